From an optimization exercise on the open Yosys and OpenROAD flow, aimed at small area; shortcuts taken in it are not production practice.
Where RTL was checked, it was by simulation tests only, not by an equivalence proof against the original.
Order is by start time. A run may have started before the one above it ended, and the first run may already hold edits.
Not every run is shown, and edits may drop behaviour that the tests do not exercise.
Function not checked in runs 4, 5 and 12: the RTL went through the layout flow alone.
No driver is modelled on the clock port, so clocking that relies on it looks cheaper here than on a real chip.
Power is estimated from default activity; no workload was simulated.

<file path="flow/design.v">
module simplecvm_decode (
    input  wire [7:0] op,
    output wire       legal
);
    assign legal = (op[7:5] == 3'd0) && (op[4:0] <= 5'h12);
endmodule
module simplecvm_alu (
    input  wire a,
    input  wire b,
    input  wire ci,
    output wire s,
    output wire co
);
    assign s  = a ^ b ^ ci;
    assign co = (a & b) | (a & ci) | (b & ci);
endmodule
module simplecvm_core (
    input  wire        clk,
    input  wire        rst,
    output reg         mem_req,
    input  wire        mem_gnt,
    output wire        mem_we,
    output wire        mem_wide,
    output wire [14:0] mem_addr,
    output wire [15:0] mem_wdata,
    input  wire        mem_rvalid,
    input  wire [15:0] mem_rdata,
    output reg         out_valid,
    output wire        out_chr,
    output wire [15:0] out_data,
    output wire        halted,
    output wire        faulted,
    output wire [2:0]  fault_cause,
    output wire [15:0] fault_pc,
    output wire [15:0] fault_info
);
    localparam S_FA    = 5'd0;    
    localparam S_FAW   = 5'd1;    
    localparam S_FB    = 5'd2;    
    localparam S_FBW   = 5'd3;
    localparam S_FC    = 5'd4;    
    localparam S_FCW   = 5'd5;
    localparam S_EX    = 5'd6;    
    localparam S_ALIGN = 5'd7;    
    localparam S_PASS  = 5'd8;    
    localparam S_CHK   = 5'd9;    
    localparam S_MREQ  = 5'd10;   
    localparam S_MWAIT = 5'd11;
    localparam S_STW   = 5'd12;   
    localparam S_NEXT  = 5'd13;   
    localparam S_HALT  = 5'd16;
    localparam S_F1    = 5'd17;   
    localparam S_F1D   = 5'd18;   
    localparam S_F2    = 5'd19;   
    localparam S_F3    = 5'd20;   
    localparam S_F4    = 5'd21;   
    reg  [4:0]  state;
    reg  [3:0]  ph;
    reg         init;             
    reg  [15:0] pc;
    reg  [15:0] x0, x1, x2, x3;   
    reg         fz, fn, fo;
    reg         cy;               
    reg  [4:0]  op;
    reg  [7:0]  rb;               
    reg  [15:0] w;
    wire [1:0]  lo = rb[1:0];
    wire [1:0]  hi = rb[7:6];
    assign halted      = (state == S_HALT);
    assign faulted     = (state[4:3] == 2'b10) && (state[2:0] != 3'd0);
    assign fault_cause = (state == S_F2) ? 3'd2 :
                         (state == S_F3) ? 3'd3 :
                         (state == S_F4) ? 3'd4 : 3'd1;
    assign fault_pc    = pc;
    wire   f_fetch = (state == S_F1);
    wire   f_reg   = (state == S_F2);
    assign fault_info  = {w[15] & ~f_reg | f_fetch,
                          w[14:8] & {7{~(f_reg | f_fetch)}},
                          f_reg ? rb : (w[7:0] & {8{~f_fetch}})};
    wire op_load   = (op == 5'h01);
    wire op_loadi  = (op == 5'h02);
    wire op_store  = (op == 5'h03);
    wire op_storei = (op == 5'h04);
    wire op_jmp    = (op >= 5'h05) && (op <= 5'h08);
    wire op_addi   = (op == 5'h09) || (op == 5'h0B);
    wire op_addr   = (op == 5'h0A) || (op == 5'h0C);
    wire op_sub    = (op == 5'h0B) || (op == 5'h0C);
    wire op_outw   = (op == 5'h0D) || (op == 5'h0E);
    wire op_outr   = (op == 5'h0F) || (op == 5'h10);
    wire op_outi   = (op == 5'h11) || (op == 5'h12);
    wire op_alu    = op_addi || op_addr;
    wire f4        = op_load || op_store || op_jmp || op_addi || op_outw;
    wire fmt_p    = op_loadi || op_storei || op_addr;
    wire copy_hi   = op_loadi || op_storei;
    wire copy_op   = copy_hi || op_outr || op_outi;
    wire packed_bad = (rb[5:2] != 4'd0);
    wire single_bad = packed_bad || (hi != 2'd0);
    reg  reg_bad;
    always @(*) begin
        if (fmt_p)
            reg_bad = packed_bad || (copy_hi ? !hi[1] : (lo[1] || hi[1]));
        else if (op_load)
            reg_bad = single_bad;
        else if (op_store || op_addi || op_outr)
            reg_bad = single_bad || lo[1];
        else if (op_outi)
            reg_bad = single_bad || !lo[1];
        else
            reg_bad = 1'b0;
    end
    wire        base_w = (state == S_EX) || (state == S_CHK) ||
                         (state == S_MREQ) || (state == S_STW);
    reg  [2:0]  off;
    always @(*) begin
        case (state)
            S_FB:    off = 3'd1;
            S_FC:    off = 3'd2;
            S_NEXT:  off = f4 ? 3'd4 : 3'd2;
            default: off = 3'd0;
        endcase
    end
    wire [15:0] aout = (base_w ? w : pc) + {13'd0, off};
    wire        wide = (state == S_FC) || base_w;
    wire        oob  = aout[15] || (wide && (aout[14:0] == 15'h7FFF));
    wire        ph0  = (ph == 4'd0) && !init;
    wire [1:0]  rsel = (state == S_ALIGN && copy_hi) ? hi : lo;
    reg  [15:0] rp;
    always @(*) begin
        case (rsel)
            2'd0: rp = x0;
            2'd1: rp = x1;
            2'd2: rp = x2;
            default: rp = x3;
        endcase
    end
    assign mem_addr  = aout[14:0];
    assign mem_wide  = (state != S_FA) && (state != S_FB);
    assign mem_we    = (state == S_STW);
    assign mem_wdata = rp;
    always @(*) begin
        case (state)
            S_FA, S_FB, S_FC: mem_req = !oob;
            S_MREQ:           mem_req = 1'b1;
            S_STW:            mem_req = ph0;
            default:          mem_req = 1'b0;
        endcase
    end
    assign out_chr  = !op[0];
    assign out_data = {w[15:8] & {8{op[0]}}, w[7:0]};
    wire        pass_on = (state == S_PASS) || (state == S_ALIGN && ph0 && !copy_op);
    wire        first   = (ph == rb[5:2]);
    wire        last    = ((ph + 4'd1) == rb[5:2]);
    reg         b_lo, b_hi;
    always @(*) begin
        case (lo)
            2'd0: b_lo = x0[0];
            2'd1: b_lo = x1[0];
            2'd2: b_lo = x2[0];
            default: b_lo = x3[0];
        endcase
        case (hi)
            2'd0: b_hi = x0[0];
            2'd1: b_hi = x1[0];
            2'd2: b_hi = x2[0];
            default: b_hi = x3[0];
        endcase
    end
    wire        sa  = op_alu && b_lo;
    wire        sb  = (op_addr ? b_hi : w[ph]) ^ op_sub;
    wire        sci = first ? op_sub : cy;
    wire        ss, sco;
    simplecvm_alu u_alu (.a(sa), .b(sb), .ci(sci), .s(ss), .co(sco));
    wire        set_flags = op_alu || !lo[1];
    wire        wr  = pass_on || init;
    wire        wb  = ss && !init;
    always @(posedge clk) begin
        x0 <= {(wr && (init || lo == 2'd0)) ? wb : x0[0], x0[15:1]};
        x1 <= {(wr && (init || lo == 2'd1)) ? wb : x1[0], x1[15:1]};
        x2 <= {(wr && (init || lo == 2'd2)) ? wb : x2[0], x2[15:1]};
        x3 <= {(wr && (init || lo == 2'd3)) ? wb : x3[0], x3[15:1]};
    end
    wire        legal_new;
    simplecvm_decode u_dec (.op(mem_rdata[7:0]), .legal(legal_new));
    wire        jump_taken = (op == 5'h05) || (op == 5'h06 && fz) ||
                             (op == 5'h07 && fn) || (op == 5'h08 && fo);
    always @(posedge clk) begin
        if (rst) begin
            state     <= S_FA;
            ph        <= 4'd0;
            init      <= 1'b1;
            pc        <= 16'h0000;
            fz        <= 1'b0;
            fn        <= 1'b0;
            fo        <= 1'b0;
            out_valid <= 1'b0;
        end else begin
            ph        <= ph + 4'd1;
            if (ph == 4'd15) init <= 1'b0;
            out_valid <= 1'b0;
            if (pass_on) begin
                cy <= sco;
                if (set_flags) begin
                    fz <= (first || fz) && !ss;
                    if (ph == 4'd15) begin
                        fn <= ss;
                        if (op_alu) fo <= sci ^ sco;
                    end
                end
            end
            case (state)
                S_FA, S_FB, S_FC: begin
                    if (oob) state <= S_F1;
                    else if (mem_gnt) state <= state + 5'd1;
                end
                S_FAW: if (mem_rvalid) begin
                    op <= mem_rdata[4:0];
                    w  <= mem_rdata;
                    if (!legal_new) state <= S_F4;
                    else if (mem_rdata[4:0] == 5'h00) state <= S_HALT;
                    else state <= S_FB;
                end
                S_FBW: if (mem_rvalid) begin
                    rb <= mem_rdata[7:0];
                    state <= f4 ? S_FC : S_EX;
                end
                S_FCW: if (mem_rvalid) begin
                    w <= mem_rdata;
                    state <= S_EX;
                end
                S_EX: begin
                    if (reg_bad) state <= S_F2;
                    else if (op_store) state <= oob ? S_F1D : S_STW;
                    else if (op_jmp) begin
                        if (w[15]) state <= S_F3;
                        else if (jump_taken) begin pc <= aout; state <= S_FA; end
                        else state <= S_NEXT;
                    end else if (op_outw) begin
                        out_valid <= 1'b1;
                        state <= S_NEXT;
                    end else state <= S_ALIGN;
                end
                S_ALIGN: if (ph0) begin
                    if (copy_op) begin
                        w <= rp;
                        if (op_outr) begin
                            out_valid <= 1'b1;
                            state <= S_NEXT;
                        end else state <= S_CHK;
                    end else state <= S_PASS;
                end
                S_PASS: if (last) state <= S_NEXT;
                S_CHK: begin
                    if (oob) state <= S_F1D;
                    else if (op_storei) state <= S_STW;
                    else state <= S_MREQ;
                end
                S_MREQ: if (mem_gnt) state <= S_MWAIT;
                S_MWAIT: if (mem_rvalid) begin
                    w <= mem_rdata;
                    if (op_outi) begin
                        out_valid <= 1'b1;
                        state <= S_NEXT;
                    end else begin
                        rb[5:2] <= ph + 4'd1;
                        state <= S_PASS;
                    end
                end
                S_STW: if (ph0 && mem_gnt) state <= S_NEXT;
                S_NEXT: begin
                    pc <= aout;
                    rb[5:2] <= 4'd0;
                    state <= S_FA;
                end
                default: ;    
            endcase
        end
    end
endmodule
</file>
<file path="flow/run.sh">
#!/bin/bash
# synth_recipe.tcl (not shown) runs the flow's synth.tcl, then flattens the netlist and writes it again
# the make line also repeats each setting of config.mk as NAME=value (left out here)
make -C /OpenROAD-flow-scripts/flow DESIGN_CONFIG=/design/flow/config.mk WORK_HOME=/design/flow/orfs CLKGATE_MAP_FILE= SYNTH_SCRIPT=/design/flow/synth_recipe.tcl finish
</file>
<file path="flow/config.mk">
export PLATFORM = sky130hd
export DESIGN_NAME = simplecvm_core
export DESIGN_NICKNAME = simplecvm_core
export VERILOG_FILES = /design/flow/design.v
export SDC_FILE = /design/flow/constraint.sdc
export NUM_CORES = 4
export LEC_CHECK = 0
export CAP_MARGIN = 20
export CORE_MARGIN = 2
export CORE_UTILIZATION = 40
export SLEW_MARGIN = 20
</file>
<file path="flow/constraint.sdc">
create_clock -name core_clock -period 8.0 [get_ports {clk}]
set_input_delay 1.6000 -clock core_clock [delete_from_list [all_inputs] [get_ports {clk}]]
set_output_delay 1.6000 -clock core_clock [all_outputs]
set_load 0.01 [all_outputs]
</file>
==> results of run 1 <==
-- layout by cell type, fill, tap and decap left out, types with 7 or more instances in the layout --
| cell type | netlist | layout |
|---|---|---|
| nor2b_1 | 10 | 10 |
| nand2b_1 | 10 | 10 |
| ha_1 | 9 | 9 |
| mux2_2 | 20 | 20 |
| nand4_1 | 8 | 8 |
| buf_4 | 27 | 7 |
| nand3_1 | 16 | 16 |
| and2_1 | 28 | 28 |
| clkbuf_16 | 0 | 17 |
| clkdlybuf4s50_1 | 0 | 108 |
| and3_1 | 7 | 7 |
| dfxtp_1 | 94 | 94 |
| a22o_1 | 9 | 9 |
| o21ai_0 | 22 | 22 |
| a21oi_1 | 39 | 39 |
| nor3_1 | 16 | 16 |
| a211oi_1 | 26 | 25 |
| a22oi_1 | 7 | 7 |
| xor2_1 | 17 | 17 |
| nor2_1 | 73 | 73 |
| mux2i_1 | 27 | 25 |
| xnor2_1 | 17 | 17 |
| inv_1 | 27 | 27 |
| nand2_1 | 72 | 72 |
| edfxtp_1 | 30 | 30 |
| a31oi_1 | 26 | 26 |
-- final cells by class --
| cell class | count | area, sq um | area share [%] |
|---|---|---|---|
| Multi-Input combinational cell | 551 | 3810 | 43.8 |
| Sequential cell | 124 | 2780 | 32.0 |
| Timing Repair Buffer | 115 | 1130 | 13.0 |
| Clock buffer | 17 | 425 | 4.89 |
| Tap cell | 225 | 282 | 3.23 |
| Clock inverter | 15 | 164 | 1.88 |
| Inverter | 28 | 105 | 1.21 |
-- kinds of logic (layout without fill, tap and decap cells) --
logic type / after synthesis / count (layout) / share of synthesized area (%)
buf+inv: 89 / 175 / 6.60
flops: 124 / 124 / 39.5
xor+xnor: 34 / 34 / 4.23
compound gates: 177 / 177 / 17.8
mux: 55 / 55 / 9.64
simple gates: 274 / 274 / 20.1
fa+ha+maj: 11 / 11 / 2.17
-- worst reg2reg max path, stage by stage, from the launching register on --
cell and delay (ns):
dfxtp_1 0.75, inv_1 0.32, a221o_2 0.72, mux2_2 0.33
ha_1 0.21, inv_1 0.07, fa_1 0.41, nor2b_1 0.28
o211ai_1 0.14, xor2_1 0.17, mux2i_1 0.28, nand4_1 0.21
nor3_4 0.34, o21ai_4 0.17, a211o_1 0.32, o31a_1 0.23
-- Yosys cell counts (3+ instances only) --
master and number:
and4_1 4, nand2_1 72, o22ai_1 4, nor2b_1 10, mux4_2 6, nor4_1 4
buf_2 4, a211oi_1 26, ha_1 9, o21ai_0 22, a22oi_1 7, xor2_1 17
nor2_1 73, clkbuf_1 27, xnor2_1 17, and2_1 28, o211ai_1 4, mux2i_1 27
and3_1 7, nand3_1 16, nand4_1 8, dfxtp_1 94, a31oi_1 26, inv_1 27
a21oi_1 39, nand2b_1 10, or3_1 3, edfxtp_1 30, mux2_2 20, o32ai_1 3
or4_1 4, o2111ai_1 3, buf_4 27, a22o_1 9, o21a_1 3, nor3_1 16
-- state kept, by name, indices dropped and copies added, names as in the netlist --
| signal | flops |
|---|---|
| cy | 1 |
| fn | 1 |
| fo | 1 |
| fz | 1 |
| init | 1 |
| op | 5 |
| out_valid | 1 |
| pc | 16 |
| ph | 4 |
| rb | 8 |
| state | 5 |
| w | 16 |
| x0 | 16 |
| x1 | 16 |
| x2 | 16 |
| x3 | 16 |
-- metal layers --
layer,vias to the layer above,track usage [%],part of all wire (%)
met5,-,0,0
met4,0,8.33,2.2
met3,30,4.52,5.6
li1,2916,-,-
met1,2997,32.7,46
met2,221,37.6,47
-- path summary, 6_finish.rpt --
path,cells after the start,from,endpoint
worst max-delay path,16,state[2],mem_req
worst min-delay path,0,x3[13],x3[12]
worst max register to register,15,state[2],state[1]
worst min register to register,0,x3[13],x3[12]
-- through the flow --
| stage | instance area [sq um] | total power, mW | setup WS, ns |
|---|---|---|---|
| finish | 8700 | 2.19 | 0.716 |
| global route | 8700 | 2.30 | 0.279 |
| CTS | 8700 | 2.20 | 0.724 |
| detailed placement | 8120 | 1.42 | 1.19 |
| global placement | 8120 | 1.42 | 1.34 |
| floorplan | 7050 | 1.21 | 2.30 |
-- power by group --
| group | switching, mW | total (mW) | leakage, nW | internal, mW |
|---|---|---|---|---|
| sequential | 0.0703 | 0.745 | 1.03 | 0.675 |
| clock | 0.334 | 0.779 | 0.292 | 0.446 |
| combinational | 0.371 | 0.668 | 1.77 | 0.297 |
| total | 0.775 | 2.19 | 3.10 | 1.42 |
==> flow_summary.html, run 1 <==
<table>
<tr><th>Metric</th><th>Value</th></tr>
<tr><th colspan="2">Placement</th></tr>
<tr><td>Port Buffer Count</td><td>108</td></tr>
<tr><td>Final weighted congestion of routability-driven global placement</td><td>~0.9</td></tr>
<tr><td>Cell total after placement</td><td>between 1k and 1.5k</td></tr>
<tr><td>Half-perimeter wire length of the detailed placement result</td><td>approximately 16 mm</td></tr>
<tr><th colspan="2">Global routing</th></tr>
<tr><td>Antenna violations before repair</td><td>0</td></tr>
<tr><td>First-pass GRT wire length</td><td>~34 mm</td></tr>
<tr><td>Final global-route overflow total</td><td>0</td></tr>
<tr><td>Global routing usage summed across all routing layers</td><td>23.9%</td></tr>
<tr><td>Number of global-route vias before repair</td><td>about 6k</td></tr>
<tr><td>Pin count of the biggest net entering global routing</td><td>33</td></tr>
<tr><th colspan="2">Synthesis</th></tr>
<tr><td>Distinct cell type count after synthesis</td><td>84</td></tr>
<tr><td>Post-synthesis average cell area</td><td>9.23 sq um</td></tr>
<tr><td>Share of synthesized area occupied by flip-flops and latches</td><td>39.5%</td></tr>
<tr><td>Number of synthesized register bits</td><td>124</td></tr>
<tr><td>Asr flop ratio synth</td><td>0%</td></tr>
<tr><td>Primary flip-flop cell chosen by synthesis mapping</td><td>dfxtp_1</td></tr>
<tr><td>Dominant cell type by area after synthesis</td><td>dfxtp_1</td></tr>
<tr><td>Area share of the leading cell type in the synthesized netlist</td><td>26.7%</td></tr>
<tr><td>Cells after synthesis</td><td>764</td></tr>
<tr><td>Syn Nets</td><td>around 800</td></tr>
<tr><td>Mapped cell area</td><td>7050 sq um</td></tr>
<tr><td>Synth Warn #</td><td>1</td></tr>
<tr><td>Top cells by area, synth</td><td>dfxtp_1 (27%), edfxtp_1 (13%), nor2_1 (3.9%)</td></tr>
<tr><td>Post-synth EDFFs</td><td>30</td></tr>
<tr><th colspan="2">CTS</th></tr>
<tr><td>TritonCTS Buffers</td><td>17</td></tr>
<tr><td>Post-CTS setup repair buffer count</td><td>0</td></tr>
<tr><td>Insertion delay to the later sink of the worst-skew pair</td><td>0.43 ns</td></tr>
<tr><td>Clock net sink count</td><td>~120</td></tr>
<tr><td>TritonCTS clock tree</td><td>done</td></tr>
<tr><td>Hold buffer count at CTS</td><td>0</td></tr>
<tr><td>Maximum buffer depth of the clock tree</td><td>2</td></tr>
<tr><td>Post-CTS Resized</td><td>0</td></tr>
<tr><td>Master cell of the clock root buffer</td><td>clkbuf_16</td></tr>
<tr><td>Clock-pin slew on the worst setup and hold paths</td><td>0.07 ns</td></tr>
<tr><td>Number of H-tree branching levels</td><td>4</td></tr>
<tr><th colspan="2">STA</th></tr>
<tr><td>Final hold slack</td><td>0.345 ns</td></tr>
<tr><td>Tightest Pin Transition</td><td>0.972 ns</td></tr>
<tr><td>Hold Vio Cnt, Final</td><td>0</td></tr>
<tr><td>Setup tns final</td><td>0 ns</td></tr>
<tr><td>Maximum achievable frequency</td><td>137 MHz</td></tr>
<tr><td>Final critical-path share of the clock period</td><td>91.0%</td></tr>
<tr><td>Max-slew violation count</td><td>0</td></tr>
<tr><td>Final critical path time including I/O delays and setup</td><td>7.28 ns</td></tr>
<tr><td>Slew headroom</td><td>34.6%</td></tr>
<tr><td>Setup repair after global routing missed its margin</td><td>false</td></tr>
<tr><td>Fin Clk Skew</td><td>0.0121 ns</td></tr>
<tr><td>Final count of negative-setup-slack endpoints</td><td>0</td></tr>
<tr><th colspan="2">Setup path</th></tr>
<tr><td>Reg-to-reg setup timing slack</td><td>~2.9 ns</td></tr>
<tr><td>Data required, critical path</td><td>around 6.4 ns</td></tr>
<tr><td>Crit. End Element</td><td>primary output</td></tr>
<tr><td>Peak per-stage delay on the critical path</td><td>approximately 0.75 ns</td></tr>
<tr><td>Worst endpoint data arrival time</td><td>5.68 ns</td></tr>
<tr><td>Worst setup path category</td><td>reg2out</td></tr>
<tr><td>Top cell family by delay on the critical path</td><td>simple AND/OR/NAND/NOR gates</td></tr>
<tr><td>Ordered list of cells on the worst path</td><td>inv_1, a221o_2, mux2_2, ha_1, inv_1, fa_1, nand2b_1, a2111oi_2, xnor2_1, mux2i_4, nand2_2, nor3_4, nor2_1, nor2_1, nor3_1, clkdlybuf4s50_1</td></tr>
<tr><td>Element type at the critical path start</td><td>register</td></tr>
<tr><td>Critical path peak fanout</td><td>31</td></tr>
<tr><td>Buf+Inv Stages, Crit Path</td><td>3</td></tr>
<tr><td>Slowest CP cell</td><td>dfxtp_1</td></tr>
<tr><th colspan="2">Power</th></tr>
<tr><td>Pwr per Cell Area</td><td>252 nW/um^2</td></tr>
<tr><td>Leakage power</td><td>around 3.1 nW</td></tr>
<tr><td>Worst IR Drop VDD</td><td>0.157 mV</td></tr>
<tr><th colspan="2">Route</th></tr>
<tr><td>Overall routed net length</td><td>21.8 mm</td></tr>
<tr><td>Total via count in the routed design</td><td>6164</td></tr>
<tr><td>Routed WL per cell</td><td>20.3 microns</td></tr>
<tr><td>Initial detailed-routing violation count</td><td>~620</td></tr>
<tr><td>Via density per instance</td><td>5.73</td></tr>
<tr><td>Number of nets still failing antenna checks after routing</td><td>0</td></tr>
<tr><td>Detailed Routing Iterations Pass 1</td><td>6</td></tr>
<tr><td>Residual DRC</td><td>0</td></tr>
<tr><th colspan="2">Layout</th></tr>
<tr><td>Share of final-layout standard cells stronger than drive strength 1</td><td>10.9%</td></tr>
<tr><td>Cell Count, Final, Fillers Out</td><td>1075</td></tr>
<tr><td># fillers</td><td>between 1.5k and 2k</td></tr>
<tr><td>Fin util</td><td>around 51%</td></tr>
<tr><td>Number of nets in the finished design</td><td>868</td></tr>
<tr><td>Signed area change from the synthesized netlist to the final layout</td><td>23.5%</td></tr>
<tr><td>Antenna diode count</td><td>0</td></tr>
<tr><th colspan="2">Floorplan</th></tr>
<tr><td>Chip width</td><td>137 microns</td></tr>
<tr><td>Core outline area</td><td>approximately 17000 sq um</td></tr>
<tr><td>Initial Utilization</td><td>between 40% and 50%</td></tr>
<tr><td>Vert. Die Dim</td><td>137 microns</td></tr>
<tr><td>IO Count</td><td>between 100 and 150</td></tr>
<tr><td>Placement Rows</td><td>48</td></tr>
<tr><td>Die footprint</td><td>18700 sq um</td></tr>
<tr><th colspan="2">Hold path</th></tr>
<tr><td>Type of the tightest min-delay check</td><td>reg2reg</td></tr>
<tr><th colspan="2">Outcome</th></tr>
<tr><td>Status</td><td>complete, no violations</td></tr>
<tr><th colspan="2">Flow run</th></tr>
<tr><td>Max Cap Violations</td><td>0</td></tr>
</table>
==> inputs of run 2 (changes only) <==
--- a/flow/config.mk
+++ b/flow/config.mk
@@ -5,6 +5,7 @@
 export SDC_FILE = /design/flow/constraint.sdc
 export NUM_CORES = 4
 export LEC_CHECK = 0
+export ABC_AREA = 1
 export CAP_MARGIN = 20
 export CORE_MARGIN = 2
 export CORE_UTILIZATION = 40
==> run 2 against run 1 <==
Compared with the run above:
- utilization up 1.0 points
- sequential cell count unchanged
- highest routed layer unchanged
- worst setup slack better by 0.80 ns
- final area down 1.1%
==> flow_summary.html, run 2 <==
<table>
<tr><th>Metric</th><th>Value</th></tr>
<tr><th colspan="2">Synthesis</th></tr>
<tr><td>Cells after synthesis</td><td>955 (was 764)</td></tr>
<tr><td>Ranking of synthesized cells by instance count</td><td>nand2_1 (242), inv_1 (137), dfxtp_1 (94) (was dfxtp_1 (94), nor2_1 (73), nand2_1 (72))</td></tr>
<tr><td>Dominant cell type by area after synthesis</td><td>dfxtp_1 (unchanged)</td></tr>
<tr><td>Asr flop ratio synth</td><td>0% (unchanged)</td></tr>
<tr><td>Distinct cell type count after synthesis</td><td>48 (was 84)</td></tr>
<tr><td>Primary flip-flop cell chosen by synthesis mapping</td><td>dfxtp_1 (unchanged)</td></tr>
<tr><td>Share of synthesized area occupied by flip-flops and latches</td><td>40.4% (was 39.5%)</td></tr>
<tr><td>Mapped cell area</td><td>6880 sq um (was 7050 sq um)</td></tr>
<tr><td>Synth Warn #</td><td>1 (unchanged)</td></tr>
<tr><td>Post-synthesis average cell area</td><td>7.21 sq um (was 9.23 sq um)</td></tr>
<tr><td>Syn Nets</td><td>986 (was 795)</td></tr>
<tr><td>Top cells by area, synth</td><td>dfxtp_1 (27%), nand2_1 (13%), edfxtp_1 (13%) (was dfxtp_1 (27%), edfxtp_1 (13%), nor2_1 (3.9%))</td></tr>
<tr><td>Number of synthesized register bits</td><td>124 (unchanged)</td></tr>
<tr><td>Area share of the leading cell type in the synthesized netlist</td><td>27.3% (was 26.7%)</td></tr>
<tr><td>Post-synth EDFFs</td><td>30 (unchanged)</td></tr>
<tr><td>Most common cell in the synthesized netlist</td><td>nand2_1 (was dfxtp_1)</td></tr>
<tr><th colspan="2">CTS</th></tr>
<tr><td>Maximum buffer depth of the clock tree</td><td>2 (unchanged)</td></tr>
<tr><td>TritonCTS Buffers</td><td>17 (unchanged)</td></tr>
<tr><td>Master cell of the clock root buffer</td><td>clkbuf_16 (unchanged)</td></tr>
<tr><td>Hold buffer count at CTS</td><td>0 (unchanged)</td></tr>
<tr><td>Clock net sink count</td><td>124 (unchanged)</td></tr>
<tr><td>Clock-pin slew on the worst setup and hold paths</td><td>0.06 ns (was 0.07 ns)</td></tr>
<tr><td>Number of H-tree branching levels</td><td>4 (unchanged)</td></tr>
<tr><td>Post-CTS setup repair buffer count</td><td>0 (unchanged)</td></tr>
<tr><td>Insertion delay to the later sink of the worst-skew pair</td><td>0.41 ns (was 0.43 ns)</td></tr>
<tr><td>Post-CTS Resized</td><td>0 (unchanged)</td></tr>
<tr><td>TritonCTS clock tree</td><td>done (unchanged)</td></tr>
<tr><th colspan="2">Setup path</th></tr>
<tr><td>Element type at the critical path start</td><td>register (unchanged)</td></tr>
<tr><td>Crit. End Element</td><td>primary output (unchanged)</td></tr>
<tr><td>Data required, critical path</td><td>6.40 ns (about the same)</td></tr>
<tr><td>Worst setup path category</td><td>reg2out (unchanged)</td></tr>
<tr><td>Ordered list of cells on the worst path</td><td>nor2_1, inv_1, o22ai_1, inv_1, nor4_1, or2_2, inv_1, ha_1, nand2_1, nand2_1, a31oi_1, inv_1, nand3_1, nor2_1, nand3_1, nand2_1, nand2_1, nor2_1, nand2_1, nor2_2, nand2_2, nand2_4, o221ai_1, clkdlybuf4s50_1 (was inv_1, a221o_2, mux2_2, ha_1, inv_1, fa_1, nand2b_1, a2111oi_2, xnor2_1, mux2i_4, nand2_2, nor3_4, nor2_1, nor2_1, nor3_1, clkdlybuf4s50_1)</td></tr>
<tr><td>Top cell family by delay on the critical path</td><td>simple AND/OR/NAND/NOR gates (unchanged)</td></tr>
<tr><td>Buf+Inv Stages, Crit Path</td><td>5 (was 3)</td></tr>
<tr><td>Critical path peak fanout</td><td>13 (was 31)</td></tr>
<tr><td>Library cell appearing most often on the critical path</td><td>nand2_1</td></tr>
<tr><td>Peak per-stage delay on the critical path</td><td>0.58 ns (was 0.75 ns)</td></tr>
<tr><td>Worst endpoint data arrival time</td><td>4.89 ns (was 5.68 ns)</td></tr>
<tr><td>Slowest CP cell</td><td>edfxtp_1 (was dfxtp_1)</td></tr>
<tr><th colspan="2">Power</th></tr>
<tr><td>Pwr per Cell Area</td><td>258 nW/um^2 (was 252 nW/um^2)</td></tr>
<tr><td>Total power</td><td>2.22 mW (was 2.19 mW)</td></tr>
<tr><td>Leakage power</td><td>3.74 nW (was 3.10 nW)</td></tr>
<tr><td>Worst IR Drop VDD</td><td>0.202 mV (was 0.157 mV)</td></tr>
<tr><th colspan="2">Placement</th></tr>
<tr><td>Port Buffer Count</td><td>108 (unchanged)</td></tr>
<tr><td>Placed standard-cell area</td><td>7970 sq um (was 8120 sq um)</td></tr>
<tr><td>Half-perimeter wire length of the detailed placement result</td><td>15.6 mm (was 15.9 mm)</td></tr>
<tr><td>Final weighted congestion of routability-driven global placement</td><td>0.927 (was 0.897)</td></tr>
<tr><td>Cell total after placement</td><td>1239 (was 1043)</td></tr>
<tr><th colspan="2">Floorplan</th></tr>
<tr><td>Initial Utilization</td><td>41.2% (was 40.9%)</td></tr>
<tr><td>Placement Rows</td><td>47 (was 48)</td></tr>
<tr><td>Die footprint</td><td>18300 sq um (was 18700 sq um)</td></tr>
<tr><td>Vert. Die Dim</td><td>135 microns (was 137 microns)</td></tr>
<tr><td>Chip width</td><td>135 microns (was 137 microns)</td></tr>
<tr><td>IO Count</td><td>109 (unchanged)</td></tr>
<tr><td>Core outline area</td><td>16700 sq um (was 17200 sq um)</td></tr>
<tr><th colspan="2">Flow run</th></tr>
<tr><td>Max Cap Violations</td><td>0 (unchanged)</td></tr>
<tr><th colspan="2">STA</th></tr>
<tr><td>Final critical-path share of the clock period</td><td>81.1% (was 91.0%)</td></tr>
<tr><td>Maximum achievable frequency</td><td>154 MHz (was 137 MHz)</td></tr>
<tr><td>Slew headroom</td><td>28.3% (was 34.6%)</td></tr>
<tr><td>Hold Vio Cnt, Final</td><td>0 (unchanged)</td></tr>
<tr><td>Final count of negative-setup-slack endpoints</td><td>0 (unchanged)</td></tr>
<tr><td>Final critical path time including I/O delays and setup</td><td>6.49 ns (was 7.28 ns)</td></tr>
<tr><td>Tightest Pin Transition</td><td>1.07 ns (was 0.972 ns)</td></tr>
<tr><td>Fin Clk Skew</td><td>0.00970 ns (was 0.0121 ns)</td></tr>
<tr><td>Setup repair after global routing missed its margin</td><td>false (unchanged)</td></tr>
<tr><td>Setup tns final</td><td>0 ns (unchanged)</td></tr>
<tr><td>Max-slew violation count</td><td>0 (unchanged)</td></tr>
<tr><th colspan="2">Global routing</th></tr>
<tr><td>Final global-route overflow total</td><td>0 (unchanged)</td></tr>
<tr><td>Number of global-route vias before repair</td><td>6042 (was 5845)</td></tr>
<tr><td>Antenna violations before repair</td><td>0 (unchanged)</td></tr>
<tr><td>Pin count of the biggest net entering global routing</td><td>29 (was 33)</td></tr>
<tr><td>Global routing usage summed across all routing layers</td><td>22.9% (was 23.9%)</td></tr>
<tr><td>First-pass GRT wire length</td><td>32.3 mm (was 33.8 mm)</td></tr>
<tr><th colspan="2">Layout</th></tr>
<tr><td>Cell Count, Final, Fillers Out</td><td>1271 (was 1075)</td></tr>
<tr><td>Most common cell after layout, fill and taps aside</td><td>nand2_1 (was clkdlybuf4s50_1)</td></tr>
<tr><td>Antenna diode count</td><td>0 (unchanged)</td></tr>
<tr><td>Share of final-layout standard cells stronger than drive strength 1</td><td>8.94% (was 10.9%)</td></tr>
<tr><td>Area of all placed cells without fillers</td><td>8600 sq um (was 8700 sq um)</td></tr>
<tr><td>Number of nets in the finished design</td><td>1069 (was 868)</td></tr>
<tr><td>Leading cell types in the layout, fill and taps excluded</td><td>nand2_1 (242), inv_1 (137), clkdlybuf4s50_1 (108) (was clkdlybuf4s50_1 (108), dfxtp_1 (94), nor2_1 (73))</td></tr>
<tr><td>Signed area change from the synthesized netlist to the final layout</td><td>25.0% (was 23.5%)</td></tr>
<tr><th colspan="2">Route</th></tr>
<tr><td>Number of nets still failing antenna checks after routing</td><td>0 (unchanged)</td></tr>
<tr><td>Routed WL per cell</td><td>16.3 microns (was 20.3 microns)</td></tr>
<tr><td>Detailed Routing Iterations Pass 1</td><td>4 (was 6)</td></tr>
<tr><td>Residual DRC</td><td>0 (unchanged)</td></tr>
<tr><td>Via density per instance</td><td>5.09 (was 5.73)</td></tr>
<tr><td>Total via count in the routed design</td><td>6467 (was 6164)</td></tr>
<tr><td>Overall routed net length</td><td>20.7 mm (was 21.8 mm)</td></tr>
<tr><td>Initial detailed-routing violation count</td><td>566 (was 615)</td></tr>
<tr><th colspan="2">Hold path</th></tr>
<tr><td>Type of the tightest min-delay check</td><td>reg2reg (unchanged)</td></tr>
<tr><th colspan="2">Outcome</th></tr>
<tr><td>Status</td><td>complete, no violations (unchanged)</td></tr>
</table>
-- run 2: changes by cell type after synthesis, moves of 26 or more --
cell	delta
and2_1	-28
mux2i_1	-26
nand3_1	+30
o21ai_0	+43
nand2_1	+170
inv_1	+110
-- run 2: layout make-up --
type / count / area (sq um)
clock buffers: 17 / 425
multi-input cells: 639 / 3280
fillers: 1656 / 8100
inverters: 146 / 551
well taps: 220 / 275
flip-flops and latches: 124 / 2780
clock inverters: 15 / 191
repair buffers: 110 / 1100
-- run 2: logic make-up after synthesis --
kind of cell	synth area share [%]
multiplexers	0.145
adder cells (fa/ha/maj)	2.22
AO/OA/AOI/OAI	11.5
buffers and inverters	12.2
AND/OR/NAND/NOR	31.4
flip-flops	40.4
XOR/XNOR	2.05
-- run 2: path summary, 6_finish.rpt --
path | start | endpoint | slack (ns) | cells past startpoint
setup / recovery | op[0] | mem_req | 1.51 | 24
setup reg to reg | op[0] | state[3] | 3.65 | 26
hold / removal | x0[1] | x0[0] | 0.35 | 0
hold reg to reg | x0[1] | x0[0] | 0.35 | 0
-- run 2: power by group --
group	internal [mW]	switching, mW	leakage [nW]
registers	0.682	0.0454	1.03
logic	0.254	0.418	2.41
clock network	0.521	0.296	0.297
-- run 2: per-layer routing --
metal	wire length (microns)	GRT usage [%]
met5	0	0
met4	414	7.00
met3	1350	4.38
met2	9540	37.3
met1	9370	30.9
-- run 2: metrics by stage --
stage	hold slack (ns)	worst slack, ns	util, %
floorplan	0.331	3.12	-
global placement	0.335	2.10	47.7
detailed placement	0.336	1.99	47.7
CTS	0.349	1.52	51.4
global route	0.353	1.13	51.5
finish	0.348	1.51	51.5
-- run 2: worst reg2reg max path, delay by kind of cell, from the launching register on --
kind,cells,cell delay (ns)
adders and majority gates,1,0.34
buffers and inverters,4,0.34
and+or+nand+nor,19,2.45
AOI/OAI and AO/OA,2,0.54
DFF,1,0.58
==> inputs of run 3 (changes only) <==
==> flow/flow/run.sh (new file) <==
#!/bin/bash
set -o pipefail
export BUFFER_PORTS_ARGS="-buffer_cell sky130_fd_sc_hd__buf_1"
bash standard.sh finish > standard.log 2>&1
==> flow/standard.sh (new file) <==
#!/bin/bash
# synth_recipe.tcl (not shown) runs the flow's synth.tcl, then flattens the netlist and writes it again
# the make line also repeats each setting of config.mk as NAME=value (left out here)
make -C /OpenROAD-flow-scripts/flow DESIGN_CONFIG=/design/flow/config.mk WORK_HOME=/design/flow/orfs CLKGATE_MAP_FILE= SYNTH_SCRIPT=/design/flow/synth_recipe.tcl "${@:-finish}"
--- a/flow/config.mk
+++ b/flow/config.mk
@@ -5,7 +5,6 @@
 export SDC_FILE = /design/flow/constraint.sdc
 export NUM_CORES = 4
 export LEC_CHECK = 0
-export ABC_AREA = 1
 export CAP_MARGIN = 20
 export CORE_MARGIN = 2
 export CORE_UTILIZATION = 40
removed: flow/run.sh
==> run 3 against run 2 <==
Compared with the run above:
- still clean on timing, DRC and antenna
- combinational power fell by 12%
- non-clock buffer count rose by 6
- sequential power rose by 2%
- worst setup slack got worse by 0.39 ns
- sequential share of layout area rose by 2.4 points
- die area rose by 2.3%
- first-iteration DRC count rose by 5.8%
- final cell count fell by 15%
- count of clock-buffer cells in the layout rose by 1
- clock skew fell by 0.0024 ns
- wire length fell by 2.0%
- register-to-register slack got worse by 0.77 ns
- largest cell class unchanged
==> flow_summary.html, run 3 <==
<table>
<tr><th>Metric</th><th>Value</th></tr>
<tr><th colspan="2">Route</th></tr>
<tr><td>Routed WL per cell</td><td>18.9 microns (was 16.3 microns)</td></tr>
<tr><td>Detailed Routing Iterations Pass 1</td><td>6 (was 4)</td></tr>
<tr><td>Residual DRC</td><td>0 (unchanged)</td></tr>
<tr><td>Overall routed net length</td><td>20.3 mm (was 20.7 mm)</td></tr>
<tr><td>Via density per instance</td><td>5.62 (was 5.09)</td></tr>
<tr><td>Initial detailed-routing violation count</td><td>599 (was 566)</td></tr>
<tr><td>Number of nets still failing antenna checks after routing</td><td>0 (unchanged)</td></tr>
<tr><td>Total via count in the routed design</td><td>6043 (was 6467)</td></tr>
<tr><th colspan="2">Floorplan</th></tr>
<tr><td>Placement Rows</td><td>48 (was 47)</td></tr>
<tr><td>Die footprint</td><td>18700 sq um (was 18300 sq um)</td></tr>
<tr><td>Initial Utilization</td><td>40.9% (was 41.2%)</td></tr>
<tr><td>Core outline area</td><td>17200 sq um (was 16700 sq um)</td></tr>
<tr><td>Vert. Die Dim</td><td>137 microns (was 135 microns)</td></tr>
<tr><td>IO Count</td><td>109 (unchanged)</td></tr>
<tr><td>Chip width</td><td>137 microns (was 135 microns)</td></tr>
<tr><th colspan="2">STA</th></tr>
<tr><td>Maximum achievable frequency</td><td>145 MHz (was 154 MHz)</td></tr>
<tr><td>Setup repair after global routing missed its margin</td><td>false (unchanged)</td></tr>
<tr><td>Hold Vio Cnt, Final</td><td>0 (unchanged)</td></tr>
<tr><td>Final critical path time including I/O delays and setup</td><td>6.87 ns (was 6.49 ns)</td></tr>
<tr><td>Tightest Pin Transition</td><td>0.961 ns (was 1.07 ns)</td></tr>
<tr><td>Max-slew violation count</td><td>0 (unchanged)</td></tr>
<tr><td>Slew headroom</td><td>35.3% (was 28.3%)</td></tr>
<tr><td>Setup tns final</td><td>0 ns (unchanged)</td></tr>
<tr><td>Final count of negative-setup-slack endpoints</td><td>0 (unchanged)</td></tr>
<tr><td>Final hold slack</td><td>0.342 ns (was 0.348 ns)</td></tr>
<tr><td>Final critical-path share of the clock period</td><td>85.9% (was 81.1%)</td></tr>
<tr><td>Fin Clk Skew</td><td>0.00731 ns (was 0.00970 ns)</td></tr>
<tr><th colspan="2">Synthesis</th></tr>
<tr><td>Dominant cell type by area after synthesis</td><td>dfxtp_1 (unchanged)</td></tr>
<tr><td>Number of synthesized register bits</td><td>124 (unchanged)</td></tr>
<tr><td>Post-synthesis average cell area</td><td>9.23 sq um (was 7.21 sq um)</td></tr>
<tr><td>Synth Warn #</td><td>1 (unchanged)</td></tr>
<tr><td>Share of synthesized area occupied by flip-flops and latches</td><td>39.5% (was 40.4%)</td></tr>
<tr><td>Top cells by area, synth</td><td>dfxtp_1 (27%), edfxtp_1 (13%), nor2_1 (3.9%) (was dfxtp_1 (27%), nand2_1 (13%), edfxtp_1 (13%))</td></tr>
<tr><td>Most common cell in the synthesized netlist</td><td>dfxtp_1 (was nand2_1)</td></tr>
<tr><td>Cells after synthesis</td><td>764 (was 955)</td></tr>
<tr><td>Asr flop ratio synth</td><td>0% (unchanged)</td></tr>
<tr><td>Mapped cell area</td><td>7050 sq um (was 6880 sq um)</td></tr>
<tr><td>Syn Nets</td><td>795 (was 986)</td></tr>
<tr><td>Primary flip-flop cell chosen by synthesis mapping</td><td>dfxtp_1 (unchanged)</td></tr>
<tr><td>Ranking of synthesized cells by instance count</td><td>dfxtp_1 (94), nor2_1 (73), nand2_1 (72) (was nand2_1 (242), inv_1 (137), dfxtp_1 (94))</td></tr>
<tr><td>Post-synth EDFFs</td><td>30 (unchanged)</td></tr>
<tr><td>Distinct cell type count after synthesis</td><td>84 (was 48)</td></tr>
<tr><td>Area share of the leading cell type in the synthesized netlist</td><td>26.7% (was 27.3%)</td></tr>
<tr><th colspan="2">Hold path</th></tr>
<tr><td>Type of the tightest min-delay check</td><td>reg2reg (unchanged)</td></tr>
<tr><th colspan="2">Layout</th></tr>
<tr><td>Leading cell types in the layout, fill and taps excluded</td><td>buf_1 (108), dfxtp_1 (94), nor2_1 (73) (was nand2_1 (242), inv_1 (137), clkdlybuf4s50_1 (108))</td></tr>
<tr><td>Fin util</td><td>46.4% (was 51.5%)</td></tr>
<tr><td>Signed area change from the synthesized netlist to the final layout</td><td>13.6% (was 25.0%)</td></tr>
<tr><td>Most common cell after layout, fill and taps aside</td><td>buf_1 (was nand2_1)</td></tr>
<tr><td>Share of final-layout standard cells stronger than drive strength 1</td><td>10.9% (was 8.94%)</td></tr>
<tr><td>Antenna diode count</td><td>0 (unchanged)</td></tr>
<tr><td>Number of nets in the finished design</td><td>869 (was 1069)</td></tr>
<tr><th colspan="2">Global routing</th></tr>
<tr><td>Number of global-route vias before repair</td><td>5681 (was 6042)</td></tr>
<tr><td>Antenna violations before repair</td><td>0 (unchanged)</td></tr>
<tr><td>Final global-route overflow total</td><td>0 (unchanged)</td></tr>
<tr><td>Global routing usage summed across all routing layers</td><td>22.1% (was 22.9%)</td></tr>
<tr><td>Pin count of the biggest net entering global routing</td><td>33 (was 29)</td></tr>
<tr><td>First-pass GRT wire length</td><td>31.6 mm (was 32.3 mm)</td></tr>
<tr><th colspan="2">CTS</th></tr>
<tr><td>Clock-pin slew on the worst setup and hold paths</td><td>0.06 ns (about the same)</td></tr>
<tr><td>Master cell of the clock root buffer</td><td>clkbuf_16 (unchanged)</td></tr>
<tr><td>Hold buffer count at CTS</td><td>0 (unchanged)</td></tr>
<tr><td>Clock net sink count</td><td>124 (unchanged)</td></tr>
<tr><td>Insertion delay to the later sink of the worst-skew pair</td><td>0.42 ns (was 0.41 ns)</td></tr>
<tr><td>TritonCTS Buffers</td><td>17 (unchanged)</td></tr>
<tr><td>TritonCTS clock tree</td><td>done (unchanged)</td></tr>
<tr><td>Post-CTS Resized</td><td>0 (unchanged)</td></tr>
<tr><td>Number of H-tree branching levels</td><td>4 (unchanged)</td></tr>
<tr><td>Post-CTS setup repair buffer count</td><td>0 (unchanged)</td></tr>
<tr><td>Maximum buffer depth of the clock tree</td><td>2 (unchanged)</td></tr>
<tr><th colspan="2">Setup path</th></tr>
<tr><td>Ordered list of cells on the worst path</td><td>inv_1, a221o_2, mux2_2, ha_1, inv_1, fa_1, nand2b_1, a2111oi_2, xnor2_1, mux2i_4, nand2_2, nor3_4, nor2_1, nor2_1, nor3_1, buf_1 (was nor2_1, inv_1, o22ai_1, inv_1, nor4_1, or2_2, inv_1, ha_1, nand2_1, nand2_1, a31oi_1, inv_1, nand3_1, nor2_1, nand3_1, nand2_1, nand2_1, nor2_1, nand2_1, nor2_2, nand2_2, nand2_4, o221ai_1, clkdlybuf4s50_1)</td></tr>
<tr><td>Slowest CP cell</td><td>dfxtp_1 (was edfxtp_1)</td></tr>
<tr><td>Data required, critical path</td><td>6.40 ns (about the same)</td></tr>
<tr><td>Critical path peak fanout</td><td>31 (was 13)</td></tr>
<tr><td>Crit. End Element</td><td>primary output (unchanged)</td></tr>
<tr><td>Peak per-stage delay on the critical path</td><td>0.76 ns (was 0.58 ns)</td></tr>
<tr><td>Element type at the critical path start</td><td>register (unchanged)</td></tr>
<tr><td>Worst endpoint data arrival time</td><td>5.27 ns (was 4.89 ns)</td></tr>
<tr><td>Worst setup path category</td><td>reg2out (unchanged)</td></tr>
<tr><td>Top cell family by delay on the critical path</td><td>compound AO/OA/AOI/OAI gates (was simple AND/OR/NAND/NOR gates)</td></tr>
<tr><td>Buf+Inv Stages, Crit Path</td><td>3 (was 5)</td></tr>
<tr><th colspan="2">Power</th></tr>
<tr><td>Total power</td><td>2.06 mW (was 2.22 mW)</td></tr>
<tr><td>Worst IR Drop VDD</td><td>0.182 mV (was 0.202 mV)</td></tr>
<tr><td>Pwr per Cell Area</td><td>257 nW/um^2 (was 258 nW/um^2)</td></tr>
<tr><td>Leakage power</td><td>2.81 nW (was 3.74 nW)</td></tr>
<tr><th colspan="2">Placement</th></tr>
<tr><td>Port Buffer Count</td><td>108 (unchanged)</td></tr>
<tr><td>Final weighted congestion of routability-driven global placement</td><td>0.909 (was 0.927)</td></tr>
<tr><td>Half-perimeter wire length of the detailed placement result</td><td>14.6 mm (was 15.6 mm)</td></tr>
<tr><th colspan="2">Flow run</th></tr>
<tr><td>Max Cap Violations</td><td>0 (unchanged)</td></tr>
<tr><th colspan="2">Outcome</th></tr>
<tr><td>Status</td><td>complete, no violations (unchanged)</td></tr>
</table>
==> run 3: cell count changes in the layout (fill, tap and decap cells not counted), moves of 19 or more <==
| cell | delta |
|---|---|
| a211oi_1 | +19 |
| a31oi_1 | +24 |
| and2_1 | +28 |
| buf_1 | +108 |
| clkdlybuf4s50_1 | -108 |
| inv_1 | -110 |
| mux2_2 | +20 |
| mux2i_1 | +24 |
| nand2_1 | -170 |
| nand3_1 | -30 |
| o21ai_0 | -43 |
==> run 3: layout make-up <==
type / count / area (sq um)
flip-flops and latches: 124 / 2780
repair buffers: 116 / 465
well taps: 225 / 282
clock buffers: 18 / 450
fillers: 1668 / 9230
clock inverters: 13 / 108
multi-input cells: 551 / 3810
inverters: 28 / 105
==> run 3: path summary, 6_finish.rpt <==
kind | startpoint | slack, ns | cells after the start | to
setup reg to reg | state[2] | 2.88 | 15 | state[1]
hold reg to reg | x3[8] | 0.34 | 0 | x3[7]
setup / recovery | state[2] | 1.13 | 16 | mem_req
hold / removal | x3[8] | 0.34 | 0 | x3[7]
==> run 3: through the flow <==
| stage | cells | setup slack (ns) | cell area [sq um] |
|---|---|---|---|
| floorplan | 764 | 2.30 | 7050 |
| global placement | 1043 | 1.72 | 7440 |
| detailed placement | 1044 | 1.64 | 7450 |
| CTS | 1075 | 1.19 | 8010 |
| global route | 1075 | 0.785 | 8010 |
| finish | 1075 | 1.13 | 8010 |
==> run 3: worst register-to-register path: cells and delay by family, from the launching register on <==
kind,cells,cell delay [ns]
AO/OA/AOI/OAI,5,1.75
XOR/XNOR,1,0.09
adder cells (fa/ha/maj),2,0.63
buffers and inverters,2,0.40
flip-flops,1,0.76
multiplexers,2,0.60
AND/OR/NAND/NOR,3,0.80
==> run 3: power by group <==
| part | total (mW) | internal, mW | leakage, nW | switching [mW] |
|---|---|---|---|---|
| sequential | 0.742 | 0.675 | 1.03 | 0.0666 |
| clock | 0.725 | 0.419 | 0.275 | 0.306 |
| combinational | 0.592 | 0.226 | 1.51 | 0.366 |
==> run 3: kinds of logic after synthesis <==
family / after synthesis / synth area share, %
xor gates and xnor gates: 34 / 4.23
buffers and inverters: 89 / 6.60
AOI/OAI and AO/OA: 177 / 17.8
DFF: 124 / 39.5
muxes: 55 / 9.64
adders and majority gates: 11 / 2.17
and+or+nand+nor: 274 / 20.1
==> run 3: routing by layer <==
layer,global-route usage (%),vias to the layer above,part of all wire (%)
li1,-,2904,-
met2,34.3,257,45
met5,0,-,0
met3,5.11,29,7.1
met1,31.0,2853,46
met4,6.19,0,1.9
==> inputs of run 4 (changes only) <==
--- a/flow/design.v
+++ b/flow/design.v
@@ -25,7 +25,7 @@
     output wire [15:0] mem_wdata,
     input  wire        mem_rvalid,
     input  wire [15:0] mem_rdata,
-    output reg         out_valid,
+    output wire        out_valid,
     output wire        out_chr,
     output wire [15:0] out_data,
     output wire        halted,
@@ -145,6 +145,7 @@
             default:          mem_req = 1'b0;
         endcase
     end
+    assign out_valid = (state == S_NEXT) && (op >= 5'h0D);
     assign out_chr  = !op[0];
     assign out_data = {w[15:8] & {8{op[0]}}, w[7:0]};
     wire        pass_on = (state == S_PASS) || (state == S_ALIGN && ph0 && !copy_op);
@@ -192,11 +193,9 @@
             fz        <= 1'b0;
             fn        <= 1'b0;
             fo        <= 1'b0;
-            out_valid <= 1'b0;
         end else begin
             ph        <= ph + 4'd1;
             if (ph == 4'd15) init <= 1'b0;
-            out_valid <= 1'b0;
             if (pass_on) begin
                 cy <= sco;
                 if (set_flags) begin
@@ -234,18 +233,13 @@
                         if (w[15]) state <= S_F3;
                         else if (jump_taken) begin pc <= aout; state <= S_FA; end
                         else state <= S_NEXT;
-                    end else if (op_outw) begin
-                        out_valid <= 1'b1;
-                        state <= S_NEXT;
-                    end else state <= S_ALIGN;
+                    end else if (op_outw) state <= S_NEXT;
+                    else state <= S_ALIGN;
                 end
                 S_ALIGN: if (ph0) begin
                     if (copy_op) begin
                         w <= rp;
-                        if (op_outr) begin
-                            out_valid <= 1'b1;
-                            state <= S_NEXT;
-                        end else state <= S_CHK;
+                        state <= op_outr ? S_NEXT : S_CHK;
                     end else state <= S_PASS;
                 end
                 S_PASS: if (last) state <= S_NEXT;
@@ -257,10 +251,8 @@
                 S_MREQ: if (mem_gnt) state <= S_MWAIT;
                 S_MWAIT: if (mem_rvalid) begin
                     w <= mem_rdata;
-                    if (op_outi) begin
-                        out_valid <= 1'b1;
-                        state <= S_NEXT;
-                    end else begin
+                    if (op_outi) state <= S_NEXT;
+                    else begin
                         rb[5:2] <= ph + 4'd1;
                         state <= S_PASS;
                     end
@@ -268,7 +260,6 @@
                 S_STW: if (ph0 && mem_gnt) state <= S_NEXT;
                 S_NEXT: begin
                     pc <= aout;
-                    rb[5:2] <= 4'd0;
                     state <= S_FA;
                 end
                 default: ;    
==> flow/flow/run.sh (replaced) <==
#!/bin/bash
# The standard layout (standard.sh, with its standard synthesis), with two
# changes: the smallest buffer on the ports, and a smaller clock tree without
# dummy loads.  Each tool's output is in standard.log and orfs/logs/.
export BUFFER_PORTS_ARGS="-buffer_cell sky130_fd_sc_hd__buf_1"
export CTS_ARGS="-sink_clustering_enable -repair_clock_nets -dont_use_dummy_load -buf_list sky130_fd_sc_hd__clkbuf_8 -sink_clustering_size 30 -sink_clustering_max_diameter 100"
bash standard.sh finish > standard.log 2>&1
--- a/flow/config.mk
+++ b/flow/config.mk
@@ -5,6 +5,7 @@
 export SDC_FILE = /design/flow/constraint.sdc
 export NUM_CORES = 4
 export LEC_CHECK = 0
+export ABC_AREA = 1
 export CAP_MARGIN = 20
 export CORE_MARGIN = 2
 export CORE_UTILIZATION = 40
==> run 4 against run 3 <==
Compared with the run above:
- still clean on timing, DRC and antenna
- synthesized cell count increased by 26%
- worst setup slack better by 0.26 ns
- worst hold slack worse by 0.0018 ns
- clock skew up 0.018 ns
- critical path depth rose by 10
- non-clock buffer count decreased by 6
- utilization fell by 2.3 points
- wire length down 0.58%
- clock power shrank 46%
- area after synthesis is 1.3% lower
- critical endpoint unchanged
==> flow_summary.html, run 4 <==
<table>
<tr><th>Metric</th><th>Value</th></tr>
<tr><th colspan="2">Outcome</th></tr>
<tr><td>Status</td><td>complete, no violations (unchanged)</td></tr>
<tr><th colspan="2">Layout</th></tr>
<tr><td>Share of final-layout standard cells stronger than drive strength 1</td><td>10.0% (was 10.9%)</td></tr>
<tr><td>Number of nets in the finished design</td><td>1070 (was 869)</td></tr>
<tr><td>Signed area change from the synthesized netlist to the final layout</td><td>8.97% (was 13.6%)</td></tr>
<tr><td>Leading cell types in the layout, fill and taps excluded</td><td>nand2_1 (233), inv_1 (133), buf_1 (108) (was buf_1 (108), dfxtp_1 (94), nor2_1 (73))</td></tr>
<tr><td>Antenna diode count</td><td>0 (unchanged)</td></tr>
<tr><td>Most common cell after layout, fill and taps aside</td><td>nand2_1 (was buf_1)</td></tr>
<tr><td># fillers</td><td>1829 (was 1668)</td></tr>
<tr><td>Fin util</td><td>44.1% (was 46.4%)</td></tr>
<tr><th colspan="2">Synthesis</th></tr>
<tr><td>Post-synthesis average cell area</td><td>7.25 sq um (was 9.23 sq um)</td></tr>
<tr><td>Post-synth EDFFs</td><td>30 (unchanged)</td></tr>
<tr><td>Distinct cell type count after synthesis</td><td>51 (was 84)</td></tr>
<tr><td>Dominant cell type by area after synthesis</td><td>dfxtp_1 (unchanged)</td></tr>
<tr><td>Mapped cell area</td><td>6960 sq um (was 7050 sq um)</td></tr>
<tr><td>Asr flop ratio synth</td><td>0% (unchanged)</td></tr>
<tr><td>Primary flip-flop cell chosen by synthesis mapping</td><td>dfxtp_1 (unchanged)</td></tr>
<tr><td>Ranking of synthesized cells by instance count</td><td>nand2_1 (233), inv_1 (133), nor2_1 (97) (was dfxtp_1 (94), nor2_1 (73), nand2_1 (72))</td></tr>
<tr><td>Share of synthesized area occupied by flip-flops and latches</td><td>39.7% (was 39.5%)</td></tr>
<tr><td>Most common cell in the synthesized netlist</td><td>nand2_1 (was dfxtp_1)</td></tr>
<tr><td>Top cells by area, synth</td><td>dfxtp_1 (27%), edfxtp_1 (13%), nand2_1 (13%) (was dfxtp_1 (27%), edfxtp_1 (13%), nor2_1 (3.9%))</td></tr>
<tr><td>Cells after synthesis</td><td>959 (was 764)</td></tr>
<tr><td>Syn Nets</td><td>990 (was 795)</td></tr>
<tr><td>Area share of the leading cell type in the synthesized netlist</td><td>26.8% (was 26.7%)</td></tr>
<tr><td>Synth Warn #</td><td>1 (unchanged)</td></tr>
<tr><td>Number of synthesized register bits</td><td>123 (was 124)</td></tr>
<tr><th colspan="2">CTS</th></tr>
<tr><td>Insertion delay to the later sink of the worst-skew pair</td><td>0.44 ns (was 0.42 ns)</td></tr>
<tr><td>Maximum buffer depth of the clock tree</td><td>2 (unchanged)</td></tr>
<tr><td>Clock net sink count</td><td>123 (was 124)</td></tr>
<tr><td>Number of H-tree branching levels</td><td>4 (unchanged)</td></tr>
<tr><td>Post-CTS setup repair buffer count</td><td>0 (unchanged)</td></tr>
<tr><td>TritonCTS Buffers</td><td>17 (unchanged)</td></tr>
<tr><td>Clock-pin slew on the worst setup and hold paths</td><td>0.08 ns (was 0.06 ns)</td></tr>
<tr><td>Post-CTS Resized</td><td>0 (unchanged)</td></tr>
<tr><td>Master cell of the clock root buffer</td><td>clkbuf_8 (was clkbuf_16)</td></tr>
<tr><td>TritonCTS clock tree</td><td>done (unchanged)</td></tr>
<tr><td>Hold buffer count at CTS</td><td>0 (unchanged)</td></tr>
<tr><th colspan="2">Floorplan</th></tr>
<tr><td>Initial Utilization</td><td>40.5% (was 40.9%)</td></tr>
<tr><td>Core outline area</td><td>17200 sq um (about the same)</td></tr>
<tr><td>Vert. Die Dim</td><td>136 microns (was 137 microns)</td></tr>
<tr><td>IO Count</td><td>109 (unchanged)</td></tr>
<tr><td>Placement Rows</td><td>48 (unchanged)</td></tr>
<tr><td>Die footprint</td><td>18500 sq um (was 18700 sq um)</td></tr>
<tr><td>Chip width</td><td>136 microns (was 137 microns)</td></tr>
<tr><th colspan="2">Global routing</th></tr>
<tr><td>Antenna violations before repair</td><td>0 (unchanged)</td></tr>
<tr><td>Final global-route overflow total</td><td>0 (unchanged)</td></tr>
<tr><td>Number of global-route vias before repair</td><td>5871 (was 5681)</td></tr>
<tr><td>First-pass GRT wire length</td><td>31.5 mm (was 31.6 mm)</td></tr>
<tr><td>Pin count of the biggest net entering global routing</td><td>24 (was 33)</td></tr>
<tr><td>Global routing usage summed across all routing layers</td><td>22.3% (was 22.1%)</td></tr>
<tr><th colspan="2">Placement</th></tr>
<tr><td>Final weighted congestion of routability-driven global placement</td><td>0.883 (was 0.909)</td></tr>
<tr><td>Half-perimeter wire length of the detailed placement result</td><td>15.6 mm (was 14.6 mm)</td></tr>
<tr><td>Port Buffer Count</td><td>108 (unchanged)</td></tr>
<tr><td>Post-placement worst setup slack</td><td>1.85 ns (was 1.64 ns)</td></tr>
<tr><th colspan="2">STA</th></tr>
<tr><td>Final count of negative-setup-slack endpoints</td><td>0 (unchanged)</td></tr>
<tr><td>Maximum achievable frequency</td><td>151 MHz (was 145 MHz)</td></tr>
<tr><td>Hold Vio Cnt, Final</td><td>0 (unchanged)</td></tr>
<tr><td>Setup repair after global routing missed its margin</td><td>false (unchanged)</td></tr>
<tr><td>Setup tns final</td><td>0 ns (unchanged)</td></tr>
<tr><td>Fin Clk Skew</td><td>0.0251 ns (was 0.00731 ns)</td></tr>
<tr><td>Slack of the critical path</td><td>1.39 ns (was 1.13 ns)</td></tr>
<tr><td>Final hold slack</td><td>0.340 ns (was 0.342 ns)</td></tr>
<tr><td>Final critical path time including I/O delays and setup</td><td>6.61 ns (was 6.87 ns)</td></tr>
<tr><td>Tightest Pin Transition</td><td>0.821 ns (was 0.961 ns)</td></tr>
<tr><td>Final critical-path share of the clock period</td><td>82.6% (was 85.9%)</td></tr>
<tr><td>Max-slew violation count</td><td>0 (unchanged)</td></tr>
<tr><td>Slew headroom</td><td>43.8% (was 35.3%)</td></tr>
<tr><th colspan="2">Route</th></tr>
<tr><td>Detailed Routing Iterations Pass 1</td><td>7 (was 6)</td></tr>
<tr><td>Routed WL per cell</td><td>16.0 microns (was 18.9 microns)</td></tr>
<tr><td>Number of nets still failing antenna checks after routing</td><td>0 (unchanged)</td></tr>
<tr><td>Overall routed net length</td><td>20.2 mm (was 20.3 mm)</td></tr>
<tr><td>Via density per instance</td><td>5.01 (was 5.62)</td></tr>
<tr><td>Residual DRC</td><td>0 (unchanged)</td></tr>
<tr><td>Initial detailed-routing violation count</td><td>530 (was 599)</td></tr>
<tr><td>Total via count in the routed design</td><td>6323 (was 6043)</td></tr>
<tr><th colspan="2">Setup path</th></tr>
<tr><td>Data required, critical path</td><td>6.40 ns (about the same)</td></tr>
<tr><td>Worst endpoint data arrival time</td><td>5.01 ns (was 5.27 ns)</td></tr>
<tr><td>Crit. End Element</td><td>primary output (unchanged)</td></tr>
<tr><td>Worst setup path category</td><td>reg2out (unchanged)</td></tr>
<tr><td>Beginning of the critical path</td><td>op[0] (was state[2])</td></tr>
<tr><td>Beginning of the worst register-to-register path</td><td>op[0] (was state[2])</td></tr>
<tr><td>Reg2reg path depth</td><td>28 (was 15)</td></tr>
<tr><td>Critical path peak fanout</td><td>13 (was 31)</td></tr>
<tr><td>Reg-to-Reg End</td><td>state[4] (was state[1])</td></tr>
<tr><td>Reg-to-reg setup timing slack</td><td>3.27 ns (was 2.88 ns)</td></tr>
<tr><td>Worst setup path end</td><td>mem_req (unchanged)</td></tr>
<tr><td>Element type at the critical path start</td><td>register (unchanged)</td></tr>
<tr><th colspan="2">Power</th></tr>
<tr><td>Worst IR Drop VDD</td><td>0.150 mV (was 0.182 mV)</td></tr>
<tr><td>Leakage power</td><td>3.31 nW (was 2.81 nW)</td></tr>
<tr><td>Pwr per Cell Area</td><td>244 nW/um^2 (was 257 nW/um^2)</td></tr>
<tr><th colspan="2">Flow run</th></tr>
<tr><td>Max Cap Violations</td><td>0 (unchanged)</td></tr>
<tr><th colspan="2">Hold path</th></tr>
<tr><td>Type of the tightest min-delay check</td><td>reg2reg (unchanged)</td></tr>
</table>
## run 4: changes by cell type after synthesis, moves of 14 or more
cell | previous run | this run
xnor2_1 | 17 | 2
a31oi_1 | 26 | 2
a211oi_1 | 26 | 3
mux2_2 | 20 | 0
mux2i_1 | 27 | 0
nand2_2 | 1 | 30
and2_1 | 28 | 1
nand2_4 | 0 | 14
inv_1 | 27 | 133
nand2_1 | 72 | 233
o21ai_0 | 22 | 63
nor2_1 | 73 | 97
nand4_1 | 8 | 24
nand3_1 | 16 | 42
## run 4: cell families after synthesis
logic type	count (synthesis)	share of synthesized area [%]
flip-flops	123	39.7
AO/OA/AOI/OAI	139	11.3
adder cells (fa/ha/maj)	11	2.19
buffers and inverters	192	12.6
XOR/XNOR	12	1.62
AND/OR/NAND/NOR	482	32.6
## run 4: per-stage QoR
step,total power [mW],instance area (sq um),instances
floorplan,1.31,6960,959
global placement,1.46,7340,1245
detailed placement,1.46,7340,1245
CTS,1.85,7570,1262
global route,1.97,7580,1262
finish,1.85,7580,1262
## run 4: final cells by class
cell class              instances  area, sq um  area share (%)
multi-input cells             644         3340            44.0
inverters                     143          547            7.21
flip-flops and latches        123         2760            36.4
well taps                     225          282            3.71
repair buffers                110          420            5.55
clock buffers                  17          234            3.09
## run 4: worst min-delay path by stage
stage / start / to / slack, ns / cells after the start
floorplan: x0[1] / x0[0] / 0.33 / 0
global placement: x0[1] / x0[0] / 0.34 / 0
detailed placement: x2[1] / x2[0] / 0.34 / 0
CTS: x1[13] / x1[12] / 0.34 / 0
global route: x3[11] / x3[10] / 0.35 / 0
finish: x1[13] / x1[12] / 0.34 / 0
## run 4: where the power goes
group          switching, mW  total, mW  internal [mW]
clock network          0.207      0.394          0.186
logic                  0.511      0.725          0.214
registers             0.0514      0.728          0.677
total                  0.770       1.85           1.08
## run 4: worst max-delay path, stage by stage, from the launching register on
cell	delay, ns
edfxtp_1	0.64
nor2_1	0.15
inv_1	0.13
nor2_1	0.08
nand2_1	0.09
o21ai_0	0.16
nor2_1	0.19
inv_1	0.05
nor3_1	0.34
inv_1	0.07
o21ai_0	0.22
inv_1	0.10
fa_1	0.45
or2_2	0.32
nand2_1	0.08
nand3_1	0.17
nor2_4	0.23
xor2_1	0.26
nor2_1	0.08
nand2_1	0.11
nor2_4	0.05
nand2_4	0.09
nand2_4	0.09
inv_2	0.09
nand2_1	0.06
o211ai_1	0.10
buf_1	0.18
## run 4: layer usage
metal	routed length, microns	GRT usage (%)	share of wire (%)
met1	9360	31.0	46
met2	9170	35.7	45
met3	1390	4.03	6.9
met4	228	6.25	1.1
met5	0	0	0
==> inputs of run 5 (changes only) <==
==> flow/flow/run.sh (replaced) <==
#!/bin/bash
# The standard layout (standard.sh, with its standard synthesis), with two
# changes: the smallest buffer on the ports, and a smaller clock tree without
# dummy loads.  Each tool's output is in standard.log and orfs/logs/.
export BUFFER_PORTS_ARGS="-buffer_cell sky130_fd_sc_hd__buf_1"
export CTS_ARGS="-sink_clustering_enable -repair_clock_nets -dont_use_dummy_load -buf_list sky130_fd_sc_hd__clkbuf_4 -sink_clustering_size 20 -sink_clustering_max_diameter 60"
bash standard.sh finish > standard.log 2>&1
==> run 5 against run 4 <==
Compared with the run above:
- sequential power about the same
- worst hold slack got worse by 0.0064 ns
- clock skew increased by 0.012 ns
- highest routed layer unchanged
- clock power decreased by 27%
- combinational power about the same
- via count decreased by 0.44%
- wire length decreased by 0.19%
- critical path depth unchanged
- critical endpoint unchanged
- synthesized cell count unchanged
- critical path type unchanged
- final cell count about the same
- still clean
- area after synthesis unchanged
- register-to-register slack got worse by 0.02 ns
==> flow_summary.html, run 5 <==
<table>
<tr><th>Metric</th><th>Value</th></tr>
<tr><th colspan="2">Layout</th></tr>
<tr><td>Area of combinational cells with multiple inputs</td><td>3340 sq um (unchanged)</td></tr>
<tr><td>Number of nets in the finished design</td><td>1070 (unchanged)</td></tr>
<tr><td>Total area of sequential cells</td><td>2760 sq um (unchanged)</td></tr>
<tr><td>Leading cell types in the layout, fill and taps excluded</td><td>nand2_1 (233), inv_1 (133), buf_1 (108) (unchanged)</td></tr>
<tr><td>Signed area change from the synthesized netlist to the final layout</td><td>7.48% (was 8.97%)</td></tr>
<tr><td># fillers</td><td>1850 (was 1829)</td></tr>
<tr><td>Share of final-layout standard cells stronger than drive strength 1</td><td>10.0% (unchanged)</td></tr>
<tr><td>Most common cell after layout, fill and taps aside</td><td>nand2_1 (unchanged)</td></tr>
<tr><th colspan="2">Setup path</th></tr>
<tr><td>Data required, critical path</td><td>6.40 ns (about the same)</td></tr>
<tr><td>Worst endpoint data arrival time</td><td>5.10 ns (was 5.01 ns)</td></tr>
<tr><td>Critical path peak fanout</td><td>13 (unchanged)</td></tr>
<tr><td>Crit. End Element</td><td>primary output (unchanged)</td></tr>
<tr><td>Worst setup path category</td><td>reg2out (unchanged)</td></tr>
<tr><td>Peak per-stage delay on the critical path</td><td>0.66 ns (was 0.64 ns)</td></tr>
<tr><td>Element type at the critical path start</td><td>register (unchanged)</td></tr>
<tr><td>Slowest CP cell</td><td>edfxtp_1 (unchanged)</td></tr>
<tr><th colspan="2">STA</th></tr>
<tr><td>Maximum achievable frequency</td><td>149 MHz (was 151 MHz)</td></tr>
<tr><td>Tightest Pin Transition</td><td>0.747 ns (was 0.821 ns)</td></tr>
<tr><td>Final critical path time including I/O delays and setup</td><td>6.70 ns (was 6.61 ns)</td></tr>
<tr><td>Setup tns final</td><td>0 ns (unchanged)</td></tr>
<tr><td>Final critical-path share of the clock period</td><td>83.8% (was 82.6%)</td></tr>
<tr><td>Slew headroom</td><td>48.9% (was 43.8%)</td></tr>
<tr><td>Slack of the critical path</td><td>1.30 ns (was 1.39 ns)</td></tr>
<tr><td>Final count of negative-setup-slack endpoints</td><td>0 (unchanged)</td></tr>
<tr><td>Fin Clk Skew</td><td>0.0368 ns (was 0.0251 ns)</td></tr>
<tr><td>Final hold slack</td><td>0.334 ns (was 0.340 ns)</td></tr>
<tr><td>Hold Vio Cnt, Final</td><td>0 (unchanged)</td></tr>
<tr><td>Max-slew violation count</td><td>0 (unchanged)</td></tr>
<tr><td>Setup repair after global routing missed its margin</td><td>false (unchanged)</td></tr>
<tr><th colspan="2">Synthesis</th></tr>
<tr><td>Post-synthesis average cell area</td><td>7.25 sq um (unchanged)</td></tr>
<tr><td>Share of synthesized area occupied by flip-flops and latches</td><td>39.7% (unchanged)</td></tr>
<tr><td>Post-synth EDFFs</td><td>30 (unchanged)</td></tr>
<tr><td>Synth Warn #</td><td>1 (unchanged)</td></tr>
<tr><td>Cells after synthesis</td><td>959 (unchanged)</td></tr>
<tr><td>Distinct cell type count after synthesis</td><td>51 (unchanged)</td></tr>
<tr><td>Syn Nets</td><td>990 (unchanged)</td></tr>
<tr><td>Most common cell in the synthesized netlist</td><td>nand2_1 (unchanged)</td></tr>
<tr><td>Top cells by area, synth</td><td>dfxtp_1 (27%), edfxtp_1 (13%), nand2_1 (13%) (unchanged)</td></tr>
<tr><td>Area share of the leading cell type in the synthesized netlist</td><td>26.8% (unchanged)</td></tr>
<tr><td>Asr flop ratio synth</td><td>0% (unchanged)</td></tr>
<tr><td>Ranking of synthesized cells by instance count</td><td>nand2_1 (233), inv_1 (133), nor2_1 (97) (unchanged)</td></tr>
<tr><td>Dominant cell type by area after synthesis</td><td>dfxtp_1 (unchanged)</td></tr>
<tr><td>Mapped cell area</td><td>6960 sq um (unchanged)</td></tr>
<tr><td>Primary flip-flop cell chosen by synthesis mapping</td><td>dfxtp_1 (unchanged)</td></tr>
<tr><td>Number of synthesized register bits</td><td>123 (unchanged)</td></tr>
<tr><th colspan="2">Global routing</th></tr>
<tr><td>Global routing usage summed across all routing layers</td><td>22.3% (about the same)</td></tr>
<tr><td>Antenna violations before repair</td><td>1 (was 0)</td></tr>
<tr><td>Number of global-route vias before repair</td><td>5898 (was 5871)</td></tr>
<tr><td>First-pass GRT wire length</td><td>31.5 mm (unchanged)</td></tr>
<tr><td>Pin count of the biggest net entering global routing</td><td>24 (unchanged)</td></tr>
<tr><td>Final global-route overflow total</td><td>0 (unchanged)</td></tr>
<tr><th colspan="2">CTS</th></tr>
<tr><td>Clock net sink count</td><td>123 (unchanged)</td></tr>
<tr><td>Post-CTS setup repair buffer count</td><td>0 (unchanged)</td></tr>
<tr><td>Master cell of the clock root buffer</td><td>clkbuf_4 (was clkbuf_8)</td></tr>
<tr><td>Clock-pin slew on the worst setup and hold paths</td><td>0.12 ns (was 0.08 ns)</td></tr>
<tr><td>Post-CTS Resized</td><td>0 (unchanged)</td></tr>
<tr><td>Insertion delay to the later sink of the worst-skew pair</td><td>0.51 ns (was 0.44 ns)</td></tr>
<tr><td>TritonCTS clock tree</td><td>done (unchanged)</td></tr>
<tr><td>Number of H-tree branching levels</td><td>4 (unchanged)</td></tr>
<tr><td>TritonCTS Buffers</td><td>17 (unchanged)</td></tr>
<tr><td>Hold buffer count at CTS</td><td>0 (unchanged)</td></tr>
<tr><td>Maximum buffer depth of the clock tree</td><td>2 (unchanged)</td></tr>
<tr><th colspan="2">Route</th></tr>
<tr><td>Detailed Routing Iterations Pass 1</td><td>7 (unchanged)</td></tr>
<tr><td>Routed WL per cell</td><td>15.9 microns (was 16.0 microns)</td></tr>
<tr><td>Total via count in the routed design</td><td>6295 (was 6323)</td></tr>
<tr><td>Residual DRC</td><td>0 (unchanged)</td></tr>
<tr><td>Number of nets still failing antenna checks after routing</td><td>0 (unchanged)</td></tr>
<tr><td>Via density per instance</td><td>4.98 (was 5.01)</td></tr>
<tr><td>Overall routed net length</td><td>20.1 mm (was 20.2 mm)</td></tr>
<tr><td>Initial detailed-routing violation count</td><td>562 (was 530)</td></tr>
<tr><th colspan="2">Power</th></tr>
<tr><td>Leakage power</td><td>3.26 nW (was 3.31 nW)</td></tr>
<tr><td>Total power</td><td>1.74 mW (was 1.85 mW)</td></tr>
<tr><td>Worst IR Drop VDD</td><td>0.127 mV (was 0.150 mV)</td></tr>
<tr><td>Pwr per Cell Area</td><td>233 nW/um^2 (was 244 nW/um^2)</td></tr>
<tr><th colspan="2">Placement</th></tr>
<tr><td>Port Buffer Count</td><td>108 (unchanged)</td></tr>
<tr><td>Final weighted congestion of routability-driven global placement</td><td>0.883 (unchanged)</td></tr>
<tr><td>Half-perimeter wire length of the detailed placement result</td><td>15.6 mm (unchanged)</td></tr>
<tr><td>Post-placement worst setup slack</td><td>1.85 ns (unchanged)</td></tr>
<tr><th colspan="2">Floorplan</th></tr>
<tr><td>Vert. Die Dim</td><td>136 microns (unchanged)</td></tr>
<tr><td>Initial Utilization</td><td>40.5% (unchanged)</td></tr>
<tr><td>Die footprint</td><td>18500 sq um (unchanged)</td></tr>
<tr><td>IO Count</td><td>109 (unchanged)</td></tr>
<tr><td>Core outline area</td><td>17200 sq um (unchanged)</td></tr>
<tr><td>Chip width</td><td>136 microns (unchanged)</td></tr>
<tr><td>Placement Rows</td><td>48 (unchanged)</td></tr>
<tr><th colspan="2">Hold path</th></tr>
<tr><td>Type of the tightest min-delay check</td><td>reg2reg (unchanged)</td></tr>
<tr><th colspan="2">Outcome</th></tr>
<tr><td>Status</td><td>complete, no violations (unchanged)</td></tr>
<tr><th colspan="2">Flow run</th></tr>
<tr><td>Max Cap Violations</td><td>0 (unchanged)</td></tr>
</table>
## run 5: cells by family (layout without fill, tap and decap cells)
logic type      Yosys count  in the layout  share of synthesized area, %
fa+ha+maj                11             11                          2.19
xor+xnor                 12             12                          1.62
other cells               0              1                             0
simple gates            482            482                          32.6
buf+inv                 192            270                          12.6
compound gates          139            139                          11.3
flops                   123            123                          39.7
## run 5: final timing paths
path / start / to / slack [ns] / cells past startpoint
max: op[0] / mem_req / 1.30 / 26
min: x0[14] / x0[13] / 0.33 / 0
max reg2reg: op[0] / state[4] / 3.25 / 28
min reg2reg: x0[14] / x0[13] / 0.33 / 0
## run 5: metrics by stage
stage	util, %	cells	cell area, sq um
after CTS	43.5	1262	7460
final	43.5	1263	7480
after detailed placement	42.7	1245	7340
after global routing	43.5	1263	7480
after global placement	42.7	1245	7340
after floorplan	-	959	6960
## run 5: routing by layer
layer,vias up,global-route usage (%),wire length (microns)
met5,-,0,0
met4,0,5.61,188
met3,16,4.59,1210
met2,212,35.7,9200
met1,2857,31.0,9520
li1,3210,-,-
## run 5: final cells by class
type,instances,share of cell area (%)
multi-input cells,644,44.6
flip-flops and latches,123,36.9
inverters,143,7.31
repair buffers,110,5.62
well taps,225,3.77
clock buffers,17,1.71
diodes,1,0.0335
## run 5: power breakdown
| group | leakage (nW) | internal [mW] | switching, mW | total, mW |
|---|---|---|---|---|
| combinational | 2.16 | 0.214 | 0.511 | 0.725 |
| clock | 0.0782 | 0.0972 | 0.192 | 0.289 |
| sequential | 1.03 | 0.676 | 0.0518 | 0.728 |
## run 5: critical path: cells and delay by family (launching register included)
family / cells / cell delay [ns]
simple gates: 15 / 2.11
flops: 1 / 0.66
buf+inv: 6 / 0.62
compound gates: 3 / 0.48
fa+ha+maj: 1 / 0.45
xor+xnor: 1 / 0.26
==> inputs of run 6 (changes only) <==
--- a/flow/design.v
+++ b/flow/design.v
@@ -73,10 +73,7 @@
                          (state == S_F4) ? 3'd4 : 3'd1;
     assign fault_pc    = pc;
     wire   f_fetch = (state == S_F1);
-    wire   f_reg   = (state == S_F2);
-    assign fault_info  = {w[15] & ~f_reg | f_fetch,
-                          w[14:8] & {7{~(f_reg | f_fetch)}},
-                          f_reg ? rb : (w[7:0] & {8{~f_fetch}})};
+    assign fault_info  = {w[15] | f_fetch, w[14:0] & {15{~f_fetch}}};
     wire op_load   = (op == 5'h01);
     wire op_loadi  = (op == 5'h02);
     wire op_store  = (op == 5'h03);
@@ -175,6 +172,7 @@
     wire        wr  = pass_on || init;
     wire        wb  = ss && !init;
     always @(posedge clk) begin
+        cy <= sco;
         x0 <= {(wr && (init || lo == 2'd0)) ? wb : x0[0], x0[15:1]};
         x1 <= {(wr && (init || lo == 2'd1)) ? wb : x1[0], x1[15:1]};
         x2 <= {(wr && (init || lo == 2'd2)) ? wb : x2[0], x2[15:1]};
@@ -197,7 +195,6 @@
             ph        <= ph + 4'd1;
             if (ph == 4'd15) init <= 1'b0;
             if (pass_on) begin
-                cy <= sco;
                 if (set_flags) begin
                     fz <= (first || fz) && !ss;
                     if (ph == 4'd15) begin
@@ -220,11 +217,15 @@
                 end
                 S_FBW: if (mem_rvalid) begin
                     rb <= mem_rdata[7:0];
+                    w  <= mem_rdata;          
                     state <= f4 ? S_FC : S_EX;
                 end
                 S_FCW: if (mem_rvalid) begin
-                    w <= mem_rdata;
-                    state <= S_EX;
+                    if (reg_bad) state <= S_F2;    
+                    else begin
+                        w <= mem_rdata;
+                        state <= S_EX;
+                    end
                 end
                 S_EX: begin
                     if (reg_bad) state <= S_F2;
==> flow/flow/run.sh (replaced) <==
#!/bin/bash
# The standard layout (standard.sh, with its standard synthesis), with two
# changes: the smallest buffer on the ports, and a smaller clock tree without
# dummy loads.  Each tool's output is in standard.log and orfs/logs/.
export BUFFER_PORTS_ARGS="-buffer_cell sky130_fd_sc_hd__buf_1"
export CTS_ARGS="-sink_clustering_enable -repair_clock_nets -dont_use_dummy_load -buf_list sky130_fd_sc_hd__clkbuf_4 -sink_clustering_size 10 -sink_clustering_max_diameter 40"
bash standard.sh finish > standard.log 2>&1
==> run 6 against run 5 <==
Compared with the run above:
- fmax rose by 2.1%
- power down 16%
- global-route usage down 1.0 points
- synthesized cell count fell by 2.3%
- clock power hardly changed
- sequential power decreased by 3.2%
- critical path depth increased by 2
- final area decreased by 3.3%
- critical endpoint unchanged
- via count decreased by 2.0%
- clock skew is 0.012 ns higher
- utilization up 0.37 points
==> flow_summary.html, run 6 <==
<table>
<tr><th>Metric</th><th>Value</th></tr>
<tr><th colspan="2">Outcome</th></tr>
<tr><td>Status</td><td>complete, no violations (unchanged)</td></tr>
<tr><th colspan="2">Route</th></tr>
<tr><td>Overall routed net length</td><td>18.9 mm (was 20.1 mm)</td></tr>
<tr><td>Number of nets still failing antenna checks after routing</td><td>0 (unchanged)</td></tr>
<tr><td>Via density per instance</td><td>4.97 (was 4.98)</td></tr>
<tr><td>Initial detailed-routing violation count</td><td>540 (was 562)</td></tr>
<tr><td>Residual DRC</td><td>0 (unchanged)</td></tr>
<tr><td>Routed WL per cell</td><td>15.2 microns (was 15.9 microns)</td></tr>
<tr><td>Total via count in the routed design</td><td>6167 (was 6295)</td></tr>
<tr><td>Detailed Routing Iterations Pass 1</td><td>5 (was 7)</td></tr>
<tr><th colspan="2">CTS</th></tr>
<tr><td>Insertion delay to the later sink of the worst-skew pair</td><td>0.53 ns (was 0.51 ns)</td></tr>
<tr><td>TritonCTS Buffers</td><td>17 (unchanged)</td></tr>
<tr><td>Master cell of the clock root buffer</td><td>clkbuf_4 (unchanged)</td></tr>
<tr><td>Clock net sink count</td><td>123 (unchanged)</td></tr>
<tr><td>Maximum buffer depth of the clock tree</td><td>2 (unchanged)</td></tr>
<tr><td>Hold buffer count at CTS</td><td>0 (unchanged)</td></tr>
<tr><td>Clock-pin slew on the worst setup and hold paths</td><td>0.11 ns (was 0.12 ns)</td></tr>
<tr><td>TritonCTS clock tree</td><td>done (unchanged)</td></tr>
<tr><td>Post-CTS setup repair buffer count</td><td>0 (unchanged)</td></tr>
<tr><td>Number of H-tree branching levels</td><td>4 (unchanged)</td></tr>
<tr><td>Post-CTS Resized</td><td>0 (unchanged)</td></tr>
<tr><th colspan="2">Setup path</th></tr>
<tr><td>Crit. End Element</td><td>primary output (unchanged)</td></tr>
<tr><td>Slowest CP cell</td><td>edfxtp_1 (unchanged)</td></tr>
<tr><td>Worst endpoint data arrival time</td><td>4.96 ns (was 5.10 ns)</td></tr>
<tr><td>Peak per-stage delay on the critical path</td><td>0.64 ns (was 0.66 ns)</td></tr>
<tr><td>Data required, critical path</td><td>6.40 ns (about the same)</td></tr>
<tr><td>Critical path peak fanout</td><td>14 (was 13)</td></tr>
<tr><td>Worst setup path category</td><td>reg2out (unchanged)</td></tr>
<tr><td>Element type at the critical path start</td><td>register (unchanged)</td></tr>
<tr><td>Library cell appearing most often on the critical path</td><td>inv_1</td></tr>
<tr><td>Reg-to-reg setup timing slack</td><td>3.41 ns (was 3.25 ns)</td></tr>
<tr><th colspan="2">Layout</th></tr>
<tr><td>Number of nets in the finished design</td><td>1053 (was 1070)</td></tr>
<tr><td>Total area of sequential cells</td><td>2750 sq um (was 2760 sq um)</td></tr>
<tr><td>Leading cell types in the layout, fill and taps excluded</td><td>nand2_1 (268), inv_1 (123), buf_1 (108) (was nand2_1 (233), inv_1 (133), buf_1 (108))</td></tr>
<tr><td>Area of combinational cells with multiple inputs</td><td>3170 sq um (was 3340 sq um)</td></tr>
<tr><td>Share of final-layout standard cells stronger than drive strength 1</td><td>6.76% (was 10.0%)</td></tr>
<tr><td># fillers</td><td>1736 (was 1850)</td></tr>
<tr><td>Antenna diode count</td><td>0 (was 1)</td></tr>
<tr><td>Most common cell after layout, fill and taps aside</td><td>nand2_1 (unchanged)</td></tr>
<tr><td>Signed area change from the synthesized netlist to the final layout</td><td>8.36% (was 7.48%)</td></tr>
<tr><th colspan="2">Synthesis</th></tr>
<tr><td>Cells after synthesis</td><td>937 (was 959)</td></tr>
<tr><td>Xor/xnor share of the synthesized area</td><td>1.95% (was 1.62%)</td></tr>
<tr><td>Most common cell in the synthesized netlist</td><td>nand2_1 (unchanged)</td></tr>
<tr><td>Syn Nets</td><td>968 (was 990)</td></tr>
<tr><td>Mapped cell area</td><td>6670 sq um (was 6960 sq um)</td></tr>
<tr><td>Top cells by area, synth</td><td>dfxtp_1 (28%), nand2_1 (15%), edfxtp_1 (13%) (was dfxtp_1 (27%), edfxtp_1 (13%), nand2_1 (13%))</td></tr>
<tr><td>Simple-gate area share of the yosys netlist</td><td>32.4% (was 32.6%)</td></tr>
<tr><td>Post-synth EDFFs</td><td>29 (was 30)</td></tr>
<tr><td>Adder-cell area share of the yosys netlist</td><td>2.29% (was 2.19%)</td></tr>
<tr><td>Share of synthesized area occupied by flip-flops and latches</td><td>41.3% (was 39.7%)</td></tr>
<tr><td>Distinct cell type count after synthesis</td><td>46 (was 51)</td></tr>
<tr><td>Asr flop ratio synth</td><td>0% (unchanged)</td></tr>
<tr><td>Dominant cell type by area after synthesis</td><td>dfxtp_1 (unchanged)</td></tr>
<tr><td>Number of synthesized register bits</td><td>123 (unchanged)</td></tr>
<tr><td>Primary flip-flop cell chosen by synthesis mapping</td><td>dfxtp_1 (unchanged)</td></tr>
<tr><td>Post-synthesis average cell area</td><td>7.12 sq um (was 7.25 sq um)</td></tr>
<tr><td>Dominant combinational cell family by area after synthesis</td><td>simple AND/OR/NAND/NOR gates (unchanged)</td></tr>
<tr><td>Ranking of synthesized cells by instance count</td><td>nand2_1 (268), inv_1 (123), nor2_1 (95) (was nand2_1 (233), inv_1 (133), nor2_1 (97))</td></tr>
<tr><td>Area share of the leading cell type in the synthesized netlist</td><td>28.2% (was 26.8%)</td></tr>
<tr><td>Post-synthesis mux area share</td><td>0% (unchanged)</td></tr>
<tr><td>Synthesized-area fraction occupied by ao, oa, aoi and oai cells</td><td>10.7% (was 11.3%)</td></tr>
<tr><td>Synth Warn #</td><td>1 (unchanged)</td></tr>
<tr><th colspan="2">Floorplan</th></tr>
<tr><td>Chip width</td><td>133 microns (was 136 microns)</td></tr>
<tr><td>Core outline area</td><td>16500 sq um (was 17200 sq um)</td></tr>
<tr><td>IO Count</td><td>109 (unchanged)</td></tr>
<tr><td>Placement Rows</td><td>47 (was 48)</td></tr>
<tr><td>Die footprint</td><td>17700 sq um (was 18500 sq um)</td></tr>
<tr><td>Vert. Die Dim</td><td>133 microns (was 136 microns)</td></tr>
<tr><td>Initial Utilization</td><td>40.5% (about the same)</td></tr>
<tr><th colspan="2">Global routing</th></tr>
<tr><td>Final global-route overflow total</td><td>0 (unchanged)</td></tr>
<tr><td>Pin count of the biggest net entering global routing</td><td>26 (was 24)</td></tr>
<tr><td>Antenna violations before repair</td><td>0 (was 1)</td></tr>
<tr><td>Number of global-route vias before repair</td><td>5763 (was 5898)</td></tr>
<tr><td>First-pass GRT wire length</td><td>29.8 mm (was 31.5 mm)</td></tr>
<tr><td>Global routing usage summed across all routing layers</td><td>21.3% (was 22.3%)</td></tr>
<tr><th colspan="2">STA</th></tr>
<tr><td>Slew headroom</td><td>46.1% (was 48.9%)</td></tr>
<tr><td>Tightest Pin Transition</td><td>0.800 ns (was 0.747 ns)</td></tr>
<tr><td>Maximum achievable frequency</td><td>152 MHz (was 149 MHz)</td></tr>
<tr><td>Final critical-path share of the clock period</td><td>82.0% (was 83.8%)</td></tr>
<tr><td>Hold Vio Cnt, Final</td><td>0 (unchanged)</td></tr>
<tr><td>Setup tns final</td><td>0 ns (unchanged)</td></tr>
<tr><td>Max-slew violation count</td><td>0 (unchanged)</td></tr>
<tr><td>Final critical path time including I/O delays and setup</td><td>6.56 ns (was 6.70 ns)</td></tr>
<tr><td>Fin Clk Skew</td><td>0.0484 ns (was 0.0368 ns)</td></tr>
<tr><td>Setup repair after global routing missed its margin</td><td>false (unchanged)</td></tr>
<tr><td>Final count of negative-setup-slack endpoints</td><td>0 (unchanged)</td></tr>
<tr><th colspan="2">Placement</th></tr>
<tr><td>Port Buffer Count</td><td>108 (unchanged)</td></tr>
<tr><td>Half-perimeter wire length of the detailed placement result</td><td>14.3 mm (was 15.6 mm)</td></tr>
<tr><td>Final weighted congestion of routability-driven global placement</td><td>0.938 (was 0.883)</td></tr>
<tr><th colspan="2">Power</th></tr>
<tr><td>Worst IR Drop VDD</td><td>0.160 mV (was 0.127 mV)</td></tr>
<tr><td>Pwr per Cell Area</td><td>201 nW/um^2 (was 233 nW/um^2)</td></tr>
<tr><td>Total power</td><td>1.46 mW (was 1.74 mW)</td></tr>
<tr><td>Leakage power</td><td>3.06 nW (was 3.26 nW)</td></tr>
<tr><th colspan="2">Flow run</th></tr>
<tr><td>Max Cap Violations</td><td>0 (unchanged)</td></tr>
<tr><th colspan="2">Hold path</th></tr>
<tr><td>Type of the tightest min-delay check</td><td>reg2reg (unchanged)</td></tr>
</table>
## run 6: changes by cell type in the layout (fill, tap and decap cells not counted), moves of 7 or more
| cell | change |
|---|---|
| o22ai_1 | -7 |
| nand2_4 | -11 |
| inv_1 | -10 |
| nand2_1 | +35 |
| nand3_1 | +7 |
| nand2_2 | -17 |
## run 6: through the flow
step | hold WS (ns) | setup slack [ns] | instance area, sq um | util, % | std cells
6_report | 0.321 | 1.44 | 7230 | 43.9 | 1240
3_5_place_dp | 0.336 | 2.02 | 7090 | 43.1 | 1223
4_1_cts | 0.316 | 1.41 | 7220 | 43.8 | 1240
2_1_floorplan | 0.331 | 2.89 | 6670 | - | 937
5_1_grt | 0.318 | 0.836 | 7230 | 43.9 | 1240
3_3_place_gp | 0.337 | 2.19 | 7090 | 43.1 | 1223
## run 6: power breakdown
part           total, mW  internal (mW)  switching, mW
Sequential         0.705          0.667         0.0382
Clock              0.292         0.0970          0.195
Combinational      0.459          0.142          0.317
Total               1.46          0.906          0.550
## run 6: final cells by class
type	count	area share, %
clock buffers	17	1.77
well taps	220	3.81
multi-input cells	642	43.9
flip-flops and latches	123	38.1
inverters	128	6.68
repair buffers	110	5.82
## run 6: worst max-delay path, delay by kind of cell, from the launching register on
kind,cells,cell delay (ns)
simple gates,15,1.86
flops,1,0.64
buf+inv,8,0.72
fa+ha+maj,1,0.47
compound gates,4,0.75
## run 6: routing by layer
metal,wire [microns],global-route usage (%)
met1,9090,29.5
met2,8320,33.1
met3,1150,5.37
met4,333,6.44
met5,0,0
## run 6: cell families after synthesis
| kind of cell | count (synthesis) |
|---|---|
| and+or+nand+nor | 491 |
| buffers and inverters | 172 |
| AOI/OAI and AO/OA | 126 |
| DFF | 123 |
| adders and majority gates | 11 |
| xor gates and xnor gates | 14 |
## run 6: worst paths after layout
| kind | endpoint | cells past startpoint | startpoint |
|---|---|---|---|
| worst max register to register | state[0] | 28 | op[0] |
| worst min-delay path | x0[12] | 0 | x0[13] |
| worst min register to register | x0[12] | 0 | x0[13] |
| worst max-delay path | mem_req | 28 | op[0] |
==> inputs of run 7 (changes only) <==
==> flow/flow/run.sh (replaced) <==
#!/bin/bash
# The standard layout (standard.sh, with its standard synthesis), with two
# changes: the smallest buffer on the ports, and a smaller clock tree without
# dummy loads.  Each tool's output is in standard.log and orfs/logs/.
export BUFFER_PORTS_ARGS="-buffer_cell sky130_fd_sc_hd__buf_1"
export CTS_ARGS="-sink_clustering_enable -repair_clock_nets -dont_use_dummy_load -buf_list sky130_fd_sc_hd__clkbuf_4 -sink_clustering_size 20 -sink_clustering_max_diameter 60"
bash standard.sh finish > standard.log 2>&1
==> run 7 against run 6 <==
Compared with the run above:
- critical endpoint unchanged
- largest cell class unchanged
- critical path depth is the same
- final area is the same
- largest power group unchanged
- fmax is the same
==> flow_summary.html, run 7 <==
<table>
<tr><th>Metric</th><th>Value</th></tr>
<tr><th colspan="2">Outcome</th></tr>
<tr><td>Status</td><td>complete, no violations (unchanged)</td></tr>
<tr><th colspan="2">Floorplan</th></tr>
<tr><td>Initial Utilization</td><td>40.5% (unchanged)</td></tr>
<tr><td>Vert. Die Dim</td><td>133 microns (unchanged)</td></tr>
<tr><td>Die footprint</td><td>17700 sq um (unchanged)</td></tr>
<tr><td>Placement Rows</td><td>47 (unchanged)</td></tr>
<tr><td>Core outline area</td><td>16500 sq um (unchanged)</td></tr>
<tr><td>IO Count</td><td>109 (unchanged)</td></tr>
<tr><td>Chip width</td><td>133 microns (unchanged)</td></tr>
<tr><th colspan="2">Setup path</th></tr>
<tr><td>Peak per-stage delay on the critical path</td><td>0.64 ns (about the same)</td></tr>
<tr><td>Worst endpoint data arrival time</td><td>4.96 ns (about the same)</td></tr>
<tr><td>Worst setup path category</td><td>reg2out (unchanged)</td></tr>
<tr><td>Data required, critical path</td><td>6.40 ns (about the same)</td></tr>
<tr><td>Crit. End Element</td><td>primary output (unchanged)</td></tr>
<tr><td>Critical path peak fanout</td><td>14 (unchanged)</td></tr>
<tr><td>Element type at the critical path start</td><td>register (unchanged)</td></tr>
<tr><td>Library cell appearing most often on the critical path</td><td>inv_1 (unchanged)</td></tr>
<tr><td>Slowest CP cell</td><td>edfxtp_1 (unchanged)</td></tr>
<tr><th colspan="2">STA</th></tr>
<tr><td>Setup tns final</td><td>0 ns (unchanged)</td></tr>
<tr><td>Slack of the critical path</td><td>1.44 ns (unchanged)</td></tr>
<tr><td>Final count of negative-setup-slack endpoints</td><td>0 (unchanged)</td></tr>
<tr><td>Tightest Pin Transition</td><td>0.800 ns (unchanged)</td></tr>
<tr><td>Hold Vio Cnt, Final</td><td>0 (unchanged)</td></tr>
<tr><td>Setup repair after global routing missed its margin</td><td>false (unchanged)</td></tr>
<tr><td>Final critical path time including I/O delays and setup</td><td>6.56 ns (unchanged)</td></tr>
<tr><td>Final hold slack</td><td>0.321 ns (unchanged)</td></tr>
<tr><td>Slew headroom</td><td>46.1% (unchanged)</td></tr>
<tr><td>Fin Clk Skew</td><td>0.0484 ns (unchanged)</td></tr>
<tr><td>Final critical-path share of the clock period</td><td>82.0% (unchanged)</td></tr>
<tr><td>Max-slew violation count</td><td>0 (unchanged)</td></tr>
<tr><td>Maximum achievable frequency</td><td>152 MHz (unchanged)</td></tr>
<tr><th colspan="2">Layout</th></tr>
<tr><td>Cell Count, Final, Fillers Out</td><td>1240 (unchanged)</td></tr>
<tr><td>Area of combinational cells with multiple inputs</td><td>3170 sq um (unchanged)</td></tr>
<tr><td>Signed area change from the synthesized netlist to the final layout</td><td>8.36% (unchanged)</td></tr>
<tr><td>Fin util</td><td>43.9% (unchanged)</td></tr>
<tr><td>Leading cell types in the layout, fill and taps excluded</td><td>nand2_1 (268), inv_1 (123), buf_1 (108) (unchanged)</td></tr>
<tr><td>Share of final-layout standard cells stronger than drive strength 1</td><td>6.76% (unchanged)</td></tr>
<tr><td>Number of nets in the finished design</td><td>1053 (unchanged)</td></tr>
<tr><td>Area of all placed cells without fillers</td><td>7230 sq um (unchanged)</td></tr>
<tr><td>Antenna diode count</td><td>0 (unchanged)</td></tr>
<tr><td>Most common cell after layout, fill and taps aside</td><td>nand2_1 (unchanged)</td></tr>
<tr><td>Total area of sequential cells</td><td>2750 sq um (unchanged)</td></tr>
<tr><td># fillers</td><td>1736 (unchanged)</td></tr>
<tr><th colspan="2">Power</th></tr>
<tr><td>Worst IR Drop VDD</td><td>0.160 mV (unchanged)</td></tr>
<tr><td>Total power</td><td>1.46 mW (unchanged)</td></tr>
<tr><td>Leakage power</td><td>3.06 nW (unchanged)</td></tr>
<tr><td>Pwr per Cell Area</td><td>201 nW/um^2 (unchanged)</td></tr>
<tr><th colspan="2">Placement</th></tr>
<tr><td>Placed standard-cell area</td><td>7090 sq um (unchanged)</td></tr>
<tr><td>Half-perimeter wire length of the detailed placement result</td><td>14.3 mm (unchanged)</td></tr>
<tr><td>Cell total after placement</td><td>1223 (unchanged)</td></tr>
<tr><td>Port Buffer Count</td><td>108 (unchanged)</td></tr>
<tr><td>Post-placement worst setup slack</td><td>2.02 ns (unchanged)</td></tr>
<tr><td>Final weighted congestion of routability-driven global placement</td><td>0.938 (unchanged)</td></tr>
<tr><th colspan="2">Synthesis</th></tr>
<tr><td>Primary flip-flop cell chosen by synthesis mapping</td><td>dfxtp_1 (unchanged)</td></tr>
<tr><td>Ranking of synthesized cells by instance count</td><td>nand2_1 (268), inv_1 (123), nor2_1 (95) (unchanged)</td></tr>
<tr><td>Synth Warn #</td><td>1 (unchanged)</td></tr>
<tr><td>Dominant cell type by area after synthesis</td><td>dfxtp_1 (unchanged)</td></tr>
<tr><td>Top cells by area, synth</td><td>dfxtp_1 (28%), nand2_1 (15%), edfxtp_1 (13%) (unchanged)</td></tr>
<tr><td>Share of synthesized area occupied by flip-flops and latches</td><td>41.3% (unchanged)</td></tr>
<tr><td>Cells after synthesis</td><td>937 (unchanged)</td></tr>
<tr><td>Mapped cell area</td><td>6670 sq um (unchanged)</td></tr>
<tr><td>Number of synthesized register bits</td><td>123 (unchanged)</td></tr>
<tr><td>Distinct cell type count after synthesis</td><td>46 (unchanged)</td></tr>
<tr><td>Syn Nets</td><td>968 (unchanged)</td></tr>
<tr><td>Most common cell in the synthesized netlist</td><td>nand2_1 (unchanged)</td></tr>
<tr><td>Asr flop ratio synth</td><td>0% (unchanged)</td></tr>
<tr><td>Post-synthesis average cell area</td><td>7.12 sq um (unchanged)</td></tr>
<tr><td>Area share of the leading cell type in the synthesized netlist</td><td>28.2% (unchanged)</td></tr>
<tr><td>Post-synth EDFFs</td><td>29 (unchanged)</td></tr>
<tr><th colspan="2">Route</th></tr>
<tr><td>Overall routed net length</td><td>18.9 mm (unchanged)</td></tr>
<tr><td>Detailed Routing Iterations Pass 1</td><td>5 (unchanged)</td></tr>
<tr><td>Routed WL per cell</td><td>15.2 microns (unchanged)</td></tr>
<tr><td>Via density per instance</td><td>4.97 (unchanged)</td></tr>
<tr><td>Residual DRC</td><td>0 (unchanged)</td></tr>
<tr><td>Total via count in the routed design</td><td>6167 (unchanged)</td></tr>
<tr><td>Initial detailed-routing violation count</td><td>540 (unchanged)</td></tr>
<tr><td>Number of nets still failing antenna checks after routing</td><td>0 (unchanged)</td></tr>
<tr><th colspan="2">CTS</th></tr>
<tr><td>Hold buffer count at CTS</td><td>0 (unchanged)</td></tr>
<tr><td>Insertion delay to the later sink of the worst-skew pair</td><td>0.53 ns (about the same)</td></tr>
<tr><td>Number of H-tree branching levels</td><td>4 (unchanged)</td></tr>
<tr><td>Master cell of the clock root buffer</td><td>clkbuf_4 (unchanged)</td></tr>
<tr><td>Maximum buffer depth of the clock tree</td><td>2 (unchanged)</td></tr>
<tr><td>TritonCTS Buffers</td><td>17 (unchanged)</td></tr>
<tr><td>Post-CTS Resized</td><td>0 (unchanged)</td></tr>
<tr><td>Clock net sink count</td><td>123 (unchanged)</td></tr>
<tr><td>Post-CTS setup repair buffer count</td><td>0 (unchanged)</td></tr>
<tr><td>TritonCTS clock tree</td><td>done (unchanged)</td></tr>
<tr><td>Clock-pin slew on the worst setup and hold paths</td><td>0.11 ns (about the same)</td></tr>
<tr><th colspan="2">Hold path</th></tr>
<tr><td>Type of the tightest min-delay check</td><td>reg2reg (unchanged)</td></tr>
<tr><th colspan="2">Global routing</th></tr>
<tr><td>Antenna violations before repair</td><td>0 (unchanged)</td></tr>
<tr><td>Final global-route overflow total</td><td>0 (unchanged)</td></tr>
<tr><td>Pin count of the biggest net entering global routing</td><td>26 (unchanged)</td></tr>
<tr><td>Number of global-route vias before repair</td><td>5763 (unchanged)</td></tr>
<tr><td>Global routing usage summed across all routing layers</td><td>21.3% (unchanged)</td></tr>
<tr><td>First-pass GRT wire length</td><td>29.8 mm (unchanged)</td></tr>
<tr><th colspan="2">Flow run</th></tr>
<tr><td>Max Cap Violations</td><td>0 (unchanged)</td></tr>
</table>
run 7: cells by family (layout without fill, tap and decap cells):
logic type	Yosys count	after routing	synth area share [%]
simple gates	491	491	32.4
buf+inv	172	255	11.4
flops	123	123	41.3
xor+xnor	14	14	1.95
fa+ha+maj	11	11	2.29
compound gates	126	126	10.7
run 7: final timing paths:
check / startpoint / endpoint / slack [ns] / cells after the start
min: x0[13] / x0[12] / 0.32 / 0
max reg2reg: op[0] / state[0] / 3.41 / 28
min reg2reg: x0[13] / x0[12] / 0.32 / 0
max: op[0] / mem_req / 1.44 / 28
run 7: power breakdown:
part	switching, mW	total [mW]	internal (mW)
Clock	0.195	0.292	0.0970
Sequential	0.0382	0.705	0.667
Combinational	0.317	0.459	0.142
Total	0.550	1.46	0.906
run 7: routing by layer:
layer | wire (microns) | global-route usage (%) | up-vias
li1 | - | - | 3149
met1 | 9090 | 29.5 | 2827
met2 | 8320 | 33.1 | 170
met3 | 1150 | 5.37 | 21
met4 | 333 | 6.44 | 0
met5 | 0 | 0 | -
run 7: final cells by class:
class,count,share of cell area (%)
Tap cell,220,3.81
Clock buffer,17,1.77
Sequential cell,123,38.1
Timing Repair Buffer,110,5.82
Inverter,128,6.68
Multi-Input combinational cell,642,43.9
run 7: worst max-delay path, delay by kind of cell (launching register included):
kind	cells	cell delay, ns
AOI/OAI and AO/OA	4	0.75
adders and majority gates	1	0.47
buffers and inverters	8	0.72
DFF	1	0.64
and+or+nand+nor	15	1.86
==> inputs of run 8 (changes only) <==
==> flow/flow/run.sh (replaced) <==
#!/bin/bash
# The standard layout (standard.sh, with its standard synthesis), with two
# changes: the smallest buffer on the ports, and a smaller clock tree without
# dummy loads.  Each tool's output is in standard.log and orfs/logs/.
export BUFFER_PORTS_ARGS="-buffer_cell sky130_fd_sc_hd__buf_1"
export CTS_ARGS="-sink_clustering_enable -repair_clock_nets -dont_use_dummy_load -buf_list {sky130_fd_sc_hd__clkbuf_4 sky130_fd_sc_hd__clkbuf_8}"
bash standard.sh finish > standard.log 2>&1
==> run 8 against run 7 <==
Compared with the run above:
- still clean
- worst hold slack better by 0.0091 ns
- critical path depth stayed put
- area after synthesis stayed put
- utilization is 0.65 points higher
- sequential share of layout area is 0.55 points lower
- final cell count stayed put
- largest power group unchanged
==> flow_summary.html, run 8 <==
<table>
<tr><th>Metric</th><th>Value</th></tr>
<tr><th colspan="2">Outcome</th></tr>
<tr><td>Status</td><td>complete, no violations (unchanged)</td></tr>
<tr><th colspan="2">Global routing</th></tr>
<tr><td>Final global-route overflow total</td><td>0 (unchanged)</td></tr>
<tr><td>Met3 Track Usage GR</td><td>5.06% (was 5.37%)</td></tr>
<tr><td>Most congested layer reported by global routing</td><td>met2 (unchanged)</td></tr>
<tr><td>First-pass GRT wire length</td><td>29.9 mm (was 29.8 mm)</td></tr>
<tr><td>Met1 capacity usage during global routing</td><td>29.7% (was 29.5%)</td></tr>
<tr><td>Pin count of the biggest net entering global routing</td><td>26 (unchanged)</td></tr>
<tr><td>Antenna violations before repair</td><td>0 (unchanged)</td></tr>
<tr><td>Global routing usage summed across all routing layers</td><td>21.4% (was 21.3%)</td></tr>
<tr><td>Number of global-route vias before repair</td><td>5748 (was 5763)</td></tr>
<tr><td>Global-route track usage on met2</td><td>33.2% (was 33.1%)</td></tr>
<tr><th colspan="2">STA</th></tr>
<tr><td>Hold Vio Cnt, Final</td><td>0 (unchanged)</td></tr>
<tr><td>Slew headroom</td><td>45.8% (was 46.1%)</td></tr>
<tr><td>Final count of negative-setup-slack endpoints</td><td>0 (unchanged)</td></tr>
<tr><td>Final critical path time including I/O delays and setup</td><td>6.45 ns (was 6.56 ns)</td></tr>
<tr><td>Final critical-path share of the clock period</td><td>80.7% (was 82.0%)</td></tr>
<tr><td>Tightest Pin Transition</td><td>0.805 ns (was 0.800 ns)</td></tr>
<tr><td>Final hold slack</td><td>0.330 ns (was 0.321 ns)</td></tr>
<tr><td>Maximum achievable frequency</td><td>155 MHz (was 152 MHz)</td></tr>
<tr><td>Fin Clk Skew</td><td>0.0333 ns (was 0.0484 ns)</td></tr>
<tr><td>Setup tns final</td><td>0 ns (unchanged)</td></tr>
<tr><td>Setup repair after global routing missed its margin</td><td>false (unchanged)</td></tr>
<tr><td>Max-slew violation count</td><td>0 (unchanged)</td></tr>
<tr><th colspan="2">Synthesis</th></tr>
<tr><td>Post-synth EDFFs</td><td>29 (unchanged)</td></tr>
<tr><td>Mapped cell area</td><td>6670 sq um (unchanged)</td></tr>
<tr><td>Most common cell in the synthesized netlist</td><td>nand2_1 (unchanged)</td></tr>
<tr><td>Area share of the leading cell type in the synthesized netlist</td><td>28.2% (unchanged)</td></tr>
<tr><td>Share of synthesized area occupied by flip-flops and latches</td><td>41.3% (unchanged)</td></tr>
<tr><td>Top cells by area, synth</td><td>dfxtp_1 (28%), nand2_1 (15%), edfxtp_1 (13%) (unchanged)</td></tr>
<tr><td>Distinct cell type count after synthesis</td><td>46 (unchanged)</td></tr>
<tr><td>Asr flop ratio synth</td><td>0% (unchanged)</td></tr>
<tr><td>Primary flip-flop cell chosen by synthesis mapping</td><td>dfxtp_1 (unchanged)</td></tr>
<tr><td>Ranking of synthesized cells by instance count</td><td>nand2_1 (268), inv_1 (123), nor2_1 (95) (unchanged)</td></tr>
<tr><td>Dominant cell type by area after synthesis</td><td>dfxtp_1 (unchanged)</td></tr>
<tr><td>Post-synthesis average cell area</td><td>7.12 sq um (unchanged)</td></tr>
<tr><td>Cells after synthesis</td><td>937 (unchanged)</td></tr>
<tr><td>Syn Nets</td><td>968 (unchanged)</td></tr>
<tr><td>Number of synthesized register bits</td><td>123 (unchanged)</td></tr>
<tr><td>Synth Warn #</td><td>1 (unchanged)</td></tr>
<tr><th colspan="2">Placement</th></tr>
<tr><td>Cell total after placement</td><td>1223 (unchanged)</td></tr>
<tr><td>Half-perimeter wire length of the detailed placement result</td><td>14.3 mm (unchanged)</td></tr>
<tr><td>Final weighted congestion of routability-driven global placement</td><td>0.938 (unchanged)</td></tr>
<tr><td>Port Buffer Count</td><td>108 (unchanged)</td></tr>
<tr><th colspan="2">Power</th></tr>
<tr><td>Pwr per Cell Area</td><td>213 nW/um^2 (was 201 nW/um^2)</td></tr>
<tr><td>Total power</td><td>1.56 mW (was 1.46 mW)</td></tr>
<tr><td>Sequential fraction of design power</td><td>45.2% (was 48.4%)</td></tr>
<tr><td>Leakage power</td><td>3.10 nW (was 3.06 nW)</td></tr>
<tr><td>Int Pwr</td><td>0.996 mW (was 0.906 mW)</td></tr>
<tr><td>Fraction of power spent switching nets</td><td>36.2% (was 37.8%)</td></tr>
<tr><td>Power share of the clock group</td><td>25.4% (was 20.1%)</td></tr>
<tr><td>Combinational Power Share</td><td>29.4% (was 31.5%)</td></tr>
<tr><td>Net switching power figure</td><td>0.565 mW (was 0.550 mW)</td></tr>
<tr><td>Worst IR Drop VDD</td><td>0.116 mV (was 0.160 mV)</td></tr>
<tr><th colspan="2">Floorplan</th></tr>
<tr><td>Placement Rows</td><td>47 (unchanged)</td></tr>
<tr><td>Core outline area</td><td>16500 sq um (unchanged)</td></tr>
<tr><td>Die footprint</td><td>17700 sq um (unchanged)</td></tr>
<tr><td>IO Count</td><td>109 (unchanged)</td></tr>
<tr><td>Chip width</td><td>133 microns (unchanged)</td></tr>
<tr><td>Vert. Die Dim</td><td>133 microns (unchanged)</td></tr>
<tr><td>Initial Utilization</td><td>40.5% (unchanged)</td></tr>
<tr><th colspan="2">Setup path</th></tr>
<tr><td>Data required, critical path</td><td>6.40 ns (about the same)</td></tr>
<tr><td>Worst setup path category</td><td>reg2out (unchanged)</td></tr>
<tr><td>Crit. End Element</td><td>primary output (unchanged)</td></tr>
<tr><td>Beginning of the critical path</td><td>op[0] (unchanged)</td></tr>
<tr><td>Levels on crit path</td><td>28 (unchanged)</td></tr>
<tr><td>Reg-to-reg setup timing slack</td><td>3.45 ns (was 3.41 ns)</td></tr>
<tr><td>Critical path peak fanout</td><td>14 (unchanged)</td></tr>
<tr><td>Worst endpoint data arrival time</td><td>4.85 ns (was 4.96 ns)</td></tr>
<tr><td>Element type at the critical path start</td><td>register (unchanged)</td></tr>
<tr><td>Reg-to-Reg End</td><td>state[4] (was state[0])</td></tr>
<tr><td>Reg2reg path depth</td><td>29 (was 28)</td></tr>
<tr><td>Beginning of the worst register-to-register path</td><td>op[0] (unchanged)</td></tr>
<tr><td>Peak per-stage delay on the critical path</td><td>0.62 ns (was 0.64 ns)</td></tr>
<tr><td>Slowest CP cell</td><td>edfxtp_1 (unchanged)</td></tr>
<tr><td>Buf+Inv Stages, Crit Path</td><td>8 (unchanged)</td></tr>
<tr><td>Library cell appearing most often on the critical path</td><td>inv_1 (unchanged)</td></tr>
<tr><td>Top cell family by delay on the critical path</td><td>simple AND/OR/NAND/NOR gates (unchanged)</td></tr>
<tr><th colspan="2">Route</th></tr>
<tr><td>Routed WL per cell</td><td>15.2 microns (about the same)</td></tr>
<tr><td>Total via count in the routed design</td><td>6202 (was 6167)</td></tr>
<tr><td>Overall routed net length</td><td>18.8 mm (was 18.9 mm)</td></tr>
<tr><td>Detailed Routing Iterations Pass 1</td><td>6 (was 5)</td></tr>
<tr><td>Via density per instance</td><td>5.00 (was 4.97)</td></tr>
<tr><td>Residual DRC</td><td>0 (unchanged)</td></tr>
<tr><td>Number of nets still failing antenna checks after routing</td><td>0 (unchanged)</td></tr>
<tr><td>Initial detailed-routing violation count</td><td>510 (was 540)</td></tr>
<tr><th colspan="2">CTS</th></tr>
<tr><td>Clock-pin slew on the worst setup and hold paths</td><td>0.07 ns (was 0.11 ns)</td></tr>
<tr><td>Post-CTS setup repair buffer count</td><td>0 (unchanged)</td></tr>
<tr><td>Hold buffer count at CTS</td><td>0 (unchanged)</td></tr>
<tr><td>TritonCTS Buffers</td><td>17 (unchanged)</td></tr>
<tr><td>Post-CTS Resized</td><td>0 (unchanged)</td></tr>
<tr><td>Clock net sink count</td><td>123 (unchanged)</td></tr>
<tr><td>Maximum buffer depth of the clock tree</td><td>2 (unchanged)</td></tr>
<tr><td>Number of H-tree branching levels</td><td>4 (unchanged)</td></tr>
<tr><td>TritonCTS clock tree</td><td>done (unchanged)</td></tr>
<tr><td>Insertion delay to the later sink of the worst-skew pair</td><td>0.44 ns (was 0.53 ns)</td></tr>
<tr><td>Master cell of the clock root buffer</td><td>clkbuf_8 (was clkbuf_4)</td></tr>
<tr><th colspan="2">Layout</th></tr>
<tr><td>Leading cell types in the layout, fill and taps excluded</td><td>nand2_1 (268), inv_1 (123), buf_1 (108) (unchanged)</td></tr>
<tr><td>Antenna diode count</td><td>0 (unchanged)</td></tr>
<tr><td># fillers</td><td>1714 (was 1736)</td></tr>
<tr><td>Fin util</td><td>44.6% (was 43.9%)</td></tr>
<tr><td>Number of nets in the finished design</td><td>1053 (unchanged)</td></tr>
<tr><td>Signed area change from the synthesized netlist to the final layout</td><td>9.96% (was 8.36%)</td></tr>
<tr><td>Most common cell after layout, fill and taps aside</td><td>nand2_1 (unchanged)</td></tr>
<tr><td>Share of final-layout standard cells stronger than drive strength 1</td><td>6.76% (unchanged)</td></tr>
<tr><td>Cell Count, Final, Fillers Out</td><td>1240 (unchanged)</td></tr>
<tr><th colspan="2">Flow run</th></tr>
<tr><td>Max Cap Violations</td><td>0 (unchanged)</td></tr>
<tr><th colspan="2">Hold path</th></tr>
<tr><td>End of the worst hold path</td><td>x0[12] (unchanged)</td></tr>
<tr><td>Type of the tightest min-delay check</td><td>reg2reg (unchanged)</td></tr>
<tr><td>Hold path startpoint</td><td>x0[13] (unchanged)</td></tr>
<tr><td>Number of cells traversed by the worst hold path</td><td>0 (unchanged)</td></tr>
</table>
run 8: changes by cell type in the layout (fill, tap and decap cells not counted):
cell / before / now
clkbuf_4: 17 / 0
clkbuf_8: 0 / 17
run 8: logic make-up (layout without fill, tap and decap cells):
group	count (synthesis)	in the layout	share of synthesized area (%)
flip-flops	123	123	41.3
adder cells (fa/ha/maj)	11	11	2.29
buffers and inverters	172	255	11.4
XOR/XNOR	14	14	1.95
AO/OA/AOI/OAI	126	126	10.7
AND/OR/NAND/NOR	491	491	32.4
run 8: per-layer routing:
layer	up-vias	wire length, microns
li1	3149	-
met1	2824	8860
met2	204	8340
met3	25	1300
met4	0	349
met5	-	0
run 8: power by group through the flow:
stage / registers [mW] / logic [mW] / clock network [mW]
2_1_floorplan: 0.700 / 0.364 / 0
3_3_place_gp: 0.717 / 0.454 / 0
3_5_place_dp: 0.718 / 0.452 / 0
4_1_cts: 0.705 / 0.454 / 0.408
5_1_grt: 0.709 / 0.513 / 0.431
6_report: 0.705 / 0.459 / 0.396
run 8: metrics by stage:
stage / worst slack [ns] / cell area [sq um]
4_1_cts: 1.52 / 7320
5_1_grt: 0.957 / 7340
6_report: 1.55 / 7340
3_3_place_gp: 2.19 / 7090
2_1_floorplan: 2.89 / 6670
3_5_place_dp: 2.02 / 7090
run 8: worst reg2reg max path, delay by kind of cell (launching register included):
kind | cells | cell delay (ns)
AND/OR/NAND/NOR | 18 | 2.25
adder cells (fa/ha/maj) | 1 | 0.47
buffers and inverters | 6 | 0.53
flip-flops | 1 | 0.62
AO/OA/AOI/OAI | 4 | 0.61
run 8: worst max-delay path by stage:
stage / slack, ns / to
3_3_place_gp: 2.19 / mem_req
2_1_floorplan: 2.89 / mem_req
3_5_place_dp: 2.02 / mem_req
5_1_grt: 0.96 / mem_req
6_report: 1.55 / mem_req
4_1_cts: 1.52 / mem_req
run 8: area by class of cell:
type	instances	area [sq um]	share of cell area (%)
clock buffers	17	234	3.19
inverters	128	483	6.58
multi-input cells	642	3170	43.2
flip-flops and latches	123	2750	37.5
well taps	220	275	3.75
repair buffers	110	420	5.73
==> inputs of run 9 (changes only) <==
==> flow/flow/run.sh (replaced) <==
#!/bin/bash
# The standard layout (standard.sh, with its standard synthesis), with two
# changes: the smallest buffer on the ports, and a smaller clock tree without
# dummy loads.  Each tool's output is in standard.log and orfs/logs/.
export BUFFER_PORTS_ARGS="-buffer_cell sky130_fd_sc_hd__buf_1"
export CTS_ARGS="-sink_clustering_enable -repair_clock_nets -dont_use_dummy_load -buf_list {sky130_fd_sc_hd__clkbuf_4}"
bash standard.sh finish > standard.log 2>&1
--- a/flow/config.mk
+++ b/flow/config.mk
@@ -8,5 +8,5 @@
 export ABC_AREA = 1
 export CAP_MARGIN = 20
 export CORE_MARGIN = 2
-export CORE_UTILIZATION = 40
+export CORE_UTILIZATION = 60
 export SLEW_MARGIN = 20
==> run 9 against run 8 <==
Compared with the run above:
- power decreased by 7.5%
- still clean
- combinational power decreased by 0.9%
- worst setup slack got worse by 0.035 ns
==> flow_summary.html, run 9 <==
<table>
<tr><th>Metric</th><th>Value</th></tr>
<tr><th colspan="2">Route</th></tr>
<tr><td>Total via count in the routed design</td><td>6223 (was 6202)</td></tr>
<tr><td>Overall routed net length</td><td>17.8 mm (was 18.8 mm)</td></tr>
<tr><td>Routed WL per cell</td><td>15.3 microns (was 15.2 microns)</td></tr>
<tr><td>Residual DRC</td><td>0 (unchanged)</td></tr>
<tr><td>Via density per instance</td><td>5.35 (was 5.00)</td></tr>
<tr><td>Detailed Routing Iterations Pass 1</td><td>5 (was 6)</td></tr>
<tr><td>Initial detailed-routing violation count</td><td>522 (was 510)</td></tr>
<tr><td>Number of nets still failing antenna checks after routing</td><td>0 (unchanged)</td></tr>
<tr><th colspan="2">Hold path</th></tr>
<tr><td>Type of the tightest min-delay check</td><td>reg2reg (unchanged)</td></tr>
<tr><th colspan="2">Outcome</th></tr>
<tr><td>Status</td><td>complete, no violations (unchanged)</td></tr>
<tr><th colspan="2">Global routing</th></tr>
<tr><td>First-pass GRT wire length</td><td>27.4 mm (was 29.9 mm)</td></tr>
<tr><td>Pin count of the biggest net entering global routing</td><td>26 (unchanged)</td></tr>
<tr><td>Final global-route overflow total</td><td>0 (unchanged)</td></tr>
<tr><td>Antenna violations before repair</td><td>0 (unchanged)</td></tr>
<tr><td>Global routing usage summed across all routing layers</td><td>30.2% (was 21.4%)</td></tr>
<tr><td>Number of global-route vias before repair</td><td>5485 (was 5748)</td></tr>
<tr><th colspan="2">CTS</th></tr>
<tr><td>Maximum buffer depth of the clock tree</td><td>2 (unchanged)</td></tr>
<tr><td>Number of H-tree branching levels</td><td>4 (unchanged)</td></tr>
<tr><td>Master cell of the clock root buffer</td><td>clkbuf_4 (was clkbuf_8)</td></tr>
<tr><td>Clock-pin slew on the worst setup and hold paths</td><td>0.09 ns (was 0.07 ns)</td></tr>
<tr><td>Post-CTS Resized</td><td>0 (unchanged)</td></tr>
<tr><td>TritonCTS Buffers</td><td>17 (unchanged)</td></tr>
<tr><td>Clock net sink count</td><td>123 (unchanged)</td></tr>
<tr><td>TritonCTS clock tree</td><td>done (unchanged)</td></tr>
<tr><td>Hold buffer count at CTS</td><td>0 (unchanged)</td></tr>
<tr><td>Insertion delay to the later sink of the worst-skew pair</td><td>0.52 ns (was 0.44 ns)</td></tr>
<tr><td>Post-CTS setup repair buffer count</td><td>0 (unchanged)</td></tr>
<tr><th colspan="2">Setup path</th></tr>
<tr><td>Library cell appearing most often on the critical path</td><td>inv_1 (unchanged)</td></tr>
<tr><td>Slowest CP cell</td><td>edfxtp_1 (unchanged)</td></tr>
<tr><td>Data required, critical path</td><td>6.40 ns (about the same)</td></tr>
<tr><td>Peak per-stage delay on the critical path</td><td>0.63 ns (was 0.62 ns)</td></tr>
<tr><td>Worst setup path category</td><td>reg2out (unchanged)</td></tr>
<tr><td>Beginning of the worst register-to-register path</td><td>op[0] (unchanged)</td></tr>
<tr><td>Reg-to-Reg End</td><td>state[0] (was state[4])</td></tr>
<tr><td>Crit. End Element</td><td>primary output (unchanged)</td></tr>
<tr><td>Element type at the critical path start</td><td>register (unchanged)</td></tr>
<tr><td>Reg2reg path depth</td><td>28 (was 29)</td></tr>
<tr><td>Beginning of the critical path</td><td>op[0] (unchanged)</td></tr>
<tr><td>Worst setup path end</td><td>mem_req (unchanged)</td></tr>
<tr><td>Critical path peak fanout</td><td>14 (unchanged)</td></tr>
<tr><td>Reg-to-reg setup timing slack</td><td>3.49 ns (was 3.45 ns)</td></tr>
<tr><td>Worst endpoint data arrival time</td><td>4.89 ns (was 4.85 ns)</td></tr>
<tr><th colspan="2">Power</th></tr>
<tr><td>Leakage power</td><td>3.08 nW (was 3.10 nW)</td></tr>
<tr><td>Pwr per Cell Area</td><td>202 nW/um^2 (was 213 nW/um^2)</td></tr>
<tr><td>Worst IR Drop VDD</td><td>0.179 mV (was 0.116 mV)</td></tr>
<tr><td>Total power</td><td>1.44 mW (was 1.56 mW)</td></tr>
<tr><th colspan="2">Layout</th></tr>
<tr><td>Total area of sequential cells</td><td>2750 sq um (unchanged)</td></tr>
<tr><td>Area of combinational cells with multiple inputs</td><td>3160 sq um (was 3170 sq um)</td></tr>
<tr><td>Cell Count, Final, Fillers Out</td><td>1163 (was 1240)</td></tr>
<tr><td>Antenna diode count</td><td>0 (unchanged)</td></tr>
<tr><td>Number of nets in the finished design</td><td>1056 (was 1053)</td></tr>
<tr><td>Signed area change from the synthesized netlist to the final layout</td><td>7.15% (was 9.96%)</td></tr>
<tr><td>Most common cell after layout, fill and taps aside</td><td>nand2_1 (unchanged)</td></tr>
<tr><td>Fin util</td><td>65.9% (was 44.6%)</td></tr>
<tr><td># fillers</td><td>1051 (was 1714)</td></tr>
<tr><td>Leading cell types in the layout, fill and taps excluded</td><td>nand2_1 (268), inv_1 (123), buf_1 (108) (unchanged)</td></tr>
<tr><td>Share of final-layout standard cells stronger than drive strength 1</td><td>6.74% (was 6.76%)</td></tr>
<tr><th colspan="2">STA</th></tr>
<tr><td>Final critical-path share of the clock period</td><td>81.1% (was 80.7%)</td></tr>
<tr><td>Fin Clk Skew</td><td>0.0424 ns (was 0.0333 ns)</td></tr>
<tr><td>Hold Vio Cnt, Final</td><td>0 (unchanged)</td></tr>
<tr><td>Slack of the critical path</td><td>1.51 ns (was 1.55 ns)</td></tr>
<tr><td>Tightest Pin Transition</td><td>1.07 ns (was 0.805 ns)</td></tr>
<tr><td>Final count of negative-setup-slack endpoints</td><td>0 (unchanged)</td></tr>
<tr><td>Setup repair after global routing missed its margin</td><td>false (unchanged)</td></tr>
<tr><td>Setup tns final</td><td>0 ns (unchanged)</td></tr>
<tr><td>Maximum achievable frequency</td><td>154 MHz (was 155 MHz)</td></tr>
<tr><td>Max-slew violation count</td><td>0 (unchanged)</td></tr>
<tr><td>Slew headroom</td><td>28.6% (was 45.8%)</td></tr>
<tr><td>Final critical path time including I/O delays and setup</td><td>6.49 ns (was 6.45 ns)</td></tr>
<tr><th colspan="2">Placement</th></tr>
<tr><td>Post-placement worst setup slack</td><td>2.11 ns (was 2.02 ns)</td></tr>
<tr><td>Port Buffer Count</td><td>108 (unchanged)</td></tr>
<tr><td>Half-perimeter wire length of the detailed placement result</td><td>13.8 mm (was 14.3 mm)</td></tr>
<tr><td>Final weighted congestion of routability-driven global placement</td><td>0.932 (was 0.938)</td></tr>
<tr><td>Cell total after placement</td><td>1146 (was 1223)</td></tr>
<tr><th colspan="2">Synthesis</th></tr>
<tr><td>Number of synthesized register bits</td><td>123 (unchanged)</td></tr>
<tr><td>Ranking of synthesized cells by instance count</td><td>nand2_1 (268), inv_1 (123), nor2_1 (95) (unchanged)</td></tr>
<tr><td>Cells after synthesis</td><td>937 (unchanged)</td></tr>
<tr><td>Asr flop ratio synth</td><td>0% (unchanged)</td></tr>
<tr><td>Syn Nets</td><td>968 (unchanged)</td></tr>
<tr><td>Post-synth EDFFs</td><td>29 (unchanged)</td></tr>
<tr><td>Dominant cell type by area after synthesis</td><td>dfxtp_1 (unchanged)</td></tr>
<tr><td>Top cells by area, synth</td><td>dfxtp_1 (28%), nand2_1 (15%), edfxtp_1 (13%) (unchanged)</td></tr>
<tr><td>Primary flip-flop cell chosen by synthesis mapping</td><td>dfxtp_1 (unchanged)</td></tr>
<tr><td>Post-synthesis average cell area</td><td>7.12 sq um (unchanged)</td></tr>
<tr><td>Distinct cell type count after synthesis</td><td>46 (unchanged)</td></tr>
<tr><td>Area share of the leading cell type in the synthesized netlist</td><td>28.2% (unchanged)</td></tr>
<tr><td>Synth Warn #</td><td>1 (unchanged)</td></tr>
<tr><td>Most common cell in the synthesized netlist</td><td>nand2_1 (unchanged)</td></tr>
<tr><td>Share of synthesized area occupied by flip-flops and latches</td><td>41.3% (unchanged)</td></tr>
<tr><td>Mapped cell area</td><td>6670 sq um (unchanged)</td></tr>
<tr><th colspan="2">Floorplan</th></tr>
<tr><td>Vert. Die Dim</td><td>109 microns (was 133 microns)</td></tr>
<tr><td>Chip width</td><td>109 microns (was 133 microns)</td></tr>
<tr><td>Initial Utilization</td><td>61.5% (was 40.5%)</td></tr>
<tr><td>IO Count</td><td>109 (unchanged)</td></tr>
<tr><td>Die footprint</td><td>12000 sq um (was 17700 sq um)</td></tr>
<tr><td>Placement Rows</td><td>38 (was 47)</td></tr>
<tr><td>Core outline area</td><td>10800 sq um (was 16500 sq um)</td></tr>
<tr><th colspan="2">Flow run</th></tr>
<tr><td>Max Cap Violations</td><td>0 (unchanged)</td></tr>
</table>
run 9: cell count changes in the layout (fill, tap and decap cells not counted), sizes merged:
| cell | previous run | this run |
|---|---|---|
| buf | 110 | 113 |
run 9: metrics by stage:
| step | cell area [sq um] | hold WS [ns] |
|---|---|---|
| after detailed placement | 7020 | 0.335 |
| after global placement | 7000 | 0.335 |
| after floorplan | 6670 | 0.331 |
| after CTS | 7140 | 0.335 |
| final | 7150 | 0.333 |
| after global routing | 7150 | 0.348 |
run 9: cell type report:
| cell class | instances | area share (%) |
|---|---|---|
| inverter | 128 | 6.76 |
| tap | 140 | 2.45 |
| multi-input combinational | 642 | 44.2 |
| clock buffer | 17 | 1.79 |
| sequential | 123 | 38.5 |
| timing repair buffer | 113 | 6.25 |
run 9: worst max-delay path: cells and delay by family (launching register included):
kind                     cells  cell delay [ns]
buffers and inverters        8             0.72
AND/OR/NAND/NOR             15             1.83
adder cells (fa/ha/maj)      1             0.46
flip-flops                   1             0.63
AO/OA/AOI/OAI                4             0.72
run 9: cell families (layout without fill, tap and decap cells):
| family | count (synthesis) | count (layout) | share of synthesized area [%] |
|---|---|---|---|
| AOI/OAI and AO/OA | 126 | 126 | 10.7 |
| DFF | 123 | 123 | 41.3 |
| buffers and inverters | 172 | 258 | 11.4 |
| adders and majority gates | 11 | 11 | 2.29 |
| and+or+nand+nor | 491 | 491 | 32.4 |
| xor gates and xnor gates | 14 | 14 | 1.95 |
run 9: how the worst min path moves through the flow:
stage,start,to,depth (start not counted)
6_report,x0[12],x0[11],0
5_1_grt,x2[1],x2[0],0
4_1_cts,x0[6],x0[5],0
3_5_place_dp,x0[1],x0[0],0
3_3_place_gp,x0[8],x0[7],0
2_1_floorplan,x0[1],x0[0],0
run 9: metal layers:
layer / up-vias / track usage [%] / share of wire, %
met3: 26 / 6.82 / 7.0
met4: 0 / 9.13 / 1.8
li1: 3160 / - / -
met1: 2802 / 41.7 / 46
met5: - / 0 / 0
met2: 235 / 47.3 / 45
run 9: report_power, final:
part / internal [mW] / switching, mW / leakage (nW)
sequential: 0.667 / 0.0364 / 1.02
combinational: 0.143 / 0.312 / 1.98
clock: 0.0969 / 0.189 / 0.0782
total: 0.906 / 0.538 / 3.08
==> inputs of run 10 (changes only) <==
==> flow/flow/run.sh (replaced) <==
#!/bin/bash
# The standard layout (standard.sh), with three changes:
#  - after the standard synthesis, its combinational logic is mapped again
#    for area with Yosys/ABC (flow/reopt.tcl, flow/area.abc); every flip-flop
#    of the standard synthesis is kept as it is (instance, name, cell type);
#  - the smallest buffer on the ports;
#  - a clock tree of clkbuf_8 without dummy loads.
# Each tool's output goes to a log of its own here: synth.log, reopt.log,
# layout.log (and ORFS's own logs under orfs/logs/).
set -e
here=$(pwd)
bash standard.sh synth > synth.log 2>&1
res=$(ls -d orfs/results/*/*/base | head -1)
plat=$(basename $(dirname $(dirname $res)))
lib=$FLOW_HOME/platforms/$plat/lib/sky130_fd_sc_hd__tt_025C_1v80.lib
cp $res/1_2_yosys.v synth_standard.v
export REOPT_LIB=$lib REOPT_IN=$here/synth_standard.v REOPT_OUT=$here/synth_reopt.v \
       REOPT_TOP=$FLOW_TOP REOPT_SCRIPT=$here/flow/area.abc REOPT_STAT=$here/reopt_stat.txt
export REOPT_SEQ="$(grep -oE 'sky130_fd_sc_hd__(df|edf|sdf|dl)[a-z0-9_]*' synth_standard.v | sort -u | tr '\n' ' ')"
export REOPT_DONT_USE="$(sed -n '/^export DONT_USE_CELLS/,/^#/p' $FLOW_HOME/platforms/$plat/config.mk | grep -oE 'sky130_fd_sc_hd__[a-z0-9_]+' | tr '\n' ' ')"
${YOSYS_EXE:-yosys} -c flow/reopt.tcl > reopt.log 2>&1
cp synth_reopt.v $res/1_2_yosys.v
rm -f $res/1_synth.odb
export BUFFER_PORTS_ARGS="-buffer_cell sky130_fd_sc_hd__buf_1"
export CTS_ARGS="-sink_clustering_enable -repair_clock_nets -dont_use_dummy_load -buf_list sky130_fd_sc_hd__clkbuf_8"
bash standard.sh finish > layout.log 2>&1
==> flow/flow/area.abc (new file) <==
strash
dc2
dch -f
amap
strash
dc2
dch -f
amap
strash
dc2
dch -f
amap
strash
dc2
dch -f
amap
strash
dc2
dch -f
amap
strash
dc2
dch -f
amap
topo
==> flow/flow/reopt.tcl (new file) <==
# Re-map the combinational logic of the standard synthesis for area.
# The flip-flops are kept as they are: same instances, names and cell types.
yosys -import
set lib $::env(REOPT_LIB)
read_liberty -ignore_miss_func $lib
read_verilog $::env(REOPT_IN)
hierarchy -top $::env(REOPT_TOP)
foreach m [split $::env(REOPT_SEQ) " "] {
  if { $m ne "" } { setattr -mod -set keep_hierarchy 1 $m }
}
flatten
opt_clean -purge
set du {}
foreach c [split $::env(REOPT_DONT_USE) " "] {
  if { $c ne "" } { lappend du -dont_use $c }
}
abc -liberty $lib {*}$du -script $::env(REOPT_SCRIPT)
opt_clean -purge
splitnets
opt_clean -purge
hilomap -singleton -hicell sky130_fd_sc_hd__conb_1 HI -locell sky130_fd_sc_hd__conb_1 LO
insbuf -buf sky130_fd_sc_hd__buf_4 A X
opt_clean -purge
tee -o $::env(REOPT_STAT) stat -liberty $lib
select $::env(REOPT_TOP)
write_verilog -noattr -nohex -nodec -selected $::env(REOPT_OUT)
--- a/flow/config.mk
+++ b/flow/config.mk
@@ -8,5 +8,5 @@
 export ABC_AREA = 1
 export CAP_MARGIN = 20
 export CORE_MARGIN = 2
-export CORE_UTILIZATION = 60
+export CORE_UTILIZATION = 40
 export SLEW_MARGIN = 20
==> run 10 against run 9 <==
Compared with the run above:
- critical path depth rose by 2
- clock power rose by 39%
- global-route usage fell by 6.6 points
- worst hold slack got worse by 0.0039 ns
- combinational power rose by 19%
- area after synthesis fell by 17%
- sequential share of layout area rose by 4.8 points
- register-to-register slack got worse by 1.8 ns
- count of clock-buffer cells in the layout did not move
- wire length fell by 1.7%
- sequential power barely moved
- synthesized cell count fell by 29%
- critical endpoint unchanged
- largest power group unchanged
==> flow_summary.html, run 10 <==
<table>
<tr><th>Metric</th><th>Value</th></tr>
<tr><th colspan="2">STA</th></tr>
<tr><td>Final critical path time including I/O delays and setup</td><td>7.39 ns (was 6.49 ns)</td></tr>
<tr><td>Maximum achievable frequency</td><td>135 MHz (was 154 MHz)</td></tr>
<tr><td>Final count of negative-setup-slack endpoints</td><td>0 (unchanged)</td></tr>
<tr><td>Tightest Pin Transition</td><td>0.955 ns (was 1.07 ns)</td></tr>
<tr><td>Final critical-path share of the clock period</td><td>92.4% (was 81.1%)</td></tr>
<tr><td>Slew headroom</td><td>36.3% (was 28.6%)</td></tr>
<tr><td>Max-slew violation count</td><td>0 (unchanged)</td></tr>
<tr><td>Fin Clk Skew</td><td>0.0296 ns (was 0.0424 ns)</td></tr>
<tr><td>Slack of the critical path</td><td>0.611 ns (was 1.51 ns)</td></tr>
<tr><td>Hold Vio Cnt, Final</td><td>0 (unchanged)</td></tr>
<tr><th colspan="2">Layout</th></tr>
<tr><td># fillers</td><td>1401 (was 1051)</td></tr>
<tr><td>Total area of sequential cells</td><td>2750 sq um (unchanged)</td></tr>
<tr><td>Signed area change from the synthesized netlist to the final layout</td><td>14.5% (was 7.15%)</td></tr>
<tr><td>Number of nets in the finished design</td><td>799 (was 1056)</td></tr>
<tr><td>Antenna diode count</td><td>0 (unchanged)</td></tr>
<tr><td>Area of combinational cells with multiple inputs</td><td>2290 sq um (was 3160 sq um)</td></tr>
<tr><td>Most common cell after layout, fill and taps aside</td><td>nor2_1 (was nand2_1)</td></tr>
<tr><td>Share of final-layout standard cells stronger than drive strength 1</td><td>4.63% (was 6.74%)</td></tr>
<tr><td>Leading cell types in the layout, fill and taps excluded</td><td>nor2_1 (113), buf_1 (108), clkinv_1 (94), dfxtp_1 (94), nand2_1 (71) (was nand2_1 (268), inv_1 (123), buf_1 (108))</td></tr>
<tr><th colspan="2">Global routing</th></tr>
<tr><td>First-pass GRT wire length</td><td>26.4 mm (was 27.4 mm)</td></tr>
<tr><td>Antenna violations before repair</td><td>0 (unchanged)</td></tr>
<tr><td>Pin count of the biggest net entering global routing</td><td>21 (was 26)</td></tr>
<tr><td>Number of global-route vias before repair</td><td>4982 (was 5485)</td></tr>
<tr><td>Final global-route overflow total</td><td>0 (unchanged)</td></tr>
<tr><td>Global routing usage summed across all routing layers</td><td>23.6% (was 30.2%)</td></tr>
<tr><th colspan="2">Setup path</th></tr>
<tr><td>Worst setup path category</td><td>reg2out (unchanged)</td></tr>
<tr><td>Element type at the critical path start</td><td>register (unchanged)</td></tr>
<tr><td>Data required, critical path</td><td>6.40 ns (about the same)</td></tr>
<tr><td>Peak per-stage delay on the critical path</td><td>0.61 ns (was 0.63 ns)</td></tr>
<tr><td>Reg-to-reg setup timing slack</td><td>1.67 ns (was 3.49 ns)</td></tr>
<tr><td>Critical path peak fanout</td><td>16 (was 14)</td></tr>
<tr><td>Worst endpoint data arrival time</td><td>5.79 ns (was 4.89 ns)</td></tr>
<tr><td>Slowest CP cell</td><td>dfxtp_1 (was edfxtp_1)</td></tr>
<tr><td>Crit. End Element</td><td>primary output (unchanged)</td></tr>
<tr><th colspan="2">Floorplan</th></tr>
<tr><td>Die footprint</td><td>14800 sq um (was 12000 sq um)</td></tr>
<tr><td>Vert. Die Dim</td><td>122 microns (was 109 microns)</td></tr>
<tr><td>Chip width</td><td>122 microns (was 109 microns)</td></tr>
<tr><td>Core outline area</td><td>13700 sq um (was 10800 sq um)</td></tr>
<tr><td>Placement Rows</td><td>43 (was 38)</td></tr>
<tr><td>Initial Utilization</td><td>40.4% (was 61.5%)</td></tr>
<tr><td>IO Count</td><td>109 (unchanged)</td></tr>
<tr><th colspan="2">Route</th></tr>
<tr><td>Via density per instance</td><td>5.68 (was 5.35)</td></tr>
<tr><td>Wire length on met1</td><td>7.46 mm (was 8.13 mm)</td></tr>
<tr><td>Met3 Wirelength</td><td>1.30 mm (was 1.24 mm)</td></tr>
<tr><td>Routed WL per cell</td><td>18.2 microns (was 15.3 microns)</td></tr>
<tr><td>Overall routed net length</td><td>17.5 mm (was 17.8 mm)</td></tr>
<tr><td>Detailed Routing Iterations Pass 1</td><td>8 (was 5)</td></tr>
<tr><td>Uppermost routed layer</td><td>met4 (unchanged)</td></tr>
<tr><td>Number of nets still failing antenna checks after routing</td><td>0 (unchanged)</td></tr>
<tr><td>Total via count in the routed design</td><td>5432 (was 6223)</td></tr>
<tr><td>Residual DRC</td><td>0 (unchanged)</td></tr>
<tr><td>Met2 WL</td><td>8.27 mm (was 8.07 mm)</td></tr>
<tr><td>Initial detailed-routing violation count</td><td>566 (was 522)</td></tr>
<tr><th colspan="2">Placement</th></tr>
<tr><td>Final weighted congestion of routability-driven global placement</td><td>0.916 (was 0.932)</td></tr>
<tr><td>Port Buffer Count</td><td>108 (unchanged)</td></tr>
<tr><td>Half-perimeter wire length of the detailed placement result</td><td>13.2 mm (was 13.8 mm)</td></tr>
<tr><td>Post-placement worst setup slack</td><td>0.693 ns (was 2.11 ns)</td></tr>
<tr><th colspan="2">Outcome</th></tr>
<tr><td>Status</td><td>complete, no violations (unchanged)</td></tr>
<tr><th colspan="2">CTS</th></tr>
<tr><td>TritonCTS clock tree</td><td>done (unchanged)</td></tr>
<tr><td>Clock net sink count</td><td>123 (unchanged)</td></tr>
<tr><td>Insertion delay to the later sink of the worst-skew pair</td><td>0.46 ns (was 0.52 ns)</td></tr>
<tr><td>Master cell of the clock root buffer</td><td>clkbuf_8 (was clkbuf_4)</td></tr>
<tr><td>Clock-pin slew on the worst setup and hold paths</td><td>0.08 ns (was 0.09 ns)</td></tr>
<tr><td>Maximum buffer depth of the clock tree</td><td>2 (unchanged)</td></tr>
<tr><td>Number of H-tree branching levels</td><td>4 (unchanged)</td></tr>
<tr><td>TritonCTS Buffers</td><td>17 (unchanged)</td></tr>
<tr><th colspan="2">Power</th></tr>
<tr><td>Sequential fraction of design power</td><td>42.8% (was 48.7%)</td></tr>
<tr><td>Worst IR Drop VDD</td><td>0.106 mV (was 0.179 mV)</td></tr>
<tr><td>Net switching power figure</td><td>0.617 mW (was 0.538 mW)</td></tr>
<tr><td>Total power</td><td>1.64 mW (was 1.44 mW)</td></tr>
<tr><td>Int Pwr</td><td>1.02 mW (was 0.906 mW)</td></tr>
<tr><td>Leakage power</td><td>2.19 nW (was 3.08 nW)</td></tr>
<tr><td>Fraction of power spent switching nets</td><td>37.6% (was 37.2%)</td></tr>
<tr><td>Power share of the clock group</td><td>24.2% (was 19.8%)</td></tr>
<tr><td>Pwr per Cell Area</td><td>258 nW/um^2 (was 202 nW/um^2)</td></tr>
<tr><td>Combinational Power Share</td><td>32.9% (was 31.5%)</td></tr>
<tr><th colspan="2">Synthesis</th></tr>
<tr><td>Cells after synthesis</td><td>665 (was 937)</td></tr>
<tr><td>Mapped cell area</td><td>5540 sq um (was 6670 sq um)</td></tr>
<tr><td>Synth Warn #</td><td>1 (unchanged)</td></tr>
<tr><td>Syn Nets</td><td>685 (was 968)</td></tr>
<tr><td>Post-synthesis average cell area</td><td>8.34 sq um (was 7.12 sq um)</td></tr>
<tr><th colspan="2">Hold path</th></tr>
<tr><td>Type of the tightest min-delay check</td><td>reg2reg (unchanged)</td></tr>
<tr><th colspan="2">Flow run</th></tr>
<tr><td>Max Cap Violations</td><td>0 (unchanged)</td></tr>
</table>
run 10: stage by stage:
step	instances	instance area, sq um	util [%]	TNS (ns)	hold WS (ns)
after global placement	937	6060	44.2	0	0.338
after global routing	957	6350	46.3	-0.0395	0.338
after floorplan	665	5540	-	0	0.330
after CTS	954	6290	45.9	0	0.329
final	957	6350	46.3	0	0.329
after detailed placement	937	6060	44.2	0	0.336
run 10: metal layers:
layer,global-route usage [%],vias to the layer above
met5,0,-
met4,9.70,0
met3,5.48,39
met2,38.7,257
met1,30.1,2567
li1,-,2569
run 10: final cells by class:
type | count | area share, %
Multi-Input combinational cell | 422 | 36.0
Timing Repair Buffer | 119 | 7.68
Sequential cell | 123 | 43.3
Clock buffer | 17 | 3.68
Inverter | 96 | 5.73
Tap cell | 180 | 3.55
run 10: what timing repair did:
action / CTS / global route
gates resized for setup: 0 / 6
setup endpoints to repair: 0 / 2
setup buffers: 0 / 3
hold buffers: 0 / 0
run 10: final timing paths:
| kind | start | to | depth (start not counted) |
|---|---|---|---|
| hold / removal | x1[13] | x1[12] | 0 |
| hold reg to reg | x1[13] | x1[12] | 0 |
| setup reg to reg | state[2] | state[2] | 31 |
| setup / recovery | state[2] | mem_req | 30 |
run 10: worst max-delay path, delay by kind of cell (launching register included):
| family | cells | cell delay, ns |
|---|---|---|
| compound gates | 8 | 1.45 |
| flops | 1 | 0.61 |
| buf+inv | 6 | 1.21 |
| simple gates | 16 | 2.08 |
run 10: power by group through the flow:
stage	registers [mW]	logic (mW)	clock network (mW)
after floorplan	0.703	0.353	0
after global placement	0.713	0.515	0
after detailed placement	0.714	0.512	0
after CTS	0.701	0.515	0.404
after global routing	0.706	0.590	0.429
final	0.703	0.540	0.398
==> inputs of run 11 (changes only) <==
--- a/flow/flow/run.sh
+++ b/flow/flow/run.sh
@@ -4,7 +4,7 @@
 #    for area with Yosys/ABC (flow/reopt.tcl, flow/area.abc); every flip-flop
 #    of the standard synthesis is kept as it is (instance, name, cell type);
 #  - the smallest buffer on the ports;
-#  - a clock tree of clkbuf_8 without dummy loads.
+#  - a clock tree of clkbuf_4/clkbuf_8 without dummy loads.
 # Each tool's output goes to a log of its own here: synth.log, reopt.log,
 # layout.log (and ORFS's own logs under orfs/logs/).
 set -e
@@ -22,5 +22,5 @@
 cp synth_reopt.v $res/1_2_yosys.v
 rm -f $res/1_synth.odb
 export BUFFER_PORTS_ARGS="-buffer_cell sky130_fd_sc_hd__buf_1"
-export CTS_ARGS="-sink_clustering_enable -repair_clock_nets -dont_use_dummy_load -buf_list sky130_fd_sc_hd__clkbuf_8"
+export CTS_ARGS="-sink_clustering_enable -repair_clock_nets -dont_use_dummy_load -buf_list {sky130_fd_sc_hd__clkbuf_4 sky130_fd_sc_hd__clkbuf_8}"
 bash standard.sh finish > layout.log 2>&1
--- a/flow/config.mk
+++ b/flow/config.mk
@@ -8,5 +8,5 @@
 export ABC_AREA = 1
 export CAP_MARGIN = 20
 export CORE_MARGIN = 2
-export CORE_UTILIZATION = 40
+export CORE_UTILIZATION = 60
 export SLEW_MARGIN = 20
==> run 11 against run 10 <==
Compared with the run above:
- first-iteration DRC count shrank 38%
- sequential cell count is the same
- sequential share of layout area grew 0.80 points
- clock power shrank 2%
- still clean
- synthesized cell count is the same
- critical path depth is the same
==> flow_summary.html, run 11 <==
<table>
<tr><th>Metric</th><th>Value</th></tr>
<tr><th colspan="2">Hold path</th></tr>
<tr><td>Type of the tightest min-delay check</td><td>reg2reg (unchanged)</td></tr>
<tr><td>End of the worst hold path</td><td>x2[14] (was x1[12])</td></tr>
<tr><td>Hold path startpoint</td><td>x2[15] (was x1[13])</td></tr>
<tr><td>Number of cells traversed by the worst hold path</td><td>0 (unchanged)</td></tr>
<tr><th colspan="2">Route</th></tr>
<tr><td>Met3 Wirelength</td><td>1.30 mm (about the same)</td></tr>
<tr><td>Via density per instance</td><td>6.11 (was 5.68)</td></tr>
<tr><td>Met2 WL</td><td>7.60 mm (was 8.27 mm)</td></tr>
<tr><td>Total via count in the routed design</td><td>5401 (was 5432)</td></tr>
<tr><td>Routed WL per cell</td><td>18.2 microns (about the same)</td></tr>
<tr><td>Detailed Routing Iterations Pass 1</td><td>7 (was 8)</td></tr>
<tr><td>Initial detailed-routing violation count</td><td>352 (was 566)</td></tr>
<tr><td>Wire length on met1</td><td>6.76 mm (was 7.46 mm)</td></tr>
<tr><td>Overall routed net length</td><td>16.1 mm (was 17.5 mm)</td></tr>
<tr><td>Uppermost routed layer</td><td>met4 (unchanged)</td></tr>
<tr><td>Residual DRC</td><td>0 (unchanged)</td></tr>
<tr><td>Number of nets still failing antenna checks after routing</td><td>0 (unchanged)</td></tr>
<tr><th colspan="2">Setup path</th></tr>
<tr><td>Data required, critical path</td><td>6.40 ns (about the same)</td></tr>
<tr><td>Buf+Inv Stages, Crit Path</td><td>6 (unchanged)</td></tr>
<tr><td>Beginning of the worst register-to-register path</td><td>state[3] (was state[2])</td></tr>
<tr><td>Reg-to-reg setup timing slack</td><td>1.65 ns (was 1.67 ns)</td></tr>
<tr><td>Top cell family by delay on the critical path</td><td>simple AND/OR/NAND/NOR gates (unchanged)</td></tr>
<tr><td>Levels on crit path</td><td>30 (unchanged)</td></tr>
<tr><td>Critical path peak fanout</td><td>16 (unchanged)</td></tr>
<tr><td>Reg-to-Reg End</td><td>state[2] (unchanged)</td></tr>
<tr><td>Library cell appearing most often on the critical path</td><td>nand2_1</td></tr>
<tr><td>Slowest CP cell</td><td>dfxtp_1 (unchanged)</td></tr>
<tr><td>Worst setup path category</td><td>reg2out (unchanged)</td></tr>
<tr><td>Worst endpoint data arrival time</td><td>5.78 ns (was 5.79 ns)</td></tr>
<tr><td>Crit. End Element</td><td>primary output (unchanged)</td></tr>
<tr><td>Peak per-stage delay on the critical path</td><td>0.44 ns (was 0.61 ns)</td></tr>
<tr><td>Reg2reg path depth</td><td>32 (was 31)</td></tr>
<tr><td>Element type at the critical path start</td><td>register (unchanged)</td></tr>
<tr><th colspan="2">Power</th></tr>
<tr><td>Combinational Power Share</td><td>32.2% (was 32.9%)</td></tr>
<tr><td>Fraction of power spent switching nets</td><td>36.8% (was 37.6%)</td></tr>
<tr><td>Power share of the clock group</td><td>24.2% (about the same)</td></tr>
<tr><td>Worst IR Drop VDD</td><td>0.196 mV (was 0.106 mV)</td></tr>
<tr><td>Total power</td><td>1.61 mW (was 1.64 mW)</td></tr>
<tr><td>Pwr per Cell Area</td><td>259 nW/um^2 (was 258 nW/um^2)</td></tr>
<tr><td>Leakage power</td><td>2.16 nW (was 2.19 nW)</td></tr>
<tr><td>Net switching power figure</td><td>0.594 mW (was 0.617 mW)</td></tr>
<tr><td>Int Pwr</td><td>1.02 mW (about the same)</td></tr>
<tr><td>Sequential fraction of design power</td><td>43.6% (was 42.8%)</td></tr>
<tr><th colspan="2">Flow run</th></tr>
<tr><td>Max Cap Violations</td><td>0 (unchanged)</td></tr>
<tr><th colspan="2">CTS</th></tr>
<tr><td>Clock net sink count</td><td>123 (unchanged)</td></tr>
<tr><td>TritonCTS Buffers</td><td>17 (unchanged)</td></tr>
<tr><td>Master cell of the clock root buffer</td><td>clkbuf_8 (unchanged)</td></tr>
<tr><td>Maximum buffer depth of the clock tree</td><td>2 (unchanged)</td></tr>
<tr><td>Insertion delay to the later sink of the worst-skew pair</td><td>0.43 ns (was 0.46 ns)</td></tr>
<tr><td>TritonCTS clock tree</td><td>done (unchanged)</td></tr>
<tr><td>Number of H-tree branching levels</td><td>4 (unchanged)</td></tr>
<tr><td>Clock-pin slew on the worst setup and hold paths</td><td>0.07 ns (was 0.08 ns)</td></tr>
<tr><td>Hold buffer count at CTS</td><td>0 (unchanged)</td></tr>
<tr><th colspan="2">Floorplan</th></tr>
<tr><td>Placement Rows</td><td>35 (was 43)</td></tr>
<tr><td>Core outline area</td><td>9110 sq um (was 13700 sq um)</td></tr>
<tr><td>Vert. Die Dim</td><td>100 microns (was 122 microns)</td></tr>
<tr><td>Die footprint</td><td>10000 sq um (was 14800 sq um)</td></tr>
<tr><td>IO Count</td><td>109 (unchanged)</td></tr>
<tr><td>Chip width</td><td>100 microns (was 122 microns)</td></tr>
<tr><td>Initial Utilization</td><td>60.9% (was 40.4%)</td></tr>
<tr><th colspan="2">STA</th></tr>
<tr><td>Setup repair after global routing missed its margin</td><td>false</td></tr>
<tr><td>Fin Clk Skew</td><td>0.0225 ns (was 0.0296 ns)</td></tr>
<tr><td>Final critical-path share of the clock period</td><td>92.2% (was 92.4%)</td></tr>
<tr><td>Final count of negative-setup-slack endpoints</td><td>0 (unchanged)</td></tr>
<tr><td>Slew headroom</td><td>28.0% (was 36.3%)</td></tr>
<tr><td>Final critical path time including I/O delays and setup</td><td>7.38 ns (was 7.39 ns)</td></tr>
<tr><td>Hold Vio Cnt, Final</td><td>0 (unchanged)</td></tr>
<tr><td>Maximum achievable frequency</td><td>136 MHz (was 135 MHz)</td></tr>
<tr><td>Tightest Pin Transition</td><td>1.08 ns (was 0.955 ns)</td></tr>
<tr><td>Final hold slack</td><td>0.334 ns (was 0.329 ns)</td></tr>
<tr><td>Setup tns final</td><td>0 ns (unchanged)</td></tr>
<tr><td>Max-slew violation count</td><td>0 (unchanged)</td></tr>
<tr><th colspan="2">Synthesis</th></tr>
<tr><td>Cells after synthesis</td><td>665 (unchanged)</td></tr>
<tr><td>Mapped cell area</td><td>5540 sq um (unchanged)</td></tr>
<tr><td>Post-synthesis average cell area</td><td>8.34 sq um (unchanged)</td></tr>
<tr><td>Syn Nets</td><td>685 (unchanged)</td></tr>
<tr><td>Synth Warn #</td><td>1 (unchanged)</td></tr>
<tr><th colspan="2">Placement</th></tr>
<tr><td>Half-perimeter wire length of the detailed placement result</td><td>12.2 mm (was 13.2 mm)</td></tr>
<tr><td>Cell total after placement</td><td>865 (was 937)</td></tr>
<tr><td>Final weighted congestion of routability-driven global placement</td><td>0.950 (was 0.916)</td></tr>
<tr><td>Port Buffer Count</td><td>108 (unchanged)</td></tr>
<tr><th colspan="2">Layout</th></tr>
<tr><td># fillers</td><td>772 (was 1401)</td></tr>
<tr><td>Most common cell after layout, fill and taps aside</td><td>nor2_1 (unchanged)</td></tr>
<tr><td>Antenna diode count</td><td>0 (unchanged)</td></tr>
<tr><td>Share of final-layout standard cells stronger than drive strength 1</td><td>4.27% (was 4.63%)</td></tr>
<tr><td>Cell Count, Final, Fillers Out</td><td>884 (was 957)</td></tr>
<tr><td>Leading cell types in the layout, fill and taps excluded</td><td>nor2_1 (113), buf_1 (108), clkinv_1 (94), dfxtp_1 (94), nand2_1 (71) (unchanged)</td></tr>
<tr><td>Number of nets in the finished design</td><td>795 (was 799)</td></tr>
<tr><td>Fin util</td><td>68.4% (was 46.3%)</td></tr>
<tr><td>Signed area change from the synthesized netlist to the final layout</td><td>12.5% (was 14.5%)</td></tr>
<tr><th colspan="2">Global routing</th></tr>
<tr><td>Number of global-route vias before repair</td><td>4898 (was 4982)</td></tr>
<tr><td>First-pass GRT wire length</td><td>25.3 mm (was 26.4 mm)</td></tr>
<tr><td>Final global-route overflow total</td><td>0 (unchanged)</td></tr>
<tr><td>Pin count of the biggest net entering global routing</td><td>21 (unchanged)</td></tr>
<tr><td>Global routing usage summed across all routing layers</td><td>32.5% (was 23.6%)</td></tr>
<tr><td>Antenna violations before repair</td><td>0 (unchanged)</td></tr>
<tr><th colspan="2">Outcome</th></tr>
<tr><td>Status</td><td>complete, no violations (unchanged)</td></tr>
</table>
-- run 11: cell type report --
type	count	area (sq um)	share of cell area (%)
Clock buffer	17	234	3.75
Tap cell	111	139	2.23
Timing Repair Buffer	115	458	7.34
Inverter	96	364	5.84
Multi-Input combinational cell	422	2290	36.7
Sequential cell	123	2750	44.2
-- run 11: how the worst max path moves through the flow --
stage | slack [ns] | startpoint | endpoint
5_1_grt | 0.02 | state[0] | mem_req
6_report | 0.62 | state[3] | mem_req
3_5_place_dp | 0.76 | state[2] | mem_req
3_3_place_gp | 1.17 | state[2] | mem_req
4_1_cts | 0.31 | state[2] | mem_req
2_1_floorplan | 1.30 | state[0] | mem_req
-- run 11: repair_timing --
action | 4_1_cts | 5_1_grt
endpoints found under the setup margin | 0 | 2
setup buffers | 0 | 2
gates resized for setup | 0 | 6
-- run 11: layer usage --
layer | vias up | track usage, %
met1 | 2468 | 43.6
met2 | 312 | 52.6
met3 | 52 | 6.06
met4 | 0 | 12.0
li1 | 2569 | -
met5 | - | 0
-- run 11: power by group through the flow --
| stage | Combinational, mW | Sequential, mW | Clock [mW] |
|---|---|---|---|
| floorplan | 0.353 | 0.703 | 0 |
| global placement | 0.497 | 0.712 | 0 |
| detailed placement | 0.496 | 0.714 | 0 |
| CTS | 0.498 | 0.701 | 0.394 |
| global route | 0.568 | 0.707 | 0.418 |
| finish | 0.520 | 0.703 | 0.391 |
-- run 11: per-stage QoR --
stage	instance area, sq um	worst slack, ns
detailed placement	5950	0.759
floorplan	5540	1.30
finish	6230	0.623
global route	6230	0.0208
global placement	5950	1.17
CTS	6190	0.309
==> inputs of run 12 (changes only) <==
--- a/flow/design.v
+++ b/flow/design.v
@@ -62,10 +62,10 @@
     reg         fz, fn, fo;
     reg         cy;               
     reg  [4:0]  op;
-    reg  [7:0]  rb;               
+    reg  [5:0]  rb;               
     reg  [15:0] w;
     wire [1:0]  lo = rb[1:0];
-    wire [1:0]  hi = rb[7:6];
+    wire [1:0]  hi = w[7:6];
     assign halted      = (state == S_HALT);
     assign faulted     = (state[4:3] == 2'b10) && (state[2:0] != 3'd0);
     assign fault_cause = (state == S_F2) ? 3'd2 :
@@ -216,7 +216,7 @@
                     else state <= S_FB;
                 end
                 S_FBW: if (mem_rvalid) begin
-                    rb <= mem_rdata[7:0];
+                    rb <= mem_rdata[5:0];
                     w  <= mem_rdata;          
                     state <= f4 ? S_FC : S_EX;
                 end
@@ -228,7 +228,7 @@
                     end
                 end
                 S_EX: begin
-                    if (reg_bad) state <= S_F2;
+                    if (!f4 && reg_bad) state <= S_F2;
                     else if (op_store) state <= oob ? S_F1D : S_STW;
                     else if (op_jmp) begin
                         if (w[15]) state <= S_F3;
==> flow/flow/run.sh (replaced) <==
#!/bin/bash
# The standard layout (standard.sh), with these changes:
#  - after the standard synthesis, its combinational logic is mapped again
#    for area with Yosys/ABC (flow/reopt.tcl, flow/area.abc); every flip-flop
#    of the standard synthesis is kept as it is (instance, name, cell type);
#  - the smallest buffer on the ports;
#  - a clock tree of clkbuf_4 without dummy loads, in which the buffers that
#    drive too slow a clock edge are then made clkbuf_8 (flow/clkfix.tcl).
# Each tool's output goes to a log of its own here: synth.log, reopt.log,
# cts.log, clkfix.log, layout.log (and ORFS's own logs under orfs/logs/).
set -e
here=$(pwd)
bash standard.sh synth > synth.log 2>&1
res=$(ls -d orfs/results/*/*/base | head -1)
plat=$(basename $(dirname $(dirname $res)))
pdir=$FLOW_HOME/platforms/$plat
lib=$pdir/lib/sky130_fd_sc_hd__tt_025C_1v80.lib
cp $res/1_2_yosys.v synth_standard.v
export REOPT_LIB=$lib REOPT_IN=$here/synth_standard.v REOPT_OUT=$here/synth_reopt.v \
       REOPT_TOP=$FLOW_TOP REOPT_SCRIPT=$here/flow/area.abc REOPT_STAT=$here/reopt_stat.txt
export REOPT_SEQ="$(grep -oE 'sky130_fd_sc_hd__(df|edf|sdf|dl)[a-z0-9_]*' synth_standard.v | sort -u | tr '\n' ' ')"
export REOPT_DONT_USE="$(sed -n '/^export DONT_USE_CELLS/,/^#/p' $pdir/config.mk | grep -oE 'sky130_fd_sc_hd__[a-z0-9_]+' | tr '\n' ' ')"
${YOSYS_EXE:-yosys} -c flow/reopt.tcl > reopt.log 2>&1
cp synth_reopt.v $res/1_2_yosys.v
rm -f $res/1_synth.odb
export BUFFER_PORTS_ARGS="-buffer_cell sky130_fd_sc_hd__buf_1"
export CTS_ARGS="-sink_clustering_enable -repair_clock_nets -dont_use_dummy_load -buf_list sky130_fd_sc_hd__clkbuf_4"
bash standard.sh cts > cts.log 2>&1
CLKFIX_LIB=$lib CLKFIX_ODB=$here/$res/4_cts.odb CLKFIX_SDC=$here/$res/4_cts.sdc \
CLKFIX_RC=$pdir/setRC.tcl CLKFIX_SLEW=0.100 \
  openroad -no_init -exit flow/clkfix.tcl > clkfix.log 2>&1
bash standard.sh finish > layout.log 2>&1
==> flow/flow/clkfix.tcl (new file) <==
# Upsize the clock buffers whose flip-flops would see too slow a clock edge:
# each clkbuf_4 whose sinks' estimated slew is over CLKFIX_SLEW ns becomes a
# clkbuf_8, then the placement is legalized again.
read_liberty $::env(CLKFIX_LIB)
read_db $::env(CLKFIX_ODB)
read_sdc $::env(CLKFIX_SDC)
source $::env(CLKFIX_RC)
set_propagated_clock [all_clocks]
set limit $::env(CLKFIX_SLEW)
proc worst_sink_slew { net } {
  set w 0
  foreach p [get_pins -of_objects $net -filter "direction==input"] {
    set s [get_property $p slew_max]
    if { $s > $w } { set w $s }
  }
  return $w
}
for { set pass 0 } { $pass < 3 } { incr pass } {
  estimate_parasitics -placement
  set changed 0
  foreach inst [get_cells *] {
    if { [get_property $inst ref_name] ne "sky130_fd_sc_hd__clkbuf_4" } { continue }
    set out [get_pins -of_objects $inst -filter "direction==output"]
    set net [get_nets -of_objects $out]
    set s [worst_sink_slew $net]
    if { $s > $limit } {
      puts "clkfix: [get_full_name $inst] sink slew $s -> clkbuf_8"
      replace_cell $inst sky130_fd_sc_hd__clkbuf_8
      incr changed
    }
  }
  if { $changed == 0 } { break }
}
detailed_placement
check_placement
estimate_parasitics -placement
set w 0
foreach inst [get_cells *] {
  if { [string match "*df*" [get_property $inst ref_name]] } {
    set s [get_property [get_pins -of_objects $inst -filter "name==CLK"] slew_max]
    if { $s > $w } { set w $s }
  }
}
puts "clkfix: worst flip-flop clock slew (placement estimate) $w"
write_db $::env(CLKFIX_ODB)
==> run 12 against run 11 <==
Compared with the run above:
- worst setup slack worse by 0.12 ns
- sequential cell count decreased by 2
- first-iteration DRC count up 49%
- synthesized cell count down 2.3%
- power down 6.2%
- final cell count is 0.11% lower
- largest cell class unchanged
==> flow_summary.html, run 12 <==
<table>
<tr><th>Metric</th><th>Value</th></tr>
<tr><th colspan="2">Outcome</th></tr>
<tr><td>Status</td><td>complete, no violations (unchanged)</td></tr>
<tr><th colspan="2">Layout</th></tr>
<tr><td>Antenna diode count</td><td>0 (unchanged)</td></tr>
<tr><td>Leading cell types in the layout, fill and taps excluded</td><td>nor2_1 (112), buf_1 (108), dfxtp_1 (90) (was nor2_1 (113), buf_1 (108), clkinv_1 (94), dfxtp_1 (94), nand2_1 (71))</td></tr>
<tr><td>Area of all placed cells without fillers</td><td>6310 sq um (was 6230 sq um)</td></tr>
<tr><td># fillers</td><td>709 (was 772)</td></tr>
<tr><td>Number of nets in the finished design</td><td>797 (was 795)</td></tr>
<tr><td>Most common cell after layout, fill and taps aside</td><td>nor2_1 (unchanged)</td></tr>
<tr><td>Share of final-layout standard cells stronger than drive strength 1</td><td>9.94% (was 4.27%)</td></tr>
<tr><td>Signed area change from the synthesized netlist to the final layout</td><td>14.9% (was 12.5%)</td></tr>
<tr><th colspan="2">Power</th></tr>
<tr><td>Worst IR Drop VDD</td><td>0.179 mV (was 0.196 mV)</td></tr>
<tr><td>Leakage power</td><td>2.23 nW (was 2.16 nW)</td></tr>
<tr><td>Pwr per Cell Area</td><td>240 nW/um^2 (was 259 nW/um^2)</td></tr>
<tr><td>Int Pwr</td><td>0.953 mW (was 1.02 mW)</td></tr>
<tr><td>Net switching power figure</td><td>0.562 mW (was 0.594 mW)</td></tr>
<tr><td>Power share of the clock group</td><td>20.4% (was 24.2%)</td></tr>
<tr><td>Sequential fraction of design power</td><td>46.9% (was 43.6%)</td></tr>
<tr><td>Combinational Power Share</td><td>32.7% (was 32.2%)</td></tr>
<tr><td>Fraction of power spent switching nets</td><td>37.1% (was 36.8%)</td></tr>
<tr><th colspan="2">Setup path</th></tr>
<tr><td>Reg-to-reg setup timing slack</td><td>1.32 ns (was 1.65 ns)</td></tr>
<tr><td>Peak per-stage delay on the critical path</td><td>0.44 ns (about the same)</td></tr>
<tr><td>Worst setup path category</td><td>reg2out (unchanged)</td></tr>
<tr><td>Element type at the critical path start</td><td>register (unchanged)</td></tr>
<tr><td>Critical path peak fanout</td><td>5 (was 16)</td></tr>
<tr><td>Slowest CP cell</td><td>edfxtp_1 (was dfxtp_1)</td></tr>
<tr><td>Library cell appearing most often on the critical path</td><td>clkinv_1 (was nand2_1)</td></tr>
<tr><td>Data required, critical path</td><td>6.40 ns (about the same)</td></tr>
<tr><td>Crit. End Element</td><td>primary output (unchanged)</td></tr>
<tr><td>Beginning of the worst register-to-register path</td><td>op[4] (was state[3])</td></tr>
<tr><td>Reg2reg path depth</td><td>47 (was 32)</td></tr>
<tr><td>Reg-to-Reg End</td><td>state[4] (was state[2])</td></tr>
<tr><td>Worst endpoint data arrival time</td><td>5.90 ns (was 5.78 ns)</td></tr>
<tr><th colspan="2">CTS</th></tr>
<tr><td>Master cell of the clock root buffer</td><td>clkbuf_4 (was clkbuf_8)</td></tr>
<tr><td>Clock-pin slew on the worst setup and hold paths</td><td>0.10 ns (was 0.07 ns)</td></tr>
<tr><td>Clock net sink count</td><td>121 (was 123)</td></tr>
<tr><td>TritonCTS Buffers</td><td>17 (unchanged)</td></tr>
<tr><td>Hold buffer count at CTS</td><td>0 (unchanged)</td></tr>
<tr><td>TritonCTS clock tree</td><td>done (unchanged)</td></tr>
<tr><td>Number of H-tree branching levels</td><td>4 (unchanged)</td></tr>
<tr><td>Maximum buffer depth of the clock tree</td><td>2 (unchanged)</td></tr>
<tr><td>Insertion delay to the later sink of the worst-skew pair</td><td>0.40 ns (was 0.43 ns)</td></tr>
<tr><th colspan="2">Global routing</th></tr>
<tr><td>Global routing usage summed across all routing layers</td><td>33.5% (was 32.5%)</td></tr>
<tr><td>Antenna violations before repair</td><td>0 (unchanged)</td></tr>
<tr><td>Pin count of the biggest net entering global routing</td><td>22 (was 21)</td></tr>
<tr><td>Number of global-route vias before repair</td><td>5186 (was 4898)</td></tr>
<tr><td>Final global-route overflow total</td><td>0 (unchanged)</td></tr>
<tr><td>First-pass GRT wire length</td><td>26.1 mm (was 25.3 mm)</td></tr>
<tr><th colspan="2">Route</th></tr>
<tr><td>Overall routed net length</td><td>16.8 mm (was 16.1 mm)</td></tr>
<tr><td>Via density per instance</td><td>6.29 (was 6.11)</td></tr>
<tr><td>Routed WL per cell</td><td>19.0 microns (was 18.2 microns)</td></tr>
<tr><td>Initial detailed-routing violation count</td><td>524 (was 352)</td></tr>
<tr><td>Number of nets still failing antenna checks after routing</td><td>0 (unchanged)</td></tr>
<tr><td>Total via count in the routed design</td><td>5556 (was 5401)</td></tr>
<tr><td>Detailed Routing Iterations Pass 1</td><td>6 (was 7)</td></tr>
<tr><td>Residual DRC</td><td>0 (unchanged)</td></tr>
<tr><th colspan="2">STA</th></tr>
<tr><td>Slew headroom</td><td>23.2% (was 28.0%)</td></tr>
<tr><td>Max-slew violation count</td><td>0 (unchanged)</td></tr>
<tr><td>Slack of the critical path</td><td>0.502 ns (was 0.623 ns)</td></tr>
<tr><td>Hold Vio Cnt, Final</td><td>0 (unchanged)</td></tr>
<tr><td>Final critical path time including I/O delays and setup</td><td>7.50 ns (was 7.38 ns)</td></tr>
<tr><td>Maximum achievable frequency</td><td>133 MHz (was 136 MHz)</td></tr>
<tr><td>Final count of negative-setup-slack endpoints</td><td>0 (unchanged)</td></tr>
<tr><td>Fin Clk Skew</td><td>0.0296 ns (was 0.0225 ns)</td></tr>
<tr><td>Final critical-path share of the clock period</td><td>93.7% (was 92.2%)</td></tr>
<tr><td>Tightest Pin Transition</td><td>1.15 ns (was 1.08 ns)</td></tr>
<tr><th colspan="2">Hold path</th></tr>
<tr><td>Type of the tightest min-delay check</td><td>reg2reg (unchanged)</td></tr>
<tr><td>Number of cells traversed by the worst hold path</td><td>0 (unchanged)</td></tr>
<tr><td>Hold path startpoint</td><td>x0[2] (was x2[15])</td></tr>
<tr><td>End of the worst hold path</td><td>x0[1] (was x2[14])</td></tr>
<tr><th colspan="2">Floorplan</th></tr>
<tr><td>Vert. Die Dim</td><td>99.7 microns (was 100 microns)</td></tr>
<tr><td>Chip width</td><td>99.7 microns (was 100 microns)</td></tr>
<tr><td>Placement Rows</td><td>34 (was 35)</td></tr>
<tr><td>Core outline area</td><td>8810 sq um (was 9110 sq um)</td></tr>
<tr><td>Die footprint</td><td>9940 sq um (was 10000 sq um)</td></tr>
<tr><td>IO Count</td><td>109 (unchanged)</td></tr>
<tr><td>Initial Utilization</td><td>62.4% (was 60.9%)</td></tr>
<tr><th colspan="2">Placement</th></tr>
<tr><td>Final weighted congestion of routability-driven global placement</td><td>0.967 (was 0.950)</td></tr>
<tr><td>Placed standard-cell area</td><td>5960 sq um (was 5950 sq um)</td></tr>
<tr><td>Port Buffer Count</td><td>108 (unchanged)</td></tr>
<tr><td>Half-perimeter wire length of the detailed placement result</td><td>12.5 mm (was 12.2 mm)</td></tr>
<tr><td>Post-placement worst setup slack</td><td>0.239 ns (was 0.759 ns)</td></tr>
<tr><th colspan="2">Synthesis</th></tr>
<tr><td>Cells after synthesis</td><td>650 (was 665)</td></tr>
<tr><td>Synth Warn #</td><td>1 (unchanged)</td></tr>
<tr><td>Syn Nets</td><td>670 (was 685)</td></tr>
<tr><td>Mapped cell area</td><td>5500 sq um (was 5540 sq um)</td></tr>
<tr><td>Post-synthesis average cell area</td><td>8.45 sq um (was 8.34 sq um)</td></tr>
<tr><th colspan="2">Flow run</th></tr>
<tr><td>Max Cap Violations</td><td>0 (unchanged)</td></tr>
</table>
[run 12: cell types whose count changed in the layout (fill, tap and decap cells not counted), sizes merged, moves of 3 or more]
cell | before | now
nand3 | 12 | 9
buf | 115 | 132
o221a | 2 | 18
nor3 | 18 | 15
inv | 1 | 9
a2111oi | 2 | 6
nor2 | 115 | 123
clkinv | 94 | 71
a21oi | 23 | 30
a22oi | 6 | 3
o22ai | 47 | 35
o21ai | 34 | 29
[run 12: cell type report]
type	count	area [sq um]	share of cell area, %
Sequential cell	121	2700	42.8
Multi-Input combinational cell	424	2430	38.4
Timing Repair Buffer	132	593	9.39
Inverter	81	314	4.97
Clock buffer	17	146	2.32
Tap cell	108	135	2.14
[run 12: worst max-delay path by stage]
stage	endpoint	slack, ns	depth (start not counted)	start
floorplan	mem_req	0.04	41	state[2]
global placement	mem_req	0.51	40	state[1]
detailed placement	mem_req	0.24	41	state[1]
CTS	mem_req	0.003	43	op[4]
global route	mem_req	-0.03	44	op[4]
finish	mem_req	0.50	44	op[4]
[run 12: routing by layer]
| metal | track usage (%) | up-vias | routed length (microns) |
|---|---|---|---|
| li1 | - | 2572 | - |
| met1 | 43.2 | 2585 | 6650 |
| met2 | 54.1 | 326 | 7960 |
| met3 | 6.11 | 73 | 1450 |
| met4 | 16.8 | 0 | 691 |
| met5 | 0 | - | 0 |
[run 12: power groups by stage]
| stage | logic, mW | clock network [mW] | registers, mW |
|---|---|---|---|
| floorplan | 0.314 | 0 | 0.703 |
| global placement | 0.441 | 0 | 0.715 |
| detailed placement | 0.447 | 0 | 0.716 |
| CTS | 0.458 | 0.291 | 0.704 |
| global route | 0.540 | 0.330 | 0.715 |
| finish | 0.495 | 0.309 | 0.711 |
[run 12: critical path, delay by kind of cell, from the launching register on]
family / cells / cell delay (ns)
compound gates: 7 / 0.98
buf+inv: 15 / 1.56
simple gates: 22 / 2.55
flops: 1 / 0.44
[run 12: repair_timing]
item | in CTS | in global routing
pin swaps | 0 | 3
resized for setup | 8 | 35
setup buffers | 4 | 7
endpoints found under the setup margin | 1 | 2
[run 12: metrics by stage]
stage,util (%),cells,hold WS [ns],power (mW),TNS (ns)
final,71.7,883,0.336,1.51,0
after global routing,71.7,883,0.344,1.59,-0.0282
after CTS,69.8,875,0.321,1.45,0
after detailed placement,67.7,854,0.336,1.16,0
after global placement,67.7,854,0.333,1.16,0
after floorplan,-,650,0.330,1.02,0
==> inputs of run 13 (changes only) <==
--- a/flow/design.v
+++ b/flow/design.v
@@ -117,8 +117,15 @@
         endcase
     end
     wire [15:0] aout = (base_w ? w : pc) + {13'd0, off};
-    wire        wide = (state == S_FC) || base_w;
-    wire        oob  = aout[15] || (wide && (aout[14:0] == 15'h7FFF));
+    reg         f_oob;
+    always @(*) begin
+        case (state)
+            S_FA:    f_oob = pc[15];
+            S_FB:    f_oob = pc[15] || (&pc[14:0]);
+            default: f_oob = pc[15] || ((&pc[14:2]) && (pc[1] || pc[0]));
+        endcase
+    end
+    wire        w_oob = w[15] || (&w[14:0]);
     wire        ph0  = (ph == 4'd0) && !init;
     wire [1:0]  rsel = (state == S_ALIGN && copy_hi) ? hi : lo;
     reg  [15:0] rp;
@@ -136,7 +143,7 @@
     assign mem_wdata = rp;
     always @(*) begin
         case (state)
-            S_FA, S_FB, S_FC: mem_req = !oob;
+            S_FA, S_FB, S_FC: mem_req = !f_oob;
             S_MREQ:           mem_req = 1'b1;
             S_STW:            mem_req = ph0;
             default:          mem_req = 1'b0;
@@ -205,7 +212,7 @@
             end
             case (state)
                 S_FA, S_FB, S_FC: begin
-                    if (oob) state <= S_F1;
+                    if (f_oob) state <= S_F1;
                     else if (mem_gnt) state <= state + 5'd1;
                 end
                 S_FAW: if (mem_rvalid) begin
@@ -229,7 +236,7 @@
                 end
                 S_EX: begin
                     if (!f4 && reg_bad) state <= S_F2;
-                    else if (op_store) state <= oob ? S_F1D : S_STW;
+                    else if (op_store) state <= w_oob ? S_F1D : S_STW;
                     else if (op_jmp) begin
                         if (w[15]) state <= S_F3;
                         else if (jump_taken) begin pc <= aout; state <= S_FA; end
@@ -245,7 +252,7 @@
                 end
                 S_PASS: if (last) state <= S_NEXT;
                 S_CHK: begin
-                    if (oob) state <= S_F1D;
+                    if (w_oob) state <= S_F1D;
                     else if (op_storei) state <= S_STW;
                     else state <= S_MREQ;
                 end
==> flow/flow/run.sh (replaced) <==
#!/bin/bash
# The standard layout (standard.sh), with three changes:
#  - after the standard synthesis, its combinational logic is mapped again
#    for area with Yosys/ABC (flow/reopt.tcl, flow/area.abc); every flip-flop
#    of the standard synthesis is kept as it is (instance, name, cell type);
#  - the smallest buffer on the ports;
#  - a clock tree of clkbuf_4/clkbuf_8 without dummy loads.
# Each tool's output goes to a log of its own here: synth.log, reopt.log,
# layout.log (and ORFS's own logs under orfs/logs/).
set -e
here=$(pwd)
bash standard.sh synth > synth.log 2>&1
res=$(ls -d orfs/results/*/*/base | head -1)
plat=$(basename $(dirname $(dirname $res)))
lib=$FLOW_HOME/platforms/$plat/lib/sky130_fd_sc_hd__tt_025C_1v80.lib
cp $res/1_2_yosys.v synth_standard.v
export REOPT_LIB=$lib REOPT_IN=$here/synth_standard.v REOPT_OUT=$here/synth_reopt.v \
       REOPT_TOP=$FLOW_TOP REOPT_SCRIPT=$here/flow/area.abc REOPT_STAT=$here/reopt_stat.txt
export REOPT_SEQ="$(grep -oE 'sky130_fd_sc_hd__(df|edf|sdf|dl)[a-z0-9_]*' synth_standard.v | sort -u | tr '\n' ' ')"
export REOPT_DONT_USE="$(sed -n '/^export DONT_USE_CELLS/,/^#/p' $FLOW_HOME/platforms/$plat/config.mk | grep -oE 'sky130_fd_sc_hd__[a-z0-9_]+' | tr '\n' ' ')"
${YOSYS_EXE:-yosys} -c flow/reopt.tcl > reopt.log 2>&1
cp synth_reopt.v $res/1_2_yosys.v
rm -f $res/1_synth.odb
export BUFFER_PORTS_ARGS="-buffer_cell sky130_fd_sc_hd__buf_1"
export CTS_ARGS="-sink_clustering_enable -repair_clock_nets -dont_use_dummy_load -buf_list {sky130_fd_sc_hd__clkbuf_4 sky130_fd_sc_hd__clkbuf_8}"
bash standard.sh finish > layout.log 2>&1
--- a/flow/flow/area.abc
+++ b/flow/flow/area.abc
@@ -1,3 +1,19 @@
+strash
+dc2
+dch -f
+amap
+strash
+dc2
+dch -f
+amap
+strash
+dc2
+dch -f
+amap
+strash
+dc2
+dch -f
+amap
 strash
 dc2
 dch -f
removed: flow/flow/clkfix.tcl
==> run 13 against run 12 <==
Compared with the run above:
- worst setup slack improved by 0.098 ns
- global-route usage decreased by 0.12 points
- final area decreased by 0.93%
- combinational power increased by 14%
- synthesized cell count increased by 1.5%
- power increased by 10%
- final cell count decreased by 0.34%
- largest power group unchanged
- highest routed layer unchanged
==> flow_summary.html, run 13 <==
<table>
<tr><th>Metric</th><th>Value</th></tr>
<tr><th colspan="2">Setup path</th></tr>
<tr><td>Reg-to-Reg End</td><td>pc[14] (was state[4])</td></tr>
<tr><td>Beginning of the worst register-to-register path</td><td>state[1] (was op[4])</td></tr>
<tr><td>Data required, critical path</td><td>6.40 ns (about the same)</td></tr>
<tr><td>Library cell appearing most often on the critical path</td><td>nor2_1 (was clkinv_1)</td></tr>
<tr><td>Element type at the critical path start</td><td>register (unchanged)</td></tr>
<tr><td>Slowest CP cell</td><td>dfxtp_1 (was edfxtp_1)</td></tr>
<tr><td>Worst endpoint data arrival time</td><td>5.80 ns (was 5.90 ns)</td></tr>
<tr><td>Peak per-stage delay on the critical path</td><td>0.38 ns (was 0.44 ns)</td></tr>
<tr><td>Reg-to-reg setup timing slack</td><td>2.42 ns (was 1.32 ns)</td></tr>
<tr><td>Buf+Inv Stages, Crit Path</td><td>12 (was 15)</td></tr>
<tr><td>Reg2reg path depth</td><td>35 (was 47)</td></tr>
<tr><td>Crit. End Element</td><td>primary output (unchanged)</td></tr>
<tr><td>Top cell family by delay on the critical path</td><td>simple AND/OR/NAND/NOR gates (unchanged)</td></tr>
<tr><td>Worst setup path category</td><td>reg2out (unchanged)</td></tr>
<tr><td>Critical path peak fanout</td><td>18 (was 5)</td></tr>
<tr><th colspan="2">Floorplan</th></tr>
<tr><td>Placement Rows</td><td>35 (was 34)</td></tr>
<tr><td>Core outline area</td><td>9110 sq um (was 8810 sq um)</td></tr>
<tr><td>Initial Utilization</td><td>60.9% (was 62.4%)</td></tr>
<tr><td>IO Count</td><td>109 (unchanged)</td></tr>
<tr><td>Vert. Die Dim</td><td>100 microns (was 99.7 microns)</td></tr>
<tr><td>Chip width</td><td>100 microns (was 99.7 microns)</td></tr>
<tr><td>Die footprint</td><td>10000 sq um (was 9940 sq um)</td></tr>
<tr><th colspan="2">STA</th></tr>
<tr><td>Final critical path time including I/O delays and setup</td><td>7.40 ns (was 7.50 ns)</td></tr>
<tr><td>Final critical-path share of the clock period</td><td>92.5% (was 93.7%)</td></tr>
<tr><td>Setup tns final</td><td>0 ns (unchanged)</td></tr>
<tr><td>Tightest Pin Transition</td><td>1.02 ns (was 1.15 ns)</td></tr>
<tr><td>Hold Vio Cnt, Final</td><td>0 (unchanged)</td></tr>
<tr><td>Fin Clk Skew</td><td>0.0430 ns (was 0.0296 ns)</td></tr>
<tr><td>Final count of negative-setup-slack endpoints</td><td>0 (unchanged)</td></tr>
<tr><td>Maximum achievable frequency</td><td>135 MHz (was 133 MHz)</td></tr>
<tr><td>Slack of the critical path</td><td>0.600 ns (was 0.502 ns)</td></tr>
<tr><td>Slew headroom</td><td>31.6% (was 23.2%)</td></tr>
<tr><td>Max-slew violation count</td><td>0 (unchanged)</td></tr>
<tr><th colspan="2">Hold path</th></tr>
<tr><td>Type of the tightest min-delay check</td><td>reg2reg (unchanged)</td></tr>
<tr><td>Number of cells traversed by the worst hold path</td><td>0 (unchanged)</td></tr>
<tr><td>Hold path startpoint</td><td>x0[3] (was x0[2])</td></tr>
<tr><td>End of the worst hold path</td><td>x0[2] (was x0[1])</td></tr>
<tr><th colspan="2">Placement</th></tr>
<tr><td>Post-placement worst setup slack</td><td>0.531 ns (was 0.239 ns)</td></tr>
<tr><td>Final weighted congestion of routability-driven global placement</td><td>0.993 (was 0.967)</td></tr>
<tr><td>Port Buffer Count</td><td>108 (unchanged)</td></tr>
<tr><td>Half-perimeter wire length of the detailed placement result</td><td>12.4 mm (was 12.5 mm)</td></tr>
<tr><td>Placed standard-cell area</td><td>5950 sq um (was 5960 sq um)</td></tr>
<tr><th colspan="2">Route</th></tr>
<tr><td>Initial detailed-routing violation count</td><td>647 (was 524)</td></tr>
<tr><td>Routed WL per cell</td><td>19.1 microns (was 19.0 microns)</td></tr>
<tr><td>Overall routed net length</td><td>16.8 mm (about the same)</td></tr>
<tr><td>Via density per instance</td><td>6.27 (was 6.29)</td></tr>
<tr><td>Detailed Routing Iterations Pass 1</td><td>6 (unchanged)</td></tr>
<tr><td>Number of nets still failing antenna checks after routing</td><td>0 (unchanged)</td></tr>
<tr><td>Total via count in the routed design</td><td>5516 (was 5556)</td></tr>
<tr><td>Residual DRC</td><td>0 (unchanged)</td></tr>
<tr><th colspan="2">Layout</th></tr>
<tr><td>Number of nets in the finished design</td><td>791 (was 797)</td></tr>
<tr><td>Area of combinational cells with multiple inputs</td><td>2430 sq um (about the same)</td></tr>
<tr><td>Total area of sequential cells</td><td>2700 sq um (about the same)</td></tr>
<tr><td>Most common cell after layout, fill and taps aside</td><td>nor2_1 (unchanged)</td></tr>
<tr><td># fillers</td><td>764 (was 709)</td></tr>
<tr><td>Signed area change from the synthesized netlist to the final layout</td><td>12.9% (was 14.9%)</td></tr>
<tr><td>Area of all placed cells without fillers</td><td>6260 sq um (was 6310 sq um)</td></tr>
<tr><td>Leading cell types in the layout, fill and taps excluded</td><td>nor2_1 (142), buf_1 (108), dfxtp_1 (92) (was nor2_1 (112), buf_1 (108), dfxtp_1 (90))</td></tr>
<tr><td>Share of final-layout standard cells stronger than drive strength 1</td><td>4.94% (was 9.94%)</td></tr>
<tr><td>Antenna diode count</td><td>0 (unchanged)</td></tr>
<tr><th colspan="2">Global routing</th></tr>
<tr><td>Global-route track usage on met2</td><td>53.7% (was 54.1%)</td></tr>
<tr><td>Most congested layer reported by global routing</td><td>met2 (unchanged)</td></tr>
<tr><td>Antenna violations before repair</td><td>0 (unchanged)</td></tr>
<tr><td>Final global-route overflow total</td><td>0 (unchanged)</td></tr>
<tr><td>Global routing usage summed across all routing layers</td><td>33.4% (was 33.5%)</td></tr>
<tr><td>Pin count of the biggest net entering global routing</td><td>23 (was 22)</td></tr>
<tr><td>Met3 Track Usage GR</td><td>7.80% (was 6.11%)</td></tr>
<tr><td>Met1 capacity usage during global routing</td><td>43.8% (was 43.2%)</td></tr>
<tr><td>Number of global-route vias before repair</td><td>5005 (was 5186)</td></tr>
<tr><td>First-pass GRT wire length</td><td>25.8 mm (was 26.1 mm)</td></tr>
<tr><th colspan="2">CTS</th></tr>
<tr><td>Insertion delay to the later sink of the worst-skew pair</td><td>0.44 ns (was 0.40 ns)</td></tr>
<tr><td>Hold buffer count at CTS</td><td>0 (unchanged)</td></tr>
<tr><td>Master cell of the clock root buffer</td><td>clkbuf_8 (was clkbuf_4)</td></tr>
<tr><td>Clock net sink count</td><td>121 (unchanged)</td></tr>
<tr><td>TritonCTS clock tree</td><td>done (unchanged)</td></tr>
<tr><td>Maximum buffer depth of the clock tree</td><td>2 (unchanged)</td></tr>
<tr><td>Number of H-tree branching levels</td><td>4 (unchanged)</td></tr>
<tr><td>Clock-pin slew on the worst setup and hold paths</td><td>0.07 ns (was 0.10 ns)</td></tr>
<tr><td>TritonCTS Buffers</td><td>17 (unchanged)</td></tr>
<tr><th colspan="2">Synthesis</th></tr>
<tr><td>Post-synthesis average cell area</td><td>8.40 sq um (was 8.45 sq um)</td></tr>
<tr><td>Syn Nets</td><td>680 (was 670)</td></tr>
<tr><td>Synth Warn #</td><td>1 (unchanged)</td></tr>
<tr><td>Cells after synthesis</td><td>660 (was 650)</td></tr>
<tr><td>Mapped cell area</td><td>5540 sq um (was 5500 sq um)</td></tr>
<tr><th colspan="2">Power</th></tr>
<tr><td>Pwr per Cell Area</td><td>267 nW/um^2 (was 240 nW/um^2)</td></tr>
<tr><td>Worst IR Drop VDD</td><td>0.200 mV (was 0.179 mV)</td></tr>
<tr><td>Leakage power</td><td>2.14 nW (was 2.23 nW)</td></tr>
<tr><th colspan="2">Flow run</th></tr>
<tr><td>Max Cap Violations</td><td>0 (unchanged)</td></tr>
<tr><th colspan="2">Outcome</th></tr>
<tr><td>Status</td><td>complete, no violations (unchanged)</td></tr>
</table>
run 13: changes by cell type in the layout (fill, tap and decap cells not counted), sizes merged, moves of 6 or more:
cell / previous run / this run
a21oi: 30 / 36
a22o: 13 / 4
buf: 132 / 116
inv: 9 / 2
nand2: 71 / 58
nor2: 123 / 146
o22a: 3 / 11
o22ai: 35 / 28
run 13: worst reg2reg max path, delay by kind of cell (launching register included):
kind	cells	cell delay (ns)
AOI/OAI and AO/OA	5	1.00
buffers and inverters	11	1.34
DFF	1	0.38
and+or+nand+nor	19	2.77
run 13: worst max path at each step:
| stage | from | end | slack (ns) | cells past startpoint |
|---|---|---|---|---|
| after floorplan | state[2] | mem_addr[14] | 1.25 | 30 |
| after global placement | state[1] | mem_addr[14] | 0.99 | 32 |
| after detailed placement | state[1] | mem_addr[14] | 0.53 | 32 |
| after CTS | state[1] | mem_addr[14] | 0.1 | 32 |
| after global routing | state[1] | mem_addr[14] | -0.03 | 35 |
| final | state[1] | mem_addr[14] | 0.60 | 35 |
run 13: layout make-up:
type	count	share of cell area, %
inverters	76	4.62
repair buffers	116	7.50
clock buffers	17	3.74
multi-input cells	439	38.8
well taps	111	2.22
flip-flops and latches	121	43.1
run 13: repair_timing:
item	in CTS	in global routing
gates resized for setup	0	13
setup buffers	0	3
endpoints found under the setup margin	0	3
run 13: report_power, final:
| group | internal [mW] | total, mW | switching [mW] |
|---|---|---|---|
| Combinational | 0.181 | 0.562 | 0.381 |
| Sequential | 0.663 | 0.707 | 0.0445 |
| Clock | 0.186 | 0.399 | 0.212 |
| Total | 1.03 | 1.67 | 0.638 |
run 13: stage by stage:
| stage | power [mW] | hold slack, ns | instances | util (%) |
|---|---|---|---|---|
| 2_1_floorplan | 1.08 | 0.330 | 660 | - |
| 3_3_place_gp | 1.24 | 0.333 | 860 | 65.3 |
| 3_5_place_dp | 1.24 | 0.335 | 860 | 65.3 |
| 4_1_cts | 1.63 | 0.321 | 877 | 67.9 |
| 5_1_grt | 1.74 | 0.329 | 880 | 68.7 |
| 6_report | 1.67 | 0.325 | 880 | 68.7 |
run 13: metal layers:
| layer | wire [microns] | vias up | part of all wire, % |
|---|---|---|---|
| li1 | - | 2592 | - |
| met1 | 6700 | 2540 | 40 |
| met2 | 7860 | 331 | 47 |
| met3 | 1640 | 53 | 9.8 |
| met4 | 566 | 0 | 3.4 |
| met5 | 0 | - | 0 |
==> inputs of run 14 (changes only) <==
==> flow/flow/run.sh (replaced) <==
#!/bin/bash
# The standard layout (standard.sh), with these changes:
#  - after the standard synthesis, its combinational logic is mapped again
#    for area with Yosys/ABC (flow/reopt.tcl, flow/area.abc); every flip-flop
#    of the standard synthesis is kept as it is (instance, name, cell type);
#  - the smallest buffer on the ports;
#  - a clock tree of clkbuf_4 without dummy loads, in which the buffers that
#    drive too slow a clock edge are then made clkbuf_8 (flow/clkfix.tcl).
# Each tool's output goes to a log of its own here: synth.log, reopt.log,
# cts.log, clkfix.log, layout.log (and ORFS's own logs under orfs/logs/).
set -e
here=$(pwd)
bash standard.sh synth > synth.log 2>&1
res=$(ls -d orfs/results/*/*/base | head -1)
plat=$(basename $(dirname $(dirname $res)))
pdir=$FLOW_HOME/platforms/$plat
lib=$pdir/lib/sky130_fd_sc_hd__tt_025C_1v80.lib
cp $res/1_2_yosys.v synth_standard.v
export REOPT_LIB=$lib REOPT_IN=$here/synth_standard.v REOPT_OUT=$here/synth_reopt.v \
       REOPT_TOP=$FLOW_TOP REOPT_SCRIPT=$here/flow/area.abc REOPT_STAT=$here/reopt_stat.txt
export REOPT_SEQ="$(grep -oE 'sky130_fd_sc_hd__(df|edf|sdf|dl)[a-z0-9_]*' synth_standard.v | sort -u | tr '\n' ' ')"
export REOPT_DONT_USE="$(sed -n '/^export DONT_USE_CELLS/,/^#/p' $pdir/config.mk | grep -oE 'sky130_fd_sc_hd__[a-z0-9_]+' | tr '\n' ' ')"
${YOSYS_EXE:-yosys} -c flow/reopt.tcl > reopt.log 2>&1
cp synth_reopt.v $res/1_2_yosys.v
rm -f $res/1_synth.odb
export BUFFER_PORTS_ARGS="-buffer_cell sky130_fd_sc_hd__buf_1"
export CTS_ARGS="-sink_clustering_enable -repair_clock_nets -dont_use_dummy_load -buf_list sky130_fd_sc_hd__clkbuf_4"
bash standard.sh cts > cts.log 2>&1
CLKFIX_LIB=$lib CLKFIX_ODB=$here/$res/4_cts.odb CLKFIX_SDC=$here/$res/4_cts.sdc \
CLKFIX_RC=$pdir/setRC.tcl CLKFIX_SLEW=0.100 \
  openroad -no_init -exit flow/clkfix.tcl > clkfix.log 2>&1
bash standard.sh finish > layout.log 2>&1
==> flow/flow/clkfix.tcl (new file) <==
# Upsize the clock buffers whose flip-flops would see too slow a clock edge:
# each clkbuf_4 whose sinks' estimated slew is over CLKFIX_SLEW ns becomes a
# clkbuf_8, then the placement is legalized again.
read_liberty $::env(CLKFIX_LIB)
read_db $::env(CLKFIX_ODB)
read_sdc $::env(CLKFIX_SDC)
source $::env(CLKFIX_RC)
set_propagated_clock [all_clocks]
set limit $::env(CLKFIX_SLEW)
proc worst_sink_slew { net } {
  set w 0
  foreach p [get_pins -of_objects $net -filter "direction==input"] {
    set s [get_property $p slew_max]
    if { $s > $w } { set w $s }
  }
  return $w
}
for { set pass 0 } { $pass < 3 } { incr pass } {
  estimate_parasitics -placement
  set changed 0
  foreach inst [get_cells *] {
    if { [get_property $inst ref_name] ne "sky130_fd_sc_hd__clkbuf_4" } { continue }
    set out [get_pins -of_objects $inst -filter "direction==output"]
    set net [get_nets -of_objects $out]
    set s [worst_sink_slew $net]
    if { $s > $limit } {
      puts "clkfix: [get_full_name $inst] sink slew $s -> clkbuf_8"
      replace_cell $inst sky130_fd_sc_hd__clkbuf_8
      incr changed
    }
  }
  if { $changed == 0 } { break }
}
detailed_placement
check_placement
estimate_parasitics -placement
set w 0
foreach inst [get_cells *] {
  if { [string match "*df*" [get_property $inst ref_name]] } {
    set s [get_property [get_pins -of_objects $inst -filter "name==CLK"] slew_max]
    if { $s > $w } { set w $s }
  }
}
puts "clkfix: worst flip-flop clock slew (placement estimate) $w"
write_db $::env(CLKFIX_ODB)
==> run 14 against run 13 <==
Compared with the run above:
- area after synthesis stayed put
- first-iteration DRC count decreased by 11%
- via count rose by 0.80%
- synthesized cell count stayed put
- wire length decreased by 0.42%
- register-to-register slack got worse by 0.07 ns
- highest routed layer unchanged
==> flow_summary.html, run 14 <==
<table>
<tr><th>Metric</th><th>Value</th></tr>
<tr><th colspan="2">Global routing</th></tr>
<tr><td>Antenna violations before repair</td><td>0 (unchanged)</td></tr>
<tr><td>Number of global-route vias before repair</td><td>5030 (was 5005)</td></tr>
<tr><td>Pin count of the biggest net entering global routing</td><td>23 (unchanged)</td></tr>
<tr><td>Final global-route overflow total</td><td>0 (unchanged)</td></tr>
<tr><td>First-pass GRT wire length</td><td>25.8 mm (about the same)</td></tr>
<tr><td>Global routing usage summed across all routing layers</td><td>33.2% (was 33.4%)</td></tr>
<tr><th colspan="2">STA</th></tr>
<tr><td>Final critical path time including I/O delays and setup</td><td>7.42 ns (was 7.40 ns)</td></tr>
<tr><td>Final hold slack</td><td>0.329 ns (was 0.325 ns)</td></tr>
<tr><td>Fin Clk Skew</td><td>0.0368 ns (was 0.0430 ns)</td></tr>
<tr><td>Hold Vio Cnt, Final</td><td>0 (unchanged)</td></tr>
<tr><td>Slew headroom</td><td>31.0% (was 31.6%)</td></tr>
<tr><td>Setup tns final</td><td>0 ns (unchanged)</td></tr>
<tr><td>Max-slew violation count</td><td>0 (unchanged)</td></tr>
<tr><td>Maximum achievable frequency</td><td>135 MHz (about the same)</td></tr>
<tr><td>Final count of negative-setup-slack endpoints</td><td>0 (unchanged)</td></tr>
<tr><td>Final critical-path share of the clock period</td><td>92.7% (was 92.5%)</td></tr>
<tr><td>Tightest Pin Transition</td><td>1.03 ns (was 1.02 ns)</td></tr>
<tr><th colspan="2">Floorplan</th></tr>
<tr><td>Core outline area</td><td>9110 sq um (unchanged)</td></tr>
<tr><td>Vert. Die Dim</td><td>100 microns (unchanged)</td></tr>
<tr><td>IO Count</td><td>109 (unchanged)</td></tr>
<tr><td>Die footprint</td><td>10000 sq um (unchanged)</td></tr>
<tr><td>Initial Utilization</td><td>60.9% (unchanged)</td></tr>
<tr><td>Chip width</td><td>100 microns (unchanged)</td></tr>
<tr><td>Placement Rows</td><td>35 (unchanged)</td></tr>
<tr><th colspan="2">Route</th></tr>
<tr><td>Wire length on met1</td><td>6.60 mm (was 6.70 mm)</td></tr>
<tr><td>Residual DRC</td><td>0 (unchanged)</td></tr>
<tr><td>Total via count in the routed design</td><td>5560 (was 5516)</td></tr>
<tr><td>Via density per instance</td><td>6.32 (was 6.27)</td></tr>
<tr><td>Overall routed net length</td><td>16.7 mm (was 16.8 mm)</td></tr>
<tr><td>Initial detailed-routing violation count</td><td>578 (was 647)</td></tr>
<tr><td>Met3 Wirelength</td><td>1.69 mm (was 1.64 mm)</td></tr>
<tr><td>Number of nets still failing antenna checks after routing</td><td>0 (unchanged)</td></tr>
<tr><td>Detailed Routing Iterations Pass 1</td><td>5 (was 6)</td></tr>
<tr><td>Routed WL per cell</td><td>19.0 microns (was 19.1 microns)</td></tr>
<tr><td>Uppermost routed layer</td><td>met4 (unchanged)</td></tr>
<tr><td>Met2 WL</td><td>7.94 mm (was 7.86 mm)</td></tr>
<tr><th colspan="2">Layout</th></tr>
<tr><td>Leading cell types in the layout, fill and taps excluded</td><td>nor2_1 (142), buf_1 (108), dfxtp_1 (93) (was nor2_1 (142), buf_1 (108), dfxtp_1 (92))</td></tr>
<tr><td>Fin util</td><td>67.8% (was 68.7%)</td></tr>
<tr><td>Most common cell after layout, fill and taps aside</td><td>nor2_1 (unchanged)</td></tr>
<tr><td>Cell Count, Final, Fillers Out</td><td>880 (unchanged)</td></tr>
<tr><td>Number of nets in the finished design</td><td>791 (unchanged)</td></tr>
<tr><td>Antenna diode count</td><td>0 (unchanged)</td></tr>
<tr><td>Share of final-layout standard cells stronger than drive strength 1</td><td>4.81% (was 4.94%)</td></tr>
<tr><td>Total area of sequential cells</td><td>2690 sq um (was 2700 sq um)</td></tr>
<tr><td>Area of combinational cells with multiple inputs</td><td>2430 sq um (unchanged)</td></tr>
<tr><td>Area of all placed cells without fillers</td><td>6180 sq um (was 6260 sq um)</td></tr>
<tr><td># fillers</td><td>778 (was 764)</td></tr>
<tr><td>Signed area change from the synthesized netlist to the final layout</td><td>11.5% (was 12.9%)</td></tr>
<tr><th colspan="2">CTS</th></tr>
<tr><td>Clock net sink count</td><td>121 (unchanged)</td></tr>
<tr><td>Master cell of the clock root buffer</td><td>clkbuf_4 (was clkbuf_8)</td></tr>
<tr><td>Clock-pin slew on the worst setup and hold paths</td><td>0.09 ns (was 0.07 ns)</td></tr>
<tr><td>TritonCTS clock tree</td><td>done (unchanged)</td></tr>
<tr><td>Number of H-tree branching levels</td><td>4 (unchanged)</td></tr>
<tr><td>Insertion delay to the later sink of the worst-skew pair</td><td>0.40 ns (was 0.44 ns)</td></tr>
<tr><td>TritonCTS Buffers</td><td>17 (unchanged)</td></tr>
<tr><td>Hold buffer count at CTS</td><td>0 (unchanged)</td></tr>
<tr><td>Maximum buffer depth of the clock tree</td><td>2 (unchanged)</td></tr>
<tr><th colspan="2">Power</th></tr>
<tr><td>Combinational Power Share</td><td>35.3% (was 33.7%)</td></tr>
<tr><td>Fraction of power spent switching nets</td><td>39.1% (was 38.2%)</td></tr>
<tr><td>Sequential fraction of design power</td><td>44.4% (was 42.4%)</td></tr>
<tr><td>Int Pwr</td><td>0.967 mW (was 1.03 mW)</td></tr>
<tr><td>Power share of the clock group</td><td>20.2% (was 23.9%)</td></tr>
<tr><td>Net switching power figure</td><td>0.620 mW (was 0.638 mW)</td></tr>
<tr><td>Worst IR Drop VDD</td><td>0.166 mV (was 0.200 mV)</td></tr>
<tr><td>Pwr per Cell Area</td><td>257 nW/um^2 (was 267 nW/um^2)</td></tr>
<tr><td>Leakage power</td><td>2.10 nW (was 2.14 nW)</td></tr>
<tr><th colspan="2">Synthesis</th></tr>
<tr><td>Syn Nets</td><td>680 (unchanged)</td></tr>
<tr><td>Post-synthesis average cell area</td><td>8.40 sq um (unchanged)</td></tr>
<tr><td>Cells after synthesis</td><td>660 (unchanged)</td></tr>
<tr><td>Synth Warn #</td><td>1 (unchanged)</td></tr>
<tr><td>Mapped cell area</td><td>5540 sq um (unchanged)</td></tr>
<tr><th colspan="2">Setup path</th></tr>
<tr><td>Beginning of the worst register-to-register path</td><td>state[2] (was state[1])</td></tr>
<tr><td>Worst setup path category</td><td>reg2out (unchanged)</td></tr>
<tr><td>Peak per-stage delay on the critical path</td><td>0.58 ns (was 0.38 ns)</td></tr>
<tr><td>Library cell appearing most often on the critical path</td><td>nor2_1 (unchanged)</td></tr>
<tr><td>Element type at the critical path start</td><td>register (unchanged)</td></tr>
<tr><td>Beginning of the critical path</td><td>state[2] (was state[1])</td></tr>
<tr><td>Reg2reg path depth</td><td>33 (was 35)</td></tr>
<tr><td>Worst endpoint data arrival time</td><td>5.82 ns (was 5.80 ns)</td></tr>
<tr><td>Reg-to-Reg End</td><td>pc[14] (unchanged)</td></tr>
<tr><td>Worst setup path end</td><td>mem_addr[14] (unchanged)</td></tr>
<tr><td>Critical path peak fanout</td><td>18 (unchanged)</td></tr>
<tr><td>Reg-to-reg setup timing slack</td><td>2.35 ns (was 2.42 ns)</td></tr>
<tr><td>Crit. End Element</td><td>primary output (unchanged)</td></tr>
<tr><td>Data required, critical path</td><td>6.40 ns (about the same)</td></tr>
<tr><td>Slowest CP cell</td><td>dfxtp_1 (unchanged)</td></tr>
<tr><th colspan="2">Placement</th></tr>
<tr><td>Final weighted congestion of routability-driven global placement</td><td>0.993 (unchanged)</td></tr>
<tr><td>Half-perimeter wire length of the detailed placement result</td><td>12.4 mm (unchanged)</td></tr>
<tr><td>Placed standard-cell area</td><td>5950 sq um (unchanged)</td></tr>
<tr><td>Cell total after placement</td><td>860 (unchanged)</td></tr>
<tr><td>Port Buffer Count</td><td>108 (unchanged)</td></tr>
<tr><th colspan="2">Hold path</th></tr>
<tr><td>Number of cells traversed by the worst hold path</td><td>0 (unchanged)</td></tr>
<tr><td>Type of the tightest min-delay check</td><td>reg2reg (unchanged)</td></tr>
<tr><th colspan="2">Flow run</th></tr>
<tr><td>Max Cap Violations</td><td>0 (unchanged)</td></tr>
<tr><th colspan="2">Outcome</th></tr>
<tr><td>Status</td><td>complete, no violations (unchanged)</td></tr>
</table>
run 14: power by group through the flow:
stage	logic, mW	clock network [mW]	registers, mW
CTS	0.530	0.292	0.701
global route	0.614	0.348	0.710
global placement	0.527	0	0.713
detailed placement	0.526	0	0.715
floorplan	0.379	0	0.701
finish	0.561	0.321	0.706
run 14: worst min path at each step:
stage | start | to
floorplan | x0[1] | x0[0]
global placement | x1[1] | x1[0]
detailed placement | x2[6] | x2[5]
CTS | x0[3] | x0[2]
global route | x1[1] | x1[0]
finish | x1[1] | x1[0]
run 14: what timing repair did:
action | 4_1_cts | 5_1_grt
setup buffers | 0 | 3
resized for setup | 1 | 11
setup endpoints to repair | 1 | 3
run 14: cell type report:
| class | count | area share, % |
|---|---|---|
| Sequential cell | 121 | 43.6 |
| Inverter | 76 | 4.68 |
| Multi-Input combinational cell | 439 | 39.3 |
| Clock buffer | 17 | 2.57 |
| Tap cell | 111 | 2.25 |
| Timing Repair Buffer | 116 | 7.59 |
run 14: stage by stage:
stage               total power, mW  worst slack, ns
detailed placement             1.24            0.531
CTS                            1.52            0.117
finish                         1.59            0.583
global route                   1.67          -0.0688
global placement               1.24            0.992
floorplan                      1.08             1.25
run 14: critical path: cells and delay by family (launching register included):
kind,cells,cell delay (ns)
simple gates,17,2.47
compound gates,4,0.77
flops,1,0.58
buf+inv,12,1.65
run 14: per-layer routing:
layer,GRT usage [%],up-vias
met1,43.9,2592
met5,0,-
met2,53.6,346
li1,-,2585
met4,13.1,0
met3,7.03,37
==> inputs of run 15 (changes only) <==
--- a/flow/config.mk
+++ b/flow/config.mk
@@ -8,5 +8,5 @@
 export ABC_AREA = 1
 export CAP_MARGIN = 20
 export CORE_MARGIN = 2
-export CORE_UTILIZATION = 60
+export CORE_UTILIZATION = 75
 export SLEW_MARGIN = 20
==> run 15 against run 14 <==
Compared with the run above:
- still clean
- clock power about the same
- count of clock-buffer cells in the layout unchanged
- global-route usage increased by 13 points
- utilization increased by 17 points
- die area decreased by 19%
- wire length increased by 14%
- via count increased by 10%
- fmax decreased by 1.5%
- highest routed layer unchanged
==> flow_summary.html, run 15 <==
<table>
<tr><th>Metric</th><th>Value</th></tr>
<tr><th colspan="2">Outcome</th></tr>
<tr><td>Status</td><td>complete, no violations (unchanged)</td></tr>
<tr><th colspan="2">Power</th></tr>
<tr><td>Net switching power figure</td><td>0.645 mW (was 0.620 mW)</td></tr>
<tr><td>Sequential fraction of design power</td><td>44.3% (was 44.4%)</td></tr>
<tr><td>Power share of the clock group</td><td>20.3% (was 20.2%)</td></tr>
<tr><td>Fraction of power spent switching nets</td><td>40.4% (was 39.1%)</td></tr>
<tr><td>Worst IR Drop VDD</td><td>0.200 mV (was 0.166 mV)</td></tr>
<tr><td>Pwr per Cell Area</td><td>261 nW/um^2 (was 257 nW/um^2)</td></tr>
<tr><td>Int Pwr</td><td>0.952 mW (was 0.967 mW)</td></tr>
<tr><td>Combinational Power Share</td><td>35.4% (was 35.3%)</td></tr>
<tr><td>Leakage power</td><td>2.09 nW (was 2.10 nW)</td></tr>
<tr><th colspan="2">Flow run</th></tr>
<tr><td>Max Cap Violations</td><td>0 (unchanged)</td></tr>
<tr><th colspan="2">Placement</th></tr>
<tr><td>Final weighted congestion of routability-driven global placement</td><td>1.01 (was 0.993)</td></tr>
<tr><td>Placed standard-cell area</td><td>5930 sq um (was 5950 sq um)</td></tr>
<tr><td>Half-perimeter wire length of the detailed placement result</td><td>13.0 mm (was 12.4 mm)</td></tr>
<tr><td>Cell total after placement</td><td>847 (was 860)</td></tr>
<tr><td>Port Buffer Count</td><td>108 (unchanged)</td></tr>
<tr><th colspan="2">Global routing</th></tr>
<tr><td>Pin count of the biggest net entering global routing</td><td>23 (unchanged)</td></tr>
<tr><td>Final global-route overflow total</td><td>0 (unchanged)</td></tr>
<tr><td>Global routing usage summed across all routing layers</td><td>45.7% (was 33.2%)</td></tr>
<tr><td>Number of global-route vias before repair</td><td>5637 (was 5030)</td></tr>
<tr><td>Antenna violations before repair</td><td>0 (unchanged)</td></tr>
<tr><td>First-pass GRT wire length</td><td>29.1 mm (was 25.8 mm)</td></tr>
<tr><th colspan="2">Route</th></tr>
<tr><td>Initial detailed-routing violation count</td><td>1169 (was 578)</td></tr>
<tr><td>Routed WL per cell</td><td>22.0 microns (was 19.0 microns)</td></tr>
<tr><td>Number of nets still failing antenna checks after routing</td><td>0 (unchanged)</td></tr>
<tr><td>Residual DRC</td><td>0 (unchanged)</td></tr>
<tr><td>Detailed Routing Iterations Pass 1</td><td>18 (was 5)</td></tr>
<tr><td>Via density per instance</td><td>7.07 (was 6.32)</td></tr>
<tr><td>Total via count in the routed design</td><td>6122 (was 5560)</td></tr>
<tr><td>Overall routed net length</td><td>19.1 mm (was 16.7 mm)</td></tr>
<tr><th colspan="2">Floorplan</th></tr>
<tr><td>IO Count</td><td>109 (unchanged)</td></tr>
<tr><td>Placement Rows</td><td>31 (was 35)</td></tr>
<tr><td>Core outline area</td><td>7210 sq um (was 9110 sq um)</td></tr>
<tr><td>Vert. Die Dim</td><td>90.0 microns (was 100 microns)</td></tr>
<tr><td>Initial Utilization</td><td>76.8% (was 60.9%)</td></tr>
<tr><td>Die footprint</td><td>8090 sq um (was 10000 sq um)</td></tr>
<tr><td>Chip width</td><td>90.0 microns (was 100 microns)</td></tr>
<tr><th colspan="2">CTS</th></tr>
<tr><td>Clock net sink count</td><td>121 (unchanged)</td></tr>
<tr><td>TritonCTS clock tree</td><td>done (unchanged)</td></tr>
<tr><td>Insertion delay to the later sink of the worst-skew pair</td><td>0.41 ns (was 0.40 ns)</td></tr>
<tr><td>Maximum buffer depth of the clock tree</td><td>2 (unchanged)</td></tr>
<tr><td>Hold buffer count at CTS</td><td>0 (unchanged)</td></tr>
<tr><td>Master cell of the clock root buffer</td><td>clkbuf_4 (unchanged)</td></tr>
<tr><td>Number of H-tree branching levels</td><td>4 (unchanged)</td></tr>
<tr><td>TritonCTS Buffers</td><td>17 (unchanged)</td></tr>
<tr><td>Clock-pin slew on the worst setup and hold paths</td><td>0.10 ns (was 0.09 ns)</td></tr>
<tr><th colspan="2">STA</th></tr>
<tr><td>Final critical-path share of the clock period</td><td>94.1% (was 92.7%)</td></tr>
<tr><td>Max-slew violation count</td><td>0 (unchanged)</td></tr>
<tr><td>Final count of negative-setup-slack endpoints</td><td>0 (unchanged)</td></tr>
<tr><td>Hold Vio Cnt, Final</td><td>0 (unchanged)</td></tr>
<tr><td>Slew headroom</td><td>21.9% (was 31.0%)</td></tr>
<tr><td>Fin Clk Skew</td><td>0.0329 ns (was 0.0368 ns)</td></tr>
<tr><td>Tightest Pin Transition</td><td>1.17 ns (was 1.03 ns)</td></tr>
<tr><td>Final critical path time including I/O delays and setup</td><td>7.53 ns (was 7.42 ns)</td></tr>
<tr><td>Maximum achievable frequency</td><td>133 MHz (was 135 MHz)</td></tr>
<tr><th colspan="2">Hold path</th></tr>
<tr><td>Type of the tightest min-delay check</td><td>reg2reg (unchanged)</td></tr>
<tr><th colspan="2">Layout</th></tr>
<tr><td>Share of final-layout standard cells stronger than drive strength 1</td><td>4.82% (was 4.81%)</td></tr>
<tr><td>Signed area change from the synthesized netlist to the final layout</td><td>10.6% (was 11.5%)</td></tr>
<tr><td>Number of nets in the finished design</td><td>789 (was 791)</td></tr>
<tr><td>Cell Count, Final, Fillers Out</td><td>866 (was 880)</td></tr>
<tr><td>Fin util</td><td>84.9% (was 67.8%)</td></tr>
<tr><td>Antenna diode count</td><td>0 (unchanged)</td></tr>
<tr><td>Leading cell types in the layout, fill and taps excluded</td><td>nor2_1 (142), buf_1 (108), dfxtp_1 (91) (was nor2_1 (142), buf_1 (108), dfxtp_1 (93))</td></tr>
<tr><td>Most common cell after layout, fill and taps aside</td><td>nor2_1 (unchanged)</td></tr>
<tr><td>Area of all placed cells without fillers</td><td>6130 sq um (was 6180 sq um)</td></tr>
<tr><th colspan="2">Setup path</th></tr>
<tr><td>Slowest CP cell</td><td>dfxtp_2 (was dfxtp_1)</td></tr>
<tr><td>Worst setup path category</td><td>reg2out (unchanged)</td></tr>
<tr><td>Crit. End Element</td><td>primary output (unchanged)</td></tr>
<tr><td>Data required, critical path</td><td>6.40 ns (about the same)</td></tr>
<tr><td>Worst endpoint data arrival time</td><td>5.93 ns (was 5.82 ns)</td></tr>
<tr><td>Critical path peak fanout</td><td>18 (unchanged)</td></tr>
<tr><td>Library cell appearing most often on the critical path</td><td>nor2_1 (unchanged)</td></tr>
<tr><td>Peak per-stage delay on the critical path</td><td>0.46 ns (was 0.58 ns)</td></tr>
<tr><td>Element type at the critical path start</td><td>register (unchanged)</td></tr>
<tr><th colspan="2">Synthesis</th></tr>
<tr><td>Mapped cell area</td><td>5540 sq um (unchanged)</td></tr>
<tr><td>Cells after synthesis</td><td>660 (unchanged)</td></tr>
<tr><td>Syn Nets</td><td>680 (unchanged)</td></tr>
<tr><td>Synth Warn #</td><td>1 (unchanged)</td></tr>
<tr><td>Post-synthesis average cell area</td><td>8.40 sq um (unchanged)</td></tr>
</table>
## run 15: changes by cell type in the layout (fill, tap and decap cells not counted), sizes merged
cell    delta
buf        -2
clkinv     +1
inv        -1
## run 15: repair_timing
| item | CTS | global route |
|---|---|---|
| gates cloned | 0 | 0 |
| resized for setup | 1 | 12 |
| setup buffers | 0 | 2 |
| setup endpoints to repair | 1 | 3 |
| pin swaps | 0 | 0 |
## run 15: critical path: cells and delay by family (launching register included)
family	cells	cell delay, ns
flops	1	0.46
buf+inv	12	1.82
compound gates	4	0.77
simple gates	16	2.49
## run 15: worst paths after layout
path | endpoint | depth (start not counted) | from | slack, ns
setup / recovery | mem_addr[14] | 32 | state[2] | 0.47
hold / removal | x0[5] | 0 | x0[6] | 0.35
setup reg to reg | pc[14] | 32 | state[2] | 2.27
hold reg to reg | x0[5] | 0 | x0[6] | 0.35
## run 15: area by class of cell
cell class,count,area [sq um]
Fill cell,401,1090
Sequential cell,121,2700
Inverter,76,290
Timing Repair Buffer,114,450
Tap cell,99,124
Clock buffer,17,146
Multi-Input combinational cell,439,2420
## run 15: power by group through the flow
stage               Sequential [mW]  Combinational, mW  Clock, mW
floorplan                     0.701              0.379          0
global placement              0.712              0.518          0
detailed placement            0.713              0.525          0
CTS                           0.701              0.532      0.294
global route                  0.709              0.610      0.335
finish                        0.707              0.566      0.324
## run 15: routing by layer
metal / up-vias / global-route usage [%] / wire, microns
met2: 641 / 73.9 / 8500
met3: 208 / 12.0 / 2470
met5: - / 0 / 0
met4: 0 / 29.0 / 1750
li1: 2578 / - / -
met1: 2695 / 54.5 / 6330
## run 15: per-stage QoR
step           power, mW  setup WS, ns  setup TNS (ns)  hold WS (ns)
2_1_floorplan       1.08          1.25               0         0.330
3_3_place_gp        1.23         0.922               0         0.335
5_1_grt             1.65       -0.0485         -0.0485         0.359
4_1_cts             1.53        0.0190               0         0.314
6_report            1.60         0.471               0         0.352
3_5_place_dp        1.24         0.440               0         0.335
==> inputs of run 16 (changes only) <==
--- a/flow/config.mk
+++ b/flow/config.mk
@@ -8,5 +8,6 @@
 export ABC_AREA = 1
 export CAP_MARGIN = 20
 export CORE_MARGIN = 2
-export CORE_UTILIZATION = 75
+export CORE_UTILIZATION = 60
+export GPL_TIMING_DRIVEN = 0
 export SLEW_MARGIN = 20
==> run 16 against run 15 <==
Compared with the run above:
- still clean
- final cell count up 3.8%
- final area up 3.8%
- power about the same
- die area up 24%
- non-clock buffer count up 21
- fmax up 1.2%
- global-route usage down 12 points
- clock skew down 0.0048 ns
- synthesized cell count unchanged
- largest cell class unchanged
- largest power group unchanged
==> flow_summary.html, run 16 <==
<table>
<tr><th>Metric</th><th>Value</th></tr>
<tr><th colspan="2">Outcome</th></tr>
<tr><td>Status</td><td>complete, no violations (unchanged)</td></tr>
<tr><th colspan="2">Setup path</th></tr>
<tr><td>Worst setup path category</td><td>reg2out (unchanged)</td></tr>
<tr><td>Element type at the critical path start</td><td>register (unchanged)</td></tr>
<tr><td>Worst endpoint data arrival time</td><td>5.84 ns (was 5.93 ns)</td></tr>
<tr><td>Crit. End Element</td><td>primary output (unchanged)</td></tr>
<tr><td>Critical path peak fanout</td><td>22 (was 18)</td></tr>
<tr><td>Data required, critical path</td><td>6.40 ns (about the same)</td></tr>
<tr><th colspan="2">STA</th></tr>
<tr><td>Final critical-path share of the clock period</td><td>93.0% (was 94.1%)</td></tr>
<tr><td>Slack of the critical path</td><td>0.561 ns (was 0.471 ns)</td></tr>
<tr><td>Tightest Pin Transition</td><td>0.995 ns (was 1.17 ns)</td></tr>
<tr><td>Slew headroom</td><td>33.4% (was 21.9%)</td></tr>
<tr><td>Final critical path time including I/O delays and setup</td><td>7.44 ns (was 7.53 ns)</td></tr>
<tr><td>Fin Clk Skew</td><td>0.0282 ns (was 0.0329 ns)</td></tr>
<tr><td>Hold Vio Cnt, Final</td><td>0 (unchanged)</td></tr>
<tr><td>Max-slew violation count</td><td>0 (unchanged)</td></tr>
<tr><td>Final count of negative-setup-slack endpoints</td><td>0 (unchanged)</td></tr>
<tr><td>Setup tns final</td><td>0 ns (unchanged)</td></tr>
<tr><td>Maximum achievable frequency</td><td>134 MHz (was 133 MHz)</td></tr>
<tr><th colspan="2">Route</th></tr>
<tr><td>Total via count in the routed design</td><td>5636 (was 6122)</td></tr>
<tr><td>Initial detailed-routing violation count</td><td>518 (was 1169)</td></tr>
<tr><td>Residual DRC</td><td>0 (unchanged)</td></tr>
<tr><td>Routed WL per cell</td><td>18.7 microns (was 22.0 microns)</td></tr>
<tr><td>Via density per instance</td><td>6.27 (was 7.07)</td></tr>
<tr><td>Detailed Routing Iterations Pass 1</td><td>5 (was 18)</td></tr>
<tr><td>Overall routed net length</td><td>16.8 mm (was 19.1 mm)</td></tr>
<tr><td>Number of nets still failing antenna checks after routing</td><td>0 (unchanged)</td></tr>
<tr><th colspan="2">Floorplan</th></tr>
<tr><td>Placement Rows</td><td>35 (was 31)</td></tr>
<tr><td>Core outline area</td><td>9110 sq um (was 7210 sq um)</td></tr>
<tr><td>Vert. Die Dim</td><td>100 microns (was 90.0 microns)</td></tr>
<tr><td>Chip width</td><td>100 microns (was 90.0 microns)</td></tr>
<tr><td>Initial Utilization</td><td>60.9% (was 76.8%)</td></tr>
<tr><td>Die footprint</td><td>10000 sq um (was 8090 sq um)</td></tr>
<tr><td>IO Count</td><td>109 (unchanged)</td></tr>
<tr><th colspan="2">Synthesis</th></tr>
<tr><td>Syn Nets</td><td>680 (unchanged)</td></tr>
<tr><td>Mapped cell area</td><td>5540 sq um (unchanged)</td></tr>
<tr><td>Cells after synthesis</td><td>660 (unchanged)</td></tr>
<tr><td>Synth Warn #</td><td>1 (unchanged)</td></tr>
<tr><td>Post-synthesis average cell area</td><td>8.40 sq um (unchanged)</td></tr>
<tr><th colspan="2">Global routing</th></tr>
<tr><td>Antenna violations before repair</td><td>0 (unchanged)</td></tr>
<tr><td>Final global-route overflow total</td><td>0 (unchanged)</td></tr>
<tr><td>Number of global-route vias before repair</td><td>5237 (was 5637)</td></tr>
<tr><td>First-pass GRT wire length</td><td>26.0 mm (was 29.1 mm)</td></tr>
<tr><td>Pin count of the biggest net entering global routing</td><td>23 (unchanged)</td></tr>
<tr><td>Global routing usage summed across all routing layers</td><td>33.6% (was 45.7%)</td></tr>
<tr><th colspan="2">Placement</th></tr>
<tr><td>Post-placement worst setup slack</td><td>-0.241 ns (was 0.440 ns)</td></tr>
<tr><td>Port Buffer Count</td><td>108 (unchanged)</td></tr>
<tr><td>Final weighted congestion of routability-driven global placement</td><td>0.938 (was 1.01)</td></tr>
<tr><td>Half-perimeter wire length of the detailed placement result</td><td>12.4 mm (was 13.0 mm)</td></tr>
<tr><td>Cell total after placement</td><td>881 (was 847)</td></tr>
<tr><th colspan="2">Power</th></tr>
<tr><td>Sequential fraction of design power</td><td>44.5% (was 44.3%)</td></tr>
<tr><td>Net switching power figure</td><td>0.619 mW (was 0.645 mW)</td></tr>
<tr><td>Fraction of power spent switching nets</td><td>38.8% (was 40.4%)</td></tr>
<tr><td>Int Pwr</td><td>0.977 mW (was 0.952 mW)</td></tr>
<tr><td>Pwr per Cell Area</td><td>251 nW/um^2 (was 261 nW/um^2)</td></tr>
<tr><td>Power share of the clock group</td><td>20.2% (was 20.3%)</td></tr>
<tr><td>Combinational Power Share</td><td>35.4% (about the same)</td></tr>
<tr><td>Leakage power</td><td>2.22 nW (was 2.09 nW)</td></tr>
<tr><td>Worst IR Drop VDD</td><td>0.152 mV (was 0.200 mV)</td></tr>
<tr><th colspan="2">CTS</th></tr>
<tr><td>TritonCTS clock tree</td><td>done (unchanged)</td></tr>
<tr><td>TritonCTS Buffers</td><td>17 (unchanged)</td></tr>
<tr><td>Master cell of the clock root buffer</td><td>clkbuf_4 (unchanged)</td></tr>
<tr><td>Insertion delay to the later sink of the worst-skew pair</td><td>0.41 ns (about the same)</td></tr>
<tr><td>Maximum buffer depth of the clock tree</td><td>2 (unchanged)</td></tr>
<tr><td>Hold buffer count at CTS</td><td>0 (unchanged)</td></tr>
<tr><td>Number of H-tree branching levels</td><td>4 (unchanged)</td></tr>
<tr><td>Clock-pin slew on the worst setup and hold paths</td><td>0.10 ns (about the same)</td></tr>
<tr><td>Clock net sink count</td><td>121 (unchanged)</td></tr>
<tr><th colspan="2">Layout</th></tr>
<tr><td>Share of final-layout standard cells stronger than drive strength 1</td><td>8.25% (was 4.82%)</td></tr>
<tr><td>Number of nets in the finished design</td><td>810 (was 789)</td></tr>
<tr><td>Leading cell types in the layout, fill and taps excluded</td><td>nor2_1 (138), buf_1 (108), dfxtp_1 (92) (was nor2_1 (142), buf_1 (108), dfxtp_1 (91))</td></tr>
<tr><td>Fin util</td><td>69.8% (was 84.9%)</td></tr>
<tr><td>Signed area change from the synthesized netlist to the final layout</td><td>14.7% (was 10.6%)</td></tr>
<tr><td>Most common cell after layout, fill and taps aside</td><td>nor2_1 (unchanged)</td></tr>
<tr><td># fillers</td><td>787 (was 401)</td></tr>
<tr><td>Cell Count, Final, Fillers Out</td><td>899 (was 866)</td></tr>
<tr><td>Antenna diode count</td><td>0 (unchanged)</td></tr>
<tr><th colspan="2">Hold path</th></tr>
<tr><td>Type of the tightest min-delay check</td><td>reg2reg (unchanged)</td></tr>
<tr><th colspan="2">Flow run</th></tr>
<tr><td>Max Cap Violations</td><td>0 (unchanged)</td></tr>
</table>
[run 16: per-layer routing]
metal  share of wire (%)  routed length (microns)  track usage (%)  vias to the layer above
met3                 8.3                     1400             7.52                       53
met5                   0                        0                0                        -
li1                    -                        -                -                     2641
met4                 2.8                      467             13.2                        0
met1                  40                     6790             43.0                     2634
met2                  49                     8160             55.7                      308
[run 16: power groups by stage]
stage          clock, mW  sequential (mW)  combinational (mW)
4_1_cts            0.288            0.704               0.535
3_5_place_dp           0            0.717               0.530
2_1_floorplan          0            0.701               0.379
3_3_place_gp           0            0.717               0.517
5_1_grt            0.349            0.713               0.620
6_report           0.322            0.710               0.565
[run 16: final timing paths]
| check | from | end | slack (ns) | depth (start not counted) |
|---|---|---|---|---|
| worst max-delay path | state[0] | mem_wdata[9] | 0.56 | 13 |
| worst min-delay path | x2[3] | x2[2] | 0.33 | 0 |
| worst max register to register | state[0] | w[5] | 2.32 | 14 |
| worst min register to register | x2[3] | x2[2] | 0.33 | 0 |
[run 16: repair_timing]
item,in CTS,in global routing
setup buffers,0,1
pin swaps,0,1
resized for setup,4,17
setup endpoints to repair,4,4
[run 16: layout make-up]
class | count | area (sq um) | area share, %
Buffer | 24 | 180 | 2.83
Tap cell | 111 | 139 | 2.18
Clock buffer | 17 | 165 | 2.60
Multi-Input combinational cell | 439 | 2470 | 38.8
Sequential cell | 121 | 2700 | 42.4
Timing Repair Buffer | 111 | 423 | 6.65
Inverter | 76 | 289 | 4.54
[run 16: stage by stage]
stage	area (sq um)	power, mW	hold slack, ns
6_report	6360	1.60	0.330
5_1_grt	6360	1.68	0.332
4_1_cts	6250	1.53	0.322
3_5_place_dp	6110	1.25	0.339
3_3_place_gp	6090	1.23	0.333
2_1_floorplan	5540	1.08	0.330
[run 16: worst max-delay path, stage by stage (launching register included)]
cell,delay (ns)
dfxtp_1,0.49
clkinv_1,0.22
nor2_1,0.31
nand2_1,0.14
nor2_2,0.71
clkinv_1,0.91
nor2_1,0.44
clkinv_1,0.16
o22ai_1,0.28
clkinv_1,0.34
nor2_1,0.82
a222oi_1,0.26
nand2_1,0.16
buf_1,0.16
==> inputs of run 17 (changes only) <==
--- a/flow/flow/area.abc
+++ b/flow/flow/area.abc
@@ -1,3 +1,7 @@
+strash
+&get -n
+&deepsyn -T 120
+&put
 strash
 dc2
 dch -f
--- a/flow/config.mk
+++ b/flow/config.mk
@@ -9,5 +9,4 @@
 export CAP_MARGIN = 20
 export CORE_MARGIN = 2
 export CORE_UTILIZATION = 60
-export GPL_TIMING_DRIVEN = 0
 export SLEW_MARGIN = 20
==> run 17 against run 16 <==
Compared with the run above:
- final cell count shrank 3.6%
- clock skew grew 0.0017 ns
- largest cell class unchanged
- sequential cell count is the same
- combinational power shrank 28%
- largest power group unchanged
- via count shrank 2.6%
- utilization shrank 1.1 points
- sequential share of layout area grew 2.1 points
- critical path depth grew 2
- wire length shrank 1.9%
- still clean
==> flow_summary.html, run 17 <==
<table>
<tr><th>Metric</th><th>Value</th></tr>
<tr><th colspan="2">Floorplan</th></tr>
<tr><td>Initial Utilization</td><td>62.3% (was 60.9%)</td></tr>
<tr><td>IO Count</td><td>109 (unchanged)</td></tr>
<tr><td>Chip width</td><td>99.6 microns (was 100 microns)</td></tr>
<tr><td>Die footprint</td><td>9920 sq um (was 10000 sq um)</td></tr>
<tr><td>Placement Rows</td><td>34 (was 35)</td></tr>
<tr><td>Vert. Die Dim</td><td>99.6 microns (was 100 microns)</td></tr>
<tr><td>Core outline area</td><td>8810 sq um (was 9110 sq um)</td></tr>
<tr><th colspan="2">Power</th></tr>
<tr><td>Combinational Power Share</td><td>28.5% (was 35.4%)</td></tr>
<tr><td>Power share of the clock group</td><td>22.3% (was 20.2%)</td></tr>
<tr><td>Net switching power figure</td><td>0.524 mW (was 0.619 mW)</td></tr>
<tr><td>Int Pwr</td><td>0.902 mW (was 0.977 mW)</td></tr>
<tr><td>Worst IR Drop VDD</td><td>0.145 mV (was 0.152 mV)</td></tr>
<tr><td>Sequential fraction of design power</td><td>49.2% (was 44.5%)</td></tr>
<tr><td>Fraction of power spent switching nets</td><td>36.7% (was 38.8%)</td></tr>
<tr><td>Leakage power</td><td>2.00 nW (was 2.22 nW)</td></tr>
<tr><td>Pwr per Cell Area</td><td>236 nW/um^2 (was 251 nW/um^2)</td></tr>
<tr><th colspan="2">Layout</th></tr>
<tr><td>Share of final-layout standard cells stronger than drive strength 1</td><td>3.29% (was 8.25%)</td></tr>
<tr><td>Signed area change from the synthesized netlist to the final layout</td><td>10.4% (was 14.7%)</td></tr>
<tr><td>Leading cell types in the layout, fill and taps excluded</td><td>buf_1 (108), nor2_1 (102), clkinv_1 (95) (was nor2_1 (138), buf_1 (108), dfxtp_1 (92))</td></tr>
<tr><td># fillers</td><td>777 (was 787)</td></tr>
<tr><td>Number of nets in the finished design</td><td>781 (was 810)</td></tr>
<tr><td>Most common cell after layout, fill and taps aside</td><td>buf_1 (was nor2_1)</td></tr>
<tr><td>Area of all placed cells without fillers</td><td>6050 sq um (was 6360 sq um)</td></tr>
<tr><td>Antenna diode count</td><td>0 (unchanged)</td></tr>
<tr><th colspan="2">Global routing</th></tr>
<tr><td>Global routing usage summed across all routing layers</td><td>33.4% (was 33.6%)</td></tr>
<tr><td>Antenna violations before repair</td><td>0 (unchanged)</td></tr>
<tr><td>Final global-route overflow total</td><td>0 (unchanged)</td></tr>
<tr><td>First-pass GRT wire length</td><td>25.9 mm (was 26.0 mm)</td></tr>
<tr><td>Number of global-route vias before repair</td><td>5122 (was 5237)</td></tr>
<tr><td>Pin count of the biggest net entering global routing</td><td>21 (was 23)</td></tr>
<tr><th colspan="2">Synthesis</th></tr>
<tr><td>Syn Nets</td><td>672 (was 680)</td></tr>
<tr><td>Post-synthesis average cell area</td><td>8.41 sq um (was 8.40 sq um)</td></tr>
<tr><td>Synth Warn #</td><td>1 (unchanged)</td></tr>
<tr><td>Cells after synthesis</td><td>652 (was 660)</td></tr>
<tr><td>Mapped cell area</td><td>5480 sq um (was 5540 sq um)</td></tr>
<tr><th colspan="2">Route</th></tr>
<tr><td>Total via count in the routed design</td><td>5491 (was 5636)</td></tr>
<tr><td>Routed WL per cell</td><td>19.0 microns (was 18.7 microns)</td></tr>
<tr><td>Overall routed net length</td><td>16.5 mm (was 16.8 mm)</td></tr>
<tr><td>Residual DRC</td><td>0 (unchanged)</td></tr>
<tr><td>Detailed Routing Iterations Pass 1</td><td>5 (unchanged)</td></tr>
<tr><td>Initial detailed-routing violation count</td><td>508 (was 518)</td></tr>
<tr><td>Via density per instance</td><td>6.33 (was 6.27)</td></tr>
<tr><td>Number of nets still failing antenna checks after routing</td><td>0 (unchanged)</td></tr>
<tr><th colspan="2">Hold path</th></tr>
<tr><td>Type of the tightest min-delay check</td><td>reg2reg (unchanged)</td></tr>
<tr><td>Hold path startpoint</td><td>x0[5] (was x2[3])</td></tr>
<tr><th colspan="2">Setup path</th></tr>
<tr><td>Worst setup path category</td><td>reg2out (unchanged)</td></tr>
<tr><td>Worst endpoint data arrival time</td><td>5.03 ns (was 5.84 ns)</td></tr>
<tr><td>Data required, critical path</td><td>6.40 ns (about the same)</td></tr>
<tr><td>Crit. End Element</td><td>primary output (unchanged)</td></tr>
<tr><td>Beginning of the critical path</td><td>op[0] (was state[0])</td></tr>
<tr><td>Element type at the critical path start</td><td>register (unchanged)</td></tr>
<tr><td>Critical path peak fanout</td><td>14 (was 22)</td></tr>
<tr><td>Beginning of the worst register-to-register path</td><td>op[0] (was state[0])</td></tr>
<tr><th colspan="2">CTS</th></tr>
<tr><td>Maximum buffer depth of the clock tree</td><td>2 (unchanged)</td></tr>
<tr><td>Hold buffer count at CTS</td><td>0 (unchanged)</td></tr>
<tr><td>Number of H-tree branching levels</td><td>4 (unchanged)</td></tr>
<tr><td>Insertion delay to the later sink of the worst-skew pair</td><td>0.41 ns (about the same)</td></tr>
<tr><td>Clock-pin slew on the worst setup and hold paths</td><td>0.09 ns (was 0.10 ns)</td></tr>
<tr><td>Post-CTS setup repair buffer count</td><td>0 (unchanged)</td></tr>
<tr><td>Post-CTS Resized</td><td>0 (was 4)</td></tr>
<tr><td>TritonCTS Buffers</td><td>17 (unchanged)</td></tr>
<tr><td>TritonCTS clock tree</td><td>done (unchanged)</td></tr>
<tr><td>Master cell of the clock root buffer</td><td>clkbuf_4 (unchanged)</td></tr>
<tr><td>Clock net sink count</td><td>121 (unchanged)</td></tr>
<tr><th colspan="2">STA</th></tr>
<tr><td>Fin Clk Skew</td><td>0.0298 ns (was 0.0282 ns)</td></tr>
<tr><td>Max-slew violation count</td><td>0 (unchanged)</td></tr>
<tr><td>Final hold slack</td><td>0.339 ns (was 0.330 ns)</td></tr>
<tr><td>Setup tns final</td><td>0 ns (unchanged)</td></tr>
<tr><td>Final critical-path share of the clock period</td><td>82.9% (was 93.0%)</td></tr>
<tr><td>Hold Vio Cnt, Final</td><td>0 (unchanged)</td></tr>
<tr><td>Final count of negative-setup-slack endpoints</td><td>0 (unchanged)</td></tr>
<tr><td>Final critical path time including I/O delays and setup</td><td>6.63 ns (was 7.44 ns)</td></tr>
<tr><td>Maximum achievable frequency</td><td>151 MHz (was 134 MHz)</td></tr>
<tr><td>Setup repair after global routing missed its margin</td><td>false</td></tr>
<tr><td>Tightest Pin Transition</td><td>0.989 ns (was 0.995 ns)</td></tr>
<tr><td>Slew headroom</td><td>33.8% (was 33.4%)</td></tr>
<tr><th colspan="2">Outcome</th></tr>
<tr><td>Status</td><td>complete, no violations (unchanged)</td></tr>
<tr><th colspan="2">Placement</th></tr>
<tr><td>Placed standard-cell area</td><td>5890 sq um (was 6110 sq um)</td></tr>
<tr><td>Port Buffer Count</td><td>108 (unchanged)</td></tr>
<tr><td>Final weighted congestion of routability-driven global placement</td><td>0.961 (was 0.938)</td></tr>
<tr><td>Half-perimeter wire length of the detailed placement result</td><td>12.7 mm (was 12.4 mm)</td></tr>
<tr><th colspan="2">Flow run</th></tr>
<tr><td>Max Cap Violations</td><td>0 (unchanged)</td></tr>
</table>
## run 17: area by class of cell
cell class	count	area (sq um)	area share (%)
Timing Repair Buffer	114	450	7.44
Multi-Input combinational cell	412	2260	37.4
Inverter	95	357	5.89
Clock buffer	17	153	2.52
Tap cell	108	135	2.23
Sequential cell	121	2690	44.5
## run 17: worst max-delay path, cell delays in order, from the launching register on
cell	delay (ns)
edfxtp_1	0.47
clkinv_1	0.44
nor2_1	0.49
a31oi_1	0.14
o21ai_0	0.20
o21ai_0	0.22
nor3_1	0.37
clkinv_1	0.16
a32oi_1	0.47
clkinv_1	0.48
nor3_1	0.27
buf_4	0.25
clkinv_1	0.14
o221ai_1	0.31
clkinv_1	0.11
buf_1	0.14
## run 17: through the flow
step | worst slack, ns | std cells | util, % | power (mW)
6_report | 1.37 | 867 | 68.7 | 1.43
5_1_grt | 1.10 | 867 | 68.7 | 1.48
4_1_cts | 1.30 | 866 | 68.3 | 1.38
3_5_place_dp | 1.79 | 849 | 66.9 | 1.11
3_3_place_gp | 1.97 | 849 | 66.9 | 1.11
2_1_floorplan | 1.93 | 652 | - | 0.975
## run 17: path summary, 6_finish.rpt
| path | slack (ns) | depth (start not counted) | to |
|---|---|---|---|
| worst max-delay path | 1.37 | 15 | mem_wdata[4] |
| worst min-delay path | 0.34 | 0 | x0[4] |
| worst max register to register | 3.15 | 14 | w[4] |
| worst min register to register | 0.34 | 0 | x0[4] |
## run 17: metal layers
metal  up-vias  global-route usage [%]  wire length [microns]
li1       2530                       -                      -
met1      2550                    43.3                   6610
met2       362                    54.5                   7820
met3        49                    6.82                   1590
met4         0                    14.0                    463
met5         -                       0                      0
## run 17: power groups by stage
stage / clock (mW) / sequential (mW) / combinational [mW]
after floorplan: 0 / 0.699 / 0.276
after global placement: 0 / 0.711 / 0.400
after detailed placement: 0 / 0.713 / 0.394
after CTS: 0.289 / 0.699 / 0.395
after global routing: 0.339 / 0.705 / 0.439
final: 0.318 / 0.701 / 0.406
==> inputs of run 18 (changes only) <==
==> flow/flow/area.abc (replaced) <==
strash
&get -n
&deepsyn -T 60
&put
dch -f
amap
strash
&get -n
&deepsyn -T 60
&put
dch -f
amap
strash
&get -n
&deepsyn -T 60
&put
dch -f
amap
strash
strash
dc2
dch -f
amap
strash
dc2
dch -f
amap
strash
dc2
dch -f
amap
strash
dc2
dch -f
amap
strash
dc2
dch -f
amap
strash
dc2
dch -f
amap
topo
==> run 18 against run 17 <==
Compared with the run above:
- still clean on timing, DRC and antenna
- area after synthesis grew 0.89%
- combinational power shrank 13%
- wire length grew 5.8%
- clock skew grew 0.0047 ns
- critical path type unchanged
- largest cell class unchanged
- largest power group unchanged
==> flow_summary.html, run 18 <==
<table>
<tr><th>Metric</th><th>Value</th></tr>
<tr><th colspan="2">Outcome</th></tr>
<tr><td>Status</td><td>complete, no violations (unchanged)</td></tr>
<tr><th colspan="2">CTS</th></tr>
<tr><td>Clock-pin slew on the worst setup and hold paths</td><td>0.10 ns (was 0.09 ns)</td></tr>
<tr><td>TritonCTS clock tree</td><td>done (unchanged)</td></tr>
<tr><td>Insertion delay to the later sink of the worst-skew pair</td><td>0.41 ns (about the same)</td></tr>
<tr><td>Post-CTS setup repair buffer count</td><td>0 (unchanged)</td></tr>
<tr><td>Clock net sink count</td><td>121 (unchanged)</td></tr>
<tr><td>Hold buffer count at CTS</td><td>0 (unchanged)</td></tr>
<tr><td>Number of H-tree branching levels</td><td>4 (unchanged)</td></tr>
<tr><td>Post-CTS Resized</td><td>0 (unchanged)</td></tr>
<tr><td>Master cell of the clock root buffer</td><td>clkbuf_4 (unchanged)</td></tr>
<tr><td>Maximum buffer depth of the clock tree</td><td>2 (unchanged)</td></tr>
<tr><td>TritonCTS Buffers</td><td>17 (unchanged)</td></tr>
<tr><th colspan="2">Setup path</th></tr>
<tr><td>Worst setup path category</td><td>reg2out (unchanged)</td></tr>
<tr><td>Critical path peak fanout</td><td>12 (was 14)</td></tr>
<tr><td>Slowest CP cell</td><td>a311oi_1 (was nor2_1)</td></tr>
<tr><td>Top cell family by delay on the critical path</td><td>simple AND/OR/NAND/NOR gates (was buffers and inverters)</td></tr>
<tr><td>Crit. End Element</td><td>primary output (unchanged)</td></tr>
<tr><td>Ordered list of cells on the worst path</td><td>clkinv_1, nand2_1, nor2_1, clkinv_1, nor3_1, a311oi_1, nand2_1, nor2_1, nor2_1, nor2_1, o21bai_1, or2_0, nor2_1, nand2_1, nor4_1, nor2_1, o32ai_1, buf_1 (was clkinv_1, nor2_1, a31oi_1, o21ai_0, o21ai_0, nor3_1, clkinv_1, a32oi_1, clkinv_1, nor3_1, buf_4, clkinv_1, o221ai_1, clkinv_1, buf_1)</td></tr>
<tr><td>Data required, critical path</td><td>6.40 ns (about the same)</td></tr>
<tr><td>Buf+Inv Stages, Crit Path</td><td>3 (was 7)</td></tr>
<tr><td>Element type at the critical path start</td><td>register (unchanged)</td></tr>
<tr><td>Peak per-stage delay on the critical path</td><td>0.65 ns (was 0.49 ns)</td></tr>
<tr><td>Worst endpoint data arrival time</td><td>5.09 ns (was 5.03 ns)</td></tr>
<tr><td>Library cell appearing most often on the critical path</td><td>nor2_1 (was clkinv_1)</td></tr>
<tr><th colspan="2">STA</th></tr>
<tr><td>Tightest Pin Transition</td><td>0.763 ns (was 0.989 ns)</td></tr>
<tr><td>Final critical-path share of the clock period</td><td>83.6% (was 82.9%)</td></tr>
<tr><td>Setup repair after global routing missed its margin</td><td>false (unchanged)</td></tr>
<tr><td>Final hold slack</td><td>0.341 ns (was 0.339 ns)</td></tr>
<tr><td>Final critical path time including I/O delays and setup</td><td>6.69 ns (was 6.63 ns)</td></tr>
<tr><td>Maximum achievable frequency</td><td>150 MHz (was 151 MHz)</td></tr>
<tr><td>Slew headroom</td><td>48.8% (was 33.8%)</td></tr>
<tr><td>Max-slew violation count</td><td>0 (unchanged)</td></tr>
<tr><td>Setup tns final</td><td>0 ns (unchanged)</td></tr>
<tr><td>Hold Vio Cnt, Final</td><td>0 (unchanged)</td></tr>
<tr><td>Final count of negative-setup-slack endpoints</td><td>0 (unchanged)</td></tr>
<tr><td>Fin Clk Skew</td><td>0.0346 ns (was 0.0298 ns)</td></tr>
<tr><th colspan="2">Layout</th></tr>
<tr><td>Share of final-layout standard cells stronger than drive strength 1</td><td>3.10% (was 3.29%)</td></tr>
<tr><td>Most common cell after layout, fill and taps aside</td><td>clkinv_1 (was buf_1)</td></tr>
<tr><td>Signed area change from the synthesized netlist to the final layout</td><td>10.5% (was 10.4%)</td></tr>
<tr><td>Antenna diode count</td><td>0 (unchanged)</td></tr>
<tr><td>Total area of sequential cells</td><td>2690 sq um (unchanged)</td></tr>
<tr><td>Leading cell types in the layout, fill and taps excluded</td><td>clkinv_1 (121), nor2_1 (114), buf_1 (108) (was buf_1 (108), nor2_1 (102), clkinv_1 (95))</td></tr>
<tr><td># fillers</td><td>791 (was 777)</td></tr>
<tr><td>Area of combinational cells with multiple inputs</td><td>2200 sq um (was 2260 sq um)</td></tr>
<tr><td>Number of nets in the finished design</td><td>797 (was 781)</td></tr>
<tr><td>Cell Count, Final, Fillers Out</td><td>886 (was 867)</td></tr>
<tr><th colspan="2">Floorplan</th></tr>
<tr><td>Initial Utilization</td><td>60.7% (was 62.3%)</td></tr>
<tr><td>Core outline area</td><td>9110 sq um (was 8810 sq um)</td></tr>
<tr><td>Die footprint</td><td>10000 sq um (was 9920 sq um)</td></tr>
<tr><td>IO Count</td><td>109 (unchanged)</td></tr>
<tr><td>Placement Rows</td><td>35 (was 34)</td></tr>
<tr><td>Chip width</td><td>100 microns (was 99.6 microns)</td></tr>
<tr><td>Vert. Die Dim</td><td>100 microns (was 99.6 microns)</td></tr>
<tr><th colspan="2">Placement</th></tr>
<tr><td>Half-perimeter wire length of the detailed placement result</td><td>13.1 mm (was 12.7 mm)</td></tr>
<tr><td>Cell total after placement</td><td>869 (was 849)</td></tr>
<tr><td>Port Buffer Count</td><td>108 (unchanged)</td></tr>
<tr><td>Final weighted congestion of routability-driven global placement</td><td>1.03 (was 0.961)</td></tr>
<tr><th colspan="2">Route</th></tr>
<tr><td>Overall routed net length</td><td>17.4 mm (was 16.5 mm)</td></tr>
<tr><td>Routed WL per cell</td><td>19.7 microns (was 19.0 microns)</td></tr>
<tr><td>Uppermost routed layer</td><td>met4 (unchanged)</td></tr>
<tr><td>Total via count in the routed design</td><td>5750 (was 5491)</td></tr>
<tr><td>Met3 Wirelength</td><td>1.73 mm (was 1.59 mm)</td></tr>
<tr><td>Number of nets still failing antenna checks after routing</td><td>0 (unchanged)</td></tr>
<tr><td>Residual DRC</td><td>0 (unchanged)</td></tr>
<tr><td>Via density per instance</td><td>6.49 (was 6.33)</td></tr>
<tr><td>Initial detailed-routing violation count</td><td>439 (was 508)</td></tr>
<tr><td>Met2 WL</td><td>8.18 mm (was 7.82 mm)</td></tr>
<tr><td>Detailed Routing Iterations Pass 1</td><td>5 (unchanged)</td></tr>
<tr><td>Wire length on met1</td><td>6.82 mm (was 6.61 mm)</td></tr>
<tr><th colspan="2">Global routing</th></tr>
<tr><td>Number of global-route vias before repair</td><td>5269 (was 5122)</td></tr>
<tr><td>First-pass GRT wire length</td><td>26.9 mm (was 25.9 mm)</td></tr>
<tr><td>Pin count of the biggest net entering global routing</td><td>21 (unchanged)</td></tr>
<tr><td>Antenna violations before repair</td><td>0 (unchanged)</td></tr>
<tr><td>Global routing usage summed across all routing layers</td><td>35.0% (was 33.4%)</td></tr>
<tr><td>Final global-route overflow total</td><td>0 (unchanged)</td></tr>
<tr><th colspan="2">Synthesis</th></tr>
<tr><td>Syn Nets</td><td>687 (was 672)</td></tr>
<tr><td>Post-synthesis average cell area</td><td>8.29 sq um (was 8.41 sq um)</td></tr>
<tr><td>Mapped cell area</td><td>5530 sq um (was 5480 sq um)</td></tr>
<tr><td>Synth Warn #</td><td>1 (unchanged)</td></tr>
<tr><td>Cells after synthesis</td><td>667 (was 652)</td></tr>
<tr><th colspan="2">Power</th></tr>
<tr><td>Worst IR Drop VDD</td><td>0.187 mV (was 0.145 mV)</td></tr>
<tr><td>Pwr per Cell Area</td><td>225 nW/um^2 (was 236 nW/um^2)</td></tr>
<tr><td>Leakage power</td><td>1.99 nW (was 2.00 nW)</td></tr>
<tr><th colspan="2">Hold path</th></tr>
<tr><td>Type of the tightest min-delay check</td><td>reg2reg (unchanged)</td></tr>
<tr><th colspan="2">Flow run</th></tr>
<tr><td>Max Cap Violations</td><td>0 (unchanged)</td></tr>
</table>
-- run 18: final cells by class --
class | instances | share of cell area (%)
Sequential cell | 121 | 44.0
Multi-Input combinational cell | 401 | 36.1
Timing Repair Buffer | 115 | 7.49
Clock buffer | 17 | 2.70
Tap cell | 111 | 2.27
Inverter | 121 | 7.43
-- run 18: metal layers --
layer  track usage (%)  up-vias
li1                  -     2564
met1              44.6     2700
met2              56.2      403
met3              8.29       83
met4              17.7        0
met5                 0        -
-- run 18: through the flow --
stage | setup WS [ns] | power (mW) | utilization (%) | cell area, sq um
2_1_floorplan | 1.86 | 0.923 | - | 5530
3_3_place_gp | 1.86 | 1.05 | 65.3 | 5950
3_5_place_dp | 1.87 | 1.05 | 65.3 | 5950
4_1_cts | 1.31 | 1.33 | 66.7 | 6080
5_1_grt | 0.965 | 1.43 | 67.1 | 6110
6_report | 1.31 | 1.37 | 67.1 | 6110
-- run 18: worst paths after layout --
| path | startpoint | to | slack [ns] | depth (start not counted) |
|---|---|---|---|---|
| worst max-delay path | op[0] | mem_addr[10] | 1.31 | 18 |
| worst min-delay path | x0[13] | x0[12] | 0.34 | 0 |
| worst max register to register | op[0] | pc[10] | 3.15 | 19 |
| worst min register to register | x0[13] | x0[12] | 0.34 | 0 |
-- run 18: worst reg2reg max path: cells and delay by family, from the launching register on --
kind                   cells  cell delay, ns
AND/OR/NAND/NOR           12            2.37
AO/OA/AOI/OAI              4            1.26
buffers and inverters      3            0.68
flip-flops                 1            0.45
-- run 18: where the power goes --
group / internal, mW / switching, mW
clock network: 0.130 / 0.199
logic: 0.101 / 0.252
registers: 0.654 / 0.0366

[afterwards: timing with drivers on the ports]
Ports are ideal in the flow. The routed layouts listed here were re-timed in OpenROAD.
Step 1 (the two cells are an assumption about what drives the block):
set clk [get_ports {clk}]
set_driving_cell -lib_cell sky130_fd_sc_hd__clkbuf_16 $clk
set_driving_cell -lib_cell sky130_fd_sc_hd__buf_2 [delete_from_list [all_inputs] $clk]
Step 2, shift: input delay + t, output delay - t, t = (earliest + latest rising clock arrival at the registers) / 2. This alone moves slack from input paths to output paths.
a / b / c = no drivers / after step 1 / after step 2; a / b = the first two.
run | t, ns | slack for setup (ns) | worst setup path after step 2 | worst register clock-pin slew, ns
run 1 | 0.463 | 0.716 / 0.674 / 1.137 | register to output | 0.07 / 0.07
run 2 | 0.450 | 1.514 / 1.473 / 1.922 | register to output | 0.06 / 0.06
run 3 | 0.452 | 1.126 / 1.086 / 1.538 | register to output | 0.06 / 0.06
run 4 | 0.459 | 1.390 / 1.352 / 1.811 | register to output | 0.08 / 0.08
run 5 | 0.528 | 1.296 / 1.261 / 1.789 | register to output | 0.12 / 0.12
run 6 | 0.536 | 1.436 / 1.403 / 1.939 | register to output | 0.12 / 0.12
run 7 | 0.536 | 1.436 / 1.403 / 1.939 | register to output | 0.12 / 0.12
run 8 | 0.462 | 1.547 / 1.513 / 1.975 | register to output | 0.08 / 0.08
run 9 | 0.536 | 1.512 / 1.477 / 2.013 | register to output | 0.11 / 0.11
run 10 | 0.477 | 0.611 / 0.576 / 1.052 | register to output | 0.08 / 0.08
run 11 | 0.447 | 0.623 / 0.588 / 1.035 | register to output | 0.08 / 0.08
run 12 | 0.419 | 0.502 / 0.465 / 0.884 | register to output | 0.10 / 0.10
run 13 | 0.450 | 0.600 / 0.567 / 1.016 | register to output | 0.10 / 0.10
run 14 | 0.412 | 0.583 / 0.551 / 0.963 | register to output | 0.10 / 0.10
run 15 | 0.424 | 0.471 / 0.439 / 0.863 | register to output | 0.10 / 0.10
run 16 | 0.426 | 0.561 / 0.527 / 0.954 | register to output | 0.10 / 0.10
run 17 | 0.425 | 1.368 / 1.337 / 1.762 | register to output | 0.10 / 0.10
run 18 | 0.434 | 1.314 / 1.277 / 1.712 | register to output | 0.10 / 0.10
After both steps setup and hold are still met in every run listed.
